Background: an optimization exercise with open tools, aiming at a short achievable clock period and few clock cycles. Do not read the settings as production practice.
Where RTL was checked, it was by simulation tests only, not by an equivalence proof against the original.
The runs stand in the order in which they began. Some may have run side by side, so a run need not build on the results above it, and the first need not be the original design.
Some runs may be left out. An edit can pass the tests and still lose a function that they never use.
No functional check of the RTL was part of run 4.
Power and IR drop assume default switching activity.

$ cat config.mk
export PLATFORM = sky130hd
export DESIGN_NAME = rdt3_frame_decoder
export DESIGN_NICKNAME = rdt3_frame_decoder
export VERILOG_FILES = /design/flow/design.v
export SDC_FILE = /design/flow/constraint.sdc
export NUM_CORES = 4
export LEC_CHECK = 0
export CAP_MARGIN = 20
export CORE_MARGIN = 2
export CORE_UTILIZATION = 40
export SLEW_MARGIN = 20
$ cat constraint.sdc
create_clock -name core_clock -period 5.0 [get_ports {clk}]
set_input_delay 1.0000 -clock core_clock [delete_from_list [all_inputs] [get_ports {clk}]]
set_output_delay 1.0000 -clock core_clock [all_outputs]
set_load 0.01 [all_outputs]
$ cat design.v
module rdt3_frame_decoder (
    input  wire        clk,
    input  wire        rst,
    input  wire        in_valid,
    output wire        in_ready,
    input  wire [31:0] in_data,
    input  wire [2:0]  in_nbytes,    
    input  wire        in_last,
    output reg         out_valid,
    input  wire        out_ready,
    output reg  [31:0] out_seq,
    output reg  [31:0] out_ack,
    output reg         out_is_ack,
    output reg  [31:0] out_digest,
    output reg  [31:0] out_crc,
    output reg         out_corrupt,
    output reg         out_malformed,
    output reg  [15:0] out_len,
    output reg  [15:0] out_poff,
    output reg  [15:0] out_plen
);
    localparam [7:0] CH_PIPE  = 8'h7C;
    localparam [7:0] CH_MINUS = 8'h2D;
    reg [31:0] buf_data;
    reg [2:0]  buf_n;
    reg        buf_last;
    reg        buf_valid;
    reg [1:0]  idx;           
    reg        fin;           
    wire       have_byte  = buf_valid && (idx < buf_n);
    wire       last_byte  = have_byte && ({1'b0, idx} == buf_n - 3'd1);
    wire       empty_beat = buf_valid && (buf_n == 3'd0);
    wire [7:0] cur        = buf_data[8*idx +: 8];
    assign in_ready = !fin && (!buf_valid || (last_byte && !buf_last));
    reg [2:0]  npipes;        
    reg [15:0] pos;           
    reg [15:0] poff;          
    reg [31:0] crc;           
    reg        hdr_bad;       
    reg [31:0] seq_v, ack_v, dig_v;
    reg        flag_v;
    reg [33:0] acc;           
    reg [3:0]  ndig;          
    reg        neg;           
    reg        fbad;          
    reg        fstart;        
    wire is_digit = (cur >= 8'h30) && (cur <= 8'h39);
    wire [3:0] dval = cur[3:0];
    wire        int_ok  = !fbad && (ndig >= 4'd1) && (ndig <= 4'd10) &&
                          (neg ? (acc <= 34'd2147483648) : (acc <= 34'd2147483647));
    wire [31:0] int_val = neg ? (32'd0 - acc[31:0]) : acc[31:0];
    wire        flag_ok = !fbad && !neg && (ndig == 4'd1) && (acc <= 34'd1);
    wire        dig_ok  = !fbad && !neg && (ndig >= 4'd1) && (ndig <= 4'd10) &&
                          (acc <= 34'd4294967295);
    function [31:0] crc_byte;
        input [31:0] c;
        input [7:0]  b;
        integer k;
        reg [31:0] t;
        begin
            t = c ^ {24'd0, b};
            for (k = 0; k < 8; k = k + 1)
                t = t[0] ? ((t >> 1) ^ 32'hEDB88320) : (t >> 1);
            crc_byte = t;
        end
    endfunction
    wire [31:0] crc_fin = ~crc;
    wire        malformed = (npipes != 3'd4) || hdr_bad;
    always @(posedge clk) begin
        if (rst) begin
            buf_valid <= 1'b0;
            buf_data  <= 32'd0;
            buf_n     <= 3'd0;
            buf_last  <= 1'b0;
            idx       <= 2'd0;
            fin       <= 1'b0;
            npipes    <= 3'd0;
            pos       <= 16'd0;
            poff      <= 16'd0;
            crc       <= 32'hFFFFFFFF;
            hdr_bad   <= 1'b0;
            seq_v     <= 32'd0;
            ack_v     <= 32'd0;
            dig_v     <= 32'd0;
            flag_v    <= 1'b0;
            acc       <= 34'd0;
            ndig      <= 4'd0;
            neg       <= 1'b0;
            fbad      <= 1'b0;
            fstart    <= 1'b1;
            out_valid <= 1'b0;
            out_seq       <= 32'd0;
            out_ack       <= 32'd0;
            out_is_ack    <= 1'b0;
            out_digest    <= 32'd0;
            out_crc       <= 32'd0;
            out_corrupt   <= 1'b0;
            out_malformed <= 1'b0;
            out_len       <= 16'd0;
            out_poff      <= 16'd0;
            out_plen      <= 16'd0;
        end else begin
            if (out_valid && out_ready)
                out_valid <= 1'b0;
            if (in_valid && in_ready) begin
                buf_valid <= 1'b1;
                buf_data  <= in_data;
                buf_n     <= in_nbytes;
                buf_last  <= in_last;
                idx       <= 2'd0;
            end else if (empty_beat) begin
                buf_valid <= 1'b0;
                fin       <= 1'b1;
            end else if (have_byte) begin
                idx <= idx + 2'd1;
                if (last_byte) begin
                    buf_valid <= 1'b0;
                    if (buf_last)
                        fin <= 1'b1;
                end
            end
            if (have_byte) begin
                pos <= pos + 16'd1;
                if (npipes == 3'd4) begin
                    crc <= crc_byte(crc, cur);
                end else if (cur == CH_PIPE) begin
                    case (npipes)
                        3'd0: begin seq_v  <= int_val;  if (!int_ok)  hdr_bad <= 1'b1; end
                        3'd1: begin ack_v  <= int_val;  if (!int_ok)  hdr_bad <= 1'b1; end
                        3'd2: begin flag_v <= acc[0];   if (!flag_ok) hdr_bad <= 1'b1; end
                        default: begin dig_v <= acc[31:0]; if (!dig_ok) hdr_bad <= 1'b1; end
                    endcase
                    npipes <= npipes + 3'd1;
                    if (npipes == 3'd3)
                        poff <= pos + 16'd1;
                    acc    <= 34'd0;
                    ndig   <= 4'd0;
                    neg    <= 1'b0;
                    fbad   <= 1'b0;
                    fstart <= 1'b1;
                end else begin
                    fstart <= 1'b0;
                    if (is_digit) begin
                        if (ndig <= 4'd9) begin
                            acc  <= acc * 34'd10 + {30'd0, dval};
                            ndig <= ndig + 4'd1;
                        end else begin
                            ndig <= 4'd11;
                        end
                    end else if (cur == CH_MINUS && fstart) begin
                        neg <= 1'b1;
                    end else begin
                        fbad <= 1'b1;
                    end
                end
            end
            if (fin && (!out_valid || out_ready)) begin
                fin           <= 1'b0;
                out_valid     <= 1'b1;
                out_len       <= pos;
                out_malformed <= malformed;
                if (malformed) begin
                    out_seq     <= 32'hFFFFFFFF;
                    out_ack     <= 32'hFFFFFFFF;
                    out_is_ack  <= 1'b0;
                    out_digest  <= 32'd0;
                    out_crc     <= 32'd0;
                    out_corrupt <= 1'b1;
                    out_poff    <= 16'd0;
                    out_plen    <= 16'd0;
                end else begin
                    out_seq     <= seq_v;
                    out_ack     <= ack_v;
                    out_is_ack  <= flag_v;
                    out_digest  <= dig_v;
                    out_crc     <= crc_fin;
                    out_corrupt <= (crc_fin != dig_v);
                    out_poff    <= poff;
                    out_plen    <= pos - poff;
                end
                npipes  <= 3'd0;
                pos     <= 16'd0;
                poff    <= 16'd0;
                crc     <= 32'hFFFFFFFF;
                hdr_bad <= 1'b0;
                acc     <= 34'd0;
                ndig    <= 4'd0;
                neg     <= 1'b0;
                fbad    <= 1'b0;
                fstart  <= 1'b1;
            end
        end
    end
endmodule
$ cat run.sh
#!/bin/bash
# synth_recipe.tcl (not shown) runs the flow's synth.tcl, then flattens the netlist and writes it again
# the make line also repeats each setting of config.mk as NAME=value (left out here)
make -C /OpenROAD-flow-scripts/flow DESIGN_CONFIG=/design/flow/config.mk WORK_HOME=/design/flow/orfs CLKGATE_MAP_FILE= SYNTH_SCRIPT=/design/flow/synth_recipe.tcl finish
==> out/metrics.yaml, run 1 <==
start_util_pct: 40.66
relSlewSlack_pct: 33.90
vias_per_cell: 5.282
cellLeakagePower_uw: 0.009227
numClockSinks: 426
critPathMostFrequentCell: "inv_1"
place_congestion: 0.9288
route.detailed.drc: 0
die-area_mm2: 0.05167
fin_ws_ns: 0.4289
grt_pass1_vias: 16060
num_rows: 81
num_io_pins: 221
cts_max_level: 2
finalInstanceArea_mm2: 0.02421
layout.nets: 2634
path_clk_slew_ns: 0.06
cp_num_buf_inv: 3
critical_path.max_fanout: 9
placeableCoreArea_mm2: 0.04905
grt_pass1_wl_um: 89600
peakVddDrop_mv: 0.2393
cp-startpoint: "idx[0]"
area_delta_synth_final_pct: 21.38
cts_resized: 0
mostFrequentLayoutCell: "dfxtp_1"
max_stage_delay_ns: 0.62
synth_mux_area_share_pct: 1.154
run_status: "timing/DRC/antenna clean"
antennaDiodeCount: 0
critPathKind: "flip-flop to primary output"
cts_setup_buffers: 0
rsz0062_at_grt: "no"
hp-start: "out_crc[12]"
cts-root-buf: "clkbuf_16"
arrival_ns: 3.57
synthArstFlopShare_pct: 0
cts_tree: "done"
synth_edf_count: 0
hp-class: "flip-flop to flip-flop"
io_buffers: 220
synthFlopType: "dfxtp_1"
cts-buffers-inserted: 46
synth.avg_cell_area_um2: 8.492
grt_start_max_net_pins: 136
grt_use_total_pct: 21.76
synth_area_mm2: 0.01995
nFillCells: 4742
worstSetupEndpointType: "primary output"
cellPowerDensity_mw_per_mm2: 312.6
synth_compound_area_share_pct: 16.47
antenna_left: 0
synth-seq-cells: 426
synth.distinct_cells: 80
clk_latency_ns: 0.58
start_kind: "flip-flop"
die_width_um: 227.3
fin_cells: 3197
max_freq_ghz: 0.2188
first_iter_violations: 1262
period_share_pct: 91.42
fin_skew_ns: 0.02247
placedCellCount: 3113
worst-slew-pin-transition_ns: 0.9914
drive_gt1_share_pct: 6.159
dpl-instance-area_mm2: 0.02266
r2r_start: "acc[2]"
fin_util_pct: 49.36
layout_common_cells: "426 x dfxtp_1, 348 x nand2_1, 298 x nor2_1"
wl_per_cell_um: 17.90
dp_hpwl_um: 41650
die_h_um: 227.3
crit_path_top_delay_cell: "or4_1"
drv_slew: 0
tns_ns: 0
post-route-min-period_ns: 4.571
synth-simple-area-share_pct: 19.34
syn_inst: 2349
yosys_warnings: 1
hold_viol_final: 0
maxCapViolations: 0
ys_seq_area_share_pct: 42.75
required_ns: 4.00
place_ws_ns: 0.8895
crit_chain: "inv_1 -> ha_1 -> inv_1 -> a21oi_1 -> o21ai_1 -> or4_1 -> o21a_1 -> nor2_1 -> clkdlybuf4s50_1"
synth_xor_area_share_pct: 10.39
routed_wl_um: 57230
crit_family: "simple AND/OR/NAND/NOR gates"
hold_buffers: 0
synth_comb_area_leader: "simple AND/OR/NAND/NOR gates"
clk_path_buf_depth: 3
setup_viol: 0
firstDrtPassIters: 7
overflow: 0
synthAdderAreaFrac_pct: 6.135
vias: 16890
antenna_found_initial: 0
state kept, by name (all words and copies together), names as in the netlist, 4 cells and up:
register    cells
out_plen       16
buf_data       32
acc            34
crc            32
seq_v          32
out_poff       16
poff           16
out_crc        32
out_ack        32
out_len        16
ack_v          32
pos            16
ndig            4
out_digest     32
dig_v          32
out_seq        32
power by group:
part	switching [uW]	leakage (uW)	internal [uW]
clock	1410	0.000767	2070
combinational	326	0.00502	244
sequential	45.9	0.00344	3460
total	1790	0.00923	5780
logic make-up after synthesis:
kind of cell	count (synthesis)
compound gates	505
xor+xnor	232
fa+ha+maj	96
buf+inv	194
flops	426
mux	13
simple gates	883
cells in the mapped netlist, drive strengths merged, types with 9 or more instances:
master | count | share of area, %
a21oi | 146 | 3.7
ha | 93 | 5.8
inv | 51 | 0.96
clkbuf | 124 | 2.3
a21o | 10 | 0.38
xor2 | 99 | 4.3
xnor2 | 133 | 6.0
nand3 | 32 | 0.80
nand4 | 15 | 0.65
o21a | 9 | 0.34
o31ai | 9 | 0.34
buf | 19 | 0.45
o21ai | 110 | 2.8
dfxtp | 426 | 43
a211oi | 83 | 3.2
nor4 | 16 | 0.53
or2 | 13 | 0.41
and3 | 15 | 0.47
nor2 | 302 | 5.7
nand2 | 349 | 6.6
o21bai | 10 | 0.38
a22oi | 16 | 0.60
nor3 | 85 | 2.2
a22o | 36 | 1.6
o211ai | 36 | 1.4
worst reg2reg max path, stage by stage, from the launching register on:
cell     delay [ns]
dfxtp_1        0.53
ha_1           0.22
ha_1           0.18
inv_1          0.07
fa_1           0.40
and2b_1        0.24
o211a_1        0.25
o21ai_1        0.13
o21ai_2        0.35
o31a_1         0.30
nand2_1        0.09
xnor2_1        0.47
nand4_4        0.22
nor3_1         0.27
xnor2_1        0.10
a32o_1         0.27
routing by layer:
| metal | vias to the layer above | wire, um | track usage (%) |
|---|---|---|---|
| met1 | 7934 | 27130 | 30.71 |
| met3 | 87 | 2898 | 3.007 |
| li1 | 8395 | - | - |
| met2 | 472 | 25890 | 34.86 |
| met4 | 0 | 1319 | 5.798 |
| met5 | - | 0 | 0 |
layout make-up:
class                           count  area (um2)  share of cell area (%)
Sequential cell                   426        8528                   35.22
Clock inverter                     16       202.7                  0.8372
Clock buffer                       67        1341                   5.540
Timing Repair Buffer              244        2412                   9.964
Tap cell                          664       830.8                   3.432
Inverter                           51       191.4                  0.7907
Multi-Input combinational cell   1729       10700                   44.21
path summary, 6_finish.rpt:
| path | depth (start not counted) | slack [ns] | to |
|---|---|---|---|
| max | 9 | 0.43 | in_ready |
| min | 2 | 0.45 | out_crc[12] |
| max reg2reg | 15 | 0.78 | acc[32] |
| min reg2reg | 2 | 0.45 | out_crc[12] |
stage by stage:
stage,hold WS [ns],power [uW]
floorplan,0.4262,3928
global placement,0.4388,4145
detailed placement,0.4405,4154
CTS,0.4521,7644
global route,0.4731,7836
finish,0.4489,7568
==> run 2: too many edits to list; what changed since run 1 <==
design.v: 194 -> 2133 lines; modules unchanged: 0
  rdt3_frame_decoder: edited, 194 -> 2133 lines, shown in part
==> module rdt3_frame_decoder as of run 2, first 51 of 2133 lines <==
module rdt3_frame_decoder (
    input  wire        clk,
    input  wire        rst,
    input  wire        in_valid,
    output wire        in_ready,
    input  wire [31:0] in_data,
    input  wire [2:0]  in_nbytes,    
    input  wire        in_last,
    output reg         out_valid,
    input  wire        out_ready,
    output reg  [31:0] out_seq,
    output reg  [31:0] out_ack,
    output reg         out_is_ack,
    output reg  [31:0] out_digest,
    output reg  [31:0] out_crc,
    output reg         out_corrupt,
    output reg         out_malformed,
    output reg  [15:0] out_len,
    output reg  [15:0] out_poff,
    output reg  [15:0] out_plen
);
    localparam integer SLOTS = 4;    
    localparam [31:0] CRC_INIT = 32'hFFFFFFFF;
        function [31:0] crc_loop;
        input [31:0] x;
        begin
            crc_loop[0] = x[31];
            crc_loop[1] = (x[0] ^ x[31]);
            crc_loop[2] = (x[1] ^ x[31]);
            crc_loop[3] = x[2];
            crc_loop[4] = (x[3] ^ x[31]);
            crc_loop[5] = (x[4] ^ x[31]);
            crc_loop[6] = x[5];
            crc_loop[7] = (x[6] ^ x[31]);
            crc_loop[8] = (x[7] ^ x[31]);
            crc_loop[9] = x[8];
            crc_loop[10] = (x[9] ^ x[31]);
            crc_loop[11] = (x[10] ^ x[31]);
            crc_loop[12] = (x[11] ^ x[31]);
            crc_loop[13] = x[12];
            crc_loop[14] = x[13];
            crc_loop[15] = x[14];
            crc_loop[16] = (x[15] ^ x[31]);
            crc_loop[17] = x[16];
            crc_loop[18] = x[17];
            crc_loop[19] = x[18];
            crc_loop[20] = x[19];
            crc_loop[21] = x[20];
            crc_loop[22] = (x[21] ^ x[31]);
            crc_loop[23] = (x[22] ^ x[31]);
            crc_loop[24] = x[23];
--- a/config.mk
+++ b/config.mk
@@ -7,5 +7,7 @@
 export LEC_CHECK = 0
+export ABC_CLOCK_PERIOD_IN_PS = 1500
 export CAP_MARGIN = 20
 export CORE_MARGIN = 2
-export CORE_UTILIZATION = 40
+export CORE_UTILIZATION = 70
+export SETUP_SLACK_MARGIN = 3.0
 export SLEW_MARGIN = 20
==> run 2 against run 1 <==
Against the previous run:
- the flow now stops in 5_1_grt
- synthesized cell count increased to 3.5 times the previous value
- synthesized area rose to 4.6 times the previous value
==> out/metrics.yaml, run 2 <==
synth.distinct_cells: 82  # +2.5%
yosys_warnings: 1  # unchanged
hold_buffers: 0  # unchanged
syn_inst: 8332  # +250%
netlist.area_leader.share_pct: 34.81  # -7.9 points
dp_hpwl_um: 215100  # +420%
dpl-instance-area_mm2: 0.09595  # +320%
ys_top_cells_by_area: "edfxtp_1 35%, xnor2_1 15%, dfxtp_1 11%, fa_1 5.9%, xor2_1 3.9%"
synthAdderAreaFrac_pct: 9.163  # +3.0 points
synth_compound_area_share_pct: 7.805  # -8.7 points
synth_xor_area_share_pct: 20.24  # +9.8 points
cts-buffers-inserted: 158  # +240%
ys_seq_area_share_pct: 45.92  # +3.2 points
synthArstFlopShare_pct: 0  # unchanged
die_h_um: 366.3  # +61%
numClockSinks: 1575  # +270%
yosysTopAreaCell: "edfxtp_1"
placedCellCount: 10010  # +220%
synth_comb_area_leader: "XOR/XNOR gates"
synthFlopType: "edfxtp_1"
clk_path_buf_depth: 3  # unchanged
synth_edf_count: 1065  # +1,065
synth.avg_cell_area_um2: 11.03  # +30%
grt_start_max_net_pins: 152
num_io_pins: 221  # unchanged
synth-simple-area-share_pct: 9.796  # -9.5 points
start_util_pct: 70.77  # +30 points
firstError: "[ERROR GRT-0116] Global routing finished with congestion. Check the congestion regions in the DRC Viewer."
io_buffers: 205  # -6.8%
run_status: "aborted with a tool error"
cts_max_level: 4  # +2
stop_stage: "5_1_grt"
place_ws_ns: 0.8344  # -0.05502 ns
synth_mux_area_share_pct: 2.530  # +1.4 points
die_width_um: 366.3  # +61%
synth-seq-cells: 1575  # +270%
place_congestion: 1.128  # +21%
synth_most_common_cell: "xnor2_1"
synth_area_mm2: 0.09187  # +360%
num_rows: 132  # +63%
synth_common_cells: "1,553 x xnor2_1, 1,065 x edfxtp_1, 557 x inv_1"
cts-root-buf: "clkbuf_16"
==> run 2: kinds of logic after synthesis <==
logic type / after synthesis
multiplexers: 207
buffers and inverters: 1034
other: 1
XOR/XNOR: 2028
adder cells (fa/ha/maj): 511
AO/OA/AOI/OAI: 1146
flip-flops: 1575
AND/OR/NAND/NOR: 1830
==> run 2: worst max path at each step <==
stage                     depth (start not counted)  slack, ns      start    endpoint
after floorplan                                   3      -2.22  out_ready    p_ack[0]
after global placement                            9       0.71     r_s[4]  p_crcn[31]
after CTS                                        12       1.30  p_seq[65]   u_seq[55]
after detailed placement                          9       0.83     r_s[4]  p_crcn[31]
==> run 2: what timing repair did <==
item	4_1_cts
endpoints found under the setup margin	1812
resized for setup	2595
setup buffers	842
pin swaps	616
gates cloned	24
==> run 2: through the flow <==
step / TNS [ns] / hold slack (ns) / utilization (%)
after floorplan: -1342.96 / 0.3096 / -
after global placement: 0 / 0.3116 / 73.91
after detailed placement: 0 / 0.3121 / 73.91
after CTS: 0 / 0.2783 / 90.53
==> run 2: power groups by stage <==
stage               registers [uW]  clock network [uW]  logic [uW]
global placement             14500                   0        2260
CTS                          14200               12300        3180
floorplan                    14300                   0        1700
detailed placement           14500                   0        2340
Testbench counts for the RTL of run 2, summed over its fixed seeds: cycles 70,344.
--- run 3: outline of the changes from run 2 ---
design.v: 2133 -> 2204 lines; modules unchanged: 0
  rdt3_frame_decoder: edited, 2133 -> 2204 lines, shown in part
==> module rdt3_frame_decoder as of run 3, first 51 of 2204 lines <==
module rdt3_frame_decoder (
    input  wire        clk,
    input  wire        rst,
    input  wire        in_valid,
    output wire        in_ready,
    input  wire [31:0] in_data,
    input  wire [2:0]  in_nbytes,    
    input  wire        in_last,
    output reg         out_valid,
    input  wire        out_ready,
    output reg  [31:0] out_seq,
    output reg  [31:0] out_ack,
    output reg         out_is_ack,
    output reg  [31:0] out_digest,
    output reg  [31:0] out_crc,
    output reg         out_corrupt,
    output reg         out_malformed,
    output reg  [15:0] out_len,
    output reg  [15:0] out_poff,
    output reg  [15:0] out_plen
);
    localparam integer SLOTS = 5;    
    localparam [31:0] CRC_INIT = 32'hFFFFFFFF;
        function [31:0] crc_loop;
        input [31:0] x;
        begin
            crc_loop[0] = x[31];
            crc_loop[1] = (x[0] ^ x[31]);
            crc_loop[2] = (x[1] ^ x[31]);
            crc_loop[3] = x[2];
            crc_loop[4] = (x[3] ^ x[31]);
            crc_loop[5] = (x[4] ^ x[31]);
            crc_loop[6] = x[5];
            crc_loop[7] = (x[6] ^ x[31]);
            crc_loop[8] = (x[7] ^ x[31]);
            crc_loop[9] = x[8];
            crc_loop[10] = (x[9] ^ x[31]);
            crc_loop[11] = (x[10] ^ x[31]);
            crc_loop[12] = (x[11] ^ x[31]);
            crc_loop[13] = x[12];
            crc_loop[14] = x[13];
            crc_loop[15] = x[14];
            crc_loop[16] = (x[15] ^ x[31]);
            crc_loop[17] = x[16];
            crc_loop[18] = x[17];
            crc_loop[19] = x[18];
            crc_loop[20] = x[19];
            crc_loop[21] = x[20];
            crc_loop[22] = (x[21] ^ x[31]);
            crc_loop[23] = (x[22] ^ x[31]);
            crc_loop[24] = x[23];
--- a/config.mk
+++ b/config.mk
@@ -10,3 +10,3 @@
 export CORE_MARGIN = 2
-export CORE_UTILIZATION = 70
+export CORE_UTILIZATION = 60
 export SETUP_SLACK_MARGIN = 3.0
==> run 3 against run 2 <==
Against the previous run:
- now clean on timing, DRC and antenna
- synthesized area rose by 9.5%
- synthesized cell count rose by 1.4%
==> out/metrics.yaml, run 3 <==
run_status: "timing/DRC/antenna clean"
cts-buffers-inserted: 210  # +33%
grt_start_max_net_pins: 199
hp-class: "primary input to flip-flop"
grt_pass1_wl_um: 392500
arrival_ns: 3.09
maxCapViolations: 0
synth_edf_count: 1246  # +17%
antenna_left: 0
grt_use_total_pct: 30.11
fin_cells: 11720
worst-slew-pin-transition_ns: 1.197
route.detailed.drc: 0
firstDrtPassIters: 12
worstSetupEndpointType: "flip-flop"
synth_area_mm2: 0.1006  # +9.5%
drive_gt1_share_pct: 29.15
synthFlopType: "edfxtp_1"
placedCellCount: 10410  # +3.9%
numClockSinks: 2095  # +33%
placeableCoreArea_mm2: 0.1668
cellLeakagePower_uw: 0.04916
wl_per_cell_um: 23.58
start_kind: "flip-flop"
overflow: 0
fin_util_pct: 76.35
cts-root-buf: "clkbuf_16"
routed_wl_um: 276400
clk_path_buf_depth: 3  # unchanged
hold_buffers: 0  # unchanged
layout_common_cells: "1,246 x edfxtp_1, 788 x xnor2_1, 710 x buf_4"
nFillCells: 10190
cellPowerDensity_mw_per_mm2: 286.6
cp_num_buf_inv: 2
drv_slew: 0
fin_skew_ns: 0.02699
path_clk_slew_ns: 0.06
netlist.area_leader.share_pct: 37.20  # +2.4 points
synth.avg_cell_area_um2: 11.91  # +8.0%
synth-seq-cells: 2095  # +33%
largest_reg_flops: 164
worstHoldPathCells: 1
holdPathEnd: "n1[1]"
critPathKind: "flip-flop to flip-flop"
setup_viol: 0
peakVddDrop_mv: 0.3713
post-route-min-period_ns: 2.512
vias: 68540
mostFrequentLayoutCell: "edfxtp_1"
reg2regPathDepth: 7
cts_max_level: 4  # unchanged
rrSetupSlack_ns: 2.49
synth_most_common_cell: "edfxtp_1"
num_io_pins: 221  # unchanged
yosys_warnings: 1  # unchanged
vias_per_cell: 5.848
top_regs: "h_rec (164), p_dig (106)"
syn_inst: 8446  # +1.4%
tns_ns: 0
dp_hpwl_um: 173100  # -20%
grt_pass1_vias: 66090
area_delta_synth_final_pct: 26.64
max_stage_delay_ns: 0.58
clk_latency_ns: 0.84
start_util_pct: 60.29  # -10 points
antenna_found_initial: 14
synth.distinct_cells: 88  # +7.3%
r2r_start: "r_bcd0[18]"
die-area_mm2: 0.1709
crit_chain: "buf_6 -> nor2_4 -> buf_6 -> or3_4 -> nand2_4 -> fa_2 -> fa_2"
crit_family: "adder cells"
io_buffers: 205  # unchanged
hp-start: "in_nbytes[1]"
max_freq_ghz: 0.3981
required_ns: 5.57
die_width_um: 413.4  # +13%
hold_viol_final: 0
place_congestion: 0.9286  # -18%
cts_tree: "done"
die_h_um: 413.4  # +13%
num_rows: 150  # +14%
rsz0062_at_grt: "yes"
synth_common_cells: "1,246 x edfxtp_1, 1,047 x xnor2_1, 849 x dfxtp_1"
crit_path_top_delay_cell: "edfxtp_1"
ys_top_cells_by_area: "edfxtp_1 37%, dfxtp_1 17%, xnor2_1 9.1%, fa_1 6.2%, xor2_1 3.5%"
regMostFlops: "h_rec"
ys_seq_area_share_pct: 54.09  # +8.2 points
synthArstFlopShare_pct: 0  # unchanged
first_iter_violations: 7190
layout.nets: 9904
period_share_pct: 50.24
relSlewSlack_pct: 20.20
critical_path.max_fanout: 6
r2r-end: "p_seq[44]"
yosysTopAreaCell: "edfxtp_1"
==> run 3: cell types whose count changed after synthesis, sizes merged, moves of 120 or more <==
cell / before / now
nand2: 380 / 561
o21a: 12 / 132
xnor2: 1600 / 1065
edfxtp: 1065 / 1246
inv: 560 / 284
dfxtp: 510 / 849
==> run 3: final cells by class <==
cell class                      count  area (um2)  share of cell area (%)
Clock buffer                      312        6424                   5.043
Sequential cell                  2095       54820                   43.03
Timing Repair Buffer             1175       11100                   8.716
Antenna cell                        3       7.507                0.005894
Clock inverter                     86       817.0                  0.6414
Inverter                          284        1096                  0.8605
Multi-Input combinational cell   5561       50360                   39.53
Tap cell                         2204        2758                   2.165
==> run 3: worst register-to-register path, delay by kind of cell, from the launching register on <==
| kind | cells | cell delay [ns] |
|---|---|---|
| adders and majority gates | 2 | 0.89 |
| buffers and inverters | 2 | 0.31 |
| and+or+nand+nor | 3 | 0.50 |
| DFF | 1 | 0.58 |
==> run 3: routing by layer <==
| metal | part of all wire [%] | track usage, % | routed length, um |
|---|---|---|---|
| met1 | 39 | 39.60 | 107900 |
| met2 | 49 | 49.82 | 134900 |
| met3 | 7.1 | 4.998 | 19610 |
| met4 | 5.1 | 12.21 | 14000 |
| met5 | 0.012 | 0 | 34 |
==> run 3: power breakdown <==
part	total (uW)	switching [uW]	internal, uW
Combinational	1740	888	853
Clock	16100	6670	9480
Sequential	18600	218	18400
Total	36500	7770	28700
==> run 3: timing repair <==
action | 4_1_cts | 5_1_grt
setup endpoints to repair | 2001 | 930
setup buffers | 649 | 254
resized for setup | 2137 | 637
gates cloned | 6 | 3
pin swaps | 301 | 346
==> run 3: cells by family after synthesis <==
group	count (synthesis)	synth area share [%]
compound gates	1507	10.19
xor+xnor	1480	13.14
fa+ha+maj	539	9.013
buf+inv	806	3.202
flops	2095	54.09
mux	178	1.810
other cells	1	0.003728
simple gates	1840	8.542
==> run 3: per-stage QoR <==
stage	total power [uW]	hold slack, ns	setup WS, ns	cell area [um2]
after detailed placement	20330	0.3121	1.412	104000
after CTS	36550	0.2198	2.564	122000
after global routing	37540	0.2360	2.480	127400
after global placement	20300	0.3109	1.425	104000
final	36510	0.2716	2.488	127400
after floorplan	19810	0.3096	-2.985	100700
==> run 3: how the worst max path moves through the flow <==
stage / start / cells after the start / to / slack (ns)
2_1_floorplan: out_ready / 4 / p_ack[0] / -2.98
3_3_place_gp: in_nbytes[2] / 11 / pt1[2] / 1.43
3_5_place_dp: in_nbytes[2] / 11 / pt1[2] / 1.41
4_1_cts: out_digest[1] / 1 / out_digest[1] / 2.56
5_1_grt: r_bcd0[12] / 7 / p_seq[48] / 2.48
6_report: r_bcd0[18] / 7 / p_seq[44] / 2.49
Testbench counts for the RTL of run 3, summed over its fixed seeds: cycles 70,352.
==> inputs of run 4 (changes only) <==
--- a/design.v
+++ b/design.v
@@ -301,3 +301,3 @@
     endfunction
-    function [118:0] conv_s1;
+    function [154:0] conv_s1;
         input [39:0] b;
@@ -487,88 +487,2 @@
         reg conv_s1_w182;
-        reg conv_s1_w183;
-        reg conv_s1_w184;
-        reg conv_s1_w185;
-        reg conv_s1_w186;
-        reg conv_s1_w187;
-        reg conv_s1_w188;
-        reg conv_s1_w189;
-        reg conv_s1_w190;
-        reg conv_s1_w191;
-        reg conv_s1_w192;
-        reg conv_s1_w193;
-        reg conv_s1_w194;
-        reg conv_s1_w195;
-        reg conv_s1_w196;
-        reg conv_s1_w197;
-        reg conv_s1_w198;
-        reg conv_s1_w199;
-        reg conv_s1_w200;
-        reg conv_s1_w201;
-        reg conv_s1_w202;
-        reg conv_s1_w203;
-        reg conv_s1_w204;
-        reg conv_s1_w205;
-        reg conv_s1_w206;
-        reg conv_s1_w207;
-        reg conv_s1_w208;
-        reg conv_s1_w209;
-        reg conv_s1_w210;
-        reg conv_s1_w211;
-        reg conv_s1_w212;
-        reg conv_s1_w213;
-        reg conv_s1_w214;
-        reg conv_s1_w215;
-        reg conv_s1_w216;
-        reg conv_s1_w217;
-        reg conv_s1_w218;
-        reg conv_s1_w219;
-        reg conv_s1_w220;
-        reg conv_s1_w221;
-        reg conv_s1_w222;
-        reg conv_s1_w223;
-        reg conv_s1_w224;
-        reg conv_s1_w225;
-        reg conv_s1_w226;
-        reg conv_s1_w227;
-        reg conv_s1_w228;
-        reg conv_s1_w229;
-        reg conv_s1_w230;
-        reg conv_s1_w231;
-        reg conv_s1_w232;
-        reg conv_s1_w233;
-        reg conv_s1_w234;
-        reg conv_s1_w235;
-        reg conv_s1_w236;
-        reg conv_s1_w237;
-        reg conv_s1_w238;
-        reg conv_s1_w239;
-        reg conv_s1_w240;
-        reg conv_s1_w241;
-        reg conv_s1_w242;
-        reg conv_s1_w243;
-        reg conv_s1_w244;
-        reg conv_s1_w245;
-        reg conv_s1_w246;
-        reg conv_s1_w247;
-        reg conv_s1_w248;
-        reg conv_s1_w249;
-        reg conv_s1_w250;
-        reg conv_s1_w251;
-        reg conv_s1_w252;
-        reg conv_s1_w253;
-        reg conv_s1_w254;
-        reg conv_s1_w255;
-        reg conv_s1_w256;
-        reg conv_s1_w257;
-        reg conv_s1_w258;
-        reg conv_s1_w259;
-        reg conv_s1_w260;
-        reg conv_s1_w261;
-        reg conv_s1_w262;
-        reg conv_s1_w263;
-        reg conv_s1_w264;
-        reg conv_s1_w265;
-        reg conv_s1_w266;
-        reg conv_s1_w267;
-        reg conv_s1_w268;
         begin
@@ -757,93 +671,7 @@
             conv_s1_w182 = conv_s1_w55 & conv_s1_w68;
-            conv_s1_w183 = conv_s1_w3 ^ conv_s1_w6;
-            conv_s1_w184 = conv_s1_w3 & conv_s1_w6;
-            conv_s1_w185 = conv_s1_w7 ^ conv_s1_w12 ^ conv_s1_w19;
-            conv_s1_w186 = (conv_s1_w7 & conv_s1_w12) | (conv_s1_w7 & conv_s1_w19) | (conv_s1_w12 & conv_s1_w19);
-            conv_s1_w187 = conv_s1_w8 ^ conv_s1_w13 ^ conv_s1_w20;
-            conv_s1_w188 = (conv_s1_w8 & conv_s1_w13) | (conv_s1_w8 & conv_s1_w20) | (conv_s1_w13 & conv_s1_w20);
-            conv_s1_w189 = conv_s1_w30 ^ conv_s1_w42;
-            conv_s1_w190 = conv_s1_w30 & conv_s1_w42;
-            conv_s1_w191 = conv_s1_w137 ^ conv_s1_w21 ^ conv_s1_w31;
-            conv_s1_w192 = (conv_s1_w137 & conv_s1_w21) | (conv_s1_w137 & conv_s1_w31) | (conv_s1_w21 & conv_s1_w31);
-            conv_s1_w193 = conv_s1_w43 ^ conv_s1_w56 ^ neg;
-            conv_s1_w194 = (conv_s1_w43 & conv_s1_w56) | (conv_s1_w43 & neg) | (conv_s1_w56 & neg);
-            conv_s1_w195 = conv_s1_w138 ^ conv_s1_w139 ^ conv_s1_w44;
-            conv_s1_w196 = (conv_s1_w138 & conv_s1_w139) | (conv_s1_w138 & conv_s1_w44) | (conv_s1_w139 & conv_s1_w44);
-            conv_s1_w197 = conv_s1_w57 ^ conv_s1_w73 ^ neg;
-            conv_s1_w198 = (conv_s1_w57 & conv_s1_w73) | (conv_s1_w57 & neg) | (conv_s1_w73 & neg);
-            conv_s1_w199 = conv_s1_w140 ^ conv_s1_w141 ^ conv_s1_w143;
-            conv_s1_w200 = (conv_s1_w140 & conv_s1_w141) | (conv_s1_w140 & conv_s1_w143) | (conv_s1_w141 & conv_s1_w143);
-            conv_s1_w201 = conv_s1_w74 ^ conv_s1_w93 ^ neg;
-            conv_s1_w202 = (conv_s1_w74 & conv_s1_w93) | (conv_s1_w74 & neg) | (conv_s1_w93 & neg);
-            conv_s1_w203 = conv_s1_w142 ^ conv_s1_w144 ^ conv_s1_w145;
-            conv_s1_w204 = (conv_s1_w142 & conv_s1_w144) | (conv_s1_w142 & conv_s1_w145) | (conv_s1_w144 & conv_s1_w145);
-            conv_s1_w205 = conv_s1_w147 ^ conv_s1_w149 ^ neg;
-            conv_s1_w206 = (conv_s1_w147 & conv_s1_w149) | (conv_s1_w147 & neg) | (conv_s1_w149 & neg);
-            conv_s1_w207 = conv_s1_w146 ^ conv_s1_w148 ^ conv_s1_w150;
-            conv_s1_w208 = (conv_s1_w146 & conv_s1_w148) | (conv_s1_w146 & conv_s1_w150) | (conv_s1_w148 & conv_s1_w150);
-            conv_s1_w209 = conv_s1_w151 ^ conv_s1_w153 ^ conv_s1_w155;
-            conv_s1_w210 = (conv_s1_w151 & conv_s1_w153) | (conv_s1_w151 & conv_s1_w155) | (conv_s1_w153 & conv_s1_w155);
-            conv_s1_w211 = conv_s1_w152 ^ conv_s1_w154 ^ conv_s1_w156;
-            conv_s1_w212 = (conv_s1_w152 & conv_s1_w154) | (conv_s1_w152 & conv_s1_w156) | (conv_s1_w154 & conv_s1_w156);
-            conv_s1_w213 = conv_s1_w157 ^ conv_s1_w159 ^ conv_s1_w161;
-            conv_s1_w214 = (conv_s1_w157 & conv_s1_w159) | (conv_s1_w157 & conv_s1_w161) | (conv_s1_w159 & conv_s1_w161);
-            conv_s1_w215 = conv_s1_w158 ^ conv_s1_w160 ^ conv_s1_w162;
-            conv_s1_w216 = (conv_s1_w158 & conv_s1_w160) | (conv_s1_w158 & conv_s1_w162) | (conv_s1_w160 & conv_s1_w162);
-            conv_s1_w217 = conv_s1_w163 ^ conv_s1_w165 ^ neg;
-            conv_s1_w218 = (conv_s1_w163 & conv_s1_w165) | (conv_s1_w163 & neg) | (conv_s1_w165 & neg);
-            conv_s1_w219 = conv_s1_w164 ^ conv_s1_w166 ^ conv_s1_w167;
-            conv_s1_w220 = (conv_s1_w164 & conv_s1_w166) | (conv_s1_w164 & conv_s1_w167) | (conv_s1_w166 & conv_s1_w167);
-            conv_s1_w221 = conv_s1_w169 ^ conv_s1_w118 ^ neg;
-            conv_s1_w222 = (conv_s1_w169 & conv_s1_w118) | (conv_s1_w169 & neg) | (conv_s1_w118 & neg);
-            conv_s1_w223 = conv_s1_w168 ^ conv_s1_w170 ^ conv_s1_w171;
-            conv_s1_w224 = (conv_s1_w168 & conv_s1_w170) | (conv_s1_w168 & conv_s1_w171) | (conv_s1_w170 & conv_s1_w171);
-            conv_s1_w225 = conv_s1_w98 ^ conv_s1_w119 ^ neg;
-            conv_s1_w226 = (conv_s1_w98 & conv_s1_w119) | (conv_s1_w98 & neg) | (conv_s1_w119 & neg);
-            conv_s1_w227 = conv_s1_w172 ^ conv_s1_w173 ^ conv_s1_w81;
-            conv_s1_w228 = (conv_s1_w172 & conv_s1_w173) | (conv_s1_w172 & conv_s1_w81) | (conv_s1_w173 & conv_s1_w81);
-            conv_s1_w229 = conv_s1_w99 ^ conv_s1_w120 ^ neg;
-            conv_s1_w230 = (conv_s1_w99 & conv_s1_w120) | (conv_s1_w99 & neg) | (conv_s1_w120 & neg);
-            conv_s1_w231 = conv_s1_w174 ^ conv_s1_w175 ^ conv_s1_w82;
-            conv_s1_w232 = (conv_s1_w174 & conv_s1_w175) | (conv_s1_w174 & conv_s1_w82) | (conv_s1_w175 & conv_s1_w82);
-            conv_s1_w233 = conv_s1_w100 ^ conv_s1_w121 ^ neg;
-            conv_s1_w234 = (conv_s1_w100 & conv_s1_w121) | (conv_s1_w100 & neg) | (conv_s1_w121 & neg);
-            conv_s1_w235 = conv_s1_w176 ^ conv_s1_w177 ^ conv_s1_w83;
-            conv_s1_w236 = (conv_s1_w176 & conv_s1_w177) | (conv_s1_w176 & conv_s1_w83) | (conv_s1_w177 & conv_s1_w83);
-            conv_s1_w237 = conv_s1_w101 ^ conv_s1_w122 ^ neg;
-            conv_s1_w238 = (conv_s1_w101 & conv_s1_w122) | (conv_s1_w101 & neg) | (conv_s1_w122 & neg);
-            conv_s1_w239 = conv_s1_w178 ^ conv_s1_w179 ^ conv_s1_w84;
-            conv_s1_w240 = (conv_s1_w178 & conv_s1_w179) | (conv_s1_w178 & conv_s1_w84) | (conv_s1_w179 & conv_s1_w84);
-            conv_s1_w241 = conv_s1_w102 ^ conv_s1_w123 ^ neg;
-            conv_s1_w242 = (conv_s1_w102 & conv_s1_w123) | (conv_s1_w102 & neg) | (conv_s1_w123 & neg);
-            conv_s1_w243 = conv_s1_w180 ^ conv_s1_w181 ^ conv_s1_w85;
-            conv_s1_w244 = (conv_s1_w180 & conv_s1_w181) | (conv_s1_w180 & conv_s1_w85) | (conv_s1_w181 & conv_s1_w85);
-            conv_s1_w245 = conv_s1_w103 ^ conv_s1_w124 ^ neg;
-            conv_s1_w246 = (conv_s1_w103 & conv_s1_w124) | (conv_s1_w103 & neg) | (conv_s1_w124 & neg);
-            conv_s1_w247 = conv_s1_w182 ^ conv_s1_w69 ^ conv_s1_w86;
-            conv_s1_w248 = (conv_s1_w182 & conv_s1_w69) | (conv_s1_w182 & conv_s1_w86) | (conv_s1_w69 & conv_s1_w86);
-            conv_s1_w249 = conv_s1_w104 ^ conv_s1_w125 ^ neg;
-            conv_s1_w250 = (conv_s1_w104 & conv_s1_w125) | (conv_s1_w104 & neg) | (conv_s1_w125 & neg);
-            conv_s1_w251 = conv_s1_w70 ^ conv_s1_w87 ^ conv_s1_w105;
-            conv_s1_w252 = (conv_s1_w70 & conv_s1_w87) | (conv_s1_w70 & conv_s1_w105) | (conv_s1_w87 & conv_s1_w105);
-            conv_s1_w253 = conv_s1_w126 ^ neg;
-            conv_s1_w254 = conv_s1_w126 & neg;
-            conv_s1_w255 = conv_s1_w71 ^ conv_s1_w88 ^ conv_s1_w106;
-            conv_s1_w256 = (conv_s1_w71 & conv_s1_w88) | (conv_s1_w71 & conv_s1_w106) | (conv_s1_w88 & conv_s1_w106);
-            conv_s1_w257 = conv_s1_w127 ^ neg;
-            conv_s1_w258 = conv_s1_w127 & neg;
-            conv_s1_w259 = conv_s1_w72 ^ conv_s1_w89 ^ conv_s1_w107;
-            conv_s1_w260 = (conv_s1_w72 & conv_s1_w89) | (conv_s1_w72 & conv_s1_w107) | (conv_s1_w89 & conv_s1_w107);
-            conv_s1_w261 = conv_s1_w128 ^ neg;
-            conv_s1_w262 = conv_s1_w128 & neg;
-            conv_s1_w263 = conv_s1_w90 ^ conv_s1_w108 ^ conv_s1_w129;
-            conv_s1_w264 = (conv_s1_w90 & conv_s1_w108) | (conv_s1_w90 & conv_s1_w129) | (conv_s1_w108 & conv_s1_w129);
-            conv_s1_w265 = conv_s1_w91 ^ conv_s1_w109;
-            conv_s1_w266 = conv_s1_w91 & conv_s1_w109;
-            conv_s1_w267 = conv_s1_w92 ^ conv_s1_w110;
-            conv_s1_w268 = conv_s1_w92 & conv_s1_w110;
-            conv_s1 = {neg, conv_s1_w136, neg, conv_s1_w135, neg, conv_s1_w134, conv_s1_w113, neg, conv_s1_w133, conv_s1_w112, neg, conv_s1_w132, conv_s1_w111, conv_s1_w268, neg, conv_s1_w131, conv_s1_w267, conv_s1_w266, neg, conv_s1_w130, conv_s1_w265, conv_s1_w264, neg, conv_s1_w263, conv_s1_w262, conv_s1_w260, conv_s1_w261, conv_s1_w259, conv_s1_w258, conv_s1_w256, conv_s1_w257, conv_s1_w255, conv_s1_w254, conv_s1_w252, conv_s1_w253, conv_s1_w251, conv_s1_w250, conv_s1_w248, conv_s1_w249, conv_s1_w247, conv_s1_w246, conv_s1_w244, conv_s1_w245, conv_s1_w243, conv_s1_w242, conv_s1_w240, conv_s1_w241, conv_s1_w239, conv_s1_w238, conv_s1_w236, conv_s1_w237, conv_s1_w235, conv_s1_w234, conv_s1_w232, conv_s1_w233, conv_s1_w231, conv_s1_w230, conv_s1_w228, conv_s1_w229, conv_s1_w227, conv_s1_w226, conv_s1_w224, conv_s1_w225, conv_s1_w223, conv_s1_w222, conv_s1_w220, conv_s1_w221, conv_s1_w219, conv_s1_w218, conv_s1_w216, conv_s1_w217, conv_s1_w215, conv_s1_w214, conv_s1_w212, conv_s1_w213, conv_s1_w211, conv_s1_w210, conv_s1_w208, conv_s1_w209, conv_s1_w207, conv_s1_w206, conv_s1_w204, conv_s1_w205, conv_s1_w203, conv_s1_w202, conv_s1_w200, conv_s1_w201, conv_s1_w199, conv_s1_w198, conv_s1_w196, conv_s1_w197, conv_s1_w195, conv_s1_w194, conv_s1_w192, conv_s1_w193, conv_s1_w191, conv_s1_w190, conv_s1_w188, neg, conv_s1_w189, conv_s1_w187, conv_s1_w186, neg, conv_s1_w29, conv_s1_w185, conv_s1_w184, neg, conv_s1_w18, conv_s1_w11, conv_s1_w183, neg, conv_s1_w10, conv_s1_w5, conv_s1_w2, neg, conv_s1_w4, conv_s1_w1, neg, conv_s1_w0};
+            conv_s1 = {neg, conv_s1_w136, neg, conv_s1_w135, neg, conv_s1_w134, conv_s1_w113, neg, conv_s1_w133, conv_s1_w112, neg, conv_s1_w132, conv_s1_w111, neg, conv_s1_w131, conv_s1_w110, conv_s1_w92, neg, conv_s1_w130, conv_s1_w109, conv_s1_w91, neg, conv_s1_w129, conv_s1_w108, conv_s1_w90, neg, conv_s1_w128, conv_s1_w107, conv_s1_w89, conv_s1_w72, neg, conv_s1_w127, conv_s1_w106, conv_s1_w88, conv_s1_w71, neg, conv_s1_w126, conv_s1_w105, conv_s1_w87, conv_s1_w70, neg, conv_s1_w125, conv_s1_w104, conv_s1_w86, conv_s1_w69, conv_s1_w182, neg, conv_s1_w124, conv_s1_w103, conv_s1_w85, conv_s1_w181, conv_s1_w180, neg, conv_s1_w123, conv_s1_w102, conv_s1_w84, conv_s1_w179, conv_s1_w178, neg, conv_s1_w122, conv_s1_w101, conv_s1_w83, conv_s1_w177, conv_s1_w176, neg, conv_s1_w121, conv_s1_w100, conv_s1_w82, conv_s1_w175, conv_s1_w174, neg, conv_s1_w120, conv_s1_w99, conv_s1_w81, conv_s1_w173, conv_s1_w172, neg, conv_s1_w119, conv_s1_w98, conv_s1_w171, conv_s1_w170, conv_s1_w168, neg, conv_s1_w118, conv_s1_w169, conv_s1_w167, conv_s1_w166, conv_s1_w164, neg, conv_s1_w165, conv_s1_w163, conv_s1_w162, conv_s1_w160, conv_s1_w158, conv_s1_w161, conv_s1_w159, conv_s1_w157, conv_s1_w156, conv_s1_w154, conv_s1_w152, conv_s1_w155, conv_s1_w153, conv_s1_w151, conv_s1_w150, conv_s1_w148, conv_s1_w146, neg, conv_s1_w149, conv_s1_w147, conv_s1_w145, conv_s1_w144, conv_s1_w142, neg, conv_s1_w93, conv_s1_w74, conv_s1_w143, conv_s1_w141, conv_s1_w140, neg, conv_s1_w73, conv_s1_w57, conv_s1_w44, conv_s1_w139, conv_s1_w138, neg, conv_s1_w56, conv_s1_w43, conv_s1_w31, conv_s1_w21, conv_s1_w137, neg, conv_s1_w42, conv_s1_w30, conv_s1_w20, conv_s1_w13, conv_s1_w8, neg, conv_s1_w29, conv_s1_w19, conv_s1_w12, conv_s1_w7, neg, conv_s1_w18, conv_s1_w11, conv_s1_w6, conv_s1_w3, neg, conv_s1_w10, conv_s1_w5, conv_s1_w2, neg, conv_s1_w4, conv_s1_w1, neg, conv_s1_w0};
         end
     endfunction
-    function [63:0] conv_s2;
-        input [118:0] r;
+    function [95:0] conv_s2;
+        input [154:0] r;
         reg conv_s2_w0;
@@ -966,125 +794,173 @@
         reg conv_s2_w117;
+        reg conv_s2_w118;
+        reg conv_s2_w119;
+        reg conv_s2_w120;
+        reg conv_s2_w121;
+        reg conv_s2_w122;
+        reg conv_s2_w123;
+        reg conv_s2_w124;
+        reg conv_s2_w125;
+        reg conv_s2_w126;
+        reg conv_s2_w127;
+        reg conv_s2_w128;
+        reg conv_s2_w129;
+        reg conv_s2_w130;
+        reg conv_s2_w131;
+        reg conv_s2_w132;
+        reg conv_s2_w133;
+        reg conv_s2_w134;
+        reg conv_s2_w135;
+        reg conv_s2_w136;
+        reg conv_s2_w137;
+        reg conv_s2_w138;
+        reg conv_s2_w139;
+        reg conv_s2_w140;
+        reg conv_s2_w141;
         begin
-            conv_s2_w0 = r[5] ^ r[6];
-            conv_s2_w1 = r[5] & r[6];
-            conv_s2_w2 = r[9] ^ r[10] ^ r[11];
-            conv_s2_w3 = (r[9] & r[10]) | (r[9] & r[11]) | (r[10] & r[11]);
-            conv_s2_w4 = r[13] ^ r[14] ^ r[15];
-            conv_s2_w5 = (r[13] & r[14]) | (r[13] & r[15]) | (r[14] & r[15]);
-            conv_s2_w6 = r[17] ^ r[18] ^ r[19];
-            conv_s2_w7 = (r[17] & r[18]) | (r[17] & r[19]) | (r[18] & r[19]);
-            conv_s2_w8 = r[21] ^ r[22] ^ r[23];
-            conv_s2_w9 = (r[21] & r[22]) | (r[21] & r[23]) | (r[22] & r[23]);
-            conv_s2_w10 = r[25] ^ r[26] ^ r[27];
-            conv_s2_w11 = (r[25] & r[26]) | (r[25] & r[27]) | (r[26] & r[27]);
-            conv_s2_w12 = r[29] ^ r[30] ^ r[31];
-            conv_s2_w13 = (r[29] & r[30]) | (r[29] & r[31]) | (r[30] & r[31]);
-            conv_s2_w14 = r[33] ^ r[34] ^ r[35];
-            conv_s2_w15 = (r[33] & r[34]) | (r[33] & r[35]) | (r[34] & r[35]);
+            conv_s2_w0 = r[9] ^ r[10];
+            conv_s2_w1 = r[9] & r[10];
+            conv_s2_w2 = r[14] ^ r[15] ^ r[16];
+            conv_s2_w3 = (r[14] & r[15]) | (r[14] & r[16]) | (r[15] & r[16]);
+            conv_s2_w4 = r[19] ^ r[20] ^ r[21];
+            conv_s2_w5 = (r[19] & r[20]) | (r[19] & r[21]) | (r[20] & r[21]);
+            conv_s2_w6 = r[22] ^ r[23];
+            conv_s2_w7 = r[22] & r[23];
+            conv_s2_w8 = r[25] ^ r[26] ^ r[27];
+            conv_s2_w9 = (r[25] & r[26]) | (r[25] & r[27]) | (r[26] & r[27]);
+            conv_s2_w10 = r[28] ^ r[29] ^ r[30];
+            conv_s2_w11 = (r[28] & r[29]) | (r[28] & r[30]) | (r[29] & r[30]);
+            conv_s2_w12 = r[31] ^ r[32] ^ r[33];
+            conv_s2_w13 = (r[31] & r[32]) | (r[31] & r[33]) | (r[32] & r[33]);
+            conv_s2_w14 = r[34] ^ r[35] ^ r[36];
+            conv_s2_w15 = (r[34] & r[35]) | (r[34] & r[36]) | (r[35] & r[36]);
             conv_s2_w16 = r[37] ^ r[38] ^ r[39];
             conv_s2_w17 = (r[37] & r[38]) | (r[37] & r[39]) | (r[38] & r[39]);
-            conv_s2_w18 = r[41] ^ r[42] ^ r[43];
-            conv_s2_w19 = (r[41] & r[42]) | (r[41] & r[43]) | (r[42] & r[43]);
-            conv_s2_w20 = r[45] ^ r[46] ^ r[47];
-            conv_s2_w21 = (r[45] & r[46]) | (r[45] & r[47]) | (r[46] & r[47]);
-            conv_s2_w22 = r[49] ^ r[50] ^ r[51];
-            conv_s2_w23 = (r[49] & r[50]) | (r[49] & r[51]) | (r[50] & r[51]);
-            conv_s2_w24 = r[53] ^ r[54] ^ r[55];
-            conv_s2_w25 = (r[53] & r[54]) | (r[53] & r[55]) | (r[54] & r[55]);
-            conv_s2_w26 = r[57] ^ r[58] ^ r[59];
-            conv_s2_w27 = (r[57] & r[58]) | (r[57] & r[59]) | (r[58] & r[59]);
-            conv_s2_w28 = r[61] ^ r[62] ^ r[63];
-            conv_s2_w29 = (r[61] & r[62]) | (r[61] & r[63]) | (r[62] & r[63]);
-            conv_s2_w30 = r[65] ^ r[66] ^ r[67];
-            conv_s2_w31 = (r[65] & r[66]) | (r[65] & r[67]) | (r[66] & r[67]);
-            conv_s2_w32 = r[69] ^ r[70] ^ r[71];
-            conv_s2_w33 = (r[69] & r[70]) | (r[69] & r[71]) | (r[70] & r[71]);
-            conv_s2_w34 = r[73] ^ r[74] ^ r[75];
-            conv_s2_w35 = (r[73] & r[74]) | (r[73] & r[75]) | (r[74] & r[75]);
-            conv_s2_w36 = r[77] ^ r[78] ^ r[79];
-            conv_s2_w37 = (r[77] & r[78]) | (r[77] & r[79]) | (r[78] & r[79]);
-            conv_s2_w38 = r[81] ^ r[82] ^ r[83];
-            conv_s2_w39 = (r[81] & r[82]) | (r[81] & r[83]) | (r[82] & r[83]);
-            conv_s2_w40 = r[85] ^ r[86] ^ r[87];
-            conv_s2_w41 = (r[85] & r[86]) | (r[85] & r[87]) | (r[86] & r[87]);
-            conv_s2_w42 = r[89] ^ r[90] ^ r[91];
-            conv_s2_w43 = (r[89] & r[90]) | (r[89] & r[91]) | (r[90] & r[91]);
-            conv_s2_w44 = r[93] ^ r[94] ^ r[95];
-            conv_s2_w45 = (r[93] & r[94]) | (r[93] & r[95]) | (r[94] & r[95]);
-            conv_s2_w46 = r[97] ^ r[98] ^ r[99];
-            conv_s2_w47 = (r[97] & r[98]) | (r[97] & r[99]) | (r[98] & r[99]);
-            conv_s2_w48 = r[101] ^ r[102] ^ r[103];
-            conv_s2_w49 = (r[101] & r[102]) | (r[101] & r[103]) | (r[102] & r[103]);
-            conv_s2_w50 = r[105] ^ r[106] ^ r[107];
-            conv_s2_w51 = (r[105] & r[106]) | (r[105] & r[107]) | (r[106] & r[107]);
-            conv_s2_w52 = r[109] ^ r[110];
-            conv_s2_w53 = r[109] & r[110];
-            conv_s2_w54 = r[112] ^ r[113];
-            conv_s2_w55 = r[112] & r[113];
-            conv_s2_w56 = r[2] ^ r[3];
-            conv_s2_w57 = r[2] & r[3];
-            conv_s2_w58 = conv_s2_w0 ^ r[7] ^ r[8];
-            conv_s2_w59 = (conv_s2_w0 & r[7]) | (conv_s2_w0 & r[8]) | (r[7] & r[8]);
-            conv_s2_w60 = conv_s2_w1 ^ conv_s2_w2 ^ r[12];
-            conv_s2_w61 = (conv_s2_w1 & conv_s2_w2) | (conv_s2_w1 & r[12]) | (conv_s2_w2 & r[12]);
-            conv_s2_w62 = conv_s2_w3 ^ conv_s2_w4 ^ r[16];
-            conv_s2_w63 = (conv_s2_w3 & conv_s2_w4) | (conv_s2_w3 & r[16]) | (conv_s2_w4 & r[16]);
-            conv_s2_w64 = conv_s2_w5 ^ conv_s2_w6 ^ r[20];
-            conv_s2_w65 = (conv_s2_w5 & conv_s2_w6) | (conv_s2_w5 & r[20]) | (conv_s2_w6 & r[20]);
-            conv_s2_w66 = conv_s2_w7 ^ conv_s2_w8 ^ r[24];
-            conv_s2_w67 = (conv_s2_w7 & conv_s2_w8) | (conv_s2_w7 & r[24]) | (conv_s2_w8 & r[24]);
-            conv_s2_w68 = conv_s2_w9 ^ conv_s2_w10 ^ r[28];
-            conv_s2_w69 = (conv_s2_w9 & conv_s2_w10) | (conv_s2_w9 & r[28]) | (conv_s2_w10 & r[28]);
-            conv_s2_w70 = conv_s2_w11 ^ conv_s2_w12 ^ r[32];
-            conv_s2_w71 = (conv_s2_w11 & conv_s2_w12) | (conv_s2_w11 & r[32]) | (conv_s2_w12 & r[32]);
-            conv_s2_w72 = conv_s2_w13 ^ conv_s2_w14 ^ r[36];
-            conv_s2_w73 = (conv_s2_w13 & conv_s2_w14) | (conv_s2_w13 & r[36]) | (conv_s2_w14 & r[36]);
-            conv_s2_w74 = conv_s2_w15 ^ conv_s2_w16 ^ r[40];
-            conv_s2_w75 = (conv_s2_w15 & conv_s2_w16) | (conv_s2_w15 & r[40]) | (conv_s2_w16 & r[40]);
-            conv_s2_w76 = conv_s2_w17 ^ conv_s2_w18 ^ r[44];
-            conv_s2_w77 = (conv_s2_w17 & conv_s2_w18) | (conv_s2_w17 & r[44]) | (conv_s2_w18 & r[44]);
-            conv_s2_w78 = conv_s2_w19 ^ conv_s2_w20 ^ r[48];
-            conv_s2_w79 = (conv_s2_w19 & conv_s2_w20) | (conv_s2_w19 & r[48]) | (conv_s2_w20 & r[48]);
-            conv_s2_w80 = conv_s2_w21 ^ conv_s2_w22 ^ r[52];
-            conv_s2_w81 = (conv_s2_w21 & conv_s2_w22) | (conv_s2_w21 & r[52]) | (conv_s2_w22 & r[52]);
-            conv_s2_w82 = conv_s2_w23 ^ conv_s2_w24 ^ r[56];
-            conv_s2_w83 = (conv_s2_w23 & conv_s2_w24) | (conv_s2_w23 & r[56]) | (conv_s2_w24 & r[56]);
-            conv_s2_w84 = conv_s2_w25 ^ conv_s2_w26 ^ r[60];
-            conv_s2_w85 = (conv_s2_w25 & conv_s2_w26) | (conv_s2_w25 & r[60]) | (conv_s2_w26 & r[60]);
-            conv_s2_w86 = conv_s2_w27 ^ conv_s2_w28 ^ r[64];
-            conv_s2_w87 = (conv_s2_w27 & conv_s2_w28) | (conv_s2_w27 & r[64]) | (conv_s2_w28 & r[64]);
-            conv_s2_w88 = conv_s2_w29 ^ conv_s2_w30 ^ r[68];
-            conv_s2_w89 = (conv_s2_w29 & conv_s2_w30) | (conv_s2_w29 & r[68]) | (conv_s2_w30 & r[68]);
-            conv_s2_w90 = conv_s2_w31 ^ conv_s2_w32 ^ r[72];
-            conv_s2_w91 = (conv_s2_w31 & conv_s2_w32) | (conv_s2_w31 & r[72]) | (conv_s2_w32 & r[72]);
-            conv_s2_w92 = conv_s2_w33 ^ conv_s2_w34 ^ r[76];
-            conv_s2_w93 = (conv_s2_w33 & conv_s2_w34) | (conv_s2_w33 & r[76]) | (conv_s2_w34 & r[76]);
-            conv_s2_w94 = conv_s2_w35 ^ conv_s2_w36 ^ r[80];
-            conv_s2_w95 = (conv_s2_w35 & conv_s2_w36) | (conv_s2_w35 & r[80]) | (conv_s2_w36 & r[80]);
-            conv_s2_w96 = conv_s2_w37 ^ conv_s2_w38 ^ r[84];
-            conv_s2_w97 = (conv_s2_w37 & conv_s2_w38) | (conv_s2_w37 & r[84]) | (conv_s2_w38 & r[84]);
-            conv_s2_w98 = conv_s2_w39 ^ conv_s2_w40 ^ r[88];
-            conv_s2_w99 = (conv_s2_w39 & conv_s2_w40) | (conv_s2_w39 & r[88]) | (conv_s2_w40 & r[88]);
-            conv_s2_w100 = conv_s2_w41 ^ conv_s2_w42 ^ r[92];
-            conv_s2_w101 = (conv_s2_w41 & conv_s2_w42) | (conv_s2_w41 & r[92]) | (conv_s2_w42 & r[92]);
-            conv_s2_w102 = conv_s2_w43 ^ conv_s2_w44 ^ r[96];
-            conv_s2_w103 = (conv_s2_w43 & conv_s2_w44) | (conv_s2_w43 & r[96]) | (conv_s2_w44 & r[96]);
-            conv_s2_w104 = conv_s2_w45 ^ conv_s2_w46 ^ r[100];
-            conv_s2_w105 = (conv_s2_w45 & conv_s2_w46) | (conv_s2_w45 & r[100]) | (conv_s2_w46 & r[100]);
-            conv_s2_w106 = conv_s2_w47 ^ conv_s2_w48 ^ r[104];
-            conv_s2_w107 = (conv_s2_w47 & conv_s2_w48) | (conv_s2_w47 & r[104]) | (conv_s2_w48 & r[104]);
-            conv_s2_w108 = conv_s2_w49 ^ conv_s2_w50 ^ r[108];
-            conv_s2_w109 = (conv_s2_w49 & conv_s2_w50) | (conv_s2_w49 & r[108]) | (conv_s2_w50 & r[108]);
-            conv_s2_w110 = conv_s2_w51 ^ conv_s2_w52 ^ r[111];
-            conv_s2_w111 = (conv_s2_w51 & conv_s2_w52) | (conv_s2_w51 & r[111]) | (conv_s2_w52 & r[111]);
-            conv_s2_w112 = conv_s2_w53 ^ conv_s2_w54 ^ r[114];
-            conv_s2_w113 = (conv_s2_w53 & conv_s2_w54) | (conv_s2_w53 & r[114]) | (conv_s2_w54 & r[114]);
-            conv_s2_w114 = conv_s2_w55 ^ r[115] ^ r[116];
-            conv_s2_w115 = (conv_s2_w55 & r[115]) | (conv_s2_w55 & r[116]) | (r[115] & r[116]);
-            conv_s2_w116 = r[117] ^ r[118];
-            conv_s2_w117 = r[117] & r[118];
-            conv_s2 = {conv_s2_w116, conv_s2_w114, conv_s2_w112, conv_s2_w110, conv_s2_w108, conv_s2_w106, conv_s2_w104, conv_s2_w102, conv_s2_w100, conv_s2_w98, conv_s2_w96, conv_s2_w94, conv_s2_w92, conv_s2_w90, conv_s2_w88, conv_s2_w86, conv_s2_w84, conv_s2_w82, conv_s2_w80, conv_s2_w78, conv_s2_w76, conv_s2_w74, conv_s2_w72, conv_s2_w70, conv_s2_w68, conv_s2_w66, conv_s2_w64, conv_s2_w62, conv_s2_w60, conv_s2_w58, r[4], r[1], conv_s2_w115, conv_s2_w113, conv_s2_w111, conv_s2_w109, conv_s2_w107, conv_s2_w105, conv_s2_w103, conv_s2_w101, conv_s2_w99, conv_s2_w97, conv_s2_w95, conv_s2_w93, conv_s2_w91, conv_s2_w89, conv_s2_w87, conv_s2_w85, conv_s2_w83, conv_s2_w81, conv_s2_w79, conv_s2_w77, conv_s2_w75, conv_s2_w73, conv_s2_w71, conv_s2_w69, conv_s2_w67, conv_s2_w65, conv_s2_w63, conv_s2_w61, conv_s2_w59, conv_s2_w57, conv_s2_w56, r[0]};
+            conv_s2_w18 = r[40] ^ r[41] ^ r[42];
+            conv_s2_w19 = (r[40] & r[41]) | (r[40] & r[42]) | (r[41] & r[42]);
+            conv_s2_w20 = r[43] ^ r[44] ^ r[45];
+            conv_s2_w21 = (r[43] & r[44]) | (r[43] & r[45]) | (r[44] & r[45]);
+            conv_s2_w22 = r[46] ^ r[47] ^ r[48];
+            conv_s2_w23 = (r[46] & r[47]) | (r[46] & r[48]) | (r[47] & r[48]);
+            conv_s2_w24 = r[49] ^ r[50] ^ r[51];
+            conv_s2_w25 = (r[49] & r[50]) | (r[49] & r[51]) | (r[50] & r[51]);
+            conv_s2_w26 = r[52] ^ r[53] ^ r[54];
+            conv_s2_w27 = (r[52] & r[53]) | (r[52] & r[54]) | (r[53] & r[54]);
+            conv_s2_w28 = r[55] ^ r[56] ^ r[57];
+            conv_s2_w29 = (r[55] & r[56]) | (r[55] & r[57]) | (r[56] & r[57]);
+            conv_s2_w30 = r[58] ^ r[59] ^ r[60];
+            conv_s2_w31 = (r[58] & r[59]) | (r[58] & r[60]) | (r[59] & r[60]);
+            conv_s2_w32 = r[61] ^ r[62] ^ r[63];
+            conv_s2_w33 = (r[61] & r[62]) | (r[61] & r[63]) | (r[62] & r[63]);
+            conv_s2_w34 = r[64] ^ r[65] ^ r[66];
+            conv_s2_w35 = (r[64] & r[65]) | (r[64] & r[66]) | (r[65] & r[66]);
+            conv_s2_w36 = r[67] ^ r[68] ^ r[69];
+            conv_s2_w37 = (r[67] & r[68]) | (r[67] & r[69]) | (r[68] & r[69]);
+            conv_s2_w38 = r[70] ^ r[71] ^ r[72];
+            conv_s2_w39 = (r[70] & r[71]) | (r[70] & r[72]) | (r[71] & r[72]);
+            conv_s2_w40 = r[73] ^ r[74] ^ r[75];
+            conv_s2_w41 = (r[73] & r[74]) | (r[73] & r[75]) | (r[74] & r[75]);
+            conv_s2_w42 = r[76] ^ r[77] ^ r[78];
+            conv_s2_w43 = (r[76] & r[77]) | (r[76] & r[78]) | (r[77] & r[78]);
+            conv_s2_w44 = r[79] ^ r[80] ^ r[81];
+            conv_s2_w45 = (r[79] & r[80]) | (r[79] & r[81]) | (r[80] & r[81]);
+            conv_s2_w46 = r[82] ^ r[83] ^ r[84];
+            conv_s2_w47 = (r[82] & r[83]) | (r[82] & r[84]) | (r[83] & r[84]);
+            conv_s2_w48 = r[85] ^ r[86] ^ r[87];
+            conv_s2_w49 = (r[85] & r[86]) | (r[85] & r[87]) | (r[86] & r[87]);
+            conv_s2_w50 = r[88] ^ r[89] ^ r[90];
+            conv_s2_w51 = (r[88] & r[89]) | (r[88] & r[90]) | (r[89] & r[90]);
+            conv_s2_w52 = r[91] ^ r[92] ^ r[93];
+            conv_s2_w53 = (r[91] & r[92]) | (r[91] & r[93]) | (r[92] & r[93]);
+            conv_s2_w54 = r[94] ^ r[95] ^ r[96];
+            conv_s2_w55 = (r[94] & r[95]) | (r[94] & r[96]) | (r[95] & r[96]);
+            conv_s2_w56 = r[97] ^ r[98] ^ r[99];
+            conv_s2_w57 = (r[97] & r[98]) | (r[97] & r[99]) | (r[98] & r[99]);
+            conv_s2_w58 = r[100] ^ r[101] ^ r[102];
+            conv_s2_w59 = (r[100] & r[101]) | (r[100] & r[102]) | (r[101] & r[102]);
+            conv_s2_w60 = r[103] ^ r[104] ^ r[105];
+            conv_s2_w61 = (r[103] & r[104]) | (r[103] & r[105]) | (r[104] & r[105]);
+            conv_s2_w62 = r[106] ^ r[107] ^ r[108];
+            conv_s2_w63 = (r[106] & r[107]) | (r[106] & r[108]) | (r[107] & r[108]);
+            conv_s2_w64 = r[109] ^ r[110] ^ r[111];
+            conv_s2_w65 = (r[109] & r[110]) | (r[109] & r[111]) | (r[110] & r[111]);
+            conv_s2_w66 = r[112] ^ r[113] ^ r[114];
+            conv_s2_w67 = (r[112] & r[113]) | (r[112] & r[114]) | (r[113] & r[114]);
+            conv_s2_w68 = r[115] ^ r[116] ^ r[117];
+            conv_s2_w69 = (r[115] & r[116]) | (r[115] & r[117]) | (r[116] & r[117]);
+            conv_s2_w70 = r[118] ^ r[119];
+            conv_s2_w71 = r[118] & r[119];
+            conv_s2_w72 = r[120] ^ r[121] ^ r[122];
+            conv_s2_w73 = (r[120] & r[121]) | (r[120] & r[122]) | (r[121] & r[122]);
+            conv_s2_w74 = r[123] ^ r[124];
+            conv_s2_w75 = r[123] & r[124];
+            conv_s2_w76 = r[125] ^ r[126] ^ r[127];
+            conv_s2_w77 = (r[125] & r[126]) | (r[125] & r[127]) | (r[126] & r[127]);
+            conv_s2_w78 = r[128] ^ r[129];
+            conv_s2_w79 = r[128] & r[129];
+            conv_s2_w80 = r[130] ^ r[131] ^ r[132];
+            conv_s2_w81 = (r[130] & r[131]) | (r[130] & r[132]) | (r[131] & r[132]);
+            conv_s2_w82 = r[134] ^ r[135];
+            conv_s2_w83 = r[134] & r[135];
+            conv_s2_w84 = r[138] ^ r[139];
+            conv_s2_w85 = r[138] & r[139];
+            conv_s2_w86 = r[5] ^ r[6];
+            conv_s2_w87 = r[5] & r[6];
+            conv_s2_w88 = conv_s2_w0 ^ r[11] ^ r[12];
+            conv_s2_w89 = (conv_s2_w0 & r[11]) | (conv_s2_w0 & r[12]) | (r[11] & r[12]);
+            conv_s2_w90 = conv_s2_w1 ^ conv_s2_w2 ^ r[17];
+            conv_s2_w91 = (conv_s2_w1 & conv_s2_w2) | (conv_s2_w1 & r[17]) | (conv_s2_w2 & r[17]);
+            conv_s2_w92 = conv_s2_w3 ^ conv_s2_w4 ^ conv_s2_w6;
+            conv_s2_w93 = (conv_s2_w3 & conv_s2_w4) | (conv_s2_w3 & conv_s2_w6) | (conv_s2_w4 & conv_s2_w6);
+            conv_s2_w94 = conv_s2_w5 ^ conv_s2_w7 ^ conv_s2_w8;
+            conv_s2_w95 = (conv_s2_w5 & conv_s2_w7) | (conv_s2_w5 & conv_s2_w8) | (conv_s2_w7 & conv_s2_w8);
+            conv_s2_w96 = conv_s2_w9 ^ conv_s2_w11 ^ conv_s2_w12;
+            conv_s2_w97 = (conv_s2_w9 & conv_s2_w11) | (conv_s2_w9 & conv_s2_w12) | (conv_s2_w11 & conv_s2_w12);
+            conv_s2_w98 = conv_s2_w13 ^ conv_s2_w15 ^ conv_s2_w16;
+            conv_s2_w99 = (conv_s2_w13 & conv_s2_w15) | (conv_s2_w13 & conv_s2_w16) | (conv_s2_w15 & conv_s2_w16);
+            conv_s2_w100 = conv_s2_w17 ^ conv_s2_w19 ^ conv_s2_w20;
+            conv_s2_w101 = (conv_s2_w17 & conv_s2_w19) | (conv_s2_w17 & conv_s2_w20) | (conv_s2_w19 & conv_s2_w20);
+            conv_s2_w102 = conv_s2_w21 ^ conv_s2_w23 ^ conv_s2_w24;
+            conv_s2_w103 = (conv_s2_w21 & conv_s2_w23) | (conv_s2_w21 & conv_s2_w24) | (conv_s2_w23 & conv_s2_w24);
+            conv_s2_w104 = conv_s2_w25 ^ conv_s2_w27 ^ conv_s2_w28;
+            conv_s2_w105 = (conv_s2_w25 & conv_s2_w27) | (conv_s2_w25 & conv_s2_w28) | (conv_s2_w27 & conv_s2_w28);
+            conv_s2_w106 = conv_s2_w29 ^ conv_s2_w31 ^ conv_s2_w32;
+            conv_s2_w107 = (conv_s2_w29 & conv_s2_w31) | (conv_s2_w29 & conv_s2_w32) | (conv_s2_w31 & conv_s2_w32);
+            conv_s2_w108 = conv_s2_w33 ^ conv_s2_w35 ^ conv_s2_w36;
+            conv_s2_w109 = (conv_s2_w33 & conv_s2_w35) | (conv_s2_w33 & conv_s2_w36) | (conv_s2_w35 & conv_s2_w36);
+            conv_s2_w110 = conv_s2_w37 ^ conv_s2_w39 ^ conv_s2_w40;
+            conv_s2_w111 = (conv_s2_w37 & conv_s2_w39) | (conv_s2_w37 & conv_s2_w40) | (conv_s2_w39 & conv_s2_w40);
+            conv_s2_w112 = conv_s2_w41 ^ conv_s2_w43 ^ conv_s2_w44;
+            conv_s2_w113 = (conv_s2_w41 & conv_s2_w43) | (conv_s2_w41 & conv_s2_w44) | (conv_s2_w43 & conv_s2_w44);
+            conv_s2_w114 = conv_s2_w45 ^ conv_s2_w47 ^ conv_s2_w48;
+            conv_s2_w115 = (conv_s2_w45 & conv_s2_w47) | (conv_s2_w45 & conv_s2_w48) | (conv_s2_w47 & conv_s2_w48);
+            conv_s2_w116 = conv_s2_w49 ^ conv_s2_w51 ^ conv_s2_w52;
+            conv_s2_w117 = (conv_s2_w49 & conv_s2_w51) | (conv_s2_w49 & conv_s2_w52) | (conv_s2_w51 & conv_s2_w52);
+            conv_s2_w118 = conv_s2_w53 ^ conv_s2_w55 ^ conv_s2_w56;
+            conv_s2_w119 = (conv_s2_w53 & conv_s2_w55) | (conv_s2_w53 & conv_s2_w56) | (conv_s2_w55 & conv_s2_w56);
+            conv_s2_w120 = conv_s2_w57 ^ conv_s2_w59 ^ conv_s2_w60;
+            conv_s2_w121 = (conv_s2_w57 & conv_s2_w59) | (conv_s2_w57 & conv_s2_w60) | (conv_s2_w59 & conv_s2_w60);
+            conv_s2_w122 = conv_s2_w61 ^ conv_s2_w63 ^ conv_s2_w64;
+            conv_s2_w123 = (conv_s2_w61 & conv_s2_w63) | (conv_s2_w61 & conv_s2_w64) | (conv_s2_w63 & conv_s2_w64);
+            conv_s2_w124 = conv_s2_w65 ^ conv_s2_w67 ^ conv_s2_w68;
+            conv_s2_w125 = (conv_s2_w65 & conv_s2_w67) | (conv_s2_w65 & conv_s2_w68) | (conv_s2_w67 & conv_s2_w68);
+            conv_s2_w126 = conv_s2_w69 ^ conv_s2_w71 ^ conv_s2_w72;
+            conv_s2_w127 = (conv_s2_w69 & conv_s2_w71) | (conv_s2_w69 & conv_s2_w72) | (conv_s2_w71 & conv_s2_w72);
+            conv_s2_w128 = conv_s2_w73 ^ conv_s2_w75 ^ conv_s2_w76;
+            conv_s2_w129 = (conv_s2_w73 & conv_s2_w75) | (conv_s2_w73 & conv_s2_w76) | (conv_s2_w75 & conv_s2_w76);
+            conv_s2_w130 = conv_s2_w77 ^ conv_s2_w79 ^ conv_s2_w80;
+            conv_s2_w131 = (conv_s2_w77 & conv_s2_w79) | (conv_s2_w77 & conv_s2_w80) | (conv_s2_w79 & conv_s2_w80);
+            conv_s2_w132 = conv_s2_w81 ^ conv_s2_w82 ^ r[136];
+            conv_s2_w133 = (conv_s2_w81 & conv_s2_w82) | (conv_s2_w81 & r[136]) | (conv_s2_w82 & r[136]);
+            conv_s2_w134 = conv_s2_w83 ^ conv_s2_w84 ^ r[140];
+            conv_s2_w135 = (conv_s2_w83 & conv_s2_w84) | (conv_s2_w83 & r[140]) | (conv_s2_w84 & r[140]);
+            conv_s2_w136 = conv_s2_w85 ^ r[142] ^ r[143];
+            conv_s2_w137 = (conv_s2_w85 & r[142]) | (conv_s2_w85 & r[143]) | (r[142] & r[143]);
+            conv_s2_w138 = r[145] ^ r[146];
+            conv_s2_w139 = r[145] & r[146];
+            conv_s2_w140 = r[148] ^ r[149];
+            conv_s2_w141 = r[148] & r[149];
+            conv_s2 = {1'b0, r[152], r[150], r[147], r[144], r[141], r[137], r[133], conv_s2_w78, conv_s2_w74, conv_s2_w70, conv_s2_w66, conv_s2_w62, conv_s2_w58, conv_s2_w54, conv_s2_w50, conv_s2_w46, conv_s2_w42, conv_s2_w38, conv_s2_w34, conv_s2_w30, conv_s2_w26, conv_s2_w22, conv_s2_w18, conv_s2_w14, conv_s2_w10, r[24], r[18], r[13], r[8], r[4], 1'b0, r[154], r[151], conv_s2_w140, conv_s2_w138, conv_s2_w136, conv_s2_w134, conv_s2_w132, conv_s2_w130, conv_s2_w128, conv_s2_w126, conv_s2_w124, conv_s2_w122, conv_s2_w120, conv_s2_w118, conv_s2_w116, conv_s2_w114, conv_s2_w112, conv_s2_w110, conv_s2_w108, conv_s2_w106, conv_s2_w104, conv_s2_w102, conv_s2_w100, conv_s2_w98, conv_s2_w96, conv_s2_w94, conv_s2_w92, conv_s2_w90, conv_s2_w88, r[7], r[3], r[1], r[153], conv_s2_w141, conv_s2_w139, conv_s2_w137, conv_s2_w135, conv_s2_w133, conv_s2_w131, conv_s2_w129, conv_s2_w127, conv_s2_w125, conv_s2_w123, conv_s2_w121, conv_s2_w119, conv_s2_w117, conv_s2_w115, conv_s2_w113, conv_s2_w111, conv_s2_w109, conv_s2_w107, conv_s2_w105, conv_s2_w103, conv_s2_w101, conv_s2_w99, conv_s2_w97, conv_s2_w95, conv_s2_w93, conv_s2_w91, conv_s2_w89, conv_s2_w87, conv_s2_w86, r[2], r[0]};
         end
     endfunction
-    function [107:0] conv_u1;
+    function [132:0] conv_u1;
         input [39:0] b;
@@ -1245,68 +1121,2 @@
         reg conv_u1_w154;
-        reg conv_u1_w155;
-        reg conv_u1_w156;
-        reg conv_u1_w157;
-        reg conv_u1_w158;
-        reg conv_u1_w159;
-        reg conv_u1_w160;
-        reg conv_u1_w161;
-        reg conv_u1_w162;
-        reg conv_u1_w163;
-        reg conv_u1_w164;
-        reg conv_u1_w165;
-        reg conv_u1_w166;
-        reg conv_u1_w167;
-        reg conv_u1_w168;
-        reg conv_u1_w169;
-        reg conv_u1_w170;
-        reg conv_u1_w171;
-        reg conv_u1_w172;
-        reg conv_u1_w173;
-        reg conv_u1_w174;
-        reg conv_u1_w175;
-        reg conv_u1_w176;
-        reg conv_u1_w177;
-        reg conv_u1_w178;
-        reg conv_u1_w179;
-        reg conv_u1_w180;
-        reg conv_u1_w181;
-        reg conv_u1_w182;
-        reg conv_u1_w183;
-        reg conv_u1_w184;
-        reg conv_u1_w185;
-        reg conv_u1_w186;
-        reg conv_u1_w187;
-        reg conv_u1_w188;
-        reg conv_u1_w189;
-        reg conv_u1_w190;
-        reg conv_u1_w191;
-        reg conv_u1_w192;
-        reg conv_u1_w193;
-        reg conv_u1_w194;
-        reg conv_u1_w195;
-        reg conv_u1_w196;
-        reg conv_u1_w197;
-        reg conv_u1_w198;
-        reg conv_u1_w199;
-        reg conv_u1_w200;
-        reg conv_u1_w201;
-        reg conv_u1_w202;
-        reg conv_u1_w203;
-        reg conv_u1_w204;
-        reg conv_u1_w205;
-        reg conv_u1_w206;
-        reg conv_u1_w207;
-        reg conv_u1_w208;
-        reg conv_u1_w209;
-        reg conv_u1_w210;
-        reg conv_u1_w211;
-        reg conv_u1_w212;
-        reg conv_u1_w213;
-        reg conv_u1_w214;
-        reg conv_u1_w215;
-        reg conv_u1_w216;
-        reg conv_u1_w217;
-        reg conv_u1_w218;
-        reg conv_u1_w219;
-        reg conv_u1_w220;
         begin
@@ -1467,73 +1277,7 @@
             conv_u1_w154 = conv_u1_w28 & conv_u1_w38;
-            conv_u1_w155 = conv_u1_w8 ^ conv_u1_w13;
-            conv_u1_w156 = conv_u1_w8 & conv_u1_w13;
-            conv_u1_w157 = conv_u1_w9 ^ conv_u1_w14 ^ conv_u1_w21;
-            conv_u1_w158 = (conv_u1_w9 & conv_u1_w14) | (conv_u1_w9 & conv_u1_w21) | (conv_u1_w14 & conv_u1_w21);
-            conv_u1_w159 = conv_u1_w31 ^ conv_u1_w43;
-            conv_u1_w160 = conv_u1_w31 & conv_u1_w43;
-            conv_u1_w161 = conv_u1_w15 ^ conv_u1_w22 ^ conv_u1_w32;
-            conv_u1_w162 = (conv_u1_w15 & conv_u1_w22) | (conv_u1_w15 & conv_u1_w32) | (conv_u1_w22 & conv_u1_w32);
-            conv_u1_w163 = conv_u1_w44 ^ conv_u1_w57 ^ conv_u1_w73;
-            conv_u1_w164 = (conv_u1_w44 & conv_u1_w57) | (conv_u1_w44 & conv_u1_w73) | (conv_u1_w57 & conv_u1_w73);
-            conv_u1_w165 = conv_u1_w137 ^ conv_u1_w33 ^ conv_u1_w45;
-            conv_u1_w166 = (conv_u1_w137 & conv_u1_w33) | (conv_u1_w137 & conv_u1_w45) | (conv_u1_w33 & conv_u1_w45);
-            conv_u1_w167 = conv_u1_w58 ^ conv_u1_w74 ^ conv_u1_w93;
-            conv_u1_w168 = (conv_u1_w58 & conv_u1_w74) | (conv_u1_w58 & conv_u1_w93) | (conv_u1_w74 & conv_u1_w93);
-            conv_u1_w169 = conv_u1_w138 ^ conv_u1_w139 ^ conv_u1_w141;
-            conv_u1_w170 = (conv_u1_w138 & conv_u1_w139) | (conv_u1_w138 & conv_u1_w141) | (conv_u1_w139 & conv_u1_w141);
-            conv_u1_w171 = conv_u1_w75 ^ conv_u1_w94 ^ conv_u1_w114;
-            conv_u1_w172 = (conv_u1_w75 & conv_u1_w94) | (conv_u1_w75 & conv_u1_w114) | (conv_u1_w94 & conv_u1_w114);
-            conv_u1_w173 = conv_u1_w140 ^ conv_u1_w142 ^ conv_u1_w143;
-            conv_u1_w174 = (conv_u1_w140 & conv_u1_w142) | (conv_u1_w140 & conv_u1_w143) | (conv_u1_w142 & conv_u1_w143);
-            conv_u1_w175 = conv_u1_w145 ^ conv_u1_w95 ^ conv_u1_w115;
-            conv_u1_w176 = (conv_u1_w145 & conv_u1_w95) | (conv_u1_w145 & conv_u1_w115) | (conv_u1_w95 & conv_u1_w115);
-            conv_u1_w177 = conv_u1_w144 ^ conv_u1_w146 ^ conv_u1_w147;
-            conv_u1_w178 = (conv_u1_w144 & conv_u1_w146) | (conv_u1_w144 & conv_u1_w147) | (conv_u1_w146 & conv_u1_w147);
-            conv_u1_w179 = conv_u1_w149 ^ conv_u1_w96 ^ conv_u1_w116;
-            conv_u1_w180 = (conv_u1_w149 & conv_u1_w96) | (conv_u1_w149 & conv_u1_w116) | (conv_u1_w96 & conv_u1_w116);
-            conv_u1_w181 = conv_u1_w148 ^ conv_u1_w150 ^ conv_u1_w151;
-            conv_u1_w182 = (conv_u1_w148 & conv_u1_w150) | (conv_u1_w148 & conv_u1_w151) | (conv_u1_w150 & conv_u1_w151);
-            conv_u1_w183 = conv_u1_w62 ^ conv_u1_w78 ^ conv_u1_w117;
-            conv_u1_w184 = (conv_u1_w62 & conv_u1_w78) | (conv_u1_w62 & conv_u1_w117) | (conv_u1_w78 & conv_u1_w117);
-            conv_u1_w185 = conv_u1_w152 ^ conv_u1_w153 ^ conv_u1_w50;
-            conv_u1_w186 = (conv_u1_w152 & conv_u1_w153) | (conv_u1_w152 & conv_u1_w50) | (conv_u1_w153 & conv_u1_w50);
-            conv_u1_w187 = conv_u1_w79 ^ conv_u1_w97 ^ conv_u1_w118;
-            conv_u1_w188 = (conv_u1_w79 & conv_u1_w97) | (conv_u1_w79 & conv_u1_w118) | (conv_u1_w97 & conv_u1_w118);
-            conv_u1_w189 = conv_u1_w154 ^ conv_u1_w39 ^ conv_u1_w63;
-            conv_u1_w190 = (conv_u1_w154 & conv_u1_w39) | (conv_u1_w154 & conv_u1_w63) | (conv_u1_w39 & conv_u1_w63);
-            conv_u1_w191 = conv_u1_w80 ^ conv_u1_w98 ^ conv_u1_w119;
-            conv_u1_w192 = (conv_u1_w80 & conv_u1_w98) | (conv_u1_w80 & conv_u1_w119) | (conv_u1_w98 & conv_u1_w119);
-            conv_u1_w193 = conv_u1_w40 ^ conv_u1_w51 ^ conv_u1_w64;
-            conv_u1_w194 = (conv_u1_w40 & conv_u1_w51) | (conv_u1_w40 & conv_u1_w64) | (conv_u1_w51 & conv_u1_w64);
-            conv_u1_w195 = conv_u1_w81 ^ conv_u1_w99 ^ conv_u1_w120;
-            conv_u1_w196 = (conv_u1_w81 & conv_u1_w99) | (conv_u1_w81 & conv_u1_w120) | (conv_u1_w99 & conv_u1_w120);
-            conv_u1_w197 = conv_u1_w41 ^ conv_u1_w52 ^ conv_u1_w65;
-            conv_u1_w198 = (conv_u1_w41 & conv_u1_w52) | (conv_u1_w41 & conv_u1_w65) | (conv_u1_w52 & conv_u1_w65);
-            conv_u1_w199 = conv_u1_w82 ^ conv_u1_w100 ^ conv_u1_w121;
-            conv_u1_w200 = (conv_u1_w82 & conv_u1_w100) | (conv_u1_w82 & conv_u1_w121) | (conv_u1_w100 & conv_u1_w121);
-            conv_u1_w201 = conv_u1_w53 ^ conv_u1_w66 ^ conv_u1_w83;
-            conv_u1_w202 = (conv_u1_w53 & conv_u1_w66) | (conv_u1_w53 & conv_u1_w83) | (conv_u1_w66 & conv_u1_w83);
-            conv_u1_w203 = conv_u1_w101 ^ conv_u1_w122;
-            conv_u1_w204 = conv_u1_w101 & conv_u1_w122;
-            conv_u1_w205 = conv_u1_w54 ^ conv_u1_w67 ^ conv_u1_w84;
-            conv_u1_w206 = (conv_u1_w54 & conv_u1_w67) | (conv_u1_w54 & conv_u1_w84) | (conv_u1_w67 & conv_u1_w84);
-            conv_u1_w207 = conv_u1_w102 ^ conv_u1_w123;
-            conv_u1_w208 = conv_u1_w102 & conv_u1_w123;
-            conv_u1_w209 = conv_u1_w55 ^ conv_u1_w68 ^ conv_u1_w85;
-            conv_u1_w210 = (conv_u1_w55 & conv_u1_w68) | (conv_u1_w55 & conv_u1_w85) | (conv_u1_w68 & conv_u1_w85);
-            conv_u1_w211 = conv_u1_w103 ^ conv_u1_w124;
-            conv_u1_w212 = conv_u1_w103 & conv_u1_w124;
-            conv_u1_w213 = conv_u1_w69 ^ conv_u1_w86 ^ conv_u1_w104;
-            conv_u1_w214 = (conv_u1_w69 & conv_u1_w86) | (conv_u1_w69 & conv_u1_w104) | (conv_u1_w86 & conv_u1_w104);
-            conv_u1_w215 = conv_u1_w70 ^ conv_u1_w87;
-            conv_u1_w216 = conv_u1_w70 & conv_u1_w87;
-            conv_u1_w217 = conv_u1_w71 ^ conv_u1_w88;
-            conv_u1_w218 = conv_u1_w71 & conv_u1_w88;
-            conv_u1_w219 = conv_u1_w72 ^ conv_u1_w89;
-            conv_u1_w220 = conv_u1_w72 & conv_u1_w89;
-            conv_u1 = {conv_u1_w136, conv_u1_w135, conv_u1_w134, conv_u1_w113, conv_u1_w133, conv_u1_w112, conv_u1_w132, conv_u1_w111, conv_u1_w131, conv_u1_w110, conv_u1_w92, conv_u1_w130, conv_u1_w109, conv_u1_w91, conv_u1_w129, conv_u1_w108, conv_u1_w90, conv_u1_w220, conv_u1_w128, conv_u1_w107, conv_u1_w219, conv_u1_w218, conv_u1_w127, conv_u1_w106, conv_u1_w217, conv_u1_w216, conv_u1_w126, conv_u1_w105, conv_u1_w215, conv_u1_w214, conv_u1_w125, conv_u1_w213, conv_u1_w212, conv_u1_w210, conv_u1_w211, conv_u1_w209, conv_u1_w208, conv_u1_w206, conv_u1_w207, conv_u1_w205, conv_u1_w204, conv_u1_w202, conv_u1_w203, conv_u1_w201, conv_u1_w200, conv_u1_w198, conv_u1_w199, conv_u1_w197, conv_u1_w196, conv_u1_w194, conv_u1_w195, conv_u1_w193, conv_u1_w192, conv_u1_w190, conv_u1_w191, conv_u1_w189, conv_u1_w188, conv_u1_w186, conv_u1_w187, conv_u1_w185, conv_u1_w184, conv_u1_w182, conv_u1_w183, conv_u1_w181, conv_u1_w180, conv_u1_w178, conv_u1_w179, conv_u1_w177, conv_u1_w176, conv_u1_w174, conv_u1_w175, conv_u1_w173, conv_u1_w172, conv_u1_w170, conv_u1_w171, conv_u1_w169, conv_u1_w168, conv_u1_w166, conv_u1_w167, conv_u1_w165, conv_u1_w164, conv_u1_w162, conv_u1_w163, conv_u1_w161, conv_u1_w160, conv_u1_w158, conv_u1_w56, conv_u1_w159, conv_u1_w157, conv_u1_w156, conv_u1_w42, conv_u1_w30, conv_u1_w20, conv_u1_w155, conv_u1_w29, conv_u1_w19, conv_u1_w12, conv_u1_w7, conv_u1_w18, conv_u1_w11, conv_u1_w6, conv_u1_w3, conv_u1_w10, conv_u1_w5, conv_u1_w2, conv_u1_w4, conv_u1_w1, conv_u1_w0};
+            conv_u1 = {conv_u1_w136, conv_u1_w135, conv_u1_w134, conv_u1_w113, conv_u1_w133, conv_u1_w112, conv_u1_w132, conv_u1_w111, conv_u1_w131, conv_u1_w110, conv_u1_w92, conv_u1_w130, conv_u1_w109, conv_u1_w91, conv_u1_w129, conv_u1_w108, conv_u1_w90, conv_u1_w128, conv_u1_w107, conv_u1_w89, conv_u1_w72, conv_u1_w127, conv_u1_w106, conv_u1_w88, conv_u1_w71, conv_u1_w126, conv_u1_w105, conv_u1_w87, conv_u1_w70, conv_u1_w125, conv_u1_w104, conv_u1_w86, conv_u1_w69, conv_u1_w124, conv_u1_w103, conv_u1_w85, conv_u1_w68, conv_u1_w55, conv_u1_w123, conv_u1_w102, conv_u1_w84, conv_u1_w67, conv_u1_w54, conv_u1_w122, conv_u1_w101, conv_u1_w83, conv_u1_w66, conv_u1_w53, conv_u1_w121, conv_u1_w100, conv_u1_w82, conv_u1_w65, conv_u1_w52, conv_u1_w41, conv_u1_w120, conv_u1_w99, conv_u1_w81, conv_u1_w64, conv_u1_w51, conv_u1_w40, conv_u1_w119, conv_u1_w98, conv_u1_w80, conv_u1_w63, conv_u1_w39, conv_u1_w154, conv_u1_w118, conv_u1_w97, conv_u1_w79, conv_u1_w50, conv_u1_w153, conv_u1_w152, conv_u1_w117, conv_u1_w78, conv_u1_w62, conv_u1_w151, conv_u1_w150, conv_u1_w148, conv_u1_w116, conv_u1_w96, conv_u1_w149, conv_u1_w147, conv_u1_w146, conv_u1_w144, conv_u1_w115, conv_u1_w95, conv_u1_w145, conv_u1_w143, conv_u1_w142, conv_u1_w140, conv_u1_w114, conv_u1_w94, conv_u1_w75, conv_u1_w141, conv_u1_w139, conv_u1_w138, conv_u1_w93, conv_u1_w74, conv_u1_w58, conv_u1_w45, conv_u1_w33, conv_u1_w137, conv_u1_w73, conv_u1_w57, conv_u1_w44, conv_u1_w32, conv_u1_w22, conv_u1_w15, conv_u1_w56, conv_u1_w43, conv_u1_w31, conv_u1_w21, conv_u1_w14, conv_u1_w9, conv_u1_w42, conv_u1_w30, conv_u1_w20, conv_u1_w13, conv_u1_w8, conv_u1_w29, conv_u1_w19, conv_u1_w12, conv_u1_w7, conv_u1_w18, conv_u1_w11, conv_u1_w6, conv_u1_w3, conv_u1_w10, conv_u1_w5, conv_u1_w2, conv_u1_w4, conv_u1_w1, conv_u1_w0};
         end
     endfunction
-    function [63:0] conv_u2;
-        input [107:0] r;
+    function [95:0] conv_u2;
+        input [132:0] r;
         reg conv_u2_w0;
@@ -1642,108 +1386,128 @@
         reg conv_u2_w103;
+        reg conv_u2_w104;
+        reg conv_u2_w105;
+        reg conv_u2_w106;
+        reg conv_u2_w107;
+        reg conv_u2_w108;
+        reg conv_u2_w109;
+        reg conv_u2_w110;
+        reg conv_u2_w111;
+        reg conv_u2_w112;
+        reg conv_u2_w113;
         begin
-            conv_u2_w0 = r[6] ^ r[7];
-            conv_u2_w1 = r[6] & r[7];
-            conv_u2_w2 = r[10] ^ r[11] ^ r[12];
-            conv_u2_w3 = (r[10] & r[11]) | (r[10] & r[12]) | (r[11] & r[12]);
-            conv_u2_w4 = r[14] ^ r[15] ^ r[16];
-            conv_u2_w5 = (r[14] & r[15]) | (r[14] & r[16]) | (r[15] & r[16]);
-            conv_u2_w6 = r[18] ^ r[19] ^ r[20];
-            conv_u2_w7 = (r[18] & r[19]) | (r[18] & r[20]) | (r[19] & r[20]);
-            conv_u2_w8 = r[22] ^ r[23] ^ r[24];
-            conv_u2_w9 = (r[22] & r[23]) | (r[22] & r[24]) | (r[23] & r[24]);
-            conv_u2_w10 = r[26] ^ r[27] ^ r[28];
-            conv_u2_w11 = (r[26] & r[27]) | (r[26] & r[28]) | (r[27] & r[28]);
-            conv_u2_w12 = r[30] ^ r[31] ^ r[32];
-            conv_u2_w13 = (r[30] & r[31]) | (r[30] & r[32]) | (r[31] & r[32]);
-            conv_u2_w14 = r[34] ^ r[35] ^ r[36];
-            conv_u2_w15 = (r[34] & r[35]) | (r[34] & r[36]) | (r[35] & r[36]);
-            conv_u2_w16 = r[38] ^ r[39] ^ r[40];
-            conv_u2_w17 = (r[38] & r[39]) | (r[38] & r[40]) | (r[39] & r[40]);
-            conv_u2_w18 = r[42] ^ r[43] ^ r[44];
-            conv_u2_w19 = (r[42] & r[43]) | (r[42] & r[44]) | (r[43] & r[44]);
+            conv_u2_w0 = r[14] ^ r[15];
+            conv_u2_w1 = r[14] & r[15];
+            conv_u2_w2 = r[19] ^ r[20] ^ r[21];
+            conv_u2_w3 = (r[19] & r[20]) | (r[19] & r[21]) | (r[20] & r[21]);
+            conv_u2_w4 = r[22] ^ r[23];
+            conv_u2_w5 = r[22] & r[23];
+            conv_u2_w6 = r[25] ^ r[26] ^ r[27];
+            conv_u2_w7 = (r[25] & r[26]) | (r[25] & r[27]) | (r[26] & r[27]);
+            conv_u2_w8 = r[28] ^ r[29] ^ r[30];
+            conv_u2_w9 = (r[28] & r[29]) | (r[28] & r[30]) | (r[29] & r[30]);
+            conv_u2_w10 = r[31] ^ r[32] ^ r[33];
+            conv_u2_w11 = (r[31] & r[32]) | (r[31] & r[33]) | (r[32] & r[33]);
+            conv_u2_w12 = r[34] ^ r[35] ^ r[36];
+            conv_u2_w13 = (r[34] & r[35]) | (r[34] & r[36]) | (r[35] & r[36]);
+            conv_u2_w14 = r[37] ^ r[38] ^ r[39];
+            conv_u2_w15 = (r[37] & r[38]) | (r[37] & r[39]) | (r[38] & r[39]);
+            conv_u2_w16 = r[40] ^ r[41] ^ r[42];
+            conv_u2_w17 = (r[40] & r[41]) | (r[40] & r[42]) | (r[41] & r[42]);
+            conv_u2_w18 = r[43] ^ r[44] ^ r[45];
+            conv_u2_w19 = (r[43] & r[44]) | (r[43] & r[45]) | (r[44] & r[45]);
             conv_u2_w20 = r[46] ^ r[47] ^ r[48];
             conv_u2_w21 = (r[46] & r[47]) | (r[46] & r[48]) | (r[47] & r[48]);
-            conv_u2_w22 = r[50] ^ r[51] ^ r[52];
-            conv_u2_w23 = (r[50] & r[51]) | (r[50] & r[52]) | (r[51] & r[52]);
-            conv_u2_w24 = r[54] ^ r[55] ^ r[56];
-            conv_u2_w25 = (r[54] & r[55]) | (r[54] & r[56]) | (r[55] & r[56]);
-            conv_u2_w26 = r[58] ^ r[59] ^ r[60];
-            conv_u2_w27 = (r[58] & r[59]) | (r[58] & r[60]) | (r[59] & r[60]);
-            conv_u2_w28 = r[62] ^ r[63] ^ r[64];
-            conv_u2_w29 = (r[62] & r[63]) | (r[62] & r[64]) | (r[63] & r[64]);
-            conv_u2_w30 = r[66] ^ r[67] ^ r[68];
-            conv_u2_w31 = (r[66] & r[67]) | (r[66] & r[68]) | (r[67] & r[68]);
-            conv_u2_w32 = r[70] ^ r[71] ^ r[72];
-            conv_u2_w33 = (r[70] & r[71]) | (r[70] & r[72]) | (r[71] & r[72]);
-            conv_u2_w34 = r[74] ^ r[75] ^ r[76];
-            conv_u2_w35 = (r[74] & r[75]) | (r[74] & r[76]) | (r[75] & r[76]);
-            conv_u2_w36 = r[78] ^ r[79] ^ r[80];
-            conv_u2_w37 = (r[78] & r[79]) | (r[78] & r[80]) | (r[79] & r[80]);
-            conv_u2_w38 = r[82] ^ r[83] ^ r[84];
-            conv_u2_w39 = (r[82] & r[83]) | (r[82] & r[84]) | (r[83] & r[84]);
-            conv_u2_w40 = r[86] ^ r[87] ^ r[88];
-            conv_u2_w41 = (r[86] & r[87]) | (r[86] & r[88]) | (r[87] & r[88]);
-            conv_u2_w42 = r[90] ^ r[91] ^ r[92];
-            conv_u2_w43 = (r[90] & r[91]) | (r[90] & r[92]) | (r[91] & r[92]);
-            conv_u2_w44 = r[94] ^ r[95];
-            conv_u2_w45 = r[94] & r[95];
-            conv_u2_w46 = r[97] ^ r[98];
-            conv_u2_w47 = r[97] & r[98];
-            conv_u2_w48 = r[3] ^ r[4];
-            conv_u2_w49 = r[3] & r[4];
-            conv_u2_w50 = conv_u2_w0 ^ r[8] ^ r[9];
-            conv_u2_w51 = (conv_u2_w0 & r[8]) | (conv_u2_w0 & r[9]) | (r[8] & r[9]);
-            conv_u2_w52 = conv_u2_w1 ^ conv_u2_w2 ^ r[13];
-            conv_u2_w53 = (conv_u2_w1 & conv_u2_w2) | (conv_u2_w1 & r[13]) | (conv_u2_w2 & r[13]);
-            conv_u2_w54 = conv_u2_w3 ^ conv_u2_w4 ^ r[17];
-            conv_u2_w55 = (conv_u2_w3 & conv_u2_w4) | (conv_u2_w3 & r[17]) | (conv_u2_w4 & r[17]);
-            conv_u2_w56 = conv_u2_w5 ^ conv_u2_w6 ^ r[21];
-            conv_u2_w57 = (conv_u2_w5 & conv_u2_w6) | (conv_u2_w5 & r[21]) | (conv_u2_w6 & r[21]);
-            conv_u2_w58 = conv_u2_w7 ^ conv_u2_w8 ^ r[25];
-            conv_u2_w59 = (conv_u2_w7 & conv_u2_w8) | (conv_u2_w7 & r[25]) | (conv_u2_w8 & r[25]);
-            conv_u2_w60 = conv_u2_w9 ^ conv_u2_w10 ^ r[29];
-            conv_u2_w61 = (conv_u2_w9 & conv_u2_w10) | (conv_u2_w9 & r[29]) | (conv_u2_w10 & r[29]);
-            conv_u2_w62 = conv_u2_w11 ^ conv_u2_w12 ^ r[33];
-            conv_u2_w63 = (conv_u2_w11 & conv_u2_w12) | (conv_u2_w11 & r[33]) | (conv_u2_w12 & r[33]);
-            conv_u2_w64 = conv_u2_w13 ^ conv_u2_w14 ^ r[37];
-            conv_u2_w65 = (conv_u2_w13 & conv_u2_w14) | (conv_u2_w13 & r[37]) | (conv_u2_w14 & r[37]);
-            conv_u2_w66 = conv_u2_w15 ^ conv_u2_w16 ^ r[41];
-            conv_u2_w67 = (conv_u2_w15 & conv_u2_w16) | (conv_u2_w15 & r[41]) | (conv_u2_w16 & r[41]);
-            conv_u2_w68 = conv_u2_w17 ^ conv_u2_w18 ^ r[45];
-            conv_u2_w69 = (conv_u2_w17 & conv_u2_w18) | (conv_u2_w17 & r[45]) | (conv_u2_w18 & r[45]);
-            conv_u2_w70 = conv_u2_w19 ^ conv_u2_w20 ^ r[49];
-            conv_u2_w71 = (conv_u2_w19 & conv_u2_w20) | (conv_u2_w19 & r[49]) | (conv_u2_w20 & r[49]);
-            conv_u2_w72 = conv_u2_w21 ^ conv_u2_w22 ^ r[53];
-            conv_u2_w73 = (conv_u2_w21 & conv_u2_w22) | (conv_u2_w21 & r[53]) | (conv_u2_w22 & r[53]);
-            conv_u2_w74 = conv_u2_w23 ^ conv_u2_w24 ^ r[57];
-            conv_u2_w75 = (conv_u2_w23 & conv_u2_w24) | (conv_u2_w23 & r[57]) | (conv_u2_w24 & r[57]);
-            conv_u2_w76 = conv_u2_w25 ^ conv_u2_w26 ^ r[61];
-            conv_u2_w77 = (conv_u2_w25 & conv_u2_w26) | (conv_u2_w25 & r[61]) | (conv_u2_w26 & r[61]);
-            conv_u2_w78 = conv_u2_w27 ^ conv_u2_w28 ^ r[65];
-            conv_u2_w79 = (conv_u2_w27 & conv_u2_w28) | (conv_u2_w27 & r[65]) | (conv_u2_w28 & r[65]);
-            conv_u2_w80 = conv_u2_w29 ^ conv_u2_w30 ^ r[69];
-            conv_u2_w81 = (conv_u2_w29 & conv_u2_w30) | (conv_u2_w29 & r[69]) | (conv_u2_w30 & r[69]);
-            conv_u2_w82 = conv_u2_w31 ^ conv_u2_w32 ^ r[73];
-            conv_u2_w83 = (conv_u2_w31 & conv_u2_w32) | (conv_u2_w31 & r[73]) | (conv_u2_w32 & r[73]);
-            conv_u2_w84 = conv_u2_w33 ^ conv_u2_w34 ^ r[77];
-            conv_u2_w85 = (conv_u2_w33 & conv_u2_w34) | (conv_u2_w33 & r[77]) | (conv_u2_w34 & r[77]);
-            conv_u2_w86 = conv_u2_w35 ^ conv_u2_w36 ^ r[81];
-            conv_u2_w87 = (conv_u2_w35 & conv_u2_w36) | (conv_u2_w35 & r[81]) | (conv_u2_w36 & r[81]);
-            conv_u2_w88 = conv_u2_w37 ^ conv_u2_w38 ^ r[85];
-            conv_u2_w89 = (conv_u2_w37 & conv_u2_w38) | (conv_u2_w37 & r[85]) | (conv_u2_w38 & r[85]);
-            conv_u2_w90 = conv_u2_w39 ^ conv_u2_w40 ^ r[89];
-            conv_u2_w91 = (conv_u2_w39 & conv_u2_w40) | (conv_u2_w39 & r[89]) | (conv_u2_w40 & r[89]);
-            conv_u2_w92 = conv_u2_w41 ^ conv_u2_w42 ^ r[93];
-            conv_u2_w93 = (conv_u2_w41 & conv_u2_w42) | (conv_u2_w41 & r[93]) | (conv_u2_w42 & r[93]);
-            conv_u2_w94 = conv_u2_w43 ^ conv_u2_w44 ^ r[96];
-            conv_u2_w95 = (conv_u2_w43 & conv_u2_w44) | (conv_u2_w43 & r[96]) | (conv_u2_w44 & r[96]);
-            conv_u2_w96 = conv_u2_w45 ^ conv_u2_w46 ^ r[99];
-            conv_u2_w97 = (conv_u2_w45 & conv_u2_w46) | (conv_u2_w45 & r[99]) | (conv_u2_w46 & r[99]);
-            conv_u2_w98 = conv_u2_w47 ^ r[100] ^ r[101];
-            conv_u2_w99 = (conv_u2_w47 & r[100]) | (conv_u2_w47 & r[101]) | (r[100] & r[101]);
-            conv_u2_w100 = r[102] ^ r[103];
-            conv_u2_w101 = r[102] & r[103];
-            conv_u2_w102 = r[104] ^ r[105];
-            conv_u2_w103 = r[104] & r[105];
-            conv_u2 = {1'b0, r[106], conv_u2_w102, conv_u2_w100, conv_u2_w98, conv_u2_w96, conv_u2_w94, conv_u2_w92, conv_u2_w90, conv_u2_w88, conv_u2_w86, conv_u2_w84, conv_u2_w82, conv_u2_w80, conv_u2_w78, conv_u2_w76, conv_u2_w74, conv_u2_w72, conv_u2_w70, conv_u2_w68, conv_u2_w66, conv_u2_w64, conv_u2_w62, conv_u2_w60, conv_u2_w58, conv_u2_w56, conv_u2_w54, conv_u2_w52, conv_u2_w50, r[5], r[2], 1'b0, r[107], conv_u2_w103, conv_u2_w101, conv_u2_w99, conv_u2_w97, conv_u2_w95, conv_u2_w93, conv_u2_w91, conv_u2_w89, conv_u2_w87, conv_u2_w85, conv_u2_w83, conv_u2_w81, conv_u2_w79, conv_u2_w77, conv_u2_w75, conv_u2_w73, conv_u2_w71, conv_u2_w69, conv_u2_w67, conv_u2_w65, conv_u2_w63, conv_u2_w61, conv_u2_w59, conv_u2_w57, conv_u2_w55, conv_u2_w53, conv_u2_w51, conv_u2_w49, conv_u2_w48, r[1], r[0]};
+            conv_u2_w22 = r[49] ^ r[50] ^ r[51];
+            conv_u2_w23 = (r[49] & r[50]) | (r[49] & r[51]) | (r[50] & r[51]);
+            conv_u2_w24 = r[52] ^ r[53] ^ r[54];
+            conv_u2_w25 = (r[52] & r[53]) | (r[52] & r[54]) | (r[53] & r[54]);
+            conv_u2_w26 = r[55] ^ r[56] ^ r[57];
+            conv_u2_w27 = (r[55] & r[56]) | (r[55] & r[57]) | (r[56] & r[57]);
+            conv_u2_w28 = r[58] ^ r[59] ^ r[60];
+            conv_u2_w29 = (r[58] & r[59]) | (r[58] & r[60]) | (r[59] & r[60]);
+            conv_u2_w30 = r[61] ^ r[62] ^ r[63];
+            conv_u2_w31 = (r[61] & r[62]) | (r[61] & r[63]) | (r[62] & r[63]);
+            conv_u2_w32 = r[64] ^ r[65] ^ r[66];
+            conv_u2_w33 = (r[64] & r[65]) | (r[64] & r[66]) | (r[65] & r[66]);
+            conv_u2_w34 = r[67] ^ r[68] ^ r[69];
+            conv_u2_w35 = (r[67] & r[68]) | (r[67] & r[69]) | (r[68] & r[69]);
+            conv_u2_w36 = r[70] ^ r[71] ^ r[72];
+            conv_u2_w37 = (r[70] & r[71]) | (r[70] & r[72]) | (r[71] & r[72]);
+            conv_u2_w38 = r[73] ^ r[74] ^ r[75];
+            conv_u2_w39 = (r[73] & r[74]) | (r[73] & r[75]) | (r[74] & r[75]);
+            conv_u2_w40 = r[76] ^ r[77] ^ r[78];
+            conv_u2_w41 = (r[76] & r[77]) | (r[76] & r[78]) | (r[77] & r[78]);
+            conv_u2_w42 = r[79] ^ r[80] ^ r[81];
+            conv_u2_w43 = (r[79] & r[80]) | (r[79] & r[81]) | (r[80] & r[81]);
+            conv_u2_w44 = r[82] ^ r[83] ^ r[84];
+            conv_u2_w45 = (r[82] & r[83]) | (r[82] & r[84]) | (r[83] & r[84]);
+            conv_u2_w46 = r[85] ^ r[86] ^ r[87];
+            conv_u2_w47 = (r[85] & r[86]) | (r[85] & r[87]) | (r[86] & r[87]);
+            conv_u2_w48 = r[88] ^ r[89];
+            conv_u2_w49 = r[88] & r[89];
+            conv_u2_w50 = r[90] ^ r[91] ^ r[92];
+            conv_u2_w51 = (r[90] & r[91]) | (r[90] & r[92]) | (r[91] & r[92]);
+            conv_u2_w52 = r[93] ^ r[94];
+            conv_u2_w53 = r[93] & r[94];
+            conv_u2_w54 = r[95] ^ r[96] ^ r[97];
+            conv_u2_w55 = (r[95] & r[96]) | (r[95] & r[97]) | (r[96] & r[97]);
+            conv_u2_w56 = r[98] ^ r[99];
+            conv_u2_w57 = r[98] & r[99];
+            conv_u2_w58 = r[100] ^ r[101] ^ r[102];
+            conv_u2_w59 = (r[100] & r[101]) | (r[100] & r[102]) | (r[101] & r[102]);
+            conv_u2_w60 = r[104] ^ r[105];
+            conv_u2_w61 = r[104] & r[105];
+            conv_u2_w62 = r[108] ^ r[109];
+            conv_u2_w63 = r[108] & r[109];
+            conv_u2_w64 = r[112] ^ r[113];
+            conv_u2_w65 = r[112] & r[113];
+            conv_u2_w66 = r[6] ^ r[7];
+            conv_u2_w67 = r[6] & r[7];
+            conv_u2_w68 = r[10] ^ r[11] ^ r[12];
+            conv_u2_w69 = (r[10] & r[11]) | (r[10] & r[12]) | (r[11] & r[12]);
+            conv_u2_w70 = conv_u2_w0 ^ r[16] ^ r[17];
+            conv_u2_w71 = (conv_u2_w0 & r[16]) | (conv_u2_w0 & r[17]) | (r[16] & r[17]);
+            conv_u2_w72 = conv_u2_w1 ^ conv_u2_w2 ^ conv_u2_w4;
+            conv_u2_w73 = (conv_u2_w1 & conv_u2_w2) | (conv_u2_w1 & conv_u2_w4) | (conv_u2_w2 & conv_u2_w4);
+            conv_u2_w74 = conv_u2_w3 ^ conv_u2_w5 ^ conv_u2_w6;
+            conv_u2_w75 = (conv_u2_w3 & conv_u2_w5) | (conv_u2_w3 & conv_u2_w6) | (conv_u2_w5 & conv_u2_w6);
+            conv_u2_w76 = conv_u2_w7 ^ conv_u2_w9 ^ conv_u2_w10;
+            conv_u2_w77 = (conv_u2_w7 & conv_u2_w9) | (conv_u2_w7 & conv_u2_w10) | (conv_u2_w9 & conv_u2_w10);
+            conv_u2_w78 = conv_u2_w11 ^ conv_u2_w13 ^ conv_u2_w14;
+            conv_u2_w79 = (conv_u2_w11 & conv_u2_w13) | (conv_u2_w11 & conv_u2_w14) | (conv_u2_w13 & conv_u2_w14);
+            conv_u2_w80 = conv_u2_w15 ^ conv_u2_w17 ^ conv_u2_w18;
+            conv_u2_w81 = (conv_u2_w15 & conv_u2_w17) | (conv_u2_w15 & conv_u2_w18) | (conv_u2_w17 & conv_u2_w18);
+            conv_u2_w82 = conv_u2_w19 ^ conv_u2_w21 ^ conv_u2_w22;
+            conv_u2_w83 = (conv_u2_w19 & conv_u2_w21) | (conv_u2_w19 & conv_u2_w22) | (conv_u2_w21 & conv_u2_w22);
+            conv_u2_w84 = conv_u2_w23 ^ conv_u2_w25 ^ conv_u2_w26;
+            conv_u2_w85 = (conv_u2_w23 & conv_u2_w25) | (conv_u2_w23 & conv_u2_w26) | (conv_u2_w25 & conv_u2_w26);
+            conv_u2_w86 = conv_u2_w27 ^ conv_u2_w29 ^ conv_u2_w30;
+            conv_u2_w87 = (conv_u2_w27 & conv_u2_w29) | (conv_u2_w27 & conv_u2_w30) | (conv_u2_w29 & conv_u2_w30);
+            conv_u2_w88 = conv_u2_w31 ^ conv_u2_w33 ^ conv_u2_w34;
+            conv_u2_w89 = (conv_u2_w31 & conv_u2_w33) | (conv_u2_w31 & conv_u2_w34) | (conv_u2_w33 & conv_u2_w34);
+            conv_u2_w90 = conv_u2_w35 ^ conv_u2_w37 ^ conv_u2_w38;
+            conv_u2_w91 = (conv_u2_w35 & conv_u2_w37) | (conv_u2_w35 & conv_u2_w38) | (conv_u2_w37 & conv_u2_w38);
+            conv_u2_w92 = conv_u2_w39 ^ conv_u2_w41 ^ conv_u2_w42;
+            conv_u2_w93 = (conv_u2_w39 & conv_u2_w41) | (conv_u2_w39 & conv_u2_w42) | (conv_u2_w41 & conv_u2_w42);
+            conv_u2_w94 = conv_u2_w43 ^ conv_u2_w45 ^ conv_u2_w46;
+            conv_u2_w95 = (conv_u2_w43 & conv_u2_w45) | (conv_u2_w43 & conv_u2_w46) | (conv_u2_w45 & conv_u2_w46);
+            conv_u2_w96 = conv_u2_w47 ^ conv_u2_w49 ^ conv_u2_w50;
+            conv_u2_w97 = (conv_u2_w47 & conv_u2_w49) | (conv_u2_w47 & conv_u2_w50) | (conv_u2_w49 & conv_u2_w50);
+            conv_u2_w98 = conv_u2_w51 ^ conv_u2_w53 ^ conv_u2_w54;
+            conv_u2_w99 = (conv_u2_w51 & conv_u2_w53) | (conv_u2_w51 & conv_u2_w54) | (conv_u2_w53 & conv_u2_w54);
+            conv_u2_w100 = conv_u2_w55 ^ conv_u2_w57 ^ conv_u2_w58;
+            conv_u2_w101 = (conv_u2_w55 & conv_u2_w57) | (conv_u2_w55 & conv_u2_w58) | (conv_u2_w57 & conv_u2_w58);
+            conv_u2_w102 = conv_u2_w59 ^ conv_u2_w60 ^ r[106];
+            conv_u2_w103 = (conv_u2_w59 & conv_u2_w60) | (conv_u2_w59 & r[106]) | (conv_u2_w60 & r[106]);
+            conv_u2_w104 = conv_u2_w61 ^ conv_u2_w62 ^ r[110];
+            conv_u2_w105 = (conv_u2_w61 & conv_u2_w62) | (conv_u2_w61 & r[110]) | (conv_u2_w62 & r[110]);
+            conv_u2_w106 = conv_u2_w63 ^ conv_u2_w64 ^ r[114];
+            conv_u2_w107 = (conv_u2_w63 & conv_u2_w64) | (conv_u2_w63 & r[114]) | (conv_u2_w64 & r[114]);
+            conv_u2_w108 = conv_u2_w65 ^ r[116] ^ r[117];
+            conv_u2_w109 = (conv_u2_w65 & r[116]) | (conv_u2_w65 & r[117]) | (r[116] & r[117]);
+            conv_u2_w110 = r[119] ^ r[120];
+            conv_u2_w111 = r[119] & r[120];
+            conv_u2_w112 = r[122] ^ r[123];
+            conv_u2_w113 = r[122] & r[123];
+            conv_u2 = {1'b0, 1'b0, 1'b0, 1'b0, r[126], r[124], r[121], r[118], r[115], r[111], r[107], r[103], conv_u2_w56, conv_u2_w52, conv_u2_w48, conv_u2_w44, conv_u2_w40, conv_u2_w36, conv_u2_w32, conv_u2_w28, conv_u2_w24, conv_u2_w20, conv_u2_w16, conv_u2_w12, conv_u2_w8, r[24], r[18], r[13], r[9], r[5], 1'b0, 1'b0, 1'b0, 1'b0, r[130], r[128], r[125], conv_u2_w112, conv_u2_w110, conv_u2_w108, conv_u2_w106, conv_u2_w104, conv_u2_w102, conv_u2_w100, conv_u2_w98, conv_u2_w96, conv_u2_w94, conv_u2_w92, conv_u2_w90, conv_u2_w88, conv_u2_w86, conv_u2_w84, conv_u2_w82, conv_u2_w80, conv_u2_w78, conv_u2_w76, conv_u2_w74, conv_u2_w72, conv_u2_w70, conv_u2_w68, r[8], r[4], r[2], 1'b0, r[132], r[131], r[129], r[127], conv_u2_w113, conv_u2_w111, conv_u2_w109, conv_u2_w107, conv_u2_w105, conv_u2_w103, conv_u2_w101, conv_u2_w99, conv_u2_w97, conv_u2_w95, conv_u2_w93, conv_u2_w91, conv_u2_w89, conv_u2_w87, conv_u2_w85, conv_u2_w83, conv_u2_w81, conv_u2_w79, conv_u2_w77, conv_u2_w75, conv_u2_w73, conv_u2_w71, conv_u2_w69, conv_u2_w67, conv_u2_w66, r[3], r[1], r[0]};
         end
@@ -1985,3 +1749,3 @@
     reg [10:0] r_len, r_poff;
-    reg [31:0] r_y;           
+    reg [31:0] r_s;           
     reg [31:0] r_al;          
@@ -1997,3 +1761,3 @@
             r_poff <= has43 ? poff3 : poff_s;
-            r_y    <= st3 ? crc_t(crc_s) : CRC_INIT;
+            r_s    <= st3 ? crc_s : 32'h185a9110;
             r_al   <= al3;
@@ -2006,3 +1770,2 @@
     wire [3:0] dn1 = r_cnt[7:4] - r_neg[1];
-    wire [31:0] y2 = r_q4 ? crc_m4(r_y) : (r_q23 ? crc_m2(r_y) : r_y);
     function [2:0] le_parts;
@@ -2022,5 +1785,5 @@
     reg [14:0]   p_lim;       
-    reg          p_q1;
-    reg [119-1:0] p_seq, p_ack;
-    reg [108-1:0] p_dig;
+    reg          p_q4, p_q23, p_q1;
+    reg [155-1:0] p_seq, p_ack;
+    reg [133-1:0] p_dig;
     reg [31:0]   p_y, p_nb;
@@ -2045,3 +1808,5 @@
             p_dig   <= conv_u1(r_bcd3);
-            p_y     <= y2;
+            p_y     <= crc_t(r_s);
+            p_q4    <= r_q4;
+            p_q23   <= r_q23;
             p_q1    <= r_q13;
@@ -2053,4 +1818,5 @@
     reg        u_mal, u_isack, u_neg0, u_neg1;
-    reg [63:0] u_seq, u_ack, u_dig;
-    reg [31:0] u_crc;
+    reg [95:0] u_seq, u_ack, u_dig;
+    reg [31:0] u_y, u_nb;
+    reg        u_q1;
     reg [10:0] u_len, u_poff, u_plen;
@@ -2068,3 +1834,5 @@
             u_dig   <= conv_u2(p_dig);
-            u_crc   <= ~((p_q1 ? crc_m1(p_y) : p_y) ^ p_nb);
+            u_y     <= p_q4 ? crc_m4(p_y) : (p_q23 ? crc_m2(p_y) : p_y);
+            u_nb    <= p_nb;
+            u_q1    <= p_q1;
             u_len   <= p_len;
@@ -2074,2 +1842,11 @@
     end
+    function [63:0] csa32;       
+        input [95:0] t;
+        reg [31:0] s, c;
+        begin
+            s = t[95:64] ^ t[63:32] ^ t[31:0];
+            c = ((t[95:64] & t[63:32]) | (t[95:64] & t[31:0]) | (t[63:32] & t[31:0])) << 1;
+            csa32 = {c, s};
+        end
+    endfunction
     function [79:0] blocks;      
@@ -2092,4 +1869,2 @@
     reg [79:0] v_seq, v_ack, v_dig;
-    reg [7:0]  v_eq0, v_eq1;    
-    wire [79:0] bd = blocks(u_dig);
     reg [31:0] v_crc;
@@ -2102,6 +1877,6 @@
             v_neg1  <= u_neg1;
-            v_seq   <= blocks(u_seq);
-            v_ack   <= blocks(u_ack);
-            v_dig   <= bd;
-            v_crc   <= u_crc;
+            v_seq   <= blocks(csa32(u_seq));
+            v_ack   <= blocks(csa32(u_ack));
+            v_dig   <= blocks(csa32(u_dig));
+            v_crc   <= ~((u_q1 ? crc_m1(u_y) : u_y) ^ u_nb);
             v_len   <= u_len;
@@ -2109,6 +1884,2 @@
             v_plen  <= u_plen;
-            for (j = 0; j < 8; j = j + 1) begin
-                v_eq0[j] <= (bd[4*j +: 4] == u_crc[4*j +: 4]);
-                v_eq1[j] <= (bd[32 + 4*j +: 4] == u_crc[4*j +: 4]);
-            end
         end
@@ -2150,2 +1921,9 @@
     wire [31:0] o_dig = csel(v_dig, c_dig);
+    reg  [7:0]  v_eq0, v_eq1;   
+    always @* begin
+        for (j = 0; j < 8; j = j + 1) begin
+            v_eq0[j] = (v_dig[4*j +: 4] == v_crc[4*j +: 4]);
+            v_eq1[j] = (v_dig[32 + 4*j +: 4] == v_crc[4*j +: 4]);
+        end
+    end
     wire        o_eq  = &((c_dig & v_eq1) | (~c_dig & v_eq0));
--- a/config.mk
+++ b/config.mk
@@ -11,2 +11,4 @@
 export CORE_UTILIZATION = 60
+export CTS_CLUSTER_DIAMETER = 100
+export CTS_CLUSTER_SIZE = 25
 export SETUP_SLACK_MARGIN = 3.0
==> run 4 against run 3 <==
Against the previous run:
- largest power group unchanged
- core utilization is 5.1 points lower
- synthesized cell count is 7.0% higher
- via count is 0.68% lower
- clock-buffer cell count is 140 lower
==> out/metrics.yaml, run 4 <==
yosys_warnings: 1  # unchanged
hp-class: "primary input to flip-flop"
numClockSinks: 2209  # +5.4%
setup_viol: 0  # unchanged
dp_hpwl_um: 176100  # +1.7%
io_buffers: 205  # unchanged
synth_area_mm2: 0.1062  # +5.6%
synth.distinct_cells: 86  # -2.3%
vias: 68080  # -0.68%
antenna_found_initial: 4  # -10
layout.nets: 10150  # +2.5%
peakVddDrop_mv: 0.3470  # -6.5%
maxCapViolations: 0  # unchanged
synth.avg_cell_area_um2: 11.75  # -1.3%
hold_viol_final: 0  # unchanged
critical_path.max_fanout: 6  # unchanged
synthArstFlopShare_pct: 0  # unchanged
multi_input_area_mm2: 0.04917  # -2.4%
route.detailed.drc: 0  # unchanged
p_sw_share_pct: 21.70  # +0.41 points
num_rows: 154  # +2.7%
relSlewSlack_pct: 28.43  # +8.2 points
antenna_left: 0  # unchanged
ys_seq_area_share_pct: 54.44  # +0.35 points
clk_latency_ns: 0.81  # -0.03 ns
pwr-share-seq_pct: 63.4  # +12 points
num_io_pins: 221  # unchanged
synth_common_cells: "1,360 x edfxtp_1, 1,036 x xnor2_1, 849 x dfxtp_1"
cts_tree: "done"
total_power_uw: 30980  # -15%
regArea_mm2: 0.05821  # +6.2%
start_kind: "flip-flop"
finalInstanceArea_mm2: 0.1255  # -1.5%
switchingPower_uw: 6724  # -13%
grt_start_max_net_pins: 199  # unchanged
mostFrequentLayoutCell: "edfxtp_1"
power.internal_uw: 24260  # -16%
combPwrFrac_pct: 5.0  # +0.2 points
worstSetupEndpointType: "flip-flop"
hold_buffers: 0  # unchanged
required_ns: 5.54  # -0.03 ns
die_width_um: 424.8  # +2.7%
synth-seq-cells: 2209  # +5.4%
area_delta_synth_final_pct: 18.14
worst-slew-pin-transition_ns: 1.071  # -0.1258 ns
cellPowerDensity_mw_per_mm2: 246.9  # -14%
arrival_ns: 3.08  # about the same
max_freq_ghz: 0.3938  # -1.1%
fin_skew_ns: 0.03492  # +0.007934 ns
grt_pass1_vias: 64910  # -1.8%
vias_per_cell: 5.674  # -3.0%
die_h_um: 424.8  # +2.7%
start_util_pct: 60.32  # about the same
tns_ns: 0  # unchanged
yosysTopAreaCell: "edfxtp_1"
post-route-min-period_ns: 2.539  # +0.02712 ns
cts-root-buf: "clkbuf_16"
grt_use_total_pct: 28.10  # -2.0 points
placeableCoreArea_mm2: 0.1761  # +5.6%
clk_path_buf_depth: 3  # unchanged
period_share_pct: 50.78  # +0.54 points
netlist.area_leader.share_pct: 38.44  # +1.2 points
firstDrtPassIters: 13  # +1
synth_edf_count: 1360  # +9.1%
place_congestion: 0.9347  # +0.66%
cellLeakagePower_uw: 0.04835  # -1.6%
synthFlopType: "edfxtp_1"
fin_util_pct: 71.26  # -5.1 points
critPathKind: "flip-flop to flip-flop"
dpl-instance-area_mm2: 0.1098  # +5.5%
drive_gt1_share_pct: 21.29  # -7.9 points
die-area_mm2: 0.1804  # +5.6%
wl_per_cell_um: 22.02  # -6.6%
layout_common_cells: "1,360 x edfxtp_1, 829 x xnor2_1, 640 x inv_1"
overflow: 0  # unchanged
path_clk_slew_ns: 0.10  # +0.04 ns
syn_inst: 9041  # +7.0%
cts-buffers-inserted: 101  # -52%
pwr-share-clk_pct: 31.6  # -13 points
rsz0062_at_grt: "yes"
synth_most_common_cell: "edfxtp_1"
grt_pass1_wl_um: 389500  # -0.78%
ys_top_cells_by_area: "edfxtp_1 38%, dfxtp_1 16%, xnor2_1 8.5%, fa_1 5.9%, xor2_1 3.1%"
largest_reg_flops: 164  # unchanged
first_iter_violations: 6592  # -8.3%
routed_wl_um: 264200  # -4.4%
nFillCells: 12190  # +20%
cts_max_level: 3  # -1
regMostFlops: "h_rec"
drv_slew: 0  # unchanged
run_status: "timing/DRC/antenna clean"
top_regs: "h_rec (164), p_dig (118)"
## run 4: cell count changes after synthesis, sizes merged, moves of 23 or more
cell and change:
xor2 -24, inv +402, and2 +23, edfxtp +114
clkbuf -33, a21o -26, nand3 +28, nand2 -29
or3 +38, buf +44
## run 4: metal layers
metal / wire length [um] / global-route usage, % / up-vias
met5: 13 / 0 / -
met4: 9086 / 8.274 / 2
met3: 15730 / 3.405 / 412
li1: - / - / 31830
met2: 123700 / 44.43 / 2152
met1: 115700 / 41.03 / 33680
## run 4: power by group through the flow
stage	sequential, uW	combinational (uW)	clock (uW)
2_1_floorplan	20000	840	0
3_3_place_gp	20100	1220	0
3_5_place_dp	20100	1240	0
4_1_cts	19700	1430	9990
5_1_grt	19700	1680	10600
6_report	19600	1560	9780
## run 4: final timing paths
kind / startpoint / to / slack, ns / cells past startpoint
setup / recovery: u_ack[93] / v_ack[62] / 2.46 / 8
hold / removal: in_nbytes[0] / n1[0] / 0.31 / 1
setup reg to reg: u_ack[93] / v_ack[62] / 2.46 / 8
hold reg to reg: dg1[3] / dg2[3] / 0.33 / 0
## run 4: cell families after synthesis
group / synth area share [%]
flops: 54.44
simple gates: 8.775
compound gates: 9.619
xor+xnor: 12.46
buf+inv: 4.567
fa+ha+maj: 8.506
mux: 1.625
other cells: 0.003530
## run 4: metrics by stage
stage / std cells / hold WS, ns / setup WS (ns)
after floorplan: 9055 / 0.3096 / -3.509
after global placement: 11130 / 0.3133 / 1.428
after detailed placement: 11130 / 0.3121 / 1.383
after CTS: 11730 / 0.2636 / 2.487
after global routing: 12000 / 0.2548 / 2.419
final: 12000 / 0.3096 / 2.461
## run 4: area by class of cell
type                    count  share of cell area [%]
multi-input cells        5628                   39.18
clock buffers             172                   2.260
repair buffers            947                   7.586
clock inverters            14                  0.1924
flip-flops and latches   2209                   46.38
diodes                      1                0.001994
well taps                2340                   2.333
inverters                 686                   2.068
## run 4: worst max-delay path: stages, from the launching register on
cell and delay, ns:
edfxtp_1 0.45, buf_12 0.19, fa_1 0.55, ha_4 0.15
inv_2 0.04, fa_2 0.56, inv_4 0.06, ha_4 0.16
xor2_2 0.13
## run 4: repair_timing
action	CTS	global route
setup buffers	392	266
setup endpoints to repair	2435	1331
pin swaps	327	287
gates resized for setup	1806	451
cloned	18	4
==> inputs of run 5 (changes only) <==
--- a/design.v
+++ b/design.v
@@ -21,3 +21,3 @@
 );
-    localparam integer SLOTS = 5;    
+    localparam integer SLOTS = 6;    
     localparam [31:0] CRC_INIT = 32'hFFFFFFFF;
@@ -1737,6 +1737,7 @@
     wire cap   = v3 & l3;
-    reg  rv, pv, uv, vv, hv;
+    reg  rv, pv, uv, xv, vv, hv;
     wire adv_o = ~hv | out_ready;
     wire adv_v = ~vv | adv_o;
-    wire adv_u = ~uv | adv_v;
+    wire adv_x = ~xv | adv_v;
+    wire adv_u = ~uv | adv_x;
     wire adv_p = ~pv | adv_u;
@@ -1867,2 +1868,21 @@
     endfunction
+    reg        x_mal, x_isack, x_neg0, x_neg1;
+    reg [63:0] x_seq, x_ack, x_dig;
+    reg [31:0] x_crc;
+    reg [10:0] x_len, x_poff, x_plen;
+    always @(posedge clk) begin
+        if (adv_x & uv) begin
+            x_mal   <= u_mal;
+            x_isack <= u_isack;
+            x_neg0  <= u_neg0;
+            x_neg1  <= u_neg1;
+            x_seq   <= csa32(u_seq);
+            x_ack   <= csa32(u_ack);
+            x_dig   <= csa32(u_dig);
+            x_crc   <= ~((u_q1 ? crc_m1(u_y) : u_y) ^ u_nb);
+            x_len   <= u_len;
+            x_poff  <= u_poff;
+            x_plen  <= u_plen;
+        end
+    end
     reg        v_mal, v_isack, v_neg0, v_neg1;
@@ -1872,14 +1892,14 @@
     always @(posedge clk) begin
-        if (adv_v & uv) begin
-            v_mal   <= u_mal;
-            v_isack <= u_isack;
-            v_neg0  <= u_neg0;
-            v_neg1  <= u_neg1;
-            v_seq   <= blocks(csa32(u_seq));
-            v_ack   <= blocks(csa32(u_ack));
-            v_dig   <= blocks(csa32(u_dig));
-            v_crc   <= ~((u_q1 ? crc_m1(u_y) : u_y) ^ u_nb);
-            v_len   <= u_len;
-            v_poff  <= u_poff;
-            v_plen  <= u_plen;
+        if (adv_v & xv) begin
+            v_mal   <= x_mal;
+            v_isack <= x_isack;
+            v_neg0  <= x_neg0;
+            v_neg1  <= x_neg1;
+            v_seq   <= blocks(x_seq);
+            v_ack   <= blocks(x_ack);
+            v_dig   <= blocks(x_dig);
+            v_crc   <= x_crc;
+            v_len   <= x_len;
+            v_poff  <= x_poff;
+            v_plen  <= x_plen;
         end
@@ -1961,2 +1981,3 @@
             uv         <= 1'b0;
+            xv         <= 1'b0;
             vv         <= 1'b0;
@@ -1972,3 +1993,4 @@
             if (adv_u) uv <= pv;
-            if (adv_v) vv <= uv;
+            if (adv_x) xv <= uv;
+            if (adv_v) vv <= xv;
             hv         <= adv_o ? vv : out_valid;
==> run 5 against run 4 <==
Against the previous run:
- core utilization is 0.81 points lower
- sequential share of layout area rose by 3.5 points
- synthesized area rose by 6.4%
- fmax grew 2.3%
- clock power rose by about 10%
- clock skew increased by 0.032 ns
- worst hold slack got worse by 0.042 ns
- via count rose by 2.5%
==> out/metrics.yaml, run 5 <==
wl_per_cell_um: 22.69  # +3.1%
ys_top_cells_by_area: "edfxtp_1 43%, dfxtp_1 15%, xnor2_1 7.9%, fa_1 5.5%, xor2_1 3.3%"
routed_wl_um: 278500  # +5.4%
cts-root-buf: "clkbuf_16"
crit_path_top_delay_cell: "or3_4"
arrival_ns: 3.19  # +0.11 ns
yosysTopAreaCell: "edfxtp_1"
synth_area_mm2: 0.1130  # +6.4%
hp-class: "primary input to flip-flop"
period_share_pct: 49.63  # -1.2 points
synth_common_cells: "1,616 x edfxtp_1, 1,017 x xnor2_1, 850 x dfxtp_1"
overflow: 0  # unchanged
cts_max_level: 3  # unchanged
worstSetupEndpointType: "flip-flop"
die_h_um: 437.9  # +3.1%
grt_use_met2_pct: 45.72  # +1.3 points
maxCapViolations: 0  # unchanged
relSlewSlack_pct: 23.16  # -5.3 points
clk_latency_ns: 0.83  # +0.02 ns
top_regs: "h_rec (164), p_dig (118)"
vias_per_cell: 5.683  # +0.16%
synth.distinct_cells: 85  # -1.2%
grt_use_total_pct: 28.04  # -0.060 points
run_status: "timing/DRC/antenna clean"
cellPowerDensity_mw_per_mm2: 257.7  # +4.4%
max_freq_ghz: 0.4030  # +2.3%
first_iter_violations: 6912  # +4.9%
synth_edf_count: 1616  # +19%
antenna_left: 0  # unchanged
reg2regPathDepth: 9  # +1
pwr-share-clk_pct: 31.9  # +0.3 points
grt_pass1_wl_um: 410400  # +5.4%
critical_path.max_fanout: 4  # -2
io_buffers: 205  # unchanged
crit_chain: "buf_8 -> or3_4 -> and3b_1 -> nand4b_1 -> or3_4 -> inv_4 -> ha_4 -> or2_4 -> mux2_4 -> mux2_4"
whs_ns: 0.2671  # -0.04247 ns
met1_usage_pct: 39.66  # -1.4 points
yosys_warnings: 1  # unchanged
vias: 69750  # +2.5%
post-route-min-period_ns: 2.482  # -0.05765 ns
cts_tree: "done"
dpl-instance-area_mm2: 0.1171  # +6.7%
synthFlopType: "edfxtp_1"
r2r_start: "p_y[6]"
synthArstFlopShare_pct: 0  # unchanged
cellLeakagePower_uw: 0.04992  # +3.2%
numClockSinks: 2466  # +12%
gr-usage-met3_pct: 3.025  # -0.38 points
num_rows: 159  # +3.2%
firstDrtPassIters: 10  # -3
finalInstanceArea_mm2: 0.1320  # +5.2%
drive_gt1_share_pct: 19.11  # -2.2 points
dp_hpwl_um: 188900  # +7.3%
synth.avg_cell_area_um2: 12.39  # +5.4%
setup_viol: 0  # unchanged
max_stage_delay_ns: 0.46  # -0.10 ns
p_sw_share_pct: 21.27  # -0.43 points
fin_ws_ns: 2.518  # +0.05765 ns
num_io_pins: 221  # unchanged
required_ns: 5.71  # +0.17 ns
area_delta_synth_final_pct: 16.85
place_ws_ns: 0.6848  # -0.6985 ns
cts-buffers-inserted: 112  # +11%
synth-seq-cells: 2466  # +12%
hold_viol_final: 0  # unchanged
placeableCoreArea_mm2: 0.1874  # +6.4%
place_congestion: 0.8988  # -3.8%
synth_most_common_cell: "edfxtp_1"
peakVddDrop_mv: 0.3948  # +14%
ys_seq_area_share_pct: 58.01  # +3.6 points
rsz0062_at_grt: "yes"
largest_reg_flops: 164  # unchanged
start_util_pct: 60.29  # about the same
netlist.area_leader.share_pct: 42.95  # +4.5 points
clk_path_buf_depth: 3  # unchanged
path_clk_slew_ns: 0.09  # about the same
switchingPower_uw: 7236  # +7.6%
die_width_um: 437.9  # +3.1%
total_power_uw: 34020  # +9.8%
worstHoldPathCells: 1  # unchanged
top_usage_layer: "met2"
cp-startpoint: "in_nbytes[0]"
fin_skew_ns: 0.06689  # +0.03197 ns
start_kind: "primary input"
hp-start: "in_nbytes[0]"
power.internal_uw: 26780  # +10%
combPwrFrac_pct: 3.8  # -1.2 points
tns_ns: 0  # unchanged
worst-slew-pin-transition_ns: 1.150  # +0.07892 ns
critPathKind: "primary input to flip-flop"
die-area_mm2: 0.1918  # +6.3%
mostFrequentLayoutCell: "edfxtp_1"
syn_inst: 9119  # +0.86%
grt_start_max_net_pins: 199  # unchanged
grt_pass1_vias: 67390  # +3.8%
pwr-share-seq_pct: 64.3  # +0.9 points
route.detailed.drc: 0  # unchanged
drv_slew: 0  # unchanged
regMostFlops: "h_rec"
hold_buffers: 0  # unchanged
layout_common_cells: "1,616 x edfxtp_1, 835 x xnor2_1, 621 x dfxtp_1"
layout.nets: 10250  # +1.0%
antenna_found_initial: 7  # +3
==> run 5: cell count changes in the layout (fill, tap and decap cells not counted), moves of 20 or more <==
cell | before | now
edfxtp_1 | 1360 | 1616
inv_2 | 40 | 16
inv_1 | 640 | 556
nand3_2 | 34 | 1
ha_4 | 44 | 12
fa_2 | 54 | 17
a21oi_1 | 368 | 401
xnor2_2 | 159 | 139
xor2_1 | 290 | 340
ha_1 | 162 | 204
fa_1 | 257 | 294
a21o_1 | 116 | 147
or3_1 | 52 | 19
==> run 5: layout make-up <==
class                           instances  area (um2)
Sequential cell                      2466       65910
Fill cell                           12970       55390
Tap cell                             2495        3122
Multi-Input combinational cell       5566       47370
Antenna cell                            1       2.502
Inverter                              578        2191
Clock buffer                          190        3118
Timing Repair Buffer                  954        9991
Clock inverter                         22       310.3
==> run 5: cell families (layout without fill, tap and decap cells) <==
family | Yosys count | in the layout | synth area share [%]
other cells | 1 | 16 | 0.003319
xor+xnor | 1480 | 1480 | 11.74
flops | 2466 | 2466 | 58.01
mux | 179 | 179 | 1.620
simple gates | 1830 | 1832 | 7.628
fa+ha+maj | 536 | 536 | 7.998
compound gates | 1524 | 1524 | 9.168
buf+inv | 1103 | 1744 | 3.827
==> run 5: final timing paths <==
kind | to | slack [ns]
setup / recovery | pt1[2] | 2.52
hold reg to reg | l3 | 0.31
hold / removal | n1[0] | 0.27
setup reg to reg | u_y[3] | 2.65
==> run 5: critical path, delay by kind of cell <==
family	cells	cell delay (ns)
muxes	2	0.55
and+or+nand+nor	5	1.32
adders and majority gates	1	0.15
buffers and inverters	2	0.16
==> run 5: metal layers <==
metal | share of wire [%] | up-vias | wire, um
met1 | 43 | 34500 | 118600
met4 | 3.7 | 0 | 10310
met2 | 48 | 2334 | 134000
met3 | 5.6 | 476 | 15650
li1 | - | 32440 | -
met5 | 0 | - | 0
==> run 5: repair_timing <==
action,CTS,global route
pin swaps,147,175
resized for setup,1593,368
setup buffers,418,202
setup endpoints to repair,2268,1062
gates cloned,26,16
==> run 5: power by group through the flow <==
stage                     clock network (uW)  registers, uW  logic [uW]
after global routing                   11800          21900        1410
after CTS                              11100          21900        1200
after floorplan                            0          22200         750
after detailed placement                   0          22400        1040
after global placement                     0          22300        1020
final                                  10800          21900        1310
==> run 5: per-stage QoR <==
stage	utilization, %	instances
finish	70.44	12270
global route	70.44	12270
CTS	68.38	12050
detailed placement	62.48	11400
global placement	62.48	11400
floorplan	-	9133
Testbench counts for the RTL of run 5, summed over its fixed seeds: cycles 70,360.
==> inputs of run 6 (changes only) <==
--- a/design.v
+++ b/design.v
@@ -1518,2 +1518,11 @@
     wire       take = in_valid & in_ready_r & ~rst;
+    reg        v0, l0;
+    reg [31:0] d0;
+    reg [2:0]  n0;
+    always @(posedge clk) begin
+        v0 <= take;
+        l0 <= in_last;
+        d0 <= in_data;
+        n0 <= in_nbytes;
+    end
     reg        v1, l1;
@@ -1527,6 +1536,6 @@
         for (j = 0; j < 4; j = j + 1) begin
-            lv0[j] = (in_nbytes > j);
-            pp0[j] = lv0[j] & (in_data[8*j +: 8] == 8'h7C);
-            dg0[j] = lv0[j] & (in_data[8*j+4 +: 4] == 4'h3) & (in_data[8*j +: 4] <= 4'd9);
-            mn0[j] = lv0[j] & (in_data[8*j +: 8] == 8'h2D);
+            lv0[j] = (n0 > j);
+            pp0[j] = lv0[j] & (d0[8*j +: 8] == 8'h7C);
+            dg0[j] = lv0[j] & (d0[8*j+4 +: 4] == 4'h3) & (d0[8*j +: 4] <= 4'd9);
+            mn0[j] = lv0[j] & (d0[8*j +: 8] == 8'h2D);
         end
@@ -1536,6 +1545,6 @@
     always @(posedge clk) begin
-        v1  <= take;
-        l1  <= in_last;
-        d1  <= in_data;
-        n1  <= in_nbytes;
+        v1  <= v0 & ~rst;
+        l1  <= l0;
+        d1  <= d0;
+        n1  <= n0;
         lv1 <= lv0;
==> run 6 against run 5 <==
Against the previous run:
- still clean
- sequential power about the same
- fmax increased by 0.96%
- register-to-register slack lost 0.11 ns
- final cell count is 0.13% higher
- worst hold slack gained 0.065 ns
- clock skew is 0.016 ns lower
- clock-buffer cell count rose by 7
- first-iteration DRC count grew 1.1%
- die area up 0.81%
- critical path type is now flip-flop to flip-flop
- largest cell class unchanged
- largest power group unchanged
==> out/metrics.yaml, run 6 <==
required_ns: 5.70  # about the same
cts_tree: "done"
routed_wl_um: 274500  # -1.5%
start_util_pct: 60.52  # +0.24 points
endpoint: "pt1[2]"
regMostFlops: "h_rec"
layout.nets: 10270  # +0.15%
syn_inst: 9146  # +0.30%
worst-slew-pin-transition_ns: 1.129  # -0.02092 ns
rsz0062_at_grt: "yes"
die_h_um: 439.7  # +0.41%
nFillCells: 13010  # +0.28%
fin_util_pct: 70.76  # +0.32 points
mostFrequentLayoutCell: "edfxtp_1"
largest_reg_flops: 164  # unchanged
max_freq_ghz: 0.4069  # +0.96%
vias: 69620  # -0.18%
synthFlopType: "edfxtp_1"
cellLeakagePower_uw: 0.05031  # +0.79%
post-route-min-period_ns: 2.458  # -0.02371 ns
io_buffers: 205  # unchanged
routed.top_layer: "met4"
cts_max_level: 3  # unchanged
ys_top_cells_by_area: "edfxtp_1 43%, dfxtp_1 16%, xnor2_1 7.8%, fa_1 5.5%, xor2_1 3.4%"
first_iter_violations: 6990  # +1.1%
synth.avg_cell_area_um2: 12.45  # +0.52%
yosys_warnings: 1  # unchanged
arrival_ns: 3.16  # -0.03 ns
synth-seq-cells: 2503  # +1.5%
period_share_pct: 49.16  # -0.47 points
overflow: 0  # unchanged
r2r-end: "pt1[2]"
synthArstFlopShare_pct: 0  # unchanged
vias_per_cell: 5.665  # -0.31%
synth_area_mm2: 0.1139  # +0.82%
hp-class: "flip-flop to flip-flop"
yosysTopAreaCell: "edfxtp_1"
num_io_pins: 221  # unchanged
netlist.area_leader.share_pct: 42.60  # -0.35 points
dp_hpwl_um: 185300  # -1.9%
grt_start_max_net_pins: 199  # unchanged
peakVddDrop_mv: 0.2963  # -25%
synth_edf_count: 1616  # unchanged
tns_ns: 0  # unchanged
run_status: "timing/DRC/antenna clean"
cp_num_buf_inv: 0  # -2
clk_path_buf_depth: 3  # unchanged
die_width_um: 439.7  # +0.41%
wl_met2_um: 128900  # -3.8%
synth_most_common_cell: "edfxtp_1"
cp_num_cells: 8  # -2
synth_common_cells: "1,616 x edfxtp_1, 1,008 x xnor2_1, 887 x dfxtp_1"
crit_family: "simple AND/OR/NAND/NOR gates"
reg2regPathDepth: 8  # -1
grt_pass1_vias: 67150  # -0.36%
grt_use_total_pct: 27.32  # -0.72 points
cp-startpoint: "n0[2]"
antenna_left: 0  # unchanged
antenna_found_initial: 4  # -3
synth.distinct_cells: 88  # +3.5%
placeableCoreArea_mm2: 0.1882  # +0.42%
placedCellCount: 11420  # +0.22%
critPathKind: "flip-flop to flip-flop"
total_power_uw: 33640  # -1.1%
maxCapViolations: 0  # unchanged
setup_viol: 0  # unchanged
relSlewSlack_pct: 24.71  # +1.6 points
place_congestion: 0.9278  # +3.2%
clk_latency_ns: 0.82  # about the same
met1_length_um: 121400  # +2.4%
r2r_start: "n0[2]"
firstDrtPassIters: 12  # +2
num_rows: 159  # unchanged
area_delta_synth_final_pct: 16.91  # about the same
fin_skew_ns: 0.05062  # -0.01627 ns
wl_met3_um: 14930  # -4.6%
die-area_mm2: 0.1933  # +0.81%
ys_seq_area_share_pct: 58.19  # +0.18 points
route.detailed.drc: 0  # unchanged
cellPowerDensity_mw_per_mm2: 252.6  # -2.0%
numClockSinks: 2503  # +1.5%
wl_per_cell_um: 22.33  # -1.6%
drive_gt1_share_pct: 19.51  # +0.40 points
fin_cells: 12290  # +0.13%
layout_common_cells: "1,616 x edfxtp_1, 813 x xnor2_1, 655 x dfxtp_1"
drv_slew: 0  # unchanged
critical_path.max_fanout: 6  # +2
start_kind: "flip-flop"
max_stage_delay_ns: 0.47  # about the same
top_regs: "h_rec (164), p_dig (118)"
path_clk_slew_ns: 0.10  # about the same
crit_chain: "or3_4 -> and3b_1 -> nand4b_1 -> or3_4 -> ha_4 -> or2_4 -> mux2_4 -> mux2_4"
crit_path_top_delay_cell: "or3_4"
cts-root-buf: "clkbuf_16"
rrSetupSlack_ns: 2.54  # -0.11 ns
worstSetupEndpointType: "flip-flop"
grt_pass1_wl_um: 404300  # -1.5%
cts-buffers-inserted: 112  # unchanged
hold_viol_final: 0  # unchanged
-- run 6: cells by family (layout without fill, tap and decap cells) --
family	Yosys count	in the layout	synth area share, %
DFF	2503	2503	58.19
AOI/OAI and AO/OA	1524	1524	9.068
other	1	17	0.003292
adders and majority gates	536	536	7.933
buffers and inverters	1092	1722	3.773
xor gates and xnor gates	1491	1491	11.84
muxes	180	180	1.619
and+or+nand+nor	1819	1820	7.567
-- run 6: routing by layer --
layer	track usage [%]	up-vias
met4	8.578	0
met1	40.20	34480
met2	43.11	2194
met3	2.747	435
li1	-	32510
met5	0	-
-- run 6: worst register-to-register path, delay by kind of cell, from the launching register on --
kind          cells  cell delay (ns)
simple gates      5             1.17
fa+ha+maj         1             0.20
flops             1             0.43
mux               2             0.55
-- run 6: final cells by class --
cell class,count,area [um2],share of cell area (%)
Tap cell,2495,3122,2.344
Multi-Input combinational cell,5566,47860,35.94
Sequential cell,2503,66720,50.10
Antenna cell,2,5.005,0.003758
Inverter,573,2165,1.625
Clock inverter,15,236.5,0.1776
Timing Repair Buffer,937,9937,7.462
Clock buffer,197,3122,2.344
-- run 6: worst min-delay path by stage --
stage,from,end,slack (ns),cells past startpoint
detailed placement,n1[1],n2[1],0.31,0
finish,n1[0],n2[0],0.33,0
global placement,n1[0],n2[0],0.31,0
CTS,n1[1],n2[1],0.34,0
floorplan,dg1[0],dg2[0],0.31,0
global route,n1[0],n2[0],0.34,0
-- run 6: what timing repair did --
action	in CTS	in global routing
setup endpoints to repair	2538	1512
endpoints found under the hold margin	0	0
setup buffers	380	224
pin swaps	113	212
resized for setup	1538	473
cloned	14	36
hold buffers	0	0
-- run 6: stage by stage --
stage	setup slack, ns	hold WS [ns]	instance area (um2)
2_1_floorplan	-4.338	0.3096	114000
3_3_place_gp	1.307	0.3109	118000
3_5_place_dp	1.271	0.3121	118000
4_1_cts	2.513	0.3353	128200
5_1_grt	2.486	0.3384	133200
6_report	2.542	0.3324	133200
-- run 6: power breakdown --
part / switching [uW] / leakage, uW / internal [uW] / total (uW)
combinational: 453 / 0.0269 / 387 / 840
clock: 6360 / 0.00159 / 4400 / 10800
sequential: 160 / 0.0219 / 21900 / 22000
total: 6970 / 0.0503 / 26700 / 33600
Testbench counts for the RTL of run 6, summed over its fixed seeds: cycles 70,368.
==> inputs of run 7 (changes only) <==
--- a/config.mk
+++ b/config.mk
@@ -10,3 +10,3 @@
 export CORE_MARGIN = 2
-export CORE_UTILIZATION = 60
+export CORE_UTILIZATION = 70
 export CTS_CLUSTER_DIAMETER = 100
==> run 7 against run 6 <==
Against the previous run:
- largest power group unchanged
- final cell count is 2.5% lower
- die area decreased by 14%
- flip-flop and latch count stayed put
- fmax up 2.4%
- sequential share of layout area up 0.25 points
- sequential power about the same
- largest cell class unchanged
- worst hold slack better by 0.00062 ns
- synthesized area unchanged
==> out/metrics.yaml, run 7 <==
run_status: "timing/DRC/antenna clean"
cts-buffers-inserted: 111  # -0.89%
grt_start_max_net_pins: 124  # -38%
clk_latency_ns: 0.79  # -0.03 ns
antenna_left: 0  # unchanged
synth.avg_cell_area_um2: 12.45  # unchanged
rrSetupSlack_ns: 2.60  # +0.06 ns
hp-class: "flip-flop to flip-flop"
crit_chain: "buf_4 -> or2_4 -> and3b_1 -> nand4b_1 -> or3_4 -> inv_1 -> ha_2 -> or2_4 -> mux2_4 -> mux2_4"
arrival_ns: 3.07  # -0.09 ns
synth.distinct_cells: 88  # unchanged
setup_viol: 0  # unchanged
start_util_pct: 70.22  # +9.7 points
start_kind: "flip-flop"
layout.nets: 10290  # +0.22%
die_width_um: 407.4  # -7.4%
yosys_warnings: 1  # unchanged
synthFlopType: "edfxtp_1"
r2r_start: "n0[2]"
critPathKind: "flip-flop to flip-flop"
relSlewSlack_pct: 30.85  # +6.1 points
synth_edf_count: 1616  # unchanged
io_buffers: 205  # unchanged
p_sw_share_pct: 20.48  # -0.25 points
die_h_um: 407.4  # -7.4%
holdPathEnd: "n2[0]"
layout_common_cells: "1,616 x edfxtp_1, 822 x xnor2_1, 653 x dfxtp_1"
worstSetupEndpointType: "flip-flop"
worstHoldPathCells: 0  # unchanged
clk_path_buf_depth: 3  # unchanged
crit_path_top_delay_cell: "dfxtp_4"
combPwrFrac_pct: 2.5  # about the same
top_regs: "h_rec (164), p_dig (118)"
tns_ns: 0  # unchanged
regMostFlops: "h_rec"
die-area_mm2: 0.1660  # -14%
ys_seq_area_share_pct: 58.19  # unchanged
required_ns: 5.67  # -0.03 ns
grt_pass1_vias: 68420  # +1.9%
hp-start: "n1[0]"
hold_viol_final: 0  # unchanged
cellPowerDensity_mw_per_mm2: 252.5  # about the same
switchingPower_uw: 6851  # -1.8%
place_ws_ns: 1.174  # -0.09741 ns
fin_skew_ns: 0.03607  # -0.01455 ns
total_power_uw: 33450  # -0.56%
num_io_pins: 221  # unchanged
whs_ns: 0.3330  # +0.0006220 ns
cts-root-buf: "clkbuf_16"
cts_max_level: 3  # unchanged
power.internal_uw: 26600  # -0.24%
worst-slew-pin-transition_ns: 1.029  # -0.1000 ns
pwr-share-seq_pct: 65.9  # +0.4 points
num_rows: 148  # -6.9%
place_congestion: 0.9585  # +3.3%
grt_pass1_wl_um: 407300  # +0.75%
area_delta_synth_final_pct: 16.32
synth-seq-cells: 2503  # unchanged
cts_tree: "done"
period_share_pct: 47.99  # -1.2 points
netlist.area_leader.share_pct: 42.60  # unchanged
antenna_found_initial: 2  # -2
max_stage_delay_ns: 0.38  # -0.09 ns
yosysTopAreaCell: "edfxtp_1"
wl_per_cell_um: 23.56  # +5.5%
synthArstFlopShare_pct: 0  # unchanged
firstDrtPassIters: 10  # -2
max_freq_ghz: 0.4168  # +2.4%
first_iter_violations: 8881  # +27%
grt_use_total_pct: 31.82  # +4.5 points
route.detailed.drc: 0  # unchanged
critical_path.max_fanout: 3  # -3
r2r-end: "pt1[1]"
largest_reg_flops: 164  # unchanged
maxCapViolations: 0  # unchanged
dp_hpwl_um: 183600  # -0.91%
fin_ws_ns: 2.601  # +0.05850 ns
cellLeakagePower_uw: 0.05021  # -0.20%
rsz0062_at_grt: "yes"
placeableCoreArea_mm2: 0.1622  # -14%
path_clk_slew_ns: 0.09  # about the same
post-route-min-period_ns: 2.399  # -0.05850 ns
hold_buffers: 0  # unchanged
reg2regPathDepth: 10  # +2
peakVddDrop_mv: 0.3035  # +2.4%
routed_wl_um: 282300  # +2.9%
pwr-share-clk_pct: 31.6  # -0.4 points
overflow: 0  # unchanged
syn_inst: 9146  # unchanged
drv_slew: 0  # unchanged
vias_per_cell: 5.973  # +5.4%
mostFrequentLayoutCell: "edfxtp_1"
synth_common_cells: "1,616 x edfxtp_1, 1,008 x xnor2_1, 887 x dfxtp_1"
numClockSinks: 2503  # unchanged
vias: 71590  # +2.8%
fin_util_pct: 81.68  # +11 points
synth_area_mm2: 0.1139  # unchanged
synth_most_common_cell: "edfxtp_1"
drive_gt1_share_pct: 19.83  # +0.32 points
ys_top_cells_by_area: "edfxtp_1 43%, dfxtp_1 16%, xnor2_1 7.8%, fa_1 5.5%, xor2_1 3.4%"
-- run 7: cell counts after synthesis --
Identical to the previous run, type by type.
-- run 7: worst max-delay path, delay by kind of cell, from the launching register on --
kind | cells | cell delay [ns]
muxes | 2 | 0.54
buffers and inverters | 2 | 0.23
DFF | 1 | 0.38
adders and majority gates | 1 | 0.18
and+or+nand+nor | 5 | 0.98
-- run 7: cells by family after synthesis --
group,share of synthesized area (%)
AOI/OAI and AO/OA,9.068
buffers and inverters,3.773
and+or+nand+nor,7.567
muxes,1.619
DFF,58.19
adders and majority gates,7.933
other,0.003292
xor gates and xnor gates,11.84
-- run 7: worst max-delay path by stage --
stage                    from        end  slack, ns  cells past startpoint
floorplan           out_ready   p_ack[0]      -4.34                      4
global placement    out_ready  h_rec[69]       1.30                      6
detailed placement  out_ready  h_rec[21]       1.17                      6
CTS                     n0[2]     pt1[1]       2.64                      9
global route            n0[2]     pt1[1]       2.56                     10
finish                  n0[2]     pt1[1]       2.60                     10
-- run 7: area by class of cell --
type                            count  area, um2
Antenna cell                        2      5.005
Sequential cell                  2503      66710
Tap cell                         2175       2721
Timing Repair Buffer              960       9728
Fill cell                        8807      29720
Clock buffer                      195       3136
Clock inverter                     10      138.9
Multi-Input combinational cell   5567      47890
Inverter                          573       2167
-- run 7: power groups by stage --
stage / logic, uW / registers (uW) / clock network (uW)
after floorplan: 495 / 22400 / 0
after global placement: 659 / 22500 / 0
after detailed placement: 677 / 22500 / 0
after CTS: 760 / 22000 / 10600
after global routing: 905 / 22000 / 11300
final: 851 / 22000 / 10600
-- run 7: through the flow --
step | instances | area (um2)
2_1_floorplan | 9160 | 114000
3_3_place_gp | 11110 | 117600
3_5_place_dp | 11110 | 117600
4_1_cts | 11680 | 127200
5_1_grt | 11980 | 132500
6_report | 11990 | 132500
-- run 7: metal layers --
metal	up-vias	GRT usage [%]	wire [um]
met5	-	0	0
met4	0	10.53	11580
met3	582	3.298	20270
met2	3297	51.63	136000
met1	35210	45.62	114500
li1	32500	-	-
-- run 7: repair_timing --
action | in CTS | in global routing
setup endpoints to repair | 2371 | 1398
pin swaps | 115 | 212
setup buffers | 356 | 285
resized for setup | 1499 | 507
cloned | 12 | 19
==> inputs of run 8 (changes only) <==
--- a/design.v
+++ b/design.v
@@ -1531,4 +1531,2 @@
     reg [3:0]  lv1, pp1, dg1, mn1;
-    reg [15:0] pc1;           
-    reg [4:0]  pt1;           
     reg [3:0]  lv0, pp0, dg0, mn0;
@@ -1542,4 +1540,2 @@
     end
-    wire [3:0] pco3 = ones3(pp0[2:0]);
-    wire [4:0] pto  = ones4(pp0);
     always @(posedge clk) begin
@@ -1553,7 +1549,2 @@
         mn1 <= mn0;
-        pc1[3:0]   <= 4'b0001;
-        pc1[7:4]   <= {2'b00, pp0[0], ~pp0[0]};
-        pc1[11:8]  <= {1'b0, pp0[0] & pp0[1], pp0[0] ^ pp0[1], ~pp0[0] & ~pp0[1]};
-        pc1[15:12] <= pco3;
-        pt1        <= pto;
     end
@@ -1569,4 +1560,3 @@
     reg [3:0]  pay2, sep42, first2, dg2, mn2;
-    reg [15:0] pbe;           
-    reg [3:0]  pb4;           
+    reg [19:0] pbo;           
     reg [4:0]  npn;
@@ -1574,23 +1564,14 @@
     reg [3:0]  pay1, sep41, first1;
-    integer a;
     always @* begin
+        pbo[4:0] = npo;
+        for (j = 1; j < 4; j = j + 1)
+            pbo[5*j +: 5] = pp1[j-1] ? {pbo[5*j-2] | pbo[5*j-1], pbo[5*j-3 -: 3], 1'b0}
+                                     : pbo[5*(j-1) +: 5];
+        npn = pp1[3] ? {pbo[18] | pbo[19], pbo[17:15], 1'b0} : pbo[19:15];
         for (j = 0; j < 4; j = j + 1) begin
-            for (f = 0; f < 4; f = f + 1) begin
-                pbe[4*j+f] = 1'b0;
-                for (a = 0; a <= f; a = a + 1)
-                    pbe[4*j+f] = pbe[4*j+f] | (npo[a] & pc1[4*j + f - a]);
-            end
-            pb4[j] = npo[4] | (npo[3] & ~pc1[4*j]) | (npo[2] & ~pc1[4*j] & ~pc1[4*j+1]) |
-                     (npo[1] & pc1[4*j+3]);
             for (f = 0; f < 4; f = f + 1)
-                isf1[4*j+f] = lv1[j] & ~pp1[j] & pbe[4*j+f];
-            pay1[j]  = lv1[j] & pb4[j];
-            sep41[j] = pp1[j] & pbe[4*j+3];
+                isf1[4*j+f] = lv1[j] & ~pp1[j] & pbo[5*j+f];
+            pay1[j]  = lv1[j] & pbo[5*j+4];
+            sep41[j] = pp1[j] & pbo[5*j+3];
         end
-        for (f = 0; f < 4; f = f + 1) begin
-            npn[f] = 1'b0;
-            for (a = 0; a <= f; a = a + 1)
-                npn[f] = npn[f] | (npo[a] & pt1[f - a]);
-        end
-        npn[4] = ~|npn[3:0];
         first1[0] = oe;
==> run 8 against run 7 <==
Against the previous run:
- fmax grew 3.1%
- setup slack gained 0.072 ns
- clock-buffer cell count grew 2
- still clean on timing, DRC and antenna
- core utilization grew 0.18 points
- largest cell class unchanged
==> out/metrics.yaml, run 8 <==
antenna_left: 0  # unchanged
worstSetupEndpointType: "flip-flop"
layout.nets: 10220  # -0.67%
yosys_warnings: 1  # unchanged
antennaDiodeCount: 0  # -2
hold_buffers: 0  # unchanged
clk_path_buf_depth: 3  # unchanged
start_util_pct: 70.57  # +0.35 points
synthFlopType: "edfxtp_1"
area_delta_synth_final_pct: 15.99
die-area_mm2: 0.1655  # -0.29%
num_io_pins: 221  # unchanged
cts_max_level: 3  # unchanged
drive_gt1_share_pct: 18.95  # -0.88 points
rsz0062_at_grt: "yes"
maxCapViolations: 0  # unchanged
cts_tree: "done"
dp_hpwl_um: 180600  # -1.6%
yosysTopAreaCell: "edfxtp_1"
ys_seq_area_share_pct: 58.15  # about the same
finalInstanceArea_mm2: 0.1317  # -0.57%
regMostFlops: "h_rec"
hold_viol_final: 0  # unchanged
top_regs: "h_rec (164), p_dig (118)"
run_status: "timing/DRC/antenna clean"
vias: 71420  # -0.24%
start_kind: "flip-flop"
total_power_uw: 33330  # -0.37%
cellLeakagePower_uw: 0.05071  # +0.99%
netlist.area_leader.share_pct: 42.73  # +0.12 points
required_ns: 5.53  # -0.14 ns
setup_viol: 0  # unchanged
drv_slew: 0  # unchanged
largest_reg_flops: 164  # unchanged
fin_ws_ns: 2.672  # +0.07158 ns
clk_latency_ns: 0.81  # +0.02 ns
synth_area_mm2: 0.1136  # -0.29%
grt_pass1_vias: 67970  # -0.66%
cts-buffers-inserted: 110  # -0.90%
synth_common_cells: "1,616 x edfxtp_1, 996 x xnor2_1, 875 x dfxtp_1"
grt_use_total_pct: 31.73  # -0.092 points
fin_skew_ns: 0.06114  # +0.02506 ns
io_buffers: 205  # unchanged
mostFrequentLayoutCell: "edfxtp_1"
arrival_ns: 2.85  # -0.22 ns
place_congestion: 0.9431  # -1.6%
overflow: 0  # unchanged
top_usage_layer: "met2"
synth.distinct_cells: 89  # +1.1%
antenna_found_initial: 4  # +2
relSlewSlack_pct: 27.33  # -3.5 points
firstDrtPassIters: 11  # +1
num_rows: 147  # -0.68%
post-route-min-period_ns: 2.328  # -0.07158 ns
tns_ns: 0  # unchanged
routed_wl_um: 277600  # -1.7%
die_width_um: 406.8  # -0.14%
die_h_um: 406.8  # -0.14%
synthArstFlopShare_pct: 0  # unchanged
critical_path.max_fanout: 3  # unchanged
wl_per_cell_um: 23.32  # -1.0%
worst-slew-pin-transition_ns: 1.090  # +0.06075 ns
peakVddDrop_mv: 0.2963  # -2.4%
place_ws_ns: 1.063  # -0.1111 ns
hp-class: "flip-flop to flip-flop"
ys_top_cells_by_area: "edfxtp_1 43%, dfxtp_1 15%, xnor2_1 7.7%, fa_1 5.5%, xor2_1 3.3%"
max_freq_ghz: 0.4296  # +3.1%
first_iter_violations: 8558  # -3.6%
max_stage_delay_ns: 0.68  # +0.30 ns
crit_chain: "buf_4 -> xnor2_2 -> xnor2_1 -> xnor2_1 -> xnor2_2 -> a21oi_2"
gr-usage-met3_pct: 3.497  # +0.20 points
placeableCoreArea_mm2: 0.1609  # -0.79%
whs_ns: 0.3222  # -0.01078 ns
critPathKind: "flip-flop to flip-flop"
layout_common_cells: "1,616 x edfxtp_1, 800 x xnor2_1, 643 x dfxtp_1"
path_clk_slew_ns: 0.10  # about the same
grt_start_max_net_pins: 199  # +60%
numClockSinks: 2491  # -0.48%
route.detailed.drc: 0  # unchanged
synth.avg_cell_area_um2: 12.45  # about the same
grt_pass1_wl_um: 400200  # -1.7%
period_share_pct: 46.56  # -1.4 points
synth_edf_count: 1616  # unchanged
grt_use_met2_pct: 51.74  # +0.11 points
vias_per_cell: 5.998  # +0.42%
nFillCells: 8526  # -3.2%
synth-seq-cells: 2491  # -0.48%
met1_usage_pct: 44.54  # -1.1 points
cts-root-buf: "clkbuf_16"
cellPowerDensity_mw_per_mm2: 253.0  # +0.20%
synth_most_common_cell: "edfxtp_1"
crit_path_top_delay_cell: "xnor2_1"
dpl-instance-area_mm2: 0.1171  # -0.43%
syn_inst: 9125  # -0.23%
[run 8: cell types whose count changed after synthesis, sizes merged, moves of 7 or more]
cell / previous run / this run
o21ai: 234 / 215
mux2i: 146 / 160
dfxtp: 887 / 875
nor2b: 256 / 244
buf: 134 / 144
xor2: 457 / 448
inv: 573 / 580
nand2b: 61 / 54
xnor2: 1034 / 1027
[run 8: metrics by stage]
step           std cells  util (%)
3_5_place_dp       11040     72.75
3_3_place_gp       11040     72.75
2_1_floorplan       9139         -
4_1_cts            11600     78.63
6_report           11910     81.86
5_1_grt            11910     81.86
[run 8: critical path: cells and delay by family, from the launching register on]
| family | cells | cell delay (ns) |
|---|---|---|
| AO/OA/AOI/OAI | 1 | 0.09 |
| XOR/XNOR | 4 | 1.32 |
| flip-flops | 1 | 0.45 |
| buffers and inverters | 1 | 0.21 |
[run 8: area by class of cell]
type,instances,area [um2],area share (%)
clock inverters,10,221.5,0.1681
well taps,2160,2703,2.052
flip-flops and latches,2491,66430,50.42
multi-input cells,5540,47420,36.00
repair buffers,928,9698,7.362
inverters,580,2187,1.660
clock buffers,197,3079,2.337
[run 8: worst paths after layout]
| check | cells past startpoint | slack (ns) | startpoint | end |
|---|---|---|---|---|
| setup / recovery | 6 | 2.67 | p_y[22] | u_y[2] |
| hold reg to reg | 0 | 0.32 | d1[10] | nib2[6] |
| hold / removal | 0 | 0.32 | d1[10] | nib2[6] |
| setup reg to reg | 6 | 2.67 | p_y[22] | u_y[2] |
[run 8: layer usage]
| layer | wire (um) | vias to the layer above |
|---|---|---|
| li1 | - | 32360 |
| met1 | 110100 | 35120 |
| met2 | 134400 | 3298 |
| met3 | 20640 | 631 |
| met4 | 12490 | 4 |
| met5 | 39 | - |
[run 8: logic make-up after synthesis]
group | synth area share [%]
AOI/OAI and AO/OA | 9.044
DFF | 58.15
xor gates and xnor gates | 11.80
buffers and inverters | 3.837
and+or+nand+nor | 7.563
muxes | 1.688
adders and majority gates | 7.912
other | 0.003302
[run 8: what timing repair did]
item                        CTS  global route
setup buffers               336           272
pin swaps                   119           193
cloned                       17            31
resized for setup          1505           414
setup endpoints to repair  2502          1432
[run 8: power by group]
part	switching, uW	total [uW]	internal (uW)
sequential	167	22000	21800
combinational	437	832	395
clock	6250	10500	4280
total	6850	33300	26500
Testbench counts for the RTL of run 8, summed over its fixed seeds: cycles 70,368.
==> inputs of run 9 (changes only) <==
--- a/config.mk
+++ b/config.mk
@@ -10,3 +10,3 @@
 export CORE_MARGIN = 2
-export CORE_UTILIZATION = 70
+export CORE_UTILIZATION = 75
 export CTS_CLUSTER_DIAMETER = 100
==> run 9 against run 8 <==
Against the previous run:
- worst hold slack better by 0.0075 ns
- design area is 0.60% higher
- clock-buffer cell count up 3
- clock skew rose by 0.013 ns
- core utilization rose by 6.4 points
- fmax fell by 2.7%
- sequential share of layout area is 0.30 points lower
- highest routed layer is now met4
- combinational power up 3.4%
- non-clock buffer count grew 58
==> out/metrics.yaml, run 9 <==
run_status: "timing/DRC/antenna clean"
fin_cells: 11830  # -0.66%
cts_max_level: 3  # unchanged
cts-root-buf: "clkbuf_16"
overflow: 0  # unchanged
route.detailed.drc: 0  # unchanged
reg2regPathDepth: 11  # +5
maxCapViolations: 0  # unchanged
placedCellCount: 10890  # -1.4%
vias_per_cell: 6.459  # +7.7%
num_io_pins: 221  # unchanged
synth.distinct_cells: 89  # unchanged
cts-buffers-inserted: 111  # +0.91%
rsz0062_at_grt: "yes"
drv_slew: 0  # unchanged
synth.avg_cell_area_um2: 12.45  # unchanged
endpoint: "occ_lt0"
synthArstFlopShare_pct: 0  # unchanged
hold_buffers: 0  # unchanged
mostFrequentLayoutCell: "edfxtp_1"
cts_tree: "done"
grt_start_max_net_pins: 199  # unchanged
layout_common_cells: "1,616 x edfxtp_1, 825 x xnor2_1, 641 x dfxtp_1"
dp_hpwl_um: 180900  # +0.15%
ys_top_cells_by_area: "edfxtp_1 43%, dfxtp_1 15%, xnor2_1 7.7%, fa_1 5.5%, xor2_1 3.3%"
yosysTopAreaCell: "edfxtp_1"
start_util_pct: 75.65  # +5.1 points
hp-class: "flip-flop to flip-flop"
fin_ws_ns: 2.606  # -0.06578 ns
period_share_pct: 47.87  # +1.3 points
grt_pass1_wl_um: 418300  # +4.5%
worst-slew-pin-transition_ns: 0.9903  # -0.09971 ns
grt_pass1_vias: 71010  # +4.5%
synth_mux_area_share_pct: 1.688  # unchanged
numClockSinks: 2491  # unchanged
fin_skew_ns: 0.07420  # +0.01306 ns
cellLeakagePower_uw: 0.05109  # +0.76%
cellPowerDensity_mw_per_mm2: 254.4  # +0.53%
largest_reg_flops: 164  # unchanged
arrival_ns: 3.10  # +0.25 ns
rrSetupSlack_ns: 2.61  # -0.07 ns
required_ns: 5.71  # +0.18 ns
first_iter_violations: 11110  # +30%
hold_viol_final: 0  # unchanged
r2r-end: "occ_lt0"
synthFlopType: "edfxtp_1"
regMostFlops: "h_rec"
post-route-min-period_ns: 2.394  # +0.06578 ns
antenna_left: 0  # unchanged
layout.nets: 10280  # +0.58%
critical_path.max_fanout: 3  # unchanged
r2r_start: "in_ready_r"
routed_wl_um: 315000  # +13%
relSlewSlack_pct: 33.98  # +6.6 points
synth_edf_count: 1616  # unchanged
max_freq_ghz: 0.4178  # -2.7%
critPathKind: "flip-flop to flip-flop"
die_width_um: 393.1  # -3.4%
synth_common_cells: "1,616 x edfxtp_1, 996 x xnor2_1, 875 x dfxtp_1"
synth_xor_area_share_pct: 11.80  # unchanged
top_regs: "h_rec (164), p_dig (118)"
syn_inst: 9125  # unchanged
tns_ns: 0  # unchanged
antenna_found_initial: 5  # +1
total_power_uw: 33710  # +1.1%
whs_ns: 0.3297  # +0.007500 ns
vias: 76390  # +7.0%
firstDrtPassIters: 13  # +2
netlist.area_leader.share_pct: 42.73  # unchanged
synth_most_common_cell: "edfxtp_1"
die-area_mm2: 0.1546  # -6.6%
drive_gt1_share_pct: 19.62  # +0.67 points
nFillCells: 6072  # -29%
clk_path_buf_depth: 3  # unchanged
num_rows: 142  # -3.4%
synthAdderAreaFrac_pct: 7.912  # unchanged
yosys_warnings: 1  # unchanged
io_buffers: 205  # unchanged
grt_use_total_pct: 35.79  # +4.1 points
clk_latency_ns: 0.84  # +0.03 ns
path_clk_slew_ns: 0.10  # about the same
area_delta_synth_final_pct: 16.68
peakVddDrop_mv: 0.3567  # +20%
synth_area_mm2: 0.1136  # unchanged
placeableCoreArea_mm2: 0.1501  # -6.7%
place_ws_ns: 1.249  # +0.1860 ns
place_congestion: 0.9568  # +1.5%
ys_seq_area_share_pct: 58.15  # unchanged
synth_comb_area_leader: "XOR/XNOR gates"
synth_compound_area_share_pct: 9.044  # unchanged
wl_per_cell_um: 26.63  # +14%
start_kind: "flip-flop"
worstSetupEndpointType: "flip-flop"
setup_viol: 0  # unchanged
synth-seq-cells: 2491  # unchanged
synth-simple-area-share_pct: 7.563  # unchanged
die_h_um: 393.1  # -3.4%
cp-startpoint: "in_ready_r"
-- run 9: layout make-up --
type	instances	area, um2	share of cell area (%)
Clock inverter	11	214.0	0.1615
Multi-Input combinational cell	5540	47230	35.64
Antenna cell	3	7.507	0.005665
Inverter	580	2185	1.649
Tap cell	2016	2522	1.903
Sequential cell	2491	66430	50.13
Timing Repair Buffer	986	10790	8.143
Clock buffer	200	3143	2.372
-- run 9: timing repair --
| item | 4_1_cts | 5_1_grt |
|---|---|---|
| gates cloned | 24 | 60 |
| endpoints found under the setup margin | 2537 | 1657 |
| pin swaps | 106 | 167 |
| setup buffers | 390 | 248 |
| resized for setup | 1468 | 493 |
-- run 9: worst min-delay path by stage --
stage | from | endpoint | cells after the start
detailed placement | dg1[1] | dg2[1] | 0
CTS | dg1[1] | dg2[1] | 0
global route | n1[0] | n2[0] | 0
floorplan | dg1[0] | dg2[0] | 0
finish | mn1[1] | mn2[1] | 0
global placement | n1[2] | n2[2] | 0
-- run 9: cell families after synthesis --
group,count (synthesis)
other,1
AO/OA/AOI/OAI,1513
flip-flops,2491
multiplexers,188
adder cells (fa/ha/maj),532
buffers and inverters,1108
XOR/XNOR,1477
AND/OR/NAND/NOR,1815
-- run 9: through the flow --
step	utilization [%]	instance area (um2)
global route	88.26	132500
global placement	77.82	116800
finish	88.27	132500
CTS	84.38	126700
floorplan	-	113700
detailed placement	77.82	116800
-- run 9: critical path, cell delays in order (launching register included) --
cell and delay, ns:
dfxtp_4 0.40, nand2_2 0.12, nor2_4 0.05, nand2_4 0.13, ha_4 0.16, inv_2 0.04, fa_2 0.35, xor2_1 0.19
or3_1 0.40, a21oi_2 0.23, buf_4 0.15, nand2_1 0.05
-- run 9: where the power goes --
part	total, uW	internal [uW]	switching (uW)
Combinational	860	402	459
Sequential	22000	21800	169
Clock	10900	4410	6460
Total	33700	26600	7090
-- run 9: layer usage --
metal | routed length (um) | up-vias | global-route usage, %
li1 | - | 32480 | -
met1 | 110600 | 37130 | 48.12
met2 | 152900 | 5408 | 59.40
met3 | 30680 | 1374 | 4.537
met4 | 20780 | 0 | 15.25
met5 | 0 | - | 0

==> static timing again, ports no longer ideal <==
Ports are ideal in the flow. The routed layouts listed here were re-timed in OpenROAD.
Step 1: set_driving_cell puts a clkbuf_16 on clk and a buf_2 on each other input, an assumption about the parent block.
Step 2 adds t to the input delays and takes it off the output delays; t is the mean of the earliest and latest rising clock arrival at the registers after step 1. Input paths then give back, and output paths get back, about the clock's delay inside the block.
a / b / c = ideal / step 1 / step 2; a / b = the first two.
run | shift t [ns] | slack for setup (ns) | worst data-port slew with drivers (ns)
run 1 | 0.633 | 0.429 / 0.366 / 0.784 | 0.05
run 3 | 0.911 | 2.488 / 2.488 / 2.068 | 0.14
run 4 | 0.873 | 2.461 / 2.461 / 1.912 | 0.25
run 5 | 0.888 | 2.518 / 2.565 / 1.677 | 0.20
run 6 | 0.883 | 2.542 / 2.521 / 2.127 | 0.06
run 7 | 0.866 | 2.601 / 2.555 / 1.689 | 0.38
run 8 | 0.871 | 2.672 / 2.602 / 1.950 | 0.21
run 9 | 0.887 | 2.606 / 2.539 / 1.705 | 0.15
After both steps setup and hold are still met in every run listed. The setup slack of run 7, which loses most, moves by -0.046 ns with the drivers and by -0.912 ns with both steps.
